From an optimization exercise on the open Yosys and OpenROAD flow, aimed at small area, a short achievable clock period and few clock cycles; shortcuts taken in it are not production practice.
Where RTL was checked, it was by simulation tests only, not by an equivalence proof against the original.
Runs are listed by start time; runs that overlapped did not see each other's results, and the first one shown may already differ from the original design.
Not every run is shown, and edits may drop behaviour that the tests do not exercise.
Function not checked in runs 3 to 6: the RTL went through the layout flow alone.
Power and IR drop assume default switching activity.

## flow/design.v

```verilog
module bl_engine (
  input  wire        clk,
  input  wire        rst,
  input  wire        rx_valid,
  input  wire [7:0]  rx_data,
  input  wire        rx_err,
  output wire        rx_ready,
  output wire        tx_valid,
  output wire [7:0]  tx_data,
  input  wire        tx_ready,
  output wire        op_valid,
  output wire [3:0]  op_cmd,
  output wire [31:0] op_addr,
  output wire [15:0] op_wdata,
  input  wire        op_ready,
  input  wire        op_ok,
  input  wire [31:0] op_rdata,
  input  wire        rdp_level,
  output wire        exited
);
  localparam [7:0] ACK  = 8'hCD;
  localparam [7:0] NACK = 8'hAB;
  localparam [31:0] RAM_START   = 32'h2000_0000;
  localparam [31:0] RAM_END     = 32'h2000_4FFF;
  localparam [31:0] FLASH_START = 32'h0800_0000;
  localparam [31:0] FLASH_END   = 32'h0800_FFFF;
  localparam [31:0] APP_BASE    = 32'h0800_8000;
  localparam [3:0] OP_FLASH_UNLOCK = 4'd0;
  localparam [3:0] OP_FLASH_LOCK   = 4'd1;
  localparam [3:0] OP_OPT_UNLOCK   = 4'd2;
  localparam [3:0] OP_OPT_LOCK     = 4'd3;
  localparam [3:0] OP_PAGE_ERASE   = 4'd4;
  localparam [3:0] OP_MASS_ERASE   = 4'd5;
  localparam [3:0] OP_PROG_HALF    = 4'd6;
  localparam [3:0] OP_OPT_PROG_RDP = 4'd7;
  localparam [3:0] OP_OPT_LAUNCH   = 4'd8;
  localparam [3:0] OP_MEM_READ     = 4'd9;
  localparam [3:0] OP_SET_MSP      = 4'd10;
  localparam [3:0] OP_DEINIT       = 4'd11;
  localparam [3:0] OP_CALL         = 4'd12;
  localparam [3:0] C_VER    = 4'd0;
  localparam [3:0] C_HELP   = 4'd1;
  localparam [3:0] C_CID    = 4'd2;
  localparam [3:0] C_RDP    = 4'd3;
  localparam [3:0] C_JUMP   = 4'd4;
  localparam [3:0] C_ERASE  = 4'd5;
  localparam [3:0] C_WRITE  = 4'd6;
  localparam [3:0] C_CHROP  = 4'd7;
  localparam [3:0] C_UNIMPL = 4'd8;
  localparam [3:0] C_NONE   = 4'd9;
  localparam [4:0] S_CLEAR     = 5'd0;
  localparam [4:0] S_LEN       = 5'd1;
  localparam [4:0] S_BODY      = 5'd2;
  localparam [4:0] S_DISC      = 5'd3;
  localparam [4:0] S_CRC       = 5'd4;
  localparam [4:0] S_CHECK     = 5'd5;
  localparam [4:0] S_NACK      = 5'd6;
  localparam [4:0] S_HDR0      = 5'd7;
  localparam [4:0] S_HDR1      = 5'd8;
  localparam [4:0] S_EXEC      = 5'd9;
  localparam [4:0] S_PAY       = 5'd10;
  localparam [4:0] S_E_UNLOCK  = 5'd11;
  localparam [4:0] S_E_ERASE   = 5'd12;
  localparam [4:0] S_E_LOCK    = 5'd13;
  localparam [4:0] S_W_UNLOCK  = 5'd14;
  localparam [4:0] S_W_PROG    = 5'd15;
  localparam [4:0] S_W_LOCK    = 5'd16;
  localparam [4:0] S_C_FUNLOCK = 5'd17;
  localparam [4:0] S_C_OUNLOCK = 5'd18;
  localparam [4:0] S_C_PROG    = 5'd19;
  localparam [4:0] S_C_OLOCK   = 5'd20;
  localparam [4:0] S_C_FLOCK   = 5'd21;
  localparam [4:0] S_LAUNCH    = 5'd22;
  localparam [4:0] S_RD_SP     = 5'd23;
  localparam [4:0] S_RD_ENTRY  = 5'd24;
  localparam [4:0] S_SETMSP    = 5'd25;
  localparam [4:0] S_DEINIT    = 5'd26;
  localparam [4:0] S_CALL      = 5'd27;
  localparam [4:0] S_EXITED    = 5'd28;
  localparam [4:0] S_W_LD0     = 5'd29;
  localparam [4:0] S_W_LD1     = 5'd30;
  function [31:0] crc_byte;
    input [31:0] c;
    input [7:0]  b;
    integer i;
    reg [31:0] x;
    begin
      x = c ^ {24'd0, b};
      for (i = 0; i < 32; i = i + 1)
        x = x[31] ? ((x << 1) ^ 32'h04C1_1DB7) : (x << 1);
      crc_byte = x;
    end
  endfunction
  function [3:0] decode;
    input [7:0] op;
    begin
      case (op)
        8'h10: decode = C_VER;
        8'h11: decode = C_HELP;
        8'h12: decode = C_CID;
        8'h13: decode = C_RDP;
        8'h14: decode = C_JUMP;
        8'h15: decode = C_ERASE;
        8'h16: decode = C_WRITE;
        8'h17, 8'h18, 8'h19, 8'h20: decode = C_UNIMPL;
        8'h21: decode = C_CHROP;
        default: decode = C_NONE;
      endcase
    end
  endfunction
  function [7:0] registry;
    input [3:0] i;
    begin
      case (i)
        4'd0:  registry = 8'h10;
        4'd1:  registry = 8'h11;
        4'd2:  registry = 8'h12;
        4'd3:  registry = 8'h13;
        4'd4:  registry = 8'h14;
        4'd5:  registry = 8'h15;
        4'd6:  registry = 8'h16;
        4'd7:  registry = 8'h17;
        4'd8:  registry = 8'h18;
        4'd9:  registry = 8'h19;
        4'd10: registry = 8'h20;
        default: registry = 8'h21;
      endcase
    end
  endfunction
  function valid_addr;
    input [31:0] a;
    begin
      valid_addr = (a >= RAM_START && a <= RAM_END) ||
                   (a >= FLASH_START && a <= FLASH_END);
    end
  endfunction
  reg [4:0]  state;
  reg [7:0]  buf_q [0:199];
  reg [7:0]  len_q;       
  reg [7:0]  idx;         
  reg [31:0] crc;
  reg [3:0]  cmd;
  reg [7:0]  status;
  reg [3:0]  pay_idx;
  reg        mass;        
  reg [31:0] waddr;       
  reg [7:0]  ptr;         
  reg [31:0] trl;         
  reg [15:0] half;        
  reg [6:0]  units_left;  
  reg [31:0] sp;
  reg [31:0] target;
  reg        exited_q;
  wire [7:0]  opc        = buf_q[1];
  wire [31:0] arg_addr   = {buf_q[5], buf_q[4], buf_q[3], buf_q[2]};
  wire [7:0]  arg_start  = buf_q[2];
  wire [7:0]  arg_count  = buf_q[3];
  wire [7:0]  arg_wlen   = buf_q[6];
  wire [7:0]  arg_level  = buf_q[2];
  wire [7:0]  rd_byte    = buf_q[ptr];    
  wire [8:0]  erase_end  = {1'b0, arg_start} + {1'b0, arg_count};
  wire [31:0] page_addr  = FLASH_START + {12'd0, arg_start, 12'd0};
  wire [15:0] page_count = {6'd0, arg_count, 2'b00};
  wire [32:0] wlast = {1'b0, arg_addr} + {25'd0, arg_wlen} - 33'd1;
  wire dest_in_ram   = (arg_addr >= RAM_START) && (arg_addr <= RAM_END);
  wire dest_in_flash = (arg_addr >= FLASH_START) && (arg_addr <= FLASH_END);
  wire dest_ok = valid_addr(arg_addr) && !arg_addr[0] && !arg_wlen[0] &&
                 ((arg_wlen == 8'd0) ||
                  (dest_in_ram   && wlast <= {1'b0, RAM_END}) ||
                  (dest_in_flash && wlast <= {1'b0, FLASH_END}));
  reg shape_ok;
  always @(*) begin
    case (cmd)
      C_VER, C_HELP, C_CID, C_RDP: shape_ok = (len_q == 8'd5);
      C_JUMP:  shape_ok = (len_q == 8'd9);
      C_ERASE: shape_ok = (len_q == 8'd7);
      C_WRITE: shape_ok = (len_q >= 8'd10) && ({1'b0, len_q} == 9'd10 + {1'b0, arg_wlen});
      C_CHROP: shape_ok = (len_q == 8'd6);
      default: shape_ok = 1'b0;
    endcase
  end
  reg [7:0] reply_len;
  always @(*) begin
    case (cmd)
      C_VER:   reply_len = 8'd4;
      C_HELP:  reply_len = 8'd12;
      C_CID:   reply_len = 8'd2;
      default: reply_len = 8'd1;
    endcase
  end
  reg [7:0] pay_byte;
  always @(*) begin
    case (cmd)
      C_VER: begin
        case (pay_idx)
          4'd0:    pay_byte = 8'd100;
          4'd1:    pay_byte = 8'd1;
          default: pay_byte = 8'd0;
        endcase
      end
      C_HELP:  pay_byte = registry(pay_idx);
      C_CID:   pay_byte = (pay_idx == 4'd0) ? 8'h10 : 8'h04;
      C_RDP:   pay_byte = {7'd0, rdp_level};
      default: pay_byte = status;
    endcase
  end
  assign rx_ready = (state == S_LEN) || (state == S_BODY) || (state == S_DISC);
  wire   rx_fire  = rx_valid && rx_ready;
  assign tx_valid = (state == S_NACK) || (state == S_HDR0) ||
                    (state == S_HDR1) || (state == S_PAY);
  assign tx_data  = (state == S_NACK) ? NACK :
                    (state == S_HDR0) ? ACK  :
                    (state == S_HDR1) ? reply_len : pay_byte;
  wire   tx_fire  = tx_valid && tx_ready;
  reg [3:0]  opc_r;
  reg [31:0] opa_r;
  reg [15:0] opd_r;
  reg        opv_r;
  always @(*) begin
    opv_r = 1'b1;
    opa_r = 32'd0;
    opd_r = 16'd0;
    case (state)
      S_E_UNLOCK, S_W_UNLOCK, S_C_FUNLOCK: opc_r = OP_FLASH_UNLOCK;
      S_E_LOCK, S_W_LOCK, S_C_FLOCK:       opc_r = OP_FLASH_LOCK;
      S_C_OUNLOCK:                         opc_r = OP_OPT_UNLOCK;
      S_C_OLOCK:                           opc_r = OP_OPT_LOCK;
      S_E_ERASE: begin
        opc_r = mass ? OP_MASS_ERASE : OP_PAGE_ERASE;
        opa_r = page_addr;
        opd_r = page_count;
      end
      S_W_PROG: begin
        opc_r = OP_PROG_HALF;
        opa_r = waddr;
        opd_r = half;
      end
      S_C_PROG: begin
        opc_r = OP_OPT_PROG_RDP;
        opd_r = {8'd0, arg_level};
      end
      S_LAUNCH:   opc_r = OP_OPT_LAUNCH;
      S_RD_SP: begin
        opc_r = OP_MEM_READ;
        opa_r = APP_BASE;
      end
      S_RD_ENTRY: begin
        opc_r = OP_MEM_READ;
        opa_r = APP_BASE + 32'd4;
      end
      S_SETMSP: begin
        opc_r = OP_SET_MSP;
        opa_r = sp;
      end
      S_DEINIT:   opc_r = OP_DEINIT;
      S_CALL: begin
        opc_r = OP_CALL;
        opa_r = target;
      end
      default: begin
        opv_r = 1'b0;
        opc_r = 4'd0;
      end
    endcase
  end
  assign op_valid = opv_r;
  assign op_cmd   = opc_r;
  assign op_addr  = opa_r;
  assign op_wdata = opd_r;
  wire   op_fire  = op_valid && op_ready;
  assign exited = exited_q;
  integer k;
  always @(posedge clk) begin
    if (state == S_CLEAR) begin
      for (k = 0; k < 200; k = k + 1)
        buf_q[k] <= 8'd0;
    end else if (rx_fire && !rx_err && state == S_LEN) begin
      buf_q[0] <= rx_data;
    end else if (rx_fire && !rx_err && state == S_BODY) begin
      buf_q[idx] <= rx_data;
    end
  end
  always @(posedge clk) begin
    if (rst) begin
      state    <= S_CLEAR;
      exited_q <= 1'b0;
      len_q    <= 8'd0;
      idx      <= 8'd0;
      crc      <= 32'hFFFF_FFFF;
      cmd      <= C_NONE;
      status   <= 8'd0;
      pay_idx  <= 4'd0;
      mass     <= 1'b0;
      waddr    <= 32'd0;
      ptr      <= 8'd0;
      trl      <= 32'd0;
      half     <= 16'd0;
      units_left <= 7'd0;
      sp       <= 32'd0;
      target   <= 32'd0;
    end else begin
      case (state)
        S_CLEAR: begin
          idx     <= 8'd0;
          pay_idx <= 4'd0;
          crc     <= 32'hFFFF_FFFF;
          state   <= S_LEN;
        end
        S_LEN: if (rx_fire) begin
          if (rx_err) begin
            state <= S_NACK;
          end else begin
            len_q <= rx_data;
            idx   <= 8'd1;
            if (rx_data == 8'd0)
              state <= S_NACK;
            else if (rx_data < 8'd5 || rx_data > 8'd199)
              state <= S_DISC;
            else
              state <= S_BODY;
          end
        end
        S_DISC: if (rx_fire) begin
          idx <= idx + 8'd1;
          if (rx_err || idx == len_q)
            state <= S_NACK;
        end
        S_BODY: if (rx_fire) begin
          idx <= idx + 8'd1;
          if (rx_err) begin
            state <= S_NACK;
          end else if (idx == len_q) begin
            cmd <= decode(opc);
            if (decode(opc) == C_NONE || decode(opc) == C_UNIMPL) begin
              state <= S_NACK;
            end else begin
              ptr   <= 8'd0;
              state <= S_CRC;
            end
          end
        end
        S_CRC: begin
          ptr <= ptr + 8'd1;
          if (ptr <= len_q - 8'd4)
            crc <= crc_byte(crc, rd_byte);
          else
            trl <= {rd_byte, trl[31:8]};
          if (ptr == len_q)
            state <= S_CHECK;
        end
        S_CHECK: begin
          if (crc != trl || !shape_ok)
            state <= S_NACK;
          else
            state <= S_HDR0;
        end
        S_NACK: if (tx_fire) state <= S_CLEAR;
        S_HDR0: if (tx_fire) state <= S_HDR1;
        S_HDR1: if (tx_fire) state <= S_EXEC;
        S_EXEC: begin
          case (cmd)
            C_JUMP: begin
              status <= valid_addr(arg_addr) ? 8'h01 : 8'h00;
              target <= arg_addr | 32'd1;
              state  <= S_PAY;
            end
            C_ERASE: begin
              mass <= (arg_count == 8'hFF);
              if (arg_count != 8'hFF && erase_end > 9'd16) begin
                status <= 8'h00;
                state  <= S_PAY;
              end else begin
                state <= S_E_UNLOCK;
              end
            end
            C_WRITE: begin
              waddr      <= arg_addr;
              ptr        <= 8'd7;
              units_left <= arg_wlen[7:1];
              if (!dest_ok) begin
                status <= 8'h00;
                state  <= S_PAY;
              end else begin
                state <= S_W_UNLOCK;
              end
            end
            C_CHROP: begin
              if (arg_level > 8'd1) begin
                status <= 8'h00;
                state  <= S_PAY;
              end else begin
                state <= S_C_FUNLOCK;
              end
            end
            default: state <= S_PAY;
          endcase
        end
        S_E_UNLOCK: if (op_fire) begin
          if (op_ok) begin
            state <= S_E_ERASE;
          end else begin
            status <= 8'h02;
            state  <= S_E_LOCK;
          end
        end
        S_E_ERASE: if (op_fire) begin
          status <= op_ok ? 8'h03 : 8'h02;
          state  <= S_E_LOCK;
        end
        S_E_LOCK: if (op_fire) state <= S_PAY;
        S_W_UNLOCK: if (op_fire) begin
          if (!op_ok) begin
            status <= 8'h00;
            state  <= S_W_LOCK;
          end else begin
            status <= 8'h01;
            state  <= (units_left == 7'd0) ? S_W_LOCK : S_W_LD0;
          end
        end
        S_W_LD0: begin
          half[7:0] <= rd_byte;
          ptr       <= ptr + 8'd1;
          state     <= S_W_LD1;
        end
        S_W_LD1: begin
          half[15:8] <= rd_byte;
          ptr        <= ptr + 8'd1;
          state      <= S_W_PROG;
        end
        S_W_PROG: if (op_fire) begin
          waddr      <= waddr + 32'd2;
          units_left <= units_left - 7'd1;
          if (!op_ok) begin
            status <= 8'h00;
            state  <= S_W_LOCK;
          end else if (units_left == 7'd1) begin
            state <= S_W_LOCK;
          end else begin
            state <= S_W_LD0;
          end
        end
        S_W_LOCK: if (op_fire) state <= S_PAY;
        S_C_FUNLOCK: if (op_fire) begin
          if (op_ok) begin
            state <= S_C_OUNLOCK;
          end else begin
            status <= 8'h00;
            state  <= S_C_OLOCK;
          end
        end
        S_C_OUNLOCK: if (op_fire) begin
          if (op_ok) begin
            state <= S_C_PROG;
          end else begin
            status <= 8'h00;
            state  <= S_C_OLOCK;
          end
        end
        S_C_PROG: if (op_fire) begin
          status <= op_ok ? 8'h01 : 8'h00;
          state  <= S_C_OLOCK;
        end
        S_C_OLOCK: if (op_fire) state <= S_C_FLOCK;
        S_C_FLOCK: if (op_fire) state <= S_PAY;
        S_PAY: if (tx_fire) begin
          pay_idx <= pay_idx + 4'd1;
          if ({4'd0, pay_idx} == reply_len - 8'd1) begin
            if (cmd == C_CHROP && status == 8'h01)
              state <= S_LAUNCH;
            else if (cmd == C_JUMP && status == 8'h01)
              state <= (arg_addr == APP_BASE) ? S_RD_SP : S_CALL;
            else
              state <= S_CLEAR;
          end
        end
        S_LAUNCH: if (op_fire) state <= S_CLEAR;
        S_RD_SP: if (op_fire) begin
          sp    <= op_rdata;
          state <= S_RD_ENTRY;
        end
        S_RD_ENTRY: if (op_fire) begin
          target <= op_rdata;
          state  <= S_SETMSP;
        end
        S_SETMSP: if (op_fire) state <= S_DEINIT;
        S_DEINIT: if (op_fire) state <= S_CALL;
        S_CALL: if (op_fire) begin
          exited_q <= 1'b1;
          state    <= S_EXITED;
        end
        S_EXITED: ;
        default: state <= S_CLEAR;
      endcase
    end
  end
endmodule
```

## flow/run.sh

```bash
#!/bin/bash
# synth_recipe.tcl (not shown) runs the flow's synth.tcl, then flattens the netlist and writes it again
# the make line also repeats each setting of config.mk as NAME=value (left out here)
make -C /OpenROAD-flow-scripts/flow DESIGN_CONFIG=/design/flow/config.mk WORK_HOME=/design/flow/orfs CLKGATE_MAP_FILE= SYNTH_SCRIPT=/design/flow/synth_recipe.tcl finish
```

## flow/config.mk

```make
export PLATFORM = sky130hd
export DESIGN_NAME = bl_engine
export DESIGN_NICKNAME = bl_engine
export VERILOG_FILES = /design/flow/design.v
export SDC_FILE = /design/flow/constraint.sdc
export NUM_CORES = 4
export LEC_CHECK = 0
export CAP_MARGIN = 20
export CORE_MARGIN = 2
export CORE_UTILIZATION = 40
export PLACE_DENSITY = 0.6
export SLEW_MARGIN = 20
```

## flow/constraint.sdc

```tcl
create_clock -name core_clock -period 10.0 [get_ports {clk}]
set_input_delay 2.0000 -clock core_clock [delete_from_list [all_inputs] [get_ports {clk}]]
set_output_delay 2.0000 -clock core_clock [all_outputs]
set_load 0.01 [all_outputs]
```

==> flow_summary.yaml, run 1 <==
global_routing:
  grt_max_degree: 184
  grt_first_pass_wirelength_um: 455000
  antenna_found_initial: 5
  gr-total-overflow: 0
  track_usage_pct: 22.0
  first_global_vias: 65500
detailed_routing:
  drt_first_pass_iters: 9
  routed_via_density: 5.70
  wirelength_um: 311000
  dr_wl_met3_um: 22100
  top_layer: "met5"
  route.met2.wl_um: 151000
  vias: 66000
  drt_iter0_markers: 7417
  routedWlPerCell_um: 26.9
  drc: 0
  met1_length_um: 130000
  antenna_left: 0
sta:
  min_period_ps: 6190
  hold_violations: 0
  setup_violations: 0
  tightest_slew_ps: 1190
  slew_viol_final: 0
  rsz0062_at_grt: "false"
  max_freq_mhz: 161
  skew_ps: 62.9
  holdWs_ps: 454
  fin_ws_ps: 3810
  final.period_utilization_pct: 61.9
  relSlewSlack_pct: 19.9
  setup_tns_ps: 0
synth:
  mappedNetlistNets: 7985
  async_flop_share_pct: 0
  synth_compound_area_share_pct: 4.70
  synthAdderAreaFrac_pct: 1.22
  ys_ff_latch: 2286
  synth_top_area_share_pct: 55.9
  ys_seq_area_share_pct: 60.3
  synth_xor_area_share_pct: 3.02
  synth_comb_area_leader: "multiplexers"
  synth.avg_cell_area_um2: 14.0
  synth_top_cell_by_area: "edfxtp_1"
  synth_ff_type: "edfxtp_1"
  yosys.area_share.simple_pct: 13.9
  synth_area_um2: 110000
  yosysWarnings: 1
  netlist_instances: 7833
  synth-edff-count: 2048
  ys_types: 90
  synth.area.mux_share_pct: 14.0
  yosys-top-cells-area: "edfxtp_1 56%, mux4_2 12%, and2_1 9.1%"
clock_tree:
  cts_hold_buf: 0
  cts_resized: 0
  cts_buffer_depth: 3
  cts_buffers: 237
  clk_latency_ps: 910
  root_buffer: "clkbuf_16"
  cts_tree: "done"
  clock-sinks: 2286
  htreeDepth: 4
  postCtsSetupRepairBufs: 0
  clk_pin_slew_ps: 70
floorplanning:
  die_area_um2: 279000
  fp.dieW_um: 528
  start_util_pct: 40.2
  core_um2: 274000
  die_y_um: 528
  num_io_pins: 112
  num_rows: 192
pwr:
  powerDensity_nw_per_um2: 356
  p_leak_nw: 41.8
  ir_drop_v: 0.000757
layout:
  ff_latch_area_um2: 66300
  fillers: 23900
  final_cell_mix: "2048 x edfxtp_1, 1607 x and2_1, 599 x mux4_2, 536 x nor2_1, 253 x nand2_1"
  nNetsFinal: 7940
  multiInputGateArea_um2: 40600
  final_common_cell: "edfxtp_1"
  synthToLayoutAreaGrowth_pct: 11.4
  fin_cells: 11600
  drive_gt1_share_pct: 15.6
  utilization_pct: 44.8
place:
  port_buffers: 111
  place.gp.congestion: 0.902
  dp_cells: 11100
  dpl.hpwl_um: 196000
  post-place-ws_ps: 3770
critical_path:
  crit_chain: "buf_4 > buf_4 > mux4_2 > mux2i_1 > mux2_2 > o21ai_1 > a2111oi_0 > nor3_2 > xnor2_2 > xnor2_2 > xnor2_1 > xnor2_1 > xnor2_1 > o32a_1"
  end_kind: "flip-flop"
  start_kind: "flip-flop"
  crit_slowest_cell: "a2111oi_0"
  max_stage_delay_ps: 920
  critPathBufInv: 2
  cp.required_ps: 10760
  arrival_ps: 6950
  crit_top_cell: "xnor2_1"
  crit_type: "reg2reg"
  cp_max_fo: 40
  path_delay_family: "XOR/XNOR gates"
min_path:
  hp-start: "sp[29]"
  min_path_type: "reg2reg"
run_status:
  outcome: "no timing/DRC/antenna violations"
run:
  max_cap_violations: 0
-- cell families after synthesis --
family                     after synthesis
and+or+nand+nor                       2777
DFF                                   2286
AOI/OAI and AO/OA                      827
muxes                                  787
buffers and inverters                  715
xor gates and xnor gates               335
adders and majority gates              106
-- layer usage --
layer  track usage, %  vias to the layer above
met2             36.2                     2554
met4             6.19                        2
met5                0                        -
met3             3.75                      429
met1             29.9                    34200
li1                 -                    28900
-- per-stage QoR --
step	power, mW	area [µm²]
finish	43.6	123000
detailed placement	34.7	115000
global placement	34.5	115000
floorplan	29.3	110000
CTS	43.7	122000
global route	45.7	122000
-- final timing paths --
path | endpoint | slack (ps) | cells past startpoint
worst max-delay path | crc[15] | 3810 | 14
worst min-delay path | sp[29] | 450 | 2
worst max register to register | crc[15] | 3810 | 14
worst min register to register | sp[29] | 450 | 2
-- where the power goes --
part / switching (mW) / internal, mW
logic: 10.3 / 7.73
clock network: 3.89 / 5.14
registers: 1.49 / 15.1
-- cell usage after synthesis, types with 9 or more instances --
cell / instances
nand3_1: 89
a22o_1: 17
inv_1: 127
a222oi_1: 21
a221o_1: 12
or3_1: 11
o211ai_1: 18
xnor2_2: 11
nand4_1: 37
o21ai_0: 297
a21o_1: 17
and3_1: 19
nor2b_1: 53
mux2_2: 12
xor2_1: 68
or2_2: 22
dfxtp_1: 238
nand2b_1: 27
buf_6: 26
xnor2_1: 234
a31oi_1: 20
mux2i_1: 176
mux4_2: 599
a22oi_1: 24
nor4_1: 25
o22ai_1: 36
and2_1: 1607
a21oi_1: 191
nor3b_1: 9
buf_1: 28
a2111oi_0: 9
buf_4: 34
a211oi_1: 66
o32ai_1: 9
buf_2: 75
edfxtp_1: 2048
a221oi_1: 10
nand2_1: 255
nor3_1: 58
nor2_1: 542
ha_1: 102
clkbuf_1: 414
-- registers in the layout, summed over array words and instances (netlist names), 4 cells and up, named ones only --
name,count
idx,8
sp,32
ptr,8
len_q,8
trl,32
pay_idx,4
half,16
state,5
crc,32
buf_q,2048
target,32
waddr,32
units_left,7
cmd,4
-- worst reg2reg max path, cell delays in order (launching register included) --
cell and delay (ps):
dfxtp_4 710, buf_4 610, buf_4 710, mux4_2 640, mux2i_1 150, mux2_2 220, o21ai_1 70, a2111oi_0 920
nor3_2 320, xnor2_2 570, xnor2_2 210, xnor2_1 340, xnor2_1 140, xnor2_1 140, o32a_1 310
-- layout make-up --
class	count	area share, %
Antenna cell	3	0.00613
Multi-Input combinational cell	4832	33.1
Tap cell	3589	3.67
Sequential cell	2286	54.1
Clock buffer	277	5.01
Clock inverter	172	1.44
Inverter	130	0.401
Timing Repair Buffer	301	2.25
Testbench counts, summed over its fixed seeds: cycles 97,479.
==> run 2, diff against run 1 <==
==> flow/design.v (replaced) <==
module bl_engine (
  input  wire        clk,
  input  wire        rst,
  input  wire        rx_valid,
  input  wire [7:0]  rx_data,
  input  wire        rx_err,
  output wire        rx_ready,
  output wire        tx_valid,
  output wire [7:0]  tx_data,
  input  wire        tx_ready,
  output wire        op_valid,
  output wire [3:0]  op_cmd,
  output wire [31:0] op_addr,
  output wire [15:0] op_wdata,
  input  wire        op_ready,
  input  wire        op_ok,
  input  wire [31:0] op_rdata,
  input  wire        rdp_level,
  output wire        exited
);
  localparam [7:0] ACK  = 8'hCD;
  localparam [7:0] NACK = 8'hAB;
  localparam [3:0] OP_FLASH_UNLOCK = 4'd0;
  localparam [3:0] OP_FLASH_LOCK   = 4'd1;
  localparam [3:0] OP_OPT_UNLOCK   = 4'd2;
  localparam [3:0] OP_OPT_LOCK     = 4'd3;
  localparam [3:0] OP_PAGE_ERASE   = 4'd4;
  localparam [3:0] OP_MASS_ERASE   = 4'd5;
  localparam [3:0] OP_PROG_HALF    = 4'd6;
  localparam [3:0] OP_OPT_PROG_RDP = 4'd7;
  localparam [3:0] OP_OPT_LAUNCH   = 4'd8;
  localparam [3:0] OP_MEM_READ     = 4'd9;
  localparam [3:0] OP_SET_MSP      = 4'd10;
  localparam [3:0] OP_DEINIT       = 4'd11;
  localparam [3:0] OP_CALL         = 4'd12;
  localparam integer RL = 95;    
  localparam integer FB = 5;     
  localparam [4:0] S_RX    = 5'd0;
  localparam [4:0] S_NACK  = 5'd1;
  localparam [4:0] S_ACK   = 5'd2;
  localparam [4:0] S_RLEN  = 5'd3;
  localparam [4:0] S_PAY   = 5'd4;
  localparam [4:0] S_RES   = 5'd5;
  localparam [4:0] S_E_UNL = 5'd6;
  localparam [4:0] S_E_ERA = 5'd7;
  localparam [4:0] S_E_LCK = 5'd8;
  localparam [4:0] S_W_UNL = 5'd9;
  localparam [4:0] S_W_PRG = 5'd10;
  localparam [4:0] S_W_LCK = 5'd11;
  localparam [4:0] S_C_FUN = 5'd12;
  localparam [4:0] S_C_OUN = 5'd13;
  localparam [4:0] S_C_PRG = 5'd14;
  localparam [4:0] S_C_OLK = 5'd15;
  localparam [4:0] S_C_FLK = 5'd16;
  localparam [4:0] S_LAUNCH= 5'd17;
  localparam [4:0] S_J_RD1 = 5'd18;
  localparam [4:0] S_J_RD2 = 5'd19;
  localparam [4:0] S_J_MSP = 5'd20;
  localparam [4:0] S_J_DEI = 5'd21;
  localparam [4:0] S_J_CALL= 5'd22;
  localparam [4:0] S_EXIT  = 5'd23;
  function [31:0] crc_byte;
    input [31:0] c;
    input [7:0]  b;
    integer i;
    reg [31:0] x;
    begin
      x = c ^ {24'd0, b};
      for (i = 0; i < 32; i = i + 1)
        x = x[31] ? ((x << 1) ^ 32'h04C1_1DB7) : (x << 1);
      crc_byte = x;
    end
  endfunction
  reg        rdy;         
  reg        rxon;        
  reg        first_q;     
  reg        last_q;      
  reg [7:0]  cnt;         
  reg [2:0]  hp;          
  reg        par;         
  reg        bv;
  reg [7:0]  bd;
  reg        b_first, b_op, b_addr, b_len, b_dat, b_odd, b_trl, b_last, b_err;
  reg [4:0]  st;
  reg [31:0] crc;
  reg        m;           
  reg [7:0]  nq;          
  reg [7:0]  len_q;       
  reg        ndisc;       
  reg        c_id, c_jump, c_erase, c_write, c_chrop;
  reg [1:0]  c_sub;       
  reg        shape_q, dest_ok_q, e_ok_q, lvl_ok_q, valid_q, app_q;
  reg        txv;
  reg [7:0]  txd;
  reg        opv;
  reg [3:0]  opc;
  reg [31:0] opa;
  reg [15:0] opd;
  reg        exited_q;
  reg [3:0]  pidx;
  reg [15:0] ring [0:RL-1];
  reg [7:0]  lo_q;
  reg        pend;        
  reg        first_hw;    
  reg [6:0]  wpos;        
  reg [6:0]  rpos;        
  reg [6:0]  wcount;      
  reg [6:0]  nxt;         
  reg [15:0] fifo [0:FB-1];
  reg [2:0]  fwp, frp, fcnt;
  assign rx_ready = rdy;
  assign tx_valid = txv;
  assign tx_data  = txd;
  assign op_valid = opv;
  assign op_cmd   = opc;
  assign op_addr  = opa;
  assign op_wdata = opd;
  assign exited   = exited_q;
  wire acc     = rx_valid & rdy;
  wire trl_now = !first_q & (cnt[7:2] == 6'd0);
  wire dat_now = (hp == 3'd7) & !trl_now;
  wire end_now = rx_err | (first_q ? (rx_data == 8'd0) : last_q);
  wire wr_now  = pend & (first_hw | (wpos == 7'd94));
  wire pend_n  = (pend & !wr_now) | (acc & dat_now & par & !rx_err);
  wire fhw_n   = first_hw & !wr_now;
  wire stall_n = pend_n & !fhw_n & (wr_now | (wpos != 7'd93));
  reg        hit;
  reg [15:0] tap;
  always @(*) begin
    hit = 1'b1;
    case (rpos)
      7'd0:  tap = ring[0];
      7'd12: tap = ring[12];
      7'd24: tap = ring[24];
      7'd36: tap = ring[36];
      7'd48: tap = ring[48];
      7'd60: tap = ring[60];
      7'd71: tap = ring[71];
      7'd83: tap = ring[83];
      default: begin hit = 1'b0; tap = ring[0]; end
    endcase
  end
  wire fetch  = hit & (nxt != wcount) & (fcnt != FB);
  wire fempty = (fcnt == 3'd0);
  wire [15:0] head = fifo[frp];
  reg  pop;
  reg  fin;
  wire fire_tx = txv & tx_ready;
  wire fire_op = opv & op_ready;
  reg [7:0] rlen;
  always @(*) begin
    if (c_id)
      case (c_sub)
        2'd0: rlen = 8'd4;
        2'd1: rlen = 8'd12;
        2'd2: rlen = 8'd2;
        default: rlen = 8'd1;
      endcase
    else
      rlen = 8'd1;
  end
  reg [7:0] pay;
  always @(*) begin
    if (c_jump)
      pay = {7'd0, valid_q};
    else
      case (c_sub)
        2'd0: pay = (pidx == 4'd0) ? 8'h64 : (pidx == 4'd1) ? 8'h01 : 8'h00;
        2'd1: pay = (pidx == 4'd10) ? 8'h20 : (pidx == 4'd11) ? 8'h21 : {4'h1, pidx};
        2'd2: pay = (pidx == 4'd0) ? 8'h10 : 8'h04;
        default: pay = {7'd0, rdp_level};
      endcase
  end
  wire [31:0] a = opa;
  wire in_ram   = (a[31:16] == 16'h2000) && (a[15:12] < 4'h5);
  wire in_flash = (a[31:16] == 16'h0800);
  wire [16:0] wend = {1'b0, a[15:0]} + {9'd0, len_q};
  wire [8:0]  eend = {1'b0, a[7:0]} + {1'b0, a[15:8]};
  integer i;
  always @(posedge clk) begin
    ring[0] <= wr_now ? {bd, lo_q} : ring[RL-1];
    for (i = 1; i < RL; i = i + 1)
      ring[i] <= ring[i-1];
    if (fetch)
      fifo[fwp] <= tap;
  end
  always @(posedge clk) begin
    bv      <= acc & !rst;
    b_first <= first_q;
    b_op    <= (hp == 3'd1);
    b_addr  <= (hp >= 3'd2) && (hp <= 3'd5);
    b_len   <= (hp == 3'd6);
    b_dat   <= dat_now;
    b_odd   <= par;
    b_trl   <= trl_now;
    b_last  <= end_now;
    b_err   <= rx_err;
    if (acc) bd <= rx_data;
    shape_q   <= (c_id    && nq == 8'd5) ||
                 (c_jump  && nq == 8'd9) ||
                 (c_erase && nq == 8'd7) ||
                 (c_chrop && nq == 8'd6) ||
                 (c_write && {1'b0, nq} == {1'b0, len_q} + 9'd10);
    dest_ok_q <= (in_ram || in_flash) && !a[0] && !len_q[0] &&
                 ((in_flash && (!wend[16] || wend[15:0] == 16'd0)) ||
                  (in_ram && wend <= 17'h05000));
    e_ok_q    <= (a[15:8] == 8'hFF) || (eend <= 9'd16);
    lvl_ok_q  <= (a[7:1] == 7'd0);
    valid_q   <= in_ram || in_flash;
    app_q     <= (a == 32'h0800_8000);
    if (rst) begin
      rdy      <= 1'b1;
      rxon     <= 1'b1;
      first_q  <= 1'b1;
      last_q   <= 1'b0;
      cnt      <= 8'd0;
      hp       <= 3'd0;
      par      <= 1'b0;
      st       <= S_RX;
      crc      <= 32'hFFFF_FFFF;
      m        <= 1'b1;
      nq       <= 8'd0;
      len_q    <= 8'd0;
      ndisc    <= 1'b0;
      c_id     <= 1'b0;
      c_jump   <= 1'b0;
      c_erase  <= 1'b0;
      c_write  <= 1'b0;
      c_chrop  <= 1'b0;
      c_sub    <= 2'd0;
      txv      <= 1'b0;
      txd      <= 8'd0;
      opv      <= 1'b0;
      opc      <= 4'd0;
      opa      <= 32'd0;
      opd      <= 16'd0;
      exited_q <= 1'b0;
      pidx     <= 4'd0;
      lo_q     <= 8'd0;
      pend     <= 1'b0;
      first_hw <= 1'b1;
      wpos     <= 7'd0;
      rpos     <= 7'd0;
      wcount   <= 7'd0;
      nxt      <= 7'd0;
      fwp      <= 3'd0;
      frp      <= 3'd0;
      fcnt     <= 3'd0;
    end else begin
      if (acc) begin
        if (end_now) begin
          first_q <= 1'b1;
          hp      <= 3'd0;
          par     <= 1'b0;
        end else begin
          first_q <= 1'b0;
          if (hp != 3'd7) hp <= hp + 3'd1;
          if (first_q) begin
            cnt    <= rx_data - 8'd1;
            last_q <= (rx_data == 8'd1);
          end else begin
            cnt    <= cnt - 8'd1;
            last_q <= (cnt == 8'd1);
          end
          if (dat_now) par <= ~par;
        end
      end
      pend     <= pend_n;
      first_hw <= fhw_n;
      if (wr_now) begin
        wpos   <= 7'd93;
        wcount <= wcount + 7'd1;
      end else begin
        wpos   <= (wpos == 7'd94) ? 7'd0 : wpos + 7'd1;
      end
      if (wr_now && first_hw)
        rpos <= 7'd0;
      else if (fetch)
        rpos <= (rpos == 7'd0) ? 7'd94 : rpos - 7'd1;
      else
        rpos <= (rpos == 7'd94) ? 7'd0 : rpos + 7'd1;
      if (fetch) begin
        nxt <= nxt + 7'd1;
        fwp <= (fwp == FB - 1) ? 3'd0 : fwp + 3'd1;
      end
      if (pop)
        frp <= (frp == FB - 1) ? 3'd0 : frp + 3'd1;
      fcnt <= fcnt + {2'd0, fetch} - {2'd0, pop};
      if (bv) begin
        if (b_trl) begin
          crc <= {8'd0, crc[31:8]};
          m   <= m & (bd == crc[7:0]);
        end else begin
          crc <= crc_byte(crc, bd);
        end
        if (b_first) begin
          nq       <= bd;
          ndisc    <= (bd < 8'd5) || (bd > 8'd199);
          first_hw <= 1'b1;
          wcount   <= 7'd0;
          nxt      <= 7'd0;
          fwp      <= 3'd0;
          frp      <= 3'd0;
          fcnt     <= 3'd0;
        end
        if (b_op) begin
          c_id    <= (bd[7:2] == 6'b000100);
          c_sub   <= bd[1:0];
          c_jump  <= (bd == 8'h14);
          c_erase <= (bd == 8'h15);
          c_write <= (bd == 8'h16);
          c_chrop <= (bd == 8'h21);
        end
        if (b_addr)
          opa <= {bd, opa[31:8]};
        if (b_len)
          len_q <= bd;
        if (b_dat && !b_odd)
          lo_q <= bd;
      end
      case (st)
        S_RX: if (bv && b_last) begin
          crc <= 32'hFFFF_FFFF;
          m   <= 1'b1;
          pidx <= 4'd0;
          txv <= 1'b1;
          if (!b_err && !b_first && !ndisc && m && (bd == crc[7:0]) && shape_q &&
              (c_id || c_jump || c_erase || c_write || c_chrop)) begin
            txd <= ACK;
            st  <= S_ACK;
          end else begin
            txd <= NACK;
            st  <= S_NACK;
          end
        end
        S_NACK: if (fire_tx) begin
          txv <= 1'b0;
          st  <= S_RX;
        end
        S_ACK: if (fire_tx) begin
          txd <= rlen;
          st  <= S_RLEN;
        end
        S_RLEN: if (fire_tx) begin
          pidx <= 4'd1;
          if (c_erase) begin
            opa <= {12'h080, opa[7:0], 12'h000};
            opd <= {6'd0, opa[15:8], 2'b00};
            if (e_ok_q) begin
              txv <= 1'b0; opv <= 1'b1; opc <= OP_FLASH_UNLOCK; st <= S_E_UNL;
            end else begin
              txd <= 8'h00; st <= S_RES;
            end
          end else if (c_write) begin
            if (dest_ok_q) begin
              txv <= 1'b0; opv <= 1'b1; opc <= OP_FLASH_UNLOCK; st <= S_W_UNL;
            end else begin
              txd <= 8'h00; st <= S_RES;
            end
          end else if (c_chrop) begin
            opd <= {15'd0, opa[0]};
            if (lvl_ok_q) begin
              txv <= 1'b0; opv <= 1'b1; opc <= OP_FLASH_UNLOCK; st <= S_C_FUN;
            end else begin
              txd <= 8'h00; st <= S_RES;
            end
          end else begin
            txd <= pay;    
            st  <= S_PAY;
          end
        end
        S_PAY: if (fire_tx) begin
          pidx <= pidx + 4'd1;
          if ({4'd0, pidx} == rlen) begin
            txv <= 1'b0;
            if (c_jump && valid_q) begin
              opv <= 1'b1;
              if (app_q) begin
                opc <= OP_MEM_READ; st <= S_J_RD1;
              end else begin
                opc <= OP_CALL; opa[0] <= 1'b1; st <= S_J_CALL;
              end
            end else begin
              st <= S_RX;
            end
          end else begin
            txd <= pay;
          end
        end
        S_RES: if (fire_tx) begin
          txv <= 1'b0;
          if (c_chrop && txd[0]) begin
            opv <= 1'b1; opc <= OP_OPT_LAUNCH; st <= S_LAUNCH;
          end else begin
            st <= S_RX;
          end
        end
        S_E_UNL: if (fire_op) begin
          if (op_ok) begin
            opc <= (opd[9:2] == 8'hFF) ? OP_MASS_ERASE : OP_PAGE_ERASE;
            st  <= S_E_ERA;
          end else begin
            txd <= 8'h02; opc <= OP_FLASH_LOCK; st <= S_E_LCK;
          end
        end
        S_E_ERA: if (fire_op) begin
          txd <= op_ok ? 8'h03 : 8'h02; opc <= OP_FLASH_LOCK; st <= S_E_LCK;
        end
        S_E_LCK, S_W_LCK, S_C_FLK: if (fire_op) begin
          opv <= 1'b0; txv <= 1'b1; st <= S_RES;
        end
        S_W_UNL: if (fire_op) begin
          if (!op_ok) begin
            txd <= 8'h00; opc <= OP_FLASH_LOCK; st <= S_W_LCK;
          end else begin
            txd <= 8'h01;
            if (len_q[7:1] == 7'd0) begin
              opc <= OP_FLASH_LOCK; st <= S_W_LCK;
            end else begin
              opc <= OP_PROG_HALF; st <= S_W_PRG;
              opv <= !fempty;
              opd <= head;
            end
          end
        end
        S_W_PRG: begin
          if (!opv) begin
            opv <= !fempty;
            opd <= head;
          end else if (fire_op) begin
            opa[15:1] <= opa[15:1] + 15'd1;
            len_q     <= len_q - 8'd2;
            if (!op_ok) begin
              txd <= 8'h00; opc <= OP_FLASH_LOCK; st <= S_W_LCK;
            end else if (len_q[7:1] == 7'd1) begin
              opc <= OP_FLASH_LOCK; st <= S_W_LCK;
            end else begin
              opv <= !fempty;
              opd <= head;
            end
          end
        end
        S_C_FUN: if (fire_op) begin
          if (op_ok) begin
            opc <= OP_OPT_UNLOCK; st <= S_C_OUN;
          end else begin
            txd <= 8'h00; opc <= OP_OPT_LOCK; st <= S_C_OLK;
          end
        end
        S_C_OUN: if (fire_op) begin
          if (op_ok) begin
            opc <= OP_OPT_PROG_RDP; st <= S_C_PRG;
          end else begin
            txd <= 8'h00; opc <= OP_OPT_LOCK; st <= S_C_OLK;
          end
        end
        S_C_PRG: if (fire_op) begin
          txd <= {7'd0, op_ok}; opc <= OP_OPT_LOCK; st <= S_C_OLK;
        end
        S_C_OLK: if (fire_op) begin
          opc <= OP_FLASH_LOCK; st <= S_C_FLK;
        end
        S_LAUNCH: if (fire_op) begin
          opv <= 1'b0; st <= S_RX;
        end
        S_J_RD1: if (fire_op) begin
          crc    <= op_rdata;
          opa[2] <= 1'b1;
          st     <= S_J_RD2;
        end
        S_J_RD2: if (fire_op) begin
          opa <= crc;
          crc <= op_rdata;
          opc <= OP_SET_MSP;
          st  <= S_J_MSP;
        end
        S_J_MSP: if (fire_op) begin
          opa <= crc;
          opc <= OP_DEINIT;
          st  <= S_J_DEI;
        end
        S_J_DEI: if (fire_op) begin
          opc <= OP_CALL;
          st  <= S_J_CALL;
        end
        S_J_CALL: if (fire_op) begin
          opv      <= 1'b0;
          exited_q <= 1'b1;
          st       <= S_EXIT;
        end
        default: ;
      endcase
      if (fin)
        rxon <= 1'b1;
      else if (acc && end_now)
        rxon <= 1'b0;
      rdy <= (fin || (rxon && !(acc && end_now))) && !stall_n;
    end
  end
  always @(*) begin
    pop = 1'b0;
    fin = 1'b0;
    case (st)
      S_W_UNL: pop = fire_op && op_ok && (len_q[7:1] != 7'd0) && !fempty;
      S_W_PRG: pop = !fempty && (!opv || (fire_op && op_ok && len_q[7:1] != 7'd1));
      default: ;
    endcase
    case (st)
      S_NACK:   fin = fire_tx;
      S_PAY:    fin = fire_tx && ({4'd0, pidx} == rlen) && !(c_jump && valid_q);
      S_RES:    fin = fire_tx && !(c_chrop && txd[0]);
      S_LAUNCH: fin = fire_op;
      default: ;
    endcase
  end
endmodule
==> flow_summary.yaml, run 2 <==
run_status:
  outcome: "no timing/DRC/antenna violations"
synth:
  synth_top_area_share_pct: 69.0
  synth-edff-count: 88
  yosys-top-cells-area: "dfxtp_1 69%, edfxtp_1 5.3%, xnor2_1 3.4%"
  ys_seq_area_share_pct: 74.2
  yosysMostFrequentCell: "dfxtp_1"
  netlist_instances: 3754
  yosysWarnings: 2
  async_flop_share_pct: 0
  synth_area_um2: 50200
  synth_ff_type: "dfxtp_1"
  ys_ff_latch: 1816
  ys_types: 83
  synth.avg_cell_area_um2: 13.4
  synth_top_cell_by_area: "dfxtp_1"
  ys_top_cells_by_count: "1728 x dfxtp_1, 257 x nor2_1, 213 x nand2_1, 197 x xnor2_1, 193 x a21oi_1"
  mappedNetlistNets: 3855
layout:
  final_common_cell: "dfxtp_1"
  final_cell_mix: "1727 x dfxtp_1, 254 x nor2_1, 212 x nand2_1, 197 x xnor2_1, 193 x a21oi_1"
  fillers: 10800
  reg_top3: "ring (1520), fifo (80)"
  final_area_um2: 58800
  nNetsFinal: 4025
  drive_gt1_share_pct: 10.2
  regMostFlops: "ring"
  synthToLayoutAreaGrowth_pct: 17.3
  largest_register_ffs: 1520
critical_path:
  arrival_ps: 5090
  crit_type: "reg2reg"
  crit_slowest_cell: "o21a_1"
  max_stage_delay_ps: 810
  cp_max_fo: 33
  cp.required_ps: 10570
  timing.rr.end: "fcnt[2]"
  timing.rr.start: "rpos[0]"
  crit_chain: "inv_1 > ha_1 > nor2b_1 > nand2_1 > a21oi_1 > a21oi_1 > o22ai_4 > buf_4 > o21a_1 > inv_1 > ha_1 > inv_1 > ha_1 > fa_1 > xnor2_1 > nor2_1"
  end_kind: "flip-flop"
  start_kind: "flip-flop"
  rrSetupSlack_ps: 5480
  ff2ff_path_depth: 16
sta:
  skew_ps: 74.7
  rsz0062_at_grt: "false"
  min_period_ps: 4520
  setup_violations: 0
  slew_viol_final: 0
  hold_violations: 0
  tightest_slew_ps: 1060
  final.period_utilization_pct: 45.2
  relSlewSlack_pct: 29.1
  max_freq_mhz: 221
  setup_tns_ps: 0
clock_tree:
  postCtsSetupRepairBufs: 0
  clk_pin_slew_ps: 60
  cts_tree: "done"
  root_buffer: "clkbuf_16"
  cts_resized: 0
  cts_hold_buf: 0
  htreeDepth: 4
  cts_buffer_depth: 3
  clk_latency_ps: 760
  cts_buffers: 167
  clock-sinks: 1816
min_path:
  hp-start: "ring[15][6]"
  min_to: "ring[16][6]"
  min_path_type: "reg2reg"
  whs_path_depth: 0
floorplanning:
  core_um2: 124000
  fp.dieW_um: 358
  die_area_um2: 128000
  num_io_pins: 112
  die_y_um: 358
  start_util_pct: 40.4
  num_rows: 129
detailed_routing:
  drt_iter0_markers: 2115
  routedWlPerCell_um: 18.5
  routed_via_density: 4.76
  vias: 27100
  wirelength_um: 105000
  antenna_left: 0
  drt_first_pass_iters: 6
  drc: 0
global_routing:
  gr-total-overflow: 0
  track_usage_pct: 16.3
  first_global_vias: 26300
  antenna_found_initial: 3
  grt_first_pass_wirelength_um: 160000
  grt_max_degree: 75
place:
  dpl.hpwl_um: 66300
  place.gp.congestion: 0.920
  port_buffers: 111
  postPlaceCellArea_um2: 53100
run:
  max_cap_violations: 0
-- run 2: changes by cell type in the layout (fill, tap and decap cells not counted), sizes merged, moves of 142 or more --
| cell | previous run | this run |
|---|---|---|
| edfxtp | 2048 | 88 |
| and2 | 1607 | 21 |
| buf | 189 | 47 |
| nor2 | 542 | 257 |
| mux4 | 599 | 16 |
| o21ai | 299 | 93 |
| dfxtp | 238 | 1728 |
-- run 2: kinds of logic after synthesis --
kind of cell    count (synthesis)  share of synthesized area, %
compound gates                544                          7.02
xor+xnor                      321                          7.05
fa+ha+maj                      53                          1.37
buf+inv                       202                          1.62
flops                        1816                          74.2
mux                            72                          1.88
simple gates                  746                          6.84
-- run 2: worst max-delay path: cells and delay by family, from the launching register on --
| family | cells | cell delay [ps] |
|---|---|---|
| compound gates | 4 | 1270 |
| xor+xnor | 1 | 160 |
| fa+ha+maj | 4 | 1120 |
| buf+inv | 4 | 910 |
| flops | 1 | 350 |
| simple gates | 3 | 550 |
-- run 2: routing by layer --
metal | up-vias | routed length (µm) | global-route usage, %
met5 | - | 0 | 0
met4 | 0 | 3150 | 6.10
met3 | 215 | 6860 | 3.51
met2 | 836 | 44100 | 23.9
met1 | 13000 | 51100 | 23.6
li1 | 13100 | - | -
-- run 2: worst max path at each step --
| stage | from | end | slack [ps] | depth (start not counted) |
|---|---|---|---|---|
| after detailed placement | rx_data[0] | cnt[2] | 5090 | 8 |
| final | rpos[0] | fcnt[2] | 5480 | 16 |
| after global placement | op_ok | fcnt[2] | 5210 | 12 |
| after global routing | rpos[0] | fcnt[2] | 5150 | 16 |
| after CTS | rpos[0] | fcnt[2] | 5480 | 16 |
| after floorplan | op_ready | fcnt[1] | 5820 | 9 |
-- run 2: cell type report --
class | instances | area (µm²) | share of cell area [%]
diodes | 1 | 2.50 | 0.00425
flip-flops and latches | 1816 | 37200 | 63.3
multi-input cells | 1736 | 12200 | 20.8
repair buffers | 157 | 1450 | 2.47
clock buffers | 230 | 4700 | 7.99
well taps | 1637 | 2050 | 3.48
clock inverters | 75 | 1010 | 1.72
inverters | 46 | 173 | 0.293
-- run 2: stage by stage --
step | worst slack [ps] | hold slack (ps) | cells | util [%]
floorplan | 5820 | 310 | 3754 | -
global placement | 5210 | 310 | 5392 | 42.8
detailed placement | 5090 | 312 | 5392 | 42.8
CTS | 5480 | 293 | 5697 | 47.4
global route | 5150 | 303 | 5697 | 47.4
finish | 5480 | 296 | 5698 | 47.4
Testbench counts for the RTL of run 2, summed over its fixed seeds: cycles 52,786.
Power of run 2 is left out: the tool's default activity adds up to more than one toggle a clock period on the data nets, which glitch-free logic cannot reach.
==> run 3, diff against run 2 <==
==> flow/design.v (replaced) <==
module bl_engine (
  input  wire        clk,
  input  wire        rst,
  input  wire        rx_valid,
  input  wire [7:0]  rx_data,
  input  wire        rx_err,
  output wire        rx_ready,
  output wire        tx_valid,
  output wire [7:0]  tx_data,
  input  wire        tx_ready,
  output wire        op_valid,
  output wire [3:0]  op_cmd,
  output wire [31:0] op_addr,
  output wire [15:0] op_wdata,
  input  wire        op_ready,
  input  wire        op_ok,
  input  wire [31:0] op_rdata,
  input  wire        rdp_level,
  output wire        exited
);
  localparam [7:0] ACK  = 8'hCD;
  localparam [7:0] NACK = 8'hAB;
  localparam [3:0] OP_FLASH_UNLOCK = 4'd0;
  localparam [3:0] OP_FLASH_LOCK   = 4'd1;
  localparam [3:0] OP_OPT_UNLOCK   = 4'd2;
  localparam [3:0] OP_OPT_LOCK     = 4'd3;
  localparam [3:0] OP_PAGE_ERASE   = 4'd4;
  localparam [3:0] OP_MASS_ERASE   = 4'd5;
  localparam [3:0] OP_PROG_HALF    = 4'd6;
  localparam [3:0] OP_OPT_PROG_RDP = 4'd7;
  localparam [3:0] OP_OPT_LAUNCH   = 4'd8;
  localparam [3:0] OP_MEM_READ     = 4'd9;
  localparam [3:0] OP_SET_MSP      = 4'd10;
  localparam [3:0] OP_DEINIT       = 4'd11;
  localparam [3:0] OP_CALL         = 4'd12;
  localparam integer RL = 95;    
  localparam integer FB = 5;     
  function [31:0] crc_byte;
    input [31:0] c;
    input [7:0]  b;
    integer i;
    reg [31:0] x;
    begin
      x = c ^ {24'd0, b};
      for (i = 0; i < 32; i = i + 1)
        x = x[31] ? ((x << 1) ^ 32'h04C1_1DB7) : (x << 1);
      crc_byte = x;
    end
  endfunction
  function [6:0] inc7;
    input [6:0] x;
    integer k;
    reg c;
    begin
      c = 1'b1;
      for (k = 0; k < 7; k = k + 1) begin
        inc7[k] = x[k] ^ c;
        c = c & x[k];
      end
    end
  endfunction
  function [6:0] dec7;
    input [6:0] x;
    integer k;
    reg b;
    begin
      b = 1'b1;
      for (k = 0; k < 7; k = k + 1) begin
        dec7[k] = x[k] ^ b;
        b = b & !x[k];
      end
    end
  endfunction
  reg        rdy;         
  reg        rxon;        
  reg        first_q;     
  reg        last_q;      
  reg [7:0]  cnt;         
  reg [2:0]  hp;          
  reg        par;         
  reg        bv;
  reg [7:0]  bd;
  reg        b_first, b_op, b_addr, b_len, b_dat, b_odd, b_trl, b_last, b_err;
  reg [31:0] crc;
  reg        m;           
  reg [7:0]  nq;          
  reg [7:0]  len_q;       
  reg        ndisc;       
  reg        c_id, c_jump, c_erase, c_write, c_chrop;
  reg [1:0]  c_sub;       
  reg        shape_q, dest_ok_q, e_ok_q, lvl_ok_q, valid_q, app_q;
  reg        txv;
  reg [7:0]  txd;         
  reg        t_nack, t_ack, t_rlen, t_pay, t_res;
  reg [3:0]  pidx;
  reg        opv;
  reg        pw;          
  reg        jmp2;        
  reg [3:0]  opc;         
  reg [31:0] opa;
  reg [15:0] opd;
  reg        exited_q;
  reg [15:0] ring [0:RL-1];
  reg [7:0]  lo_q;
  reg        pend;        
  reg        first_hw;    
  reg [6:0]  wpos;        
  reg        w94;         
  reg [6:0]  rpos;        
  reg [6:0]  avl;         
  reg        avl_nz;
  reg [7:0]  sel;         
  reg        hit;
  reg [15:0] fifo [0:FB-1];
  reg [2:0]  fwp, frp;
  reg [FB-1:0] fth;       
  assign rx_ready = rdy;
  assign tx_valid = txv;
  assign tx_data  = txd;
  assign op_valid = opv;
  assign op_cmd   = opc;
  assign op_addr  = opa;
  assign op_wdata = opd;
  assign exited   = exited_q;
  wire acc     = rx_valid & rdy;
  wire trl_now = !first_q & (cnt[7:3] == 5'd0) & (cnt[2:0] <= 3'd4);
  wire dat_now = (hp == 3'd7) & !trl_now;
  wire end_now = rx_err | (first_q ? (rx_data == 8'd0) : last_q);
  wire wr_now  = pend & (first_hw | w94);
  wire pend_n  = (pend & !wr_now) | (acc & dat_now & par & !rx_err);
  wire fhw_n   = first_hw & !wr_now;
  wire stall_n = pend_n & !fhw_n & (wr_now | (wpos != 7'd93));
  wire [15:0] tap = ({16{sel[0]}} & ring[0])  | ({16{sel[1]}} & ring[12]) |
                    ({16{sel[2]}} & ring[24]) | ({16{sel[3]}} & ring[36]) |
                    ({16{sel[4]}} & ring[48]) | ({16{sel[5]}} & ring[60]) |
                    ({16{sel[6]}} & ring[71]) | ({16{sel[7]}} & ring[83]);
  wire fetch  = hit & avl_nz & !fth[FB-1];
  wire fempty = !fth[0];
  wire [15:0] head = fifo[frp];
  wire [7:0] sel_up = {rpos == 7'd82, rpos == 7'd70, rpos == 7'd59, rpos == 7'd47,
                       rpos == 7'd35, rpos == 7'd23, rpos == 7'd11, rpos == 7'd94};
  wire [7:0] sel_dn = {rpos == 7'd84, rpos == 7'd72, rpos == 7'd61, rpos == 7'd49,
                       rpos == 7'd37, rpos == 7'd25, rpos == 7'd13, rpos == 7'd1};
  wire fire_tx = txv & tx_ready;
  wire fire_op = opv & op_ready;
  reg [7:0] rlen;
  always @(*) begin
    if (c_id)
      case (c_sub)
        2'd0: rlen = 8'd4;
        2'd1: rlen = 8'd12;
        2'd2: rlen = 8'd2;
        default: rlen = 8'd1;
      endcase
    else
      rlen = 8'd1;
  end
  wire pay_last = ({4'd0, pidx} == rlen);
  reg [7:0] pay;
  always @(*) begin
    if (c_jump)
      pay = {7'd0, valid_q};
    else
      case (c_sub)
        2'd0: pay = (pidx == 4'd0) ? 8'h64 : (pidx == 4'd1) ? 8'h01 : 8'h00;
        2'd1: pay = (pidx == 4'd10) ? 8'h20 : (pidx == 4'd11) ? 8'h21 : {4'h1, pidx};
        2'd2: pay = (pidx == 4'd0) ? 8'h10 : 8'h04;
        default: pay = {7'd0, rdp_level};
      endcase
  end
  wire w_more = (len_q[7:1] != 7'd0);    
  wire w_last = (len_q[7:1] == 7'd1);    
  wire pop    = !fempty & ((pw) |
                (fire_op & op_ok & (((opc == OP_PROG_HALF) & !w_last) |
                                    ((opc == OP_FLASH_UNLOCK) & c_write & w_more))));
  wire ack_ok = !b_err && !b_first && !ndisc && m && (bd == crc[7:0]) && shape_q &&
                (c_id || c_jump || c_erase || c_write || c_chrop);
  wire pre_ok = (c_erase && e_ok_q) || (c_write && dest_ok_q) || (c_chrop && lvl_ok_q);
  wire fin    = (fire_tx & (t_nack |
                            (t_pay & pay_last & !(c_jump & valid_q)) |
                            (t_res & !(c_chrop & txd[0])))) |
                (fire_op & (opc == OP_OPT_LAUNCH));
  wire [31:0] crc_x = crc ^ {24'd0, bd};
  wire [31:0] crc_nx;
  assign crc_nx[0] = ^(crc_x & 32'hF7011641);
  assign crc_nx[1] = ^(crc_x & 32'h19033AC3);
  assign crc_nx[2] = ^(crc_x & 32'hC50763C7);
  assign crc_nx[3] = ^(crc_x & 32'h8A0EC78E);
  assign crc_nx[4] = ^(crc_x & 32'hE31C995D);
  assign crc_nx[5] = ^(crc_x & 32'h313824FB);
  assign crc_nx[6] = ^(crc_x & 32'h627049F6);
  assign crc_nx[7] = ^(crc_x & 32'h33E185AD);
  assign crc_nx[8] = ^(crc_x & 32'h90C21D1B);
  assign crc_nx[9] = ^(crc_x & 32'h21843A36);
  assign crc_nx[10] = ^(crc_x & 32'hB409622D);
  assign crc_nx[11] = ^(crc_x & 32'h9F13D21B);
  assign crc_nx[12] = ^(crc_x & 32'hC926B277);
  assign crc_nx[13] = ^(crc_x & 32'h924D64EE);
  assign crc_nx[14] = ^(crc_x & 32'h249AC9DC);
  assign crc_nx[15] = ^(crc_x & 32'h493593B8);
  assign crc_nx[16] = ^(crc_x & 32'h656A3131);
  assign crc_nx[17] = ^(crc_x & 32'hCAD46262);
  assign crc_nx[18] = ^(crc_x & 32'h95A8C4C4);
  assign crc_nx[19] = ^(crc_x & 32'h2B518988);
  assign crc_nx[20] = ^(crc_x & 32'h56A31310);
  assign crc_nx[21] = ^(crc_x & 32'hAD462620);
  assign crc_nx[22] = ^(crc_x & 32'hAD8D5A01);
  assign crc_nx[23] = ^(crc_x & 32'hAC1BA243);
  assign crc_nx[24] = ^(crc_x & 32'h58374486);
  assign crc_nx[25] = ^(crc_x & 32'hB06E890C);
  assign crc_nx[26] = ^(crc_x & 32'h97DC0459);
  assign crc_nx[27] = ^(crc_x & 32'h2FB808B2);
  assign crc_nx[28] = ^(crc_x & 32'h5F701164);
  assign crc_nx[29] = ^(crc_x & 32'hBEE022C8);
  assign crc_nx[30] = ^(crc_x & 32'h7DC04590);
  assign crc_nx[31] = ^(crc_x & 32'hFB808B20);
  wire [31:0] a = opa;
  wire in_ram   = (a[31:16] == 16'h2000) && (a[15:12] < 4'h5);
  wire in_flash = (a[31:16] == 16'h0800);
  wire [16:0] wend = {1'b0, a[15:0]} + {9'd0, len_q};
  wire [8:0]  eend = {1'b0, a[7:0]} + {1'b0, a[15:8]};
  integer i;
  always @(posedge clk) begin
    ring[0] <= wr_now ? {bd, lo_q} : ring[RL-1];
    for (i = 1; i < RL; i = i + 1)
      ring[i] <= ring[i-1];
    if (fetch)
      fifo[fwp] <= tap;
  end
  always @(posedge clk) begin
    bv      <= acc & !rst;
    b_first <= first_q;
    b_op    <= (hp == 3'd1);
    b_addr  <= (hp >= 3'd2) && (hp <= 3'd5);
    b_len   <= (hp == 3'd6);
    b_dat   <= dat_now;
    b_odd   <= par;
    b_trl   <= trl_now;
    b_last  <= end_now;
    b_err   <= rx_err;
    if (acc) bd <= rx_data;
    shape_q   <= (c_id    && nq == 8'd5) ||
                 (c_jump  && nq == 8'd9) ||
                 (c_erase && nq == 8'd7) ||
                 (c_chrop && nq == 8'd6) ||
                 (c_write && {1'b0, nq} == {1'b0, len_q} + 9'd10);
    dest_ok_q <= (in_ram || in_flash) && !a[0] && !len_q[0] &&
                 ((in_flash && (!wend[16] || wend[15:0] == 16'd0)) ||
                  (in_ram && wend <= 17'h05000));
    e_ok_q    <= (a[15:8] == 8'hFF) || (eend <= 9'd16);
    lvl_ok_q  <= (a[7:1] == 7'd0);
    valid_q   <= in_ram || in_flash;
    app_q     <= (a == 32'h0800_8000);
    if (acc) begin
      if (first_q) begin
        cnt    <= rx_data;
        last_q <= (rx_data == 8'd1);
      end else begin
        cnt    <= cnt - 8'd1;
        last_q <= (cnt == 8'd2);
      end
    end
    if (rst) begin
      first_q <= 1'b1;
      hp      <= 3'd0;
      par     <= 1'b0;
    end else if (acc) begin
      first_q <= end_now;
      hp      <= end_now ? 3'd0 : (hp == 3'd7) ? 3'd7 : hp + 3'd1;
      par     <= !end_now & (par ^ dat_now);
    end
    if (wr_now)
      wpos <= 7'd93;
    else
      wpos <= w94 ? 7'd0 : wpos + 7'd1;
    w94 <= !wr_now && (wpos == 7'd93);
    if (rst) begin
      pend     <= 1'b0;
      first_hw <= 1'b1;
    end else begin
      pend     <= pend_n;
      first_hw <= fhw_n | (bv & b_first);
    end
    if (wr_now && first_hw) begin
      rpos <= 7'd0;
      sel  <= 8'h01;
      hit  <= 1'b1;
    end else if (fetch) begin
      rpos <= (rpos == 7'd0) ? 7'd94 : rpos - 7'd1;
      sel  <= sel_dn;
      hit  <= |sel_dn;
    end else begin
      rpos <= (rpos == 7'd94) ? 7'd0 : rpos + 7'd1;
      sel  <= sel_up;
      hit  <= |sel_up;
    end
    if (fetch)
      fwp <= (fwp == FB - 1) ? 3'd0 : fwp + 3'd1;
    if (pop)
      frp <= (frp == FB - 1) ? 3'd0 : frp + 3'd1;
    if (rst || (bv && b_first)) begin
      avl    <= 7'd0;
      avl_nz <= 1'b0;
      fth    <= {FB{1'b0}};
      fwp    <= 3'd0;
      frp    <= 3'd0;
    end else begin
      if (wr_now && !fetch)
        avl <= inc7(avl);
      else if (!wr_now && fetch)
        avl <= dec7(avl);
      avl_nz <= wr_now | (fetch ? (avl != 7'd1) : (avl != 7'd0));
      if (fetch && !pop)
        fth <= {fth[FB-2:0], 1'b1};
      else if (!fetch && pop)
        fth <= {1'b0, fth[FB-1:1]};
    end
    if (bv) begin
      if (b_first) begin
        nq    <= bd;
        ndisc <= (bd < 8'd5) || (bd > 8'd199);
      end
      if (b_op) begin
        c_id    <= (bd[7:2] == 6'b000100);
        c_sub   <= bd[1:0];
        c_jump  <= (bd == 8'h14);
        c_erase <= (bd == 8'h15);
        c_write <= (bd == 8'h16);
        c_chrop <= (bd == 8'h21);
      end
      if (b_addr)
        opa <= {bd, opa[31:8]};
      if (b_len)
        len_q <= bd;
      if (b_dat && !b_odd)
        lo_q <= bd;
    end
    if (rst || (bv && b_last)) begin
      crc <= 32'hFFFF_FFFF;
      m   <= 1'b1;
    end else if (bv) begin
      if (b_trl) begin
        crc <= {8'd0, crc[31:8]};
        m   <= m & (bd == crc[7:0]);
      end else begin
        crc <= crc_nx;
      end
    end else if (fire_op && opc == OP_MEM_READ) begin
      crc <= op_rdata;
    end
    if (rst) begin
      txv    <= 1'b0;
      t_nack <= 1'b0;
      t_ack  <= 1'b0;
      t_rlen <= 1'b0;
      t_pay  <= 1'b0;
      t_res  <= 1'b0;
      opv    <= 1'b0;
      pw     <= 1'b0;
      exited_q <= 1'b0;
    end else begin
      if (bv && b_last) begin
        txv <= 1'b1;
        if (ack_ok) t_ack  <= 1'b1;
        else        t_nack <= 1'b1;
      end
      if (fire_tx) begin
        if (t_nack) begin
          t_nack <= 1'b0;
          txv    <= 1'b0;
        end
        if (t_ack) begin
          t_ack  <= 1'b0;
          t_rlen <= 1'b1;
        end
        if (t_rlen) begin
          t_rlen <= 1'b0;
          if (c_erase || c_write || c_chrop) begin
            if (pre_ok) begin
              txv <= 1'b0;
              opv <= 1'b1;
            end else begin
              t_res <= 1'b1;
            end
          end else begin
            t_pay <= 1'b1;
          end
        end
        if (t_pay && pay_last) begin
          t_pay <= 1'b0;
          txv   <= 1'b0;
          if (c_jump && valid_q)
            opv <= 1'b1;
        end
        if (t_res) begin
          t_res <= 1'b0;
          txv   <= 1'b0;
          if (c_chrop && txd[0])
            opv <= 1'b1;
        end
      end
      if (pw && !fempty) begin
        pw  <= 1'b0;
        opv <= 1'b1;
      end
      if (fire_op) begin
        case (opc)
          OP_FLASH_UNLOCK: if (c_write && op_ok && w_more) begin
            opv <= !fempty;
            pw  <= fempty;
          end
          OP_FLASH_LOCK: begin
            opv   <= 1'b0;
            txv   <= 1'b1;
            t_res <= 1'b1;
          end
          OP_PROG_HALF: if (op_ok && !w_last) begin
            opv <= !fempty;
            pw  <= fempty;
          end
          OP_CALL: begin
            opv      <= 1'b0;
            exited_q <= 1'b1;
          end
          OP_OPT_LAUNCH: opv <= 1'b0;
          default: ;
        endcase
      end
    end
    if (bv && b_last) begin
      pidx <= 4'd0;
      txd  <= ack_ok ? ACK : NACK;
    end
    if (fire_tx) begin
      if (t_ack)
        txd <= rlen;
      if (t_rlen) begin
        pidx <= 4'd1;
        if (c_erase || c_write || c_chrop) begin
          opc <= OP_FLASH_UNLOCK;
          if (!pre_ok)
            txd <= 8'h00;
          if (c_erase) begin
            opa <= {12'h080, opa[7:0], 12'h000};
            opd <= {6'd0, opa[15:8], 2'b00};
          end
          if (c_chrop)
            opd <= {15'd0, opa[0]};
        end else begin
          txd <= pay;    
        end
      end
      if (t_pay) begin
        pidx <= pidx + 4'd1;
        txd  <= pay;
        jmp2 <= 1'b0;
        if (app_q) begin
          opc <= OP_MEM_READ;
        end else begin
          opc    <= OP_CALL;
          opa[0] <= 1'b1;
        end
      end
      if (t_res)
        opc <= OP_OPT_LAUNCH;
    end
    if (pw && !fempty)
      opd <= head;
    if (fire_op) begin
      case (opc)
        OP_FLASH_UNLOCK: begin
          if (c_erase) begin
            if (op_ok) opc <= (opd[9:2] == 8'hFF) ? OP_MASS_ERASE : OP_PAGE_ERASE;
            else begin txd <= 8'h02; opc <= OP_FLASH_LOCK; end
          end else if (c_write) begin
            txd <= {7'd0, op_ok};
            opd <= head;
            opc <= (op_ok && w_more) ? OP_PROG_HALF : OP_FLASH_LOCK;
          end else begin
            if (op_ok) opc <= OP_OPT_UNLOCK;
            else begin txd <= 8'h00; opc <= OP_OPT_LOCK; end
          end
        end
        OP_OPT_UNLOCK: begin
          if (op_ok) opc <= OP_OPT_PROG_RDP;
          else begin txd <= 8'h00; opc <= OP_OPT_LOCK; end
        end
        OP_OPT_LOCK: opc <= OP_FLASH_LOCK;
        OP_PAGE_ERASE, OP_MASS_ERASE: begin
          txd <= op_ok ? 8'h03 : 8'h02;
          opc <= OP_FLASH_LOCK;
        end
        OP_PROG_HALF: begin
          opa[15:1] <= opa[15:1] + 15'd1;
          len_q     <= len_q - 8'd2;
          opd       <= head;
          if (!op_ok || w_last) begin
            txd <= {7'd0, op_ok};
            opc <= OP_FLASH_LOCK;
          end
        end
        OP_OPT_PROG_RDP: begin
          txd <= {7'd0, op_ok};
          opc <= OP_OPT_LOCK;
        end
        OP_MEM_READ: begin
          jmp2 <= 1'b1;
          if (!jmp2) begin
            opa[2] <= 1'b1;
          end else begin
            opa <= crc;
            opc <= OP_SET_MSP;
          end
        end
        OP_SET_MSP: begin
          opa <= crc;
          opc <= OP_DEINIT;
        end
        OP_DEINIT: opc <= OP_CALL;
        default: ;
      endcase
    end
    if (rst) begin
      rxon <= 1'b1;
      rdy  <= 1'b1;
    end else begin
      rxon <= fin | (rxon & !(acc & end_now));
      rdy  <= (fin | (rxon & !(acc & end_now))) & !stall_n;
    end
  end
endmodule
==> flow/flow/run.sh (new file) <==
#!/bin/bash
# The standard layout, with buf_2 port buffers and timing repair aimed
# at a tighter setup target; each ORFS step logs under orfs/logs/.
cd "$(dirname "$0")/.."
bash standard.sh BUFFER_PORTS_ARGS="-buffer_cell sky130_fd_sc_hd__buf_2" SETUP_SLACK_MARGIN=6.8 finish > standard.log 2>&1
==> flow/standard.sh (new file) <==
#!/bin/bash
# synth_recipe.tcl (not shown) runs the flow's synth.tcl, then flattens the netlist and writes it again
# the make line also repeats each setting of config.mk as NAME=value (left out here)
make -C /OpenROAD-flow-scripts/flow DESIGN_CONFIG=/design/flow/config.mk WORK_HOME=/design/flow/orfs CLKGATE_MAP_FILE= SYNTH_SCRIPT=/design/flow/synth_recipe.tcl "${@:-finish}"
removed: flow/run.sh
==> flow_summary.yaml, run 3 <==
synth:
  synth_top_area_share_pct: 69.3
  ys_seq_area_share_pct: 76.7
  yosysWarnings: 2
  yosys-top-cells-area: "dfxtp_1 69%, edfxtp_1 7.4%, xnor2_1 3.1%"
  synth_area_um2: 49300
  ys_top_cells_by_count: "1705 x dfxtp_1, 187 x nand2_1, 172 x xnor2_1, 154 x nor2_1, 122 x edfxtp_1"
  netlist_instances: 3519
  yosysMostFrequentCell: "dfxtp_1"
  synth_ff_type: "dfxtp_1"
  async_flop_share_pct: 0
  synth_top_cell_by_area: "dfxtp_1"
  synth.avg_cell_area_um2: 14.0
  ys_types: 88
  ys_ff_latch: 1827
  synth-edff-count: 122
  mappedNetlistNets: 3617
floorplanning:
  start_util_pct: 40.4
  num_io_pins: 112
  num_rows: 128
  core_um2: 122000
  die_area_um2: 126000
  fp.dieW_um: 355
  die_y_um: 355
sta:
  min_period_ps: 3240
  final.period_utilization_pct: 32.4
  skew_ps: 58.0
  tightest_slew_ps: 1050
  setup_tns_ps: 0
  max_freq_mhz: 309
  relSlewSlack_pct: 29.9
  slew_viol_final: 0
  hold_violations: 0
  rsz0062_at_grt: "true"
  setup_violations: 0
critical_path:
  rrSetupSlack_ps: 6940
  crit_type: "reg2out"
  timing.rr.start: "bd[7]"
  path_delay_family: "flip-flops"
  critPathBufInv: 1
  crit_slowest_cell: "dfxtp_4"
  cp.required_ps: 8000
  cp_max_fo: 5
  timing.rr.end: "crc[2]"
  start_kind: "flip-flop"
  max_stage_delay_ps: 370
  crit_chain: "buf_6"
  ff2ff_path_depth: 11
  end_kind: "primary output"
  arrival_ps: 1240
detailed_routing:
  drt_iter0_markers: 1880
  wirelength_um: 99900
  routed_via_density: 4.68
  drc: 0
  routedWlPerCell_um: 18.2
  antenna_left: 0
  vias: 25600
  drt_first_pass_iters: 6
clock_tree:
  clk_pin_slew_ps: 60
  clock-sinks: 1827
  root_buffer: "clkbuf_16"
  cts_hold_buf: 0
  cts_buffer_depth: 3
  clk_latency_ps: 770
  cts_tree: "done"
  htreeDepth: 4
  cts_buffers: 164
place:
  dpl.hpwl_um: 61900
  dp_cells: 5124
  place.gp.congestion: 0.883
  port_buffers: 111
pwr:
  powerDensity_nw_per_um2: 297
  ir_drop_v: 0.000173
  p_leak_nw: 22.5
layout:
  drive_gt1_share_pct: 15.7
  final_common_cell: "dfxtp_1"
  fin_cells: 5480
  regMostFlops: "ring"
  largest_register_ffs: 1520
  reg_top3: "ring (1520), fifo (80)"
  nNetsFinal: 3823
  final_cell_mix: "1633 x dfxtp_1, 186 x nand2_1, 172 x xnor2_1, 168 x clkbuf_16, 153 x nor2_1"
  synthToLayoutAreaGrowth_pct: 18.0
run:
  max_cap_violations: 0
run_status:
  outcome: "no timing/DRC/antenna violations"
min_path:
  min_path_type: "reg2reg"
  min_to: "ring[2][3]"
  hp-start: "ring[1][3]"
  whs_path_depth: 0
global_routing:
  antenna_found_initial: 3
  track_usage_pct: 15.8
  first_global_vias: 25200
  gr-total-overflow: 0
  grt_max_degree: 52
  grt_first_pass_wirelength_um: 152000
==> run 3: changes by cell type after synthesis, moves of 26 or more <==
cell      delta
nor3_1      -31
a221oi_1    -33
a22oi_1     +85
clkbuf_1    -33
nor2_1     -103
nand2_1     -26
a21oi_1     -72
edfxtp_1    +34
mux2i_1     +35
a31oi_1     -27
==> run 3: where the power goes <==
group	internal (mW)	leakage, nW	switching, mW
logic	1.54	4.98	1.61
clock network	3.69	2.77	2.65
registers	7.46	14.8	0.290
==> run 3: final cells by class <==
cell class | count | area, µm²
repair buffers | 189 | 1550
fillers | 10600 | 63900
inverters | 49 | 188
clock inverters | 63 | 866
well taps | 1625 | 2030
multi-input cells | 1494 | 10700
flip-flops and latches | 1827 | 38000
clock buffers | 232 | 4760
diodes | 1 | 2.50
==> run 3: worst max-delay path by stage <==
stage | start | to | slack (ps) | cells after the start
6_report | txv | tx_valid | 6760 | 1
5_1_grt | opd[14] | op_wdata[14] | 6710 | 1
4_1_cts | txv | tx_valid | 6710 | 1
3_5_place_dp | op_ready | opa[7] | 6010 | 5
3_3_place_gp | op_ready | crc[23] | 6020 | 7
2_1_floorplan | op_ok | fth[1] | 6630 | 11
==> run 3: cell families after synthesis <==
family          count (synthesis)  share of synthesized area [%]
compound gates                474                           6.24
xor+xnor                      277                           5.83
simple gates                  595                           5.79
fa+ha+maj                      50                           1.30
mux                            98                           2.42
buf+inv                       198                           1.70
flops                        1827                           76.7
==> run 3: repair_timing <==
action | in CTS | in global routing
setup buffers | 50 | 10
setup endpoints to repair | 90 | 100
resized for setup | 195 | 10
pin swaps | 0 | 2
==> run 3: metrics by stage <==
stage / hold slack (ps) / total power [mW] / worst slack (ps) / utilization (%) / cell area, µm²
after floorplan: 310 / 10.2 / 6630 / - / 49400
after global placement: 310 / 10.9 / 6020 / 42.1 / 51400
after detailed placement: 312 / 10.9 / 6010 / 42.1 / 51400
after CTS: 294 / 17.4 / 6710 / 47.5 / 58000
after global routing: 298 / 17.9 / 6710 / 47.6 / 58100
final: 295 / 17.2 / 6760 / 47.6 / 58100
==> run 3: per-layer routing <==
layer	track usage, %	part of all wire [%]	vias to the layer above
met1	21.9	47	12300
met2	24.1	43	750
met4	6.23	3.1	0
met3	3.51	6.3	214
li1	-	-	12300
met5	0	0	-
==> run 4, diff against run 3 <==
--- a/flow/config.mk
+++ b/flow/config.mk
@@ -8,5 +8,6 @@
 export CAP_MARGIN = 20
 export CORE_MARGIN = 2
-export CORE_UTILIZATION = 40
-export PLACE_DENSITY = 0.6
+export CORE_UTILIZATION = 60
+export CTS_BUF_LIST = sky130_fd_sc_hd__clkbuf_8
+export PLACE_DENSITY = 0.75
 export SLEW_MARGIN = 20
==> flow_summary.yaml, run 4 <==
run_status:
  outcome: "no timing/DRC/antenna violations"
sta:
  setup_tns_ps: 0
  rsz0062_at_grt: "true"
  final.period_utilization_pct: 34.1
  slew_viol_final: 0
  fin_ws_ps: 6590
  setup_violations: 0
  hold_violations: 0
  min_period_ps: 3410
  skew_ps: 87.3
  tightest_slew_ps: 1120
  relSlewSlack_pct: 24.8
  max_freq_mhz: 294
clock_tree:
  clk_latency_ps: 910
  cts_buffers: 275
  clock-sinks: 1827
  cts_tree: "done"
  root_buffer: "clkbuf_8"
  htreeDepth: 5
  clk_pin_slew_ps: 70
  cts_hold_buf: 0
  cts_buffer_depth: 4
global_routing:
  gr-total-overflow: 0
  track_usage_pct: 24.5
  first_global_vias: 27100
  antenna_found_initial: 5
  grt_first_pass_wirelength_um: 158000
  grt_max_degree: 53
critical_path:
  critPathBufInv: 1
  crit_slowest_cell: "dfxtp_4"
  max_stage_delay_ps: 400
  start_kind: "flip-flop"
  arrival_ps: 1410
  cp_max_fo: 2
  cp.required_ps: 8000
  path_delay_family: "flip-flops"
  end_kind: "primary output"
  crit_chain: "buf_6"
  crit_type: "reg2out"
synth:
  synth_top_cell_by_area: "dfxtp_1"
  synth-edff-count: 122
  synth_ff_type: "dfxtp_1"
  yosys-top-cells-area: "dfxtp_1 69%, edfxtp_1 7.4%, xnor2_1 3.1%"
  synth_xor_area_share_pct: 5.83
  synth.avg_cell_area_um2: 14.0
  ys_top_cells_by_count: "1705 x dfxtp_1, 187 x nand2_1, 172 x xnor2_1, 154 x nor2_1, 122 x edfxtp_1"
  yosys.area_share.simple_pct: 5.79
  synth_comb_area_leader: "compound AO/OA/AOI/OAI gates"
  async_flop_share_pct: 0
  synth.area.mux_share_pct: 2.42
  mappedNetlistNets: 3617
  synth_top_area_share_pct: 69.3
  yosysWarnings: 2
  synthAdderAreaFrac_pct: 1.30
  synth_area_um2: 49300
  ys_types: 88
  netlist_instances: 3519
  ys_seq_area_share_pct: 76.7
  synth_compound_area_share_pct: 6.24
  yosysMostFrequentCell: "dfxtp_1"
  ys_ff_latch: 1827
place:
  post-place-ws_ps: 5930
  port_buffers: 111
  place.gp.congestion: 0.939
  postPlaceCellArea_um2: 50700
  dpl.hpwl_um: 59500
layout:
  nNetsFinal: 3933
  final_common_cell: "dfxtp_1"
  final_area_um2: 57200
  regMostFlops: "ring"
  reg_top3: "ring (1520), fifo (80)"
  drive_gt1_share_pct: 17.8
  largest_register_ffs: 1520
  final_cell_mix: "1637 x dfxtp_1, 336 x clkbuf_8, 186 x nand2_1, 172 x xnor2_1, 153 x nor2_1"
  synthToLayoutAreaGrowth_pct: 16.1
  fillers: 5210
floorplanning:
  fp.dieW_um: 291
  die_area_um2: 84400
  num_rows: 105
  num_io_pins: 112
  start_util_pct: 60.3
  die_y_um: 291
  core_um2: 81700
detailed_routing:
  vias: 26600
  drc: 0
  drt_first_pass_iters: 7
  routedWlPerCell_um: 20.3
  drt_iter0_markers: 1912
  routed_via_density: 5.22
  wirelength_um: 103000
  antenna_left: 0
run:
  max_cap_violations: 0
min_path:
  min_path_type: "reg2reg"
pwr:
  powerDensity_nw_per_um2: 291
  ir_drop_v: 0.000190
  p_leak_nw: 22.8
[run 4: cell counts after synthesis]
No cell type changed its count.
[run 4: through the flow]
stage          std cells  power, mW  utilization [%]  hold WS, ps
2_1_floorplan       3519       10.2                -          310
3_3_place_gp        4569       10.8             62.1          309
3_5_place_dp        4569       10.8             62.1          312
4_1_cts             5085       16.8             69.9          260
5_1_grt             5097       17.4             70.0          289
6_report            5098       16.7             70.0          267
[run 4: final cells by class]
type / count / area [µm²] / share of cell area [%]
Clock buffer: 336 / 4620 / 8.08
Clock inverter: 128 / 763 / 1.33
Antenna cell: 6 / 15.0 / 0.0262
Timing Repair Buffer: 188 / 1530 / 2.68
Sequential cell: 1827 / 38000 / 66.4
Inverter: 49 / 188 / 0.328
Multi-Input combinational cell: 1494 / 10800 / 18.8
Tap cell: 1070 / 1340 / 2.34
[run 4: what timing repair did]
item                       CTS  global route
setup buffers               52             7
setup endpoints to repair   68            71
gates resized for setup    189             4
[run 4: per-layer routing]
layer | GRT usage [%] | part of all wire, % | up-vias
li1 | - | - | 12600
met4 | 10.6 | 3.6 | 0
met2 | 38.9 | 46 | 1018
met5 | 0 | 0 | -
met1 | 32.9 | 43 | 12700
met3 | 4.86 | 6.5 | 265
[run 4: power by group]
group          internal (mW)  switching (mW)  leakage (nW)
combinational           1.53            1.50          4.96
clock                   3.21            2.69          3.08
sequential              7.45           0.287          14.8
[run 4: worst paths after layout]
kind / slack (ps) / from / endpoint / cells past startpoint
max: 6590 / opd[13] / op_wdata[13] / 1
min: 270 / ring[32][1] / ring[33][1] / 0
max reg2reg: 6980 / bd[6] / txd[1] / 10
min reg2reg: 270 / ring[32][1] / ring[33][1] / 0
[run 4: cell families after synthesis]
family,count (synthesis)
adders and majority gates,50
DFF,1827
buffers and inverters,198
muxes,98
and+or+nand+nor,595
xor gates and xnor gates,277
AOI/OAI and AO/OA,474
==> run 5, diff against run 4 <==
--- a/flow/design.v
+++ b/flow/design.v
@@ -34,5 +34,5 @@
   localparam [3:0] OP_DEINIT       = 4'd11;
   localparam [3:0] OP_CALL         = 4'd12;
-  localparam integer RL = 95;    
+  localparam integer RL = 89;    
   localparam integer FB = 5;     
   function [31:0] crc_byte;
@@ -130,16 +130,18 @@
   wire pend_n  = (pend & !wr_now) | (acc & dat_now & par & !rx_err);
   wire fhw_n   = first_hw & !wr_now;
-  wire stall_n = pend_n & !fhw_n & (wr_now | (wpos != 7'd93));
-  wire [15:0] tap = ({16{sel[0]}} & ring[0])  | ({16{sel[1]}} & ring[12]) |
-                    ({16{sel[2]}} & ring[24]) | ({16{sel[3]}} & ring[36]) |
-                    ({16{sel[4]}} & ring[48]) | ({16{sel[5]}} & ring[60]) |
-                    ({16{sel[6]}} & ring[71]) | ({16{sel[7]}} & ring[83]);
+  wire stall_n = pend_n & !fhw_n & (wr_now | (wpos != 7'd87));
+  wire [15:0] tap = ({16{sel[0]}} & ring[0]) |
+                    ({16{sel[1]}} & ring[11]) |
+                    ({16{sel[2]}} & ring[22]) |
+                    ({16{sel[3]}} & ring[33]) |
+                    ({16{sel[4]}} & ring[44]) |
+                    ({16{sel[5]}} & ring[56]) |
+                    ({16{sel[6]}} & ring[67]) |
+                    ({16{sel[7]}} & ring[78]);
   wire fetch  = hit & avl_nz & !fth[FB-1];
   wire fempty = !fth[0];
   wire [15:0] head = fifo[frp];
-  wire [7:0] sel_up = {rpos == 7'd82, rpos == 7'd70, rpos == 7'd59, rpos == 7'd47,
-                       rpos == 7'd35, rpos == 7'd23, rpos == 7'd11, rpos == 7'd94};
-  wire [7:0] sel_dn = {rpos == 7'd84, rpos == 7'd72, rpos == 7'd61, rpos == 7'd49,
-                       rpos == 7'd37, rpos == 7'd25, rpos == 7'd13, rpos == 7'd1};
+  wire [7:0] sel_up = {rpos == 7'd77, rpos == 7'd66, rpos == 7'd55, rpos == 7'd43, rpos == 7'd32, rpos == 7'd21, rpos == 7'd10, rpos == 7'd88};
+  wire [7:0] sel_dn = {rpos == 7'd79, rpos == 7'd68, rpos == 7'd57, rpos == 7'd45, rpos == 7'd34, rpos == 7'd23, rpos == 7'd12, rpos == 7'd1};
   wire fire_tx = txv & tx_ready;
   wire fire_op = opv & op_ready;
@@ -271,8 +273,8 @@
     end
     if (wr_now)
-      wpos <= 7'd93;
+      wpos <= 7'd87;
     else
       wpos <= w94 ? 7'd0 : wpos + 7'd1;
-    w94 <= !wr_now && (wpos == 7'd93);
+    w94 <= !wr_now && (wpos == 7'd87);
     if (rst) begin
       pend     <= 1'b0;
@@ -287,9 +289,9 @@
       hit  <= 1'b1;
     end else if (fetch) begin
-      rpos <= (rpos == 7'd0) ? 7'd94 : rpos - 7'd1;
+      rpos <= (rpos == 7'd0) ? 7'd88 : rpos - 7'd1;
       sel  <= sel_dn;
       hit  <= |sel_dn;
     end else begin
-      rpos <= (rpos == 7'd94) ? 7'd0 : rpos + 7'd1;
+      rpos <= (rpos == 7'd88) ? 7'd0 : rpos + 7'd1;
       sel  <= sel_up;
       hit  <= |sel_up;
--- a/flow/config.mk
+++ b/flow/config.mk
@@ -8,6 +8,5 @@
 export CAP_MARGIN = 20
 export CORE_MARGIN = 2
-export CORE_UTILIZATION = 60
-export CTS_BUF_LIST = sky130_fd_sc_hd__clkbuf_8
-export PLACE_DENSITY = 0.75
+export CORE_UTILIZATION = 40
+export PLACE_DENSITY = 0.6
 export SLEW_MARGIN = 20
==> flow_summary.yaml, run 5 <==
layout:
  nNetsFinal: 3738
  fin_cells: 5306
  reg_top3: "ring (1424), fifo (80)"
  fillers: 10200
  final_cell_mix: "1541 x dfxtp_1, 189 x nand2_1, 189 x xnor2_1, 158 x clkbuf_16"
  multiInputGateArea_um2: 10700
  ff_latch_area_um2: 36100
  largest_register_ffs: 1424
  regMostFlops: "ring"
  drive_gt1_share_pct: 15.4
  final_common_cell: "dfxtp_1"
  final_area_um2: 55800
  utilization_pct: 47.5
  synthToLayoutAreaGrowth_pct: 18.2
synth:
  synth_top_cell_by_area: "dfxtp_1"
  ys_ff_latch: 1731
  ys_types: 84
  synth.avg_cell_area_um2: 13.7
  synth_top_area_share_pct: 68.2
  synth_xor_area_share_pct: 5.67
  async_flop_share_pct: 0
  synth_comb_area_leader: "compound AO/OA/AOI/OAI gates"
  synthAdderAreaFrac_pct: 1.33
  yosysWarnings: 2
  synth_ff_type: "dfxtp_1"
  synth_area_um2: 47300
  synth.area.mux_share_pct: 2.49
  yosys.area_share.simple_pct: 6.15
  netlist_instances: 3444
  mappedNetlistNets: 3541
  yosysMostFrequentCell: "dfxtp_1"
  ys_top_cells_by_count: "1609 x dfxtp_1, 192 x xnor2_1, 191 x nand2_1, 139 x a21oi_1, 139 x nor2_1"
  ys_seq_area_share_pct: 75.9
  yosys-top-cells-area: "dfxtp_1 68%, edfxtp_1 7.8%, xnor2_1 3.6%"
  synth_compound_area_share_pct: 6.73
  synth-edff-count: 122
pwr:
  switching_share_pct: 27.1
  total_power_mw: 16.7
  switching_power_mw: 4.51
  power_frac_comb_pct: 19.5
  p_leak_nw: 21.6
  power_frac_clock_pct: 36.2
  power_frac_seq_pct: 44.3
  p_int_mw: 12.1
  ir_drop_v: 0.000167
  powerDensity_nw_per_um2: 298
sta:
  max_freq_mhz: 305
  relSlewSlack_pct: 31.7
  rsz0062_at_grt: "true"
  setup_tns_ps: 0
  slew_viol_final: 0
  skew_ps: 42.0
  min_period_ps: 3280
  tightest_slew_ps: 1020
  final.period_utilization_pct: 32.8
  hold_violations: 0
  setup_violations: 0
critical_path:
  timing.rr.start: "crc[2]"
  timing.rr.end: "crc[4]"
  critPathBufInv: 1
  cp.required_ps: 8000
  ff2ff_path_depth: 10
  crit_type: "reg2out"
  path_delay_family: "flip-flops"
  crit_chain: "buf_6"
  start_kind: "flip-flop"
  rrSetupSlack_ps: 6880
  end_kind: "primary output"
  crit_slowest_cell: "dfxtp_4"
  cp_max_fo: 2
  max_stage_delay_ps: 410
  arrival_ps: 1280
min_path:
  min_to: "ring[77][4]"
  whs_path_depth: 0
  hp-start: "ring[76][4]"
  min_path_type: "reg2reg"
detailed_routing:
  wirelength_um: 97700
  routed_via_density: 4.73
  drt_first_pass_iters: 6
  antenna_left: 0
  drc: 0
  drt_iter0_markers: 1737
  vias: 25100
  routedWlPerCell_um: 18.4
clock_tree:
  clk_latency_ps: 750
  cts_tree: "done"
  htreeDepth: 4
  cts_buffers: 156
  cts_buffer_depth: 3
  clk_pin_slew_ps: 60
  clock-sinks: 1731
  root_buffer: "clkbuf_16"
floorplanning:
  num_rows: 126
  start_util_pct: 40.2
  fp.dieW_um: 348
  die_y_um: 348
  die_area_um2: 121000
  core_um2: 118000
  num_io_pins: 112
global_routing:
  gr-total-overflow: 0
  antenna_found_initial: 3
  first_global_vias: 24400
  grt_max_degree: 45
  track_usage_pct: 16.1
  grt_first_pass_wirelength_um: 149000
place:
  dpl.hpwl_um: 60100
  port_buffers: 111
  place.gp.congestion: 0.872
  dp_cells: 4967
  postPlaceCellArea_um2: 49400
run:
  max_cap_violations: 0
run_status:
  outcome: "no timing/DRC/antenna violations"
run 5: cell count changes in the layout (fill, tap and decap cells not counted), moves of 19 or more:
cell       before   now
o21ai_0        69    96
clkbuf_16       0   158
inv_1         133    38
dfxtp_1      1637  1541
a21oi_1       120   139
o21ai_1        24     4
clkbuf_8      336    35
clkbuf_1        0    34
run 5: worst max path at each step:
stage	start	endpoint	slack [ps]	cells past startpoint
2_1_floorplan	op_ok	fth[1]	6700	11
3_3_place_gp	tx_ready	opd[3]	5910	7
3_5_place_dp	tx_ready	opd[3]	5870	7
4_1_cts	opa[14]	op_addr[14]	6570	1
5_1_grt	opd[12]	op_wdata[12]	6680	1
6_report	opd[12]	op_wdata[12]	6720	1
run 5: cell type report:
class / count / share of cell area [%]
multi-input cells: 1516 / 19.2
well taps: 1536 / 3.44
inverters: 41 / 0.282
flip-flops and latches: 1731 / 64.6
repair buffers: 195 / 2.82
clock inverters: 59 / 1.45
clock buffers: 227 / 8.17
diodes: 1 / 0.00448
run 5: through the flow:
stage               setup slack [ps]  hold WS, ps
finish                          6720          304
global route                    6680          308
CTS                             6570          303
detailed placement              5870          312
global placement                5910          310
floorplan                       6700          310
run 5: power by group through the flow:
stage | Sequential, mW | Clock (mW) | Combinational (mW)
4_1_cts | 7.37 | 6.18 | 3.19
3_5_place_dp | 7.56 | 0 | 3.05
2_1_floorplan | 7.33 | 0 | 2.56
6_report | 7.38 | 6.03 | 3.24
3_3_place_gp | 7.56 | 0 | 3.06
5_1_grt | 7.38 | 6.46 | 3.49
run 5: layer usage:
metal,part of all wire [%],vias up,wire (µm),track usage [%]
met5,0,-,0,0
li1,-,12100,-,-
met4,3.3,0,3250,6.60
met1,47,12000,46300,22.6
met3,5.8,210,5700,3.24
met2,43,728,42400,24.2
run 5: what timing repair did:
action	CTS	global route
setup buffers	48	4
hold buffers	0	0
gates resized for setup	186	11
cloned	0	0
endpoints found under the setup margin	73	72
run 5: cells by family after synthesis:
| group | count (synthesis) |
|---|---|
| compound gates | 497 |
| xor+xnor | 271 |
| fa+ha+maj | 49 |
| buf+inv | 197 |
| flops | 1731 |
| mux | 97 |
| simple gates | 602 |
==> run 6, diff against run 5 <==
==> flow/flow/run.sh (replaced) <==
#!/bin/bash
# The standard layout, with buf_2 port buffers, timing repair aimed at a
# tighter setup target and CTS without dummy loads; each ORFS step logs under
# orfs/logs/, the make output goes to standard.log.
cd "$(dirname "$0")/.."
bash standard.sh BUFFER_PORTS_ARGS="-buffer_cell sky130_fd_sc_hd__buf_2" SETUP_SLACK_MARGIN=6.8 \
  CTS_ARGS="-sink_clustering_enable -repair_clock_nets -dont_use_dummy_load" finish > standard.log 2>&1
==> flow_summary.yaml, run 6 <==
run_status:
  outcome: "no timing/DRC/antenna violations"
floorplanning:
  die_area_um2: 121000
  fp.dieW_um: 348
  num_rows: 126
  num_io_pins: 112
  core_um2: 118000
  start_util_pct: 40.2
  die_y_um: 348
global_routing:
  track_usage_pct: 15.9
  gr-total-overflow: 0
  first_global_vias: 24200
  grt_first_pass_wirelength_um: 147000
  grt_max_degree: 45
  antenna_found_initial: 3
synth:
  ys_types: 84
  async_flop_share_pct: 0
  synth_top_area_share_pct: 68.2
  ys_seq_area_share_pct: 75.9
  mappedNetlistNets: 3541
  synth_ff_type: "dfxtp_1"
  synth.avg_cell_area_um2: 13.7
  ys_top_cells_by_count: "1609 x dfxtp_1, 192 x xnor2_1, 191 x nand2_1, 139 x a21oi_1, 139 x nor2_1"
  synth-edff-count: 122
  yosysWarnings: 2
  synth_top_cell_by_area: "dfxtp_1"
  yosysMostFrequentCell: "dfxtp_1"
  yosys-top-cells-area: "dfxtp_1 68%, edfxtp_1 7.8%, xnor2_1 3.6%"
  netlist_instances: 3444
  synth.area.mux_share_pct: 2.49
  synthAdderAreaFrac_pct: 1.33
  synth_xor_area_share_pct: 5.67
  synth_comb_area_leader: "compound AO/OA/AOI/OAI gates"
  ys_ff_latch: 1731
  synth_area_um2: 47300
  yosys.area_share.simple_pct: 6.15
  synth_compound_area_share_pct: 6.73
min_path:
  min_path_type: "reg2reg"
sta:
  slew_viol_final: 0
  relSlewSlack_pct: 31.8
  setup_tns_ps: 0
  skew_ps: 76.9
  min_period_ps: 3250
  hold_violations: 0
  max_freq_mhz: 308
  tightest_slew_ps: 1020
  setup_violations: 0
  final.period_utilization_pct: 32.5
  rsz0062_at_grt: "true"
detailed_routing:
  routedWlPerCell_um: 18.7
  antenna_left: 0
  drt_iter0_markers: 1677
  vias: 24900
  routed_via_density: 4.81
  drt_first_pass_iters: 7
  drc: 0
  wirelength_um: 96600
critical_path:
  max_stage_delay_ps: 410
  path_delay_family: "flip-flops"
  arrival_ps: 1250
  cp_max_fo: 2
  crit_slowest_cell: "dfxtp_4"
  critPathBufInv: 1
  crit_type: "reg2out"
  end_kind: "primary output"
  cp.required_ps: 8000
  start_kind: "flip-flop"
  crit_chain: "buf_6"
layout:
  largest_register_ffs: 1424
  fin_cells: 5176
  final_cell_mix: "1542 x dfxtp_1, 189 x nand2_1, 189 x xnor2_1, 156 x clkbuf_16"
  synthToLayoutAreaGrowth_pct: 15.0
  final_common_cell: "dfxtp_1"
  nNetsFinal: 3738
  utilization_pct: 46.2
  regMostFlops: "ring"
  drive_gt1_share_pct: 13.3
  reg_top3: "ring (1424), fifo (80)"
pwr:
  switching_share_pct: 26.6
  p_int_mw: 11.4
  ir_drop_v: 0.000169
  p_leak_nw: 20.9
  power_frac_comb_pct: 20.8
  power_frac_clock_pct: 31.8
  powerDensity_nw_per_um2: 286
  switching_power_mw: 4.14
  power_frac_seq_pct: 47.5
place:
  place.gp.congestion: 0.872
  port_buffers: 111
  dpl.hpwl_um: 60100
  dp_cells: 4967
clock_tree:
  clock-sinks: 1731
  cts_buffer_depth: 3
  clk_latency_ps: 760
  cts_tree: "done"
  cts_buffers: 156
  clk_pin_slew_ps: 60
  htreeDepth: 4
  root_buffer: "clkbuf_16"
  cts_hold_buf: 0
run:
  max_cap_violations: 0
==> run 6: cell types whose count changed in the layout (fill, tap and decap cells not counted), sizes merged <==
cell      delta
inv          -9
clkbuf      -71
bufinv       -9
clkinv      -33
clkinvlp     -8
==> run 6: timing repair <==
| item | CTS | global route |
|---|---|---|
| setup buffers | 48 | 4 |
| setup endpoints to repair | 75 | 49 |
| endpoints found under the hold margin | 0 | 0 |
| resized for setup | 176 | 14 |
==> run 6: worst paths after layout <==
check | start | end | slack (ps) | cells after the start
max reg2reg | crc[2] | crc[4] | 6950 | 10
min | ring[84][9] | ring[85][9] | 260 | 0
max | opd[12] | op_wdata[12] | 6750 | 1
min reg2reg | ring[84][9] | ring[85][9] | 260 | 0
==> run 6: cell type report <==
class / instances / area (µm²)
Antenna cell: 1 / 2.50
Clock buffer: 156 / 3900
Sequential cell: 1731 / 36100
Multi-Input combinational cell: 1516 / 10700
Fill cell: 10400 / 63300
Tap cell: 1536 / 1920
Timing Repair Buffer: 195 / 1530
Inverter: 41 / 158
==> run 6: per-layer routing <==
layer	share of wire, %	routed length [µm]	track usage [%]	vias up
li1	-	-	-	12000
met1	47	45700	22.3	11900
met2	43	41900	24.0	728
met3	5.9	5730	3.25	223
met4	3.4	3310	6.46	0
met5	0	0	0	-
==> run 6: kinds of logic (layout without fill, tap and decap cells) <==
group	after synthesis	in the layout
other	0	1
muxes	97	97
buffers and inverters	197	392
adders and majority gates	49	49
AOI/OAI and AO/OA	497	497
DFF	1731	1731
and+or+nand+nor	602	602
xor gates and xnor gates	271	271
==> run 6: through the flow <==
step / worst slack [ps] / power, mW / hold WS [ps] / cell area (µm²)
floorplan: 6700 / 9.89 / 310 / 47300
global placement: 5910 / 10.6 / 310 / 49400
detailed placement: 5870 / 10.6 / 312 / 49400
CTS: 6620 / 15.6 / 261 / 54200
global route: 6710 / 16.2 / 263 / 54300
finish: 6750 / 15.6 / 263 / 54300
==> run 6: power by group through the flow <==
stage	sequential (mW)	combinational, mW	clock (mW)
after floorplan	7.33	2.56	0
after global placement	7.56	3.06	0
after detailed placement	7.56	3.05	0
after CTS	7.37	3.18	5.08
after global routing	7.38	3.48	5.35
final	7.38	3.23	4.94
==> run 7, diff against run 6 <==
--- a/flow/design.v
+++ b/flow/design.v
@@ -176,6 +176,9 @@
                 (fire_op & op_ok & (((opc == OP_PROG_HALF) & !w_last) |
                                     ((opc == OP_FLASH_UNLOCK) & c_write & w_more))));
-  wire ack_ok = !b_err && !b_first && !ndisc && m && (bd == crc[7:0]) && shape_q &&
-                (c_id || c_jump || c_erase || c_write || c_chrop);
+  wire dec_now = acc & end_now;
+  wire m2      = bv ? (m & (bd == crc[7:0])) : m;
+  wire [7:0] c2 = bv ? crc[15:8] : crc[7:0];
+  wire ack_ok  = !rx_err && !first_q && !ndisc && m2 && (rx_data == c2) && shape_q &&
+                 (c_id || c_jump || c_erase || c_write || c_chrop);
   wire pre_ok = (c_erase && e_ok_q) || (c_write && dest_ok_q) || (c_chrop && lvl_ok_q);
   wire fin    = (fire_tx & (t_nack |
@@ -256,4 +259,5 @@
     if (acc) begin
       if (first_q) begin
+        ndisc  <= (rx_data < 8'd5) || (rx_data > 8'd199);
         cnt    <= rx_data;
         last_q <= (rx_data == 8'd1);
@@ -319,8 +323,6 @@
     end
     if (bv) begin
-      if (b_first) begin
+      if (b_first)
         nq    <= bd;
-        ndisc <= (bd < 8'd5) || (bd > 8'd199);
-      end
       if (b_op) begin
         c_id    <= (bd[7:2] == 6'b000100);
@@ -362,5 +364,5 @@
       exited_q <= 1'b0;
     end else begin
-      if (bv && b_last) begin
+      if (dec_now) begin
         txv <= 1'b1;
         if (ack_ok) t_ack  <= 1'b1;
@@ -430,5 +432,5 @@
       end
     end
-    if (bv && b_last) begin
+    if (dec_now) begin
       pidx <= 4'd0;
       txd  <= ack_ok ? ACK : NACK;
--- a/flow/config.mk
+++ b/flow/config.mk
@@ -8,5 +8,5 @@
 export CAP_MARGIN = 20
 export CORE_MARGIN = 2
-export CORE_UTILIZATION = 40
-export PLACE_DENSITY = 0.6
+export CORE_UTILIZATION = 60
+export PLACE_DENSITY = 0.75
 export SLEW_MARGIN = 20
==> flow_summary.yaml, run 7 <==
run_status:
  outcome: "no timing/DRC/antenna violations"
layout:
  reg_top3: "ring (1424), fifo (80)"
  nNetsFinal: 3758
  synthToLayoutAreaGrowth_pct: 13.6
  utilization_pct: 68.6
  final_common_cell: "dfxtp_1"
  regMostFlops: "ring"
  final_cell_mix: "1537 x dfxtp_1, 201 x xnor2_1, 189 x nand2_1, 153 x clkbuf_16, 146 x a21oi_1"
  fillers: 5316
  drive_gt1_share_pct: 13.6
  largest_register_ffs: 1424
  final_area_um2: 53900
detailed_routing:
  vias: 25600
  routedWlPerCell_um: 20.9
  drt_iter0_markers: 2294
  drc: 0
  wirelength_um: 98400
  antenna_left: 0
  drt_first_pass_iters: 6
  routed_via_density: 5.44
floorplanning:
  start_util_pct: 60.3
  die_y_um: 285
  num_io_pins: 112
  core_um2: 78600
  die_area_um2: 81300
  num_rows: 103
  fp.dieW_um: 285
critical_path:
  endpoint: "fth[1]"
  critPathLaunch: "op_ok"
  rrSetupSlack_ps: 6910
  timing.rr.end: "fth[1]"
  start_kind: "input port"
  ff2ff_path_depth: 10
  arrival_ps: 3830
  crit_type: "in2reg"
  cp_max_fo: 6
  crit_top_cell: "nor2_1"
  crit_slowest_cell: "a311oi_4"
  timing.rr.start: "len_q[4]"
  crit_chain: "buf_8 > clkinvlp_4 > a311oi_4 > a31oi_1 > nor2_2 > o21ai_4 > ha_4 > buf_6 > nor2_1 > a21oi_1 > nor2_1"
  cp.required_ps: 10560
  max_stage_delay_ps: 390
  end_kind: "flip-flop"
global_routing:
  grt_first_pass_wirelength_um: 149000
  grt_use_met3_pct: 4.76
  grt-busiest-layer: "met2"
  met2_usage_pct: 38.7
  first_global_vias: 25100
  track_usage_pct: 24.1
  gr-total-overflow: 0
  grtUsageMet1_pct: 32.8
  grt_max_degree: 46
  antenna_found_initial: 2
clock_tree:
  clock-sinks: 1730
  cts_tree: "done"
  cts_hold_buf: 0
  cts_buffer_depth: 3
  htreeDepth: 4
  root_buffer: "clkbuf_16"
  cts_buffers: 153
  clk_latency_ps: 730
  clk_pin_slew_ps: 60
synth:
  ys_types: 87
  ys_ff_latch: 1730
  synth_top_cell_by_area: "dfxtp_1"
  synth_top_area_share_pct: 67.9
  yosysMostFrequentCell: "dfxtp_1"
  ys_seq_area_share_pct: 75.6
  synth_area_um2: 47400
  mappedNetlistNets: 3556
  synth.avg_cell_area_um2: 13.7
  yosys-top-cells-area: "dfxtp_1 68%, edfxtp_1 7.7%, xnor2_1 3.7%"
  async_flop_share_pct: 0
  ys_top_cells_by_count: "1608 x dfxtp_1, 201 x xnor2_1, 191 x nand2_1, 149 x a21oi_1, 138 x nor2_1"
  synth-edff-count: 122
  synth_ff_type: "dfxtp_1"
  netlist_instances: 3459
  yosysWarnings: 2
pwr:
  powerDensity_nw_per_um2: 284
  ir_drop_v: 0.000172
  p_leak_nw: 20.6
min_path:
  min_path_type: "reg2reg"
run:
  max_cap_violations: 0
sta:
  slew_viol_final: 0
  hold_violations: 0
  final.period_utilization_pct: 32.7
  fin_ws_ps: 6730
  min_period_ps: 3270
  tightest_slew_ps: 1080
  setup_violations: 0
  relSlewSlack_pct: 27.6
  skew_ps: 68.1
  setup_tns_ps: 0
  rsz0062_at_grt: "true"
  max_freq_mhz: 305
place:
  post-place-ws_ps: 5930
  dpl.hpwl_um: 59700
  place.gp.congestion: 0.909
  port_buffers: 111
  postPlaceCellArea_um2: 48900
run 7: changes by cell type after synthesis, moves of 7 or more:
cell,delta
a21oi_1,+10
nor3_1,+12
o21ai_0,-10
xnor2_1,+9
nand3_1,-13
a211oi_1,-8
xor2_1,+8
clkbuf_1,-7
inv_1,+9
run 7: how the worst min path moves through the flow:
stage | startpoint | endpoint | cells after the start
2_1_floorplan | ring[9][0] | ring[10][0] | 0
3_3_place_gp | ring[27][5] | ring[28][5] | 0
3_5_place_dp | ring[32][14] | ring[33][14] | 0
4_1_cts | ring[4][2] | ring[5][2] | 0
5_1_grt | ring[8][13] | ring[9][13] | 0
6_report | ring[4][2] | ring[5][2] | 0
run 7: per-layer routing:
| layer | share of wire (%) | wire [µm] |
|---|---|---|
| met1 | 44 | 43000 |
| met3 | 6.7 | 6550 |
| met4 | 2.9 | 2900 |
| met5 | 0.011 | 11 |
| met2 | 47 | 46000 |
run 7: repair_timing:
action                     CTS  global route
setup buffers               50            17
gates resized for setup    176            34
pin swaps                    0             9
setup endpoints to repair   78            49
run 7: cell type report:
class                   count  area, µm²  share of cell area [%]
diodes                      4       10.0                  0.0186
inverters                  50        195                   0.362
clock buffers             153       3830                    7.10
flip-flops and latches   1730      36000                    66.9
well taps                1050       1310                    2.44
repair buffers            197       1560                    2.89
multi-input cells        1529      10900                    20.3
run 7: power by group:
group | internal, mW | switching (mW)
Clock | 2.68 | 2.22
Sequential | 7.07 | 0.288
Combinational | 1.50 | 1.53
run 7: critical path, delay by kind of cell:
family / cells / cell delay (ps)
adders and majority gates: 1 / 320
AOI/OAI and AO/OA: 4 / 750
and+or+nand+nor: 3 / 400
buffers and inverters: 3 / 350
run 7: kinds of logic (layout without fill, tap and decap cells):
logic type	count (synthesis)	after routing	synth area share, %
simple gates	596	596	6.07
fa+ha+maj	49	49	1.32
buf+inv	200	400	1.81
mux	101	101	2.56
flops	1730	1730	75.6
compound gates	498	498	6.76
xor+xnor	285	285	5.88
other cells	0	4	0
run 7: through the flow:
stage / power [mW] / std cells / hold WS (ps)
3_3_place_gp: 10.4 / 4489 / 309
5_1_grt: 15.9 / 4709 / 292
4_1_cts: 15.3 / 4692 / 274
2_1_floorplan: 9.77 / 3459 / 310
3_5_place_dp: 10.4 / 4489 / 312
6_report: 15.3 / 4713 / 283
Testbench counts for the RTL of run 7, summed over its fixed seeds: cycles 52,366.
==> run 8, diff against run 7 <==
--- a/flow/config.mk
+++ b/flow/config.mk
@@ -8,5 +8,5 @@
 export CAP_MARGIN = 20
 export CORE_MARGIN = 2
-export CORE_UTILIZATION = 60
-export PLACE_DENSITY = 0.75
+export CORE_UTILIZATION = 40
+export PLACE_DENSITY = 0.6
 export SLEW_MARGIN = 20
==> flow_summary.yaml, run 8 <==
layout:
  regMostFlops: "ring"
  synthToLayoutAreaGrowth_pct: 15.0
  fillers: 10300
  utilization_pct: 46.3
  final_common_cell: "dfxtp_1"
  drive_gt1_share_pct: 13.8
  largest_register_ffs: 1424
  reg_top3: "ring (1424), fifo (80)"
  final_cell_mix: "1533 x dfxtp_1, 201 x xnor2_1, 189 x nand2_1, 158 x clkbuf_16, 148 x a21oi_1"
  nNetsFinal: 3767
  final_area_um2: 54500
sta:
  final.period_utilization_pct: 32.1
  tightest_slew_ps: 1080
  holdWs_ps: 277
  min_period_ps: 3210
  hold_violations: 0
  relSlewSlack_pct: 27.7
  max_freq_mhz: 311
  skew_ps: 90.8
  setup_violations: 0
  setup_tns_ps: 0
  slew_viol_final: 0
  rsz0062_at_grt: "true"
floorplanning:
  fp.dieW_um: 348
  die_y_um: 348
  num_io_pins: 112
  die_area_um2: 121000
  core_um2: 118000
  start_util_pct: 40.3
  num_rows: 126
critical_path:
  critPathBufInv: 1
  cp_max_fo: 2
  crit_chain: "buf_6"
  max_stage_delay_ps: 340
  crit_slowest_cell: "dfxtp_2"
  arrival_ps: 1210
  crit_type: "reg2out"
  end_kind: "primary output"
  start_kind: "flip-flop"
  path_delay_family: "flip-flops"
  cp.required_ps: 8000
pwr:
  ir_drop_v: 0.000149
  total_power_mw: 15.4
  powerDensity_nw_per_um2: 282
  p_leak_nw: 20.7
detailed_routing:
  vias: 25000
  drc: 0
  wirelength_um: 98200
  antenna_left: 0
  drt_first_pass_iters: 6
  routedWlPerCell_um: 18.9
  drt_iter0_markers: 1839
  routed_via_density: 4.80
global_routing:
  first_global_vias: 24300
  antenna_found_initial: 3
  track_usage_pct: 16.1
  grt_first_pass_wirelength_um: 149000
  gr-total-overflow: 0
  grt_max_degree: 39
synth:
  netlist_instances: 3459
  ys_ff_latch: 1730
  synth_area_um2: 47400
  ys_types: 87
  synth_top_cell_by_area: "dfxtp_1"
  async_flop_share_pct: 0
  mappedNetlistNets: 3556
  yosysMostFrequentCell: "dfxtp_1"
  synth-edff-count: 122
  yosysWarnings: 2
  ys_seq_area_share_pct: 75.6
  synth_ff_type: "dfxtp_1"
  synth.avg_cell_area_um2: 13.7
  synth_top_area_share_pct: 67.9
  ys_top_cells_by_count: "1608 x dfxtp_1, 201 x xnor2_1, 191 x nand2_1, 149 x a21oi_1, 138 x nor2_1"
  yosys-top-cells-area: "dfxtp_1 68%, edfxtp_1 7.7%, xnor2_1 3.7%"
clock_tree:
  root_buffer: "clkbuf_16"
  cts_buffers: 158
  clk_latency_ps: 760
  cts_buffer_depth: 3
  cts_tree: "done"
  clk_pin_slew_ps: 60
  htreeDepth: 4
  cts_hold_buf: 0
  clock-sinks: 1730
run_status:
  outcome: "no timing/DRC/antenna violations"
place:
  dpl.hpwl_um: 62500
  port_buffers: 111
  postPlaceCellArea_um2: 49500
  place.gp.congestion: 0.912
min_path:
  min_path_type: "reg2reg"
run:
  max_cap_violations: 0
-- run 8: cell counts after synthesis --
Identical to the previous run, type by type.
-- run 8: final timing paths --
kind / end / slack (ps) / start / depth (start not counted)
worst max-delay path: op_wdata[13] / 6790 / opd[13] / 1
worst min-delay path: ring[50][1] / 280 / ring[49][1] / 0
worst max register to register: crc[2] / 6950 / bd[6] / 10
worst min register to register: ring[50][1] / 280 / ring[49][1] / 0
-- run 8: final cells by class --
class / instances / area (µm²) / area share [%]
Clock buffer: 158 / 3950 / 7.25
Multi-Input combinational cell: 1529 / 10900 / 20.0
Timing Repair Buffer: 201 / 1520 / 2.79
Tap cell: 1536 / 1920 / 3.52
Inverter: 50 / 195 / 0.358
Sequential cell: 1730 / 36000 / 66.1
Antenna cell: 3 / 7.51 / 0.0138
-- run 8: routing by layer --
layer  wire length (µm)  track usage [%]  vias to the layer above
li1                   -                -                    12100
met1              47100             22.9                    12000
met2              42300             24.3                      679
met3               5220             3.09                      198
met4               3580             6.48                        0
met5                  0                0                        -
-- run 8: through the flow --
step | worst slack, ps | instances
after floorplan | 6510 | 3459
after global placement | 5960 | 4980
after detailed placement | 5930 | 4980
after CTS | 6730 | 5190
after global routing | 6720 | 5205
final | 6790 | 5207
-- run 8: power by group --
| part | internal (mW) | total (mW) | switching (mW) | leakage, nW |
|---|---|---|---|---|
| combinational | 1.49 | 3.03 | 1.53 | 4.77 |
| sequential | 7.07 | 7.35 | 0.273 | 13.9 |
| clock | 2.76 | 4.99 | 2.23 | 1.95 |
-- run 8: cell families (layout without fill, tap and decap cells) --
logic type                 count (synthesis)  in the layout  share of synthesized area, %
xor gates and xnor gates                 285            285                          5.88
buffers and inverters                    200            409                          1.81
adders and majority gates                 49             49                          1.32
other                                      0              3                             0
muxes                                    101            101                          2.56
DFF                                     1730           1730                          75.6
and+or+nand+nor                          596            596                          6.07
AOI/OAI and AO/OA                        498            498                          6.76
-- run 8: repair_timing --
item	4_1_cts	5_1_grt
setup buffers	52	13
endpoints found under the setup margin	106	44
gates resized for setup	171	20
pin swaps	1	4
==> run 9, diff against run 8 <==
--- a/flow/flow/run.sh
+++ b/flow/flow/run.sh
@@ -5,3 +5,3 @@
 cd "$(dirname "$0")/.."
 bash standard.sh BUFFER_PORTS_ARGS="-buffer_cell sky130_fd_sc_hd__buf_2" SETUP_SLACK_MARGIN=6.8 \
-  CTS_ARGS="-sink_clustering_enable -repair_clock_nets -dont_use_dummy_load" finish > standard.log 2>&1
+  CTS_ARGS="-sink_clustering_enable -repair_clock_nets -dont_use_dummy_load -sink_clustering_size 30 -sink_clustering_max_diameter 100" finish > standard.log 2>&1
==> flow_summary.yaml, run 9 <==
synth:
  ys_types: 87
  synth_top_area_share_pct: 67.9
  mappedNetlistNets: 3556
  synth_ff_type: "dfxtp_1"
  synth_top_cell_by_area: "dfxtp_1"
  yosys-top-cells-area: "dfxtp_1 68%, edfxtp_1 7.7%, xnor2_1 3.7%"
  netlist_instances: 3459
  yosysMostFrequentCell: "dfxtp_1"
  async_flop_share_pct: 0
  ys_top_cells_by_count: "1608 x dfxtp_1, 201 x xnor2_1, 191 x nand2_1, 149 x a21oi_1, 138 x nor2_1"
  ys_seq_area_share_pct: 75.6
  synth.avg_cell_area_um2: 13.7
  synth_area_um2: 47400
  synth-edff-count: 122
  ys_ff_latch: 1730
  yosysWarnings: 2
clock_tree:
  cts_buffer_depth: 3
  cts_tree: "done"
  clk_pin_slew_ps: 120
  clock-sinks: 1730
  htreeDepth: 3
  root_buffer: "clkbuf_16"
  cts_buffers: 70
  cts_hold_buf: 0
  clk_latency_ps: 690
detailed_routing:
  route.met2.wl_um: 41400
  antenna_left: 0
  vias: 24500
  met1_length_um: 46400
  routedWlPerCell_um: 18.9
  drc: 0
  drt_first_pass_iters: 7
  drt_iter0_markers: 1827
  routed_via_density: 4.78
  dr_wl_met3_um: 5340
  top_layer: "met4"
  wirelength_um: 96900
sta:
  relSlewSlack_pct: 31.2
  setup_tns_ps: 0
  slew_viol_final: 0
  hold_violations: 0
  skew_ps: 89.2
  min_period_ps: 3220
  rsz0062_at_grt: "true"
  final.period_utilization_pct: 32.2
  setup_violations: 0
  max_freq_mhz: 311
  tightest_slew_ps: 1030
critical_path:
  cp_max_fo: 16
  crit_chain: "buf_2 > nand2_1 > nor2_2 > nand2_1 > a21oi_1 > a21oi_1 > nand2_1"
  start_kind: "input port"
  critPathBufInv: 1
  path_delay_family: "simple AND/OR/NAND/NOR gates"
  cp.required_ps: 10600
  crit_slowest_cell: "nor2_2"
  crit_top_cell: "nand2_1"
  crit_type: "in2reg"
  arrival_ps: 3820
  end_kind: "flip-flop"
  max_stage_delay_ps: 920
layout:
  nNetsFinal: 3680
  final_common_cell: "dfxtp_1"
  regMostFlops: "ring"
  drive_gt1_share_pct: 11.6
  largest_register_ffs: 1424
  fin_cells: 5120
  synthToLayoutAreaGrowth_pct: 10.0
  final_cell_mix: "1537 x dfxtp_1, 201 x xnor2_1, 189 x nand2_1, 148 x a21oi_1, 136 x nor2_1"
  reg_top3: "ring (1424), fifo (80)"
min_path:
  min_path_type: "reg2reg"
floorplanning:
  die_area_um2: 121000
  num_rows: 126
  fp.dieW_um: 348
  num_io_pins: 112
  die_y_um: 348
  core_um2: 118000
  start_util_pct: 40.3
place:
  place.gp.congestion: 0.912
  dp_cells: 4980
  port_buffers: 111
  dpl.hpwl_um: 62500
global_routing:
  track_usage_pct: 15.8
  grt_max_degree: 39
  first_global_vias: 23300
  gr-total-overflow: 0
  grt_first_pass_wirelength_um: 146000
  antenna_found_initial: 2
run_status:
  outcome: "no timing/DRC/antenna violations"
pwr:
  p_leak_nw: 19.5
  ir_drop_v: 0.000149
  powerDensity_nw_per_um2: 260
run:
  max_cap_violations: 0
[run 9: cell counts after synthesis]
Identical to the previous run, type by type.
[run 9: what timing repair did]
action,in CTS,in global routing
gates resized for setup,130,26
endpoints found under the setup margin,121,53
setup buffers,52,14
gates cloned,1,0
pin swaps,2,4
[run 9: final cells by class]
cell class / count / area [µm²]
fill: 10600 / 65600
multi-input combinational: 1530 / 10900
tap: 1536 / 1920
timing repair buffer: 201 / 1360
antenna: 3 / 7.51
inverter: 50 / 195
clock buffer: 70 / 1750
sequential: 1730 / 36000
[run 9: layer usage]
metal / vias up / track usage, %
met2: 665 / 23.9
met3: 168 / 2.84
li1: 11900 / -
met1: 11800 / 22.7
met5: - / 0
met4: 0 / 5.76
[run 9: path summary, 6_finish.rpt]
kind | to | cells after the start | slack [ps] | start
worst max-delay path | crc[8] | 7 | 6780 | op_ready
worst min-delay path | ring[59][2] | 0 | 280 | ring[58][2]
worst max register to register | crc[2] | 9 | 6890 | crc[6]
worst min register to register | ring[59][2] | 0 | 280 | ring[58][2]
[run 9: kinds of logic after synthesis]
logic type	after synthesis	synth area share, %
buffers and inverters	200	1.81
AOI/OAI and AO/OA	498	6.76
adders and majority gates	49	1.32
xor gates and xnor gates	285	5.88
DFF	1730	75.6
and+or+nand+nor	596	6.07
muxes	101	2.56
[run 9: metrics by stage]
step	util (%)	hold slack [ps]	setup slack [ps]	instance area, µm²	total power, mW
after floorplan	-	310	6510	47500	9.77
after global routing	44.3	292	6740	52200	14.2
after global placement	42.1	310	5960	49500	10.4
after detailed placement	42.1	312	5930	49500	10.4
after CTS	44.1	290	6640	51900	13.6
final	44.3	284	6780	52200	13.5
[run 9: worst register-to-register path: stages (launching register included)]
cell and delay (ps):
dfxtp_1 740, xnor2_4 250, ha_1 480, xor2_1 390, xnor3_1 490, xnor2_1 220
xnor2_1 150, nor2_1 50, a21oi_1 170, a22oi_1 100
[run 9: report_power, final]
part | switching, mW | total, mW | internal, mW
combinational | 1.53 | 3.02 | 1.49
sequential | 0.274 | 7.34 | 7.06
clock | 1.93 | 3.19 | 1.27
total | 3.73 | 13.5 | 9.82
==> run 10, diff against run 9 <==
--- a/flow/design.v
+++ b/flow/design.v
@@ -48,4 +48,16 @@
     end
   endfunction
+  function [2:0] next5;
+    input [2:0] x;
+    begin
+      case (x)
+        3'd0: next5 = 3'd1;
+        3'd1: next5 = 3'd2;
+        3'd2: next5 = 3'd3;
+        3'd3: next5 = 3'd4;
+        default: next5 = 3'd0;
+      endcase
+    end
+  endfunction
   function [6:0] inc7;
     input [6:0] x;
@@ -84,5 +96,5 @@
   reg [31:0] crc;
   reg        m;           
-  reg [7:0]  nq;          
+  reg        n5, n6, n7, n9, wsh;   
   reg [7:0]  len_q;       
   reg        ndisc;       
@@ -96,5 +108,4 @@
   reg        opv;
   reg        pw;          
-  reg        jmp2;        
   reg [3:0]  opc;         
   reg [31:0] opa;
@@ -107,9 +118,9 @@
   reg [6:0]  wpos;        
   reg        w94;         
-  reg [6:0]  rpos;        
+  reg [3:0]  roff;
   reg [6:0]  avl;         
   reg        avl_nz;
-  reg [7:0]  sel;         
-  reg        hit;
+  reg [7:0]  sel;
+  reg        hit;         
   reg [15:0] fifo [0:FB-1];
   reg [2:0]  fwp, frp;
@@ -142,6 +153,8 @@
   wire fempty = !fth[0];
   wire [15:0] head = fifo[frp];
-  wire [7:0] sel_up = {rpos == 7'd77, rpos == 7'd66, rpos == 7'd55, rpos == 7'd43, rpos == 7'd32, rpos == 7'd21, rpos == 7'd10, rpos == 7'd88};
-  wire [7:0] sel_dn = {rpos == 7'd79, rpos == 7'd68, rpos == 7'd57, rpos == 7'd45, rpos == 7'd34, rpos == 7'd23, rpos == 7'd12, rpos == 7'd1};
+  wire [3:0] rlast  = sel[4] ? 4'd11 : 4'd10;    
+  wire [3:0] rlastp = sel[5] ? 4'd11 : 4'd10;    
+  wire       rend   = (roff == rlast);
+  wire       rbeg   = (roff == 4'd0);
   wire fire_tx = txv & tx_ready;
   wire fire_op = opv & op_ready;
@@ -223,6 +236,7 @@
   wire in_ram   = (a[31:16] == 16'h2000) && (a[15:12] < 4'h5);
   wire in_flash = (a[31:16] == 16'h0800);
-  wire [16:0] wend = {1'b0, a[15:0]} + {9'd0, len_q};
-  wire [8:0]  eend = {1'b0, a[7:0]} + {1'b0, a[15:8]};
+  wire [8:0]  lsum = {1'b0, a[7:0]} + {1'b0, len_q};
+  wire        lfit = !lsum[8] || (lsum[7:0] == 8'd0);
+  wire [5:0]  eend = {1'b0, a[4:0]} + {1'b0, a[12:8]};    
   integer i;
   always @(posedge clk) begin
@@ -245,13 +259,11 @@
     b_err   <= rx_err;
     if (acc) bd <= rx_data;
-    shape_q   <= (c_id    && nq == 8'd5) ||
-                 (c_jump  && nq == 8'd9) ||
-                 (c_erase && nq == 8'd7) ||
-                 (c_chrop && nq == 8'd6) ||
-                 (c_write && {1'b0, nq} == {1'b0, len_q} + 9'd10);
-    dest_ok_q <= (in_ram || in_flash) && !a[0] && !len_q[0] &&
-                 ((in_flash && (!wend[16] || wend[15:0] == 16'd0)) ||
-                  (in_ram && wend <= 17'h05000));
-    e_ok_q    <= (a[15:8] == 8'hFF) || (eend <= 9'd16);
+    shape_q   <= (c_id && n5) || (c_jump && n9) || (c_erase && n7) ||
+                 (c_chrop && n6) || (c_write && wsh);
+    dest_ok_q <= !a[0] && !len_q[0] &&
+                 ((in_flash && (a[15:8] != 8'hFF || lfit)) ||
+                  (in_ram && (a[15:8] != 8'h4F || lfit)));
+    e_ok_q    <= (a[15:8] == 8'hFF) ||
+                 (a[7:5] == 3'd0 && a[15:13] == 3'd0 && eend <= 6'd16);
     lvl_ok_q  <= (a[7:1] == 7'd0);
     valid_q   <= in_ram || in_flash;
@@ -289,20 +301,20 @@
     end
     if (wr_now && first_hw) begin
-      rpos <= 7'd0;
+      roff <= 4'd0;
       sel  <= 8'h01;
       hit  <= 1'b1;
     end else if (fetch) begin
-      rpos <= (rpos == 7'd0) ? 7'd88 : rpos - 7'd1;
-      sel  <= sel_dn;
-      hit  <= |sel_dn;
+      roff <= rbeg ? rlastp : roff - 4'd1;
+      if (rbeg) sel <= {sel[0], sel[7:1]};
+      hit  <= (roff == 4'd1);
     end else begin
-      rpos <= (rpos == 7'd88) ? 7'd0 : rpos + 7'd1;
-      sel  <= sel_up;
-      hit  <= |sel_up;
+      roff <= rend ? 4'd0 : roff + 4'd1;
+      if (rend) sel <= {sel[6:0], sel[7]};
+      hit  <= rend;
     end
     if (fetch)
-      fwp <= (fwp == FB - 1) ? 3'd0 : fwp + 3'd1;
+      fwp <= next5(fwp);
     if (pop)
-      frp <= (frp == FB - 1) ? 3'd0 : frp + 3'd1;
+      frp <= next5(frp);
     if (rst || (bv && b_first)) begin
       avl    <= 7'd0;
@@ -323,6 +335,11 @@
     end
     if (bv) begin
-      if (b_first)
-        nq    <= bd;
+      if (b_first) begin
+        n5 <= (bd == 8'd5);
+        n6 <= (bd == 8'd6);
+        n7 <= (bd == 8'd7);
+        n9 <= (bd == 8'd9);
+        wsh <= 1'b0;
+      end
       if (b_op) begin
         c_id    <= (bd[7:2] == 6'b000100);
@@ -335,6 +352,8 @@
       if (b_addr)
         opa <= {bd, opa[31:8]};
-      if (b_len)
+      if (b_len) begin
         len_q <= bd;
+        wsh   <= (cnt - 8'd4 == bd) && (cnt >= 8'd4);    
+      end
       if (b_dat && !b_odd)
         lo_q <= bd;
@@ -458,5 +477,4 @@
         pidx <= pidx + 4'd1;
         txd  <= pay;
-        jmp2 <= 1'b0;
         if (app_q) begin
           opc <= OP_MEM_READ;
@@ -509,6 +527,5 @@
         end
         OP_MEM_READ: begin
-          jmp2 <= 1'b1;
-          if (!jmp2) begin
+          if (!opa[2]) begin    
             opa[2] <= 1'b1;
           end else begin
==> flow/flow/run.sh (replaced) <==
#!/bin/bash
# The standard layout, with buf_2 port buffers, timing repair aimed at a
# tighter setup target and CTS without dummy loads; each ORFS step logs under
# orfs/logs/, the make output goes to standard.log.
cd "$(dirname "$0")/.."
bash standard.sh BUFFER_PORTS_ARGS="-buffer_cell sky130_fd_sc_hd__buf_2" SETUP_SLACK_MARGIN=6.8 \
  CTS_ARGS="-sink_clustering_enable -repair_clock_nets -dont_use_dummy_load" finish > standard.log 2>&1
==> flow_summary.yaml, run 10 <==
synth:
  synth_top_cell_by_area: "dfxtp_1"
  yosysMostFrequentCell: "dfxtp_1"
  yosys-top-cells-area: "dfxtp_1 69%, edfxtp_1 7.6%, xnor2_1 3.6%"
  netlist_instances: 3348
  synth_top_area_share_pct: 68.7
  synth_area_um2: 46700
  ys_seq_area_share_pct: 76.4
  ys_types: 93
  async_flop_share_pct: 0
  synth.avg_cell_area_um2: 14.0
  ys_ff_latch: 1723
  synth-edff-count: 119
  yosysWarnings: 2
  mappedNetlistNets: 3438
  synth_ff_type: "dfxtp_1"
  ys_top_cells_by_count: "1604 x dfxtp_1, 194 x xnor2_1, 167 x nand2_1, 140 x a21oi_1, 119 x edfxtp_1"
clock_tree:
  cts_tree: "done"
  clock-sinks: 1723
  cts_buffer_depth: 3
  clk_latency_ps: 730
  cts_buffers: 157
  root_buffer: "clkbuf_16"
  clk_pin_slew_ps: 60
  htreeDepth: 4
  cts_hold_buf: 0
floorplanning:
  num_rows: 125
  num_io_pins: 112
  core_um2: 116000
  start_util_pct: 40.3
  die_y_um: 346
  die_area_um2: 120000
  fp.dieW_um: 346
detailed_routing:
  antenna_left: 0
  drt_first_pass_iters: 7
  routed_via_density: 4.79
  routedWlPerCell_um: 18.9
  drc: 0
  wirelength_um: 95600
  vias: 24300
  drt_iter0_markers: 1711
sta:
  max_freq_mhz: 313
  fin_ws_ps: 6810
  hold_violations: 0
  rsz0062_at_grt: "true"
  relSlewSlack_pct: 29.0
  setup_violations: 0
  tightest_slew_ps: 1060
  skew_ps: 67.7
  setup_tns_ps: 0
  slew_viol_final: 0
  final.period_utilization_pct: 31.9
  min_period_ps: 3190
critical_path:
  crit_type: "reg2out"
  critPathBufInv: 1
  arrival_ps: 1190
  path_delay_family: "flip-flops"
  max_stage_delay_ps: 330
  cp.required_ps: 8000
  crit_slowest_cell: "dfxtp_2"
  crit_chain: "buf_6"
  start_kind: "flip-flop"
  cp_max_fo: 2
  rrSetupSlack_ps: 6880
  end_kind: "primary output"
place:
  place.gp.congestion: 0.869
  post-place-ws_ps: 5790
  postPlaceCellArea_um2: 48800
  dpl.hpwl_um: 59200
  dp_cells: 4850
  port_buffers: 111
layout:
  drive_gt1_share_pct: 14.6
  nNetsFinal: 3630
  regMostFlops: "ring"
  fin_cells: 5063
  final_area_um2: 53800
  final_common_cell: "dfxtp_1"
  final_cell_mix: "1531 x dfxtp_1, 194 x xnor2_1, 162 x nand2_1, 157 x clkbuf_16, 138 x a21oi_1"
  largest_register_ffs: 1424
  utilization_pct: 46.3
  synthToLayoutAreaGrowth_pct: 15.1
  reg_top3: "ring (1424), fifo (80)"
pwr:
  ir_drop_v: 0.000122
  p_leak_nw: 20.8
  switching_power_mw: 2.98
  powerDensity_nw_per_um2: 247
  power_frac_comb_pct: 9.7
  p_int_mw: 10.3
  switching_share_pct: 22.4
  power_frac_clock_pct: 37.1
  power_frac_seq_pct: 53.2
global_routing:
  first_global_vias: 23600
  antenna_found_initial: 2
  grt_first_pass_wirelength_um: 146000
  track_usage_pct: 16.0
  gr-total-overflow: 0
  grt_max_degree: 51
min_path:
  min_path_type: "reg2reg"
run:
  max_cap_violations: 0
run_status:
  outcome: "no timing/DRC/antenna violations"
run 10: cell types whose count changed in the layout (fill, tap and decap cells not counted), sizes merged, moves of 10 or more:
| cell | delta |
|---|---|
| nand2b | -10 |
| mux2i | -31 |
| nor3 | -11 |
| a31oi | -10 |
| a221oi | +14 |
| clkbuf | +88 |
| buf | -16 |
| nand2 | -24 |
| nor2 | -23 |
run 10: worst paths after layout:
path                              startpoint      endpoint  depth (start not counted)
worst max register to register         bd[4]        crc[5]                          9
worst min register to register  ring[40][13]  ring[41][13]                          0
worst min-delay path            ring[40][13]  ring[41][13]                          0
worst max-delay path                  opd[1]   op_wdata[1]                          1
run 10: area by class of cell:
class                           count  area, µm²
Fill cell                       10200      62300
Sequential cell                  1723      35900
Multi-Input combinational cell   1418      10300
Clock buffer                      157       3930
Tap cell                         1524       1910
Timing Repair Buffer              186       1510
Inverter                           54        206
Antenna cell                        1       2.50
run 10: repair_timing:
action	in CTS	in global routing
gates resized for setup	198	10
pin swaps	0	1
gates cloned	0	0
setup buffers	46	9
setup endpoints to repair	71	56
run 10: cell families after synthesis:
kind of cell / synth area share (%)
AOI/OAI and AO/OA: 6.67
and+or+nand+nor: 5.78
xor gates and xnor gates: 6.18
DFF: 76.4
buffers and inverters: 1.90
adders and majority gates: 1.18
muxes: 1.91
run 10: power by group through the flow:
stage | Clock, mW | Sequential (mW) | Combinational, mW
after floorplan | 0 | 7.16 | 1.00
after global placement | 0 | 7.26 | 1.21
after detailed placement | 0 | 7.26 | 1.21
after CTS | 5.09 | 7.08 | 1.28
after global routing | 5.35 | 7.08 | 1.38
final | 4.94 | 7.08 | 1.29
run 10: per-layer routing:
metal  global-route usage (%)  up-vias  wire (µm)
li1                         -    11700          -
met1                     22.0    11700      44700
met2                     24.5      705      41900
met3                     3.87      186       6290
met4                     5.78        0       2760
met5                        0        -          0
run 10: metrics by stage:
stage,hold WS (ps),power (mW)
final,289,13.3
after global routing,296,13.8
after CTS,283,13.4
after detailed placement,312,8.46
after global placement,310,8.46
after floorplan,310,8.17
Testbench counts for the RTL of run 10, summed over its fixed seeds: cycles 52,366.
==> run 11, diff against run 10 <==
--- a/flow/flow/run.sh
+++ b/flow/flow/run.sh
@@ -5,3 +5,3 @@
 cd "$(dirname "$0")/.."
 bash standard.sh BUFFER_PORTS_ARGS="-buffer_cell sky130_fd_sc_hd__buf_2" SETUP_SLACK_MARGIN=6.8 \
-  CTS_ARGS="-sink_clustering_enable -repair_clock_nets -dont_use_dummy_load" finish > standard.log 2>&1
+  CTS_ARGS="-sink_clustering_enable -repair_clock_nets -dont_use_dummy_load -sink_clustering_size 24 -sink_clustering_max_diameter 80" finish > standard.log 2>&1
==> flow_summary.yaml, run 11 <==
clock_tree:
  htreeDepth: 3
  clock-sinks: 1723
  cts_tree: "done"
  root_buffer: "clkbuf_16"
  cts_buffers: 86
  clk_pin_slew_ps: 90
  cts_hold_buf: 0
  clk_latency_ps: 690
  cts_buffer_depth: 3
synth:
  yosysWarnings: 2
  mappedNetlistNets: 3438
  synth_area_um2: 46700
  ys_top_cells_by_count: "1604 x dfxtp_1, 194 x xnor2_1, 167 x nand2_1, 140 x a21oi_1, 119 x edfxtp_1"
  ys_seq_area_share_pct: 76.4
  synth_ff_type: "dfxtp_1"
  ys_ff_latch: 1723
  yosys-top-cells-area: "dfxtp_1 69%, edfxtp_1 7.6%, xnor2_1 3.6%"
  synth-edff-count: 119
  netlist_instances: 3348
  synth_top_area_share_pct: 68.7
  yosysMostFrequentCell: "dfxtp_1"
  synth.avg_cell_area_um2: 14.0
  async_flop_share_pct: 0
  ys_types: 93
  synth_top_cell_by_area: "dfxtp_1"
layout:
  synthToLayoutAreaGrowth_pct: 10.6
  final_cell_mix: "1533 x dfxtp_1, 194 x xnor2_1, 162 x nand2_1, 138 x a21oi_1, 119 x edfxtp_1"
  antennaDiodeCount: 0
  fillers: 10400
  largest_register_ffs: 1424
  final_common_cell: "dfxtp_1"
  regMostFlops: "ring"
  multiInputGateArea_um2: 10300
  ff_latch_area_um2: 35900
  reg_top3: "ring (1424), fifo (80)"
  nNetsFinal: 3547
  drive_gt1_share_pct: 12.6
floorplanning:
  die_area_um2: 120000
  num_rows: 125
  fp.dieW_um: 346
  die_y_um: 346
  core_um2: 116000
  start_util_pct: 40.3
  num_io_pins: 112
sta:
  holdWs_ps: 289
  hold_violations: 0
  relSlewSlack_pct: 29.5
  rsz0062_at_grt: "true"
  setup_tns_ps: 0
  fin_ws_ps: 6790
  skew_ps: 103
  min_period_ps: 3210
  setup_violations: 0
  max_freq_mhz: 311
  tightest_slew_ps: 1060
  slew_viol_final: 0
  final.period_utilization_pct: 32.1
detailed_routing:
  wirelength_um: 93600
  routedWlPerCell_um: 18.8
  drc: 0
  routed_via_density: 4.76
  antenna_left: 0
  vias: 23700
  drt_first_pass_iters: 5
  drt_iter0_markers: 1839
pwr:
  powerDensity_nw_per_um2: 229
  p_leak_nw: 19.8
  total_power_mw: 11.8
  ir_drop_v: 0.000133
critical_path:
  path_delay_family: "flip-flops"
  crit_slowest_cell: "dfxtp_4"
  cp_max_fo: 10
  critPathBufInv: 1
  start_kind: "flip-flop"
  end_kind: "primary output"
  cp.required_ps: 8000
  crit_chain: "buf_2"
  arrival_ps: 1210
  max_stage_delay_ps: 420
  crit_type: "reg2out"
global_routing:
  grt_first_pass_wirelength_um: 142000
  track_usage_pct: 15.5
  grt_max_degree: 51
  antenna_found_initial: 2
  gr-total-overflow: 0
  first_global_vias: 22600
place:
  place.gp.congestion: 0.869
  post-place-ws_ps: 5790
  port_buffers: 111
  dpl.hpwl_um: 59200
run_status:
  outcome: "no timing/DRC/antenna violations"
min_path:
  min_path_type: "reg2reg"
run:
  max_cap_violations: 0
## run 11: cell counts after synthesis
Identical to the previous run, type by type.
## run 11: repair_timing
action                                 in CTS  in global routing
endpoints found under the hold margin       0                  0
setup buffers                              32                 11
pin swaps                                   1                  1
gates resized for setup                   148                 13
setup endpoints to repair                  85                 36
## run 11: cells by family after synthesis
kind of cell	share of synthesized area, %
buffers and inverters	1.90
adders and majority gates	1.18
AOI/OAI and AO/OA	6.67
muxes	1.91
and+or+nand+nor	5.78
xor gates and xnor gates	6.18
DFF	76.4
## run 11: where the power goes
part	switching (mW)	internal, mW
logic	0.672	0.590
clock network	1.97	1.53
registers	0.104	6.97
## run 11: path summary, 6_finish.rpt
path              depth (start not counted)  slack, ps         from     endpoint
setup / recovery                          1       6790       opc[3]    op_cmd[3]
hold / removal                            0        290  ring[35][2]  ring[36][2]
setup reg to reg                         11       6980        bd[6]       crc[6]
hold reg to reg                           0        290  ring[35][2]  ring[36][2]
## run 11: metal layers
layer  wire (µm)  up-vias  track usage, %
li1            -    11500               -
met1       44700    11400            22.1
met2       40200      650            23.7
met4        2870        2            4.87
met5          13        -               0
met3        5740      170            3.25
## run 11: stage by stage
step	cell area (µm²)	cells	util [%]
after floorplan	46900	3348	-
after global placement	48800	4849	42.1
after detailed placement	48800	4850	42.1
after CTS	51600	4968	44.4
after global routing	51700	4979	44.5
final	51700	4979	44.5
## run 11: layout make-up
type	instances	share of cell area [%]
clock buffer	86	4.16
inverter	54	0.399
multi-input combinational	1418	20.0
sequential	1723	69.4
tap	1524	3.69
timing repair buffer	174	2.32
==> run 12, diff against run 11 <==
--- a/flow/flow/run.sh
+++ b/flow/flow/run.sh
@@ -1,5 +1,6 @@
 #!/bin/bash
 # The standard layout, with buf_2 port buffers, timing repair aimed at a
-# tighter setup target and CTS without dummy loads; each ORFS step logs under
+# tighter setup target and CTS without dummy loads and with larger sink
+# clusters; each ORFS step logs under
 # orfs/logs/, the make output goes to standard.log.
 cd "$(dirname "$0")/.."
==> flow_summary.yaml, run 12 <==
synth:
  synth.area.mux_share_pct: 1.91
  synth_top_cell_by_area: "dfxtp_1"
  synth_compound_area_share_pct: 6.67
  ys_top_cells_by_count: "1604 x dfxtp_1, 194 x xnor2_1, 167 x nand2_1, 140 x a21oi_1, 119 x edfxtp_1"
  synth_top_area_share_pct: 68.7
  yosysWarnings: 2
  ys_types: 93
  synth_ff_type: "dfxtp_1"
  netlist_instances: 3348
  synth_xor_area_share_pct: 6.18
  yosysMostFrequentCell: "dfxtp_1"
  synthAdderAreaFrac_pct: 1.18
  yosys-top-cells-area: "dfxtp_1 69%, edfxtp_1 7.6%, xnor2_1 3.6%"
  ys_ff_latch: 1723
  ys_seq_area_share_pct: 76.4
  mappedNetlistNets: 3438
  synth_area_um2: 46700
  async_flop_share_pct: 0
  synth.avg_cell_area_um2: 14.0
  synth_comb_area_leader: "compound AO/OA/AOI/OAI gates"
  yosys.area_share.simple_pct: 5.78
  synth-edff-count: 119
critical_path:
  crit_type: "reg2out"
  start_kind: "flip-flop"
  path_delay_family: "flip-flops"
  max_stage_delay_ps: 420
  critPathBufInv: 1
  end_kind: "primary output"
  ff2ff_path_depth: 11
  arrival_ps: 1210
  crit_cells: 1
  cp_max_fo: 10
  cp.required_ps: 8000
  crit_chain: "buf_2"
  crit_slowest_cell: "dfxtp_4"
floorplanning:
  die_y_um: 346
  core_um2: 116000
  num_io_pins: 112
  start_util_pct: 40.3
  num_rows: 125
  die_area_um2: 120000
  fp.dieW_um: 346
pwr:
  p_leak_nw: 19.8
  power_frac_comb_pct: 10.7
  ir_drop_v: 0.000133
  power_frac_clock_pct: 29.6
  switching_power_mw: 2.75
  switching_share_pct: 23.2
  p_int_mw: 9.09
  power_frac_seq_pct: 59.7
  powerDensity_nw_per_um2: 229
clock_tree:
  clk_pin_slew_ps: 90
  cts_buffer_depth: 3
  root_buffer: "clkbuf_16"
  clk_latency_ps: 690
  htreeDepth: 3
  clock-sinks: 1723
  cts_buffers: 86
  cts_tree: "done"
sta:
  max_freq_mhz: 311
  rsz0062_at_grt: "true"
  hold_violations: 0
  setup_violations: 0
  skew_ps: 103
  final.period_utilization_pct: 32.1
  min_period_ps: 3210
  slew_viol_final: 0
  fin_ws_ps: 6790
  setup_tns_ps: 0
  tightest_slew_ps: 1060
  relSlewSlack_pct: 29.5
layout:
  antennaDiodeCount: 0
  reg_top3: "ring (1424), fifo (80)"
  synthToLayoutAreaGrowth_pct: 10.6
  final_cell_mix: "1533 x dfxtp_1, 194 x xnor2_1, 162 x nand2_1, 138 x a21oi_1, 119 x edfxtp_1"
  final_common_cell: "dfxtp_1"
  nNetsFinal: 3547
  regMostFlops: "ring"
  largest_register_ffs: 1424
  utilization_pct: 44.5
  drive_gt1_share_pct: 12.6
detailed_routing:
  routed_via_density: 4.76
  wirelength_um: 93600
  drt_first_pass_iters: 5
  vias: 23700
  routedWlPerCell_um: 18.8
  antenna_left: 0
  drc: 0
  drt_iter0_markers: 1839
run:
  max_cap_violations: 0
place:
  dpl.hpwl_um: 59200
  post-place-ws_ps: 5790
  place.gp.congestion: 0.869
  port_buffers: 111
min_path:
  whs_path_depth: 0
  min_path_type: "reg2reg"
run_status:
  outcome: "no timing/DRC/antenna violations"
global_routing:
  track_usage_pct: 15.5
  grt_max_degree: 51
  gr-total-overflow: 0
  first_global_vias: 22600
  grt_first_pass_wirelength_um: 142000
  antenna_found_initial: 2
-- run 12: cell counts in the layout (fill, tap and decap cells not counted) --
No cell type changed its count.
-- run 12: layout make-up --
cell class / instances / area, µm²
repair buffers: 174 / 1200
clock buffers: 86 / 2150
fillers: 10400 / 64400
well taps: 1524 / 1910
flip-flops and latches: 1723 / 35900
inverters: 54 / 206
multi-input cells: 1418 / 10300
-- run 12: power groups by stage --
| stage | Sequential, mW | Combinational (mW) | Clock (mW) |
|---|---|---|---|
| after floorplan | 7.16 | 1.00 | 0 |
| after global placement | 7.26 | 1.21 | 0 |
| after detailed placement | 7.26 | 1.21 | 0 |
| after CTS | 7.07 | 1.25 | 3.63 |
| after global routing | 7.08 | 1.35 | 3.85 |
| final | 7.07 | 1.26 | 3.50 |
-- run 12: cell families after synthesis --
logic type	after synthesis
flip-flops	1723
AND/OR/NAND/NOR	542
AO/OA/AOI/OAI	475
XOR/XNOR	289
buffers and inverters	207
multiplexers	69
adder cells (fa/ha/maj)	43
-- run 12: what timing repair did --
| item | 4_1_cts | 5_1_grt |
|---|---|---|
| gates resized for setup | 148 | 13 |
| setup endpoints to repair | 85 | 36 |
| pin swaps | 1 | 1 |
| setup buffers | 32 | 11 |
| hold buffers | 0 | 0 |
-- run 12: path summary, 6_finish.rpt --
check	from	slack, ps	end
max	opc[3]	6790	op_cmd[3]
min	ring[35][2]	290	ring[36][2]
max reg2reg	bd[6]	6980	crc[6]
min reg2reg	ring[35][2]	290	ring[36][2]
-- run 12: routing by layer --
layer	track usage, %	vias up	share of wire, %
li1	-	11500	-
met4	4.87	2	3.1
met3	3.25	170	6.1
met1	22.1	11400	48
met2	23.7	650	43
met5	0	-	0.014
-- run 12: stage by stage --
stage | hold slack [ps] | area (µm²) | power (mW) | std cells
5_1_grt | 288 | 51700 | 12.3 | 4979
3_3_place_gp | 310 | 48800 | 8.46 | 4849
6_report | 289 | 51700 | 11.8 | 4979
4_1_cts | 277 | 51600 | 12.0 | 4968
3_5_place_dp | 312 | 48800 | 8.46 | 4850
2_1_floorplan | 310 | 46900 | 8.17 | 3348
==> run 13, diff against run 12 <==
==> flow/flow/run.sh (replaced) <==
#!/bin/bash
# The standard layout, with buf_2 port buffers, timing repair aimed at a
# tighter setup target and CTS without dummy loads; each ORFS step logs under
# orfs/logs/, the make output goes to standard.log.
cd "$(dirname "$0")/.."
bash standard.sh BUFFER_PORTS_ARGS="-buffer_cell sky130_fd_sc_hd__buf_2" SETUP_SLACK_MARGIN=7.0 \
  CTS_ARGS="-sink_clustering_enable -repair_clock_nets -dont_use_dummy_load -sink_clustering_size 24 -sink_clustering_max_diameter 80" finish > standard.log 2>&1
==> flow_summary.yaml, run 13 <==
clock_tree:
  cts_tree: "done"
  cts_hold_buf: 0
  clock-sinks: 1723
  cts_buffer_depth: 3
  htreeDepth: 3
  clk_latency_ps: 670
  root_buffer: "clkbuf_16"
  clk_pin_slew_ps: 90
  cts_buffers: 85
detailed_routing:
  drt_iter0_markers: 1782
  drt_first_pass_iters: 6
  antenna_left: 0
  vias: 23700
  routedWlPerCell_um: 18.6
  routed_via_density: 4.75
  wirelength_um: 93000
  drc: 0
sta:
  max_freq_mhz: 317
  slew_viol_final: 0
  skew_ps: 63.7
  setup_tns_ps: 0
  tightest_slew_ps: 1120
  relSlewSlack_pct: 25.3
  rsz0062_at_grt: "true"
  setup_violations: 0
  min_period_ps: 3160
  final.period_utilization_pct: 31.6
  hold_violations: 0
layout:
  synthToLayoutAreaGrowth_pct: 11.6
  fin_cells: 4993
  final_cell_mix: "1530 x dfxtp_1, 194 x xnor2_1, 162 x nand2_1, 138 x a21oi_1, 119 x edfxtp_1"
  drive_gt1_share_pct: 13.2
  regMostFlops: "ring"
  final_common_cell: "dfxtp_1"
  reg_top3: "ring (1424), fifo (80)"
  antennaDiodeCount: 0
  nNetsFinal: 3561
  largest_register_ffs: 1424
synth:
  synth-edff-count: 119
  ys_ff_latch: 1723
  ys_seq_area_share_pct: 76.4
  yosysMostFrequentCell: "dfxtp_1"
  netlist_instances: 3348
  ys_top_cells_by_count: "1604 x dfxtp_1, 194 x xnor2_1, 167 x nand2_1, 140 x a21oi_1, 119 x edfxtp_1"
  async_flop_share_pct: 0
  ys_types: 93
  synth_top_cell_by_area: "dfxtp_1"
  synth.avg_cell_area_um2: 14.0
  synth_area_um2: 46700
  yosys-top-cells-area: "dfxtp_1 69%, edfxtp_1 7.6%, xnor2_1 3.6%"
  synth_top_area_share_pct: 68.7
  synth_ff_type: "dfxtp_1"
  mappedNetlistNets: 3438
  yosysWarnings: 2
critical_path:
  cp.required_ps: 8000
  cp_max_fo: 5
  crit_slowest_cell: "dfxtp_4"
  crit_chain: "buf_6"
  arrival_ps: 1160
  start_kind: "flip-flop"
  max_stage_delay_ps: 400
  end_kind: "primary output"
  crit_type: "reg2out"
  path_delay_family: "flip-flops"
  critPathBufInv: 1
pwr:
  p_leak_nw: 20.0
  ir_drop_v: 0.000123
  powerDensity_nw_per_um2: 228
global_routing:
  grt_max_degree: 51
  grt_first_pass_wirelength_um: 142000
  gr-total-overflow: 0
  track_usage_pct: 15.4
  first_global_vias: 23000
  antenna_found_initial: 1
floorplanning:
  fp.dieW_um: 346
  num_rows: 125
  die_area_um2: 120000
  core_um2: 116000
  die_y_um: 346
  num_io_pins: 112
  start_util_pct: 40.3
place:
  place.gp.congestion: 0.860
  dp_cells: 4843
  port_buffers: 111
  dpl.hpwl_um: 58200
min_path:
  min_path_type: "reg2reg"
run:
  max_cap_violations: 0
run_status:
  outcome: "no timing/DRC/antenna violations"
run 13: cell families after synthesis:
| group | synth area share, % |
|---|---|
| AOI/OAI and AO/OA | 6.67 |
| DFF | 76.4 |
| muxes | 1.91 |
| buffers and inverters | 1.90 |
| and+or+nand+nor | 5.78 |
| xor gates and xnor gates | 6.18 |
| adders and majority gates | 1.18 |
run 13: through the flow:
step	area (µm²)	setup WS [ps]	hold slack, ps	total power, mW	utilization [%]
global placement	48800	5820	310	8.49	42.1
finish	52100	6840	292	11.9	44.9
CTS	52000	6770	295	12.0	44.8
floorplan	47000	6630	310	8.17	-
detailed placement	48800	5820	312	8.49	42.1
global route	52100	6780	290	12.3	44.9
run 13: what timing repair did:
action                     in CTS  in global routing
gates resized for setup       198                 11
setup endpoints to repair     113                106
gates cloned                    1                  1
pin swaps                       2                  2
setup buffers                  53                  9
run 13: final cells by class:
class,instances,area (µm²)
fillers,10300,63900
flip-flops and latches,1723,35900
inverters,54,206
multi-input cells,1419,10400
repair buffers,187,1550
well taps,1524,1910
clock buffers,85,2130
repair inverters,1,5.00
run 13: routing by layer:
metal	wire [µm]	vias up	part of all wire (%)	global-route usage, %
met4	2990	0	3.2	5.13
met3	5200	152	5.6	3.15
met2	39500	586	42	23.2
li1	-	11500	-	-
met5	0	-	0	0
met1	45300	11500	49	22.1
run 13: final timing paths:
| path | cells past startpoint | to | from | slack [ps] |
|---|---|---|---|---|
| setup / recovery | 1 | op_addr[27] | opa[27] | 6840 |
| hold / removal | 0 | ring[52][15] | ring[51][15] | 290 |
| hold reg to reg | 0 | ring[52][15] | ring[51][15] | 290 |
| setup reg to reg | 10 | crc[6] | crc[6] | 7150 |
run 13: where the power goes:
| part | internal [mW] | switching [mW] |
|---|---|---|
| clock network | 1.52 | 1.97 |
| logic | 0.614 | 0.700 |
| registers | 6.97 | 0.109 |
| total | 9.10 | 2.78 |
==> run 14, diff against run 13 <==
==> flow/flow/run.sh (replaced) <==
#!/bin/bash
# The standard layout, with buf_2 port buffers, timing repair aimed at a
# tighter setup target and CTS without dummy loads; each ORFS step logs under
# orfs/logs/, the make output goes to standard.log.
cd "$(dirname "$0")/.."
bash standard.sh BUFFER_PORTS_ARGS="-buffer_cell sky130_fd_sc_hd__buf_2" SETUP_SLACK_MARGIN=7.3 \
  CTS_ARGS="-sink_clustering_enable -repair_clock_nets -dont_use_dummy_load -sink_clustering_size 24 -sink_clustering_max_diameter 80" finish > standard.log 2>&1
==> flow_summary.yaml, run 14 <==
synth:
  yosysMostFrequentCell: "dfxtp_1"
  ys_top_cells_by_count: "1604 x dfxtp_1, 194 x xnor2_1, 167 x nand2_1, 140 x a21oi_1, 119 x edfxtp_1"
  async_flop_share_pct: 0
  mappedNetlistNets: 3438
  synth-edff-count: 119
  yosys-top-cells-area: "dfxtp_1 69%, edfxtp_1 7.6%, xnor2_1 3.6%"
  synth_compound_area_share_pct: 6.67
  synth_top_cell_by_area: "dfxtp_1"
  synth.area.mux_share_pct: 1.91
  synthAdderAreaFrac_pct: 1.18
  synth_ff_type: "dfxtp_1"
  synth_xor_area_share_pct: 6.18
  netlist_instances: 3348
  yosysWarnings: 2
  synth_top_area_share_pct: 68.7
  yosys.area_share.simple_pct: 5.78
  synth.avg_cell_area_um2: 14.0
  synth_comb_area_leader: "compound AO/OA/AOI/OAI gates"
  ys_seq_area_share_pct: 76.4
  synth_area_um2: 46700
  ys_types: 93
  ys_ff_latch: 1723
detailed_routing:
  routed_via_density: 4.81
  wirelength_um: 99400
  drt_first_pass_iters: 5
  antenna_left: 0
  routedWlPerCell_um: 19.6
  vias: 24400
  drt_iter0_markers: 1967
  drc: 0
critical_path:
  crit_slowest_cell: "dfxtp_4"
  cp.required_ps: 8000
  cp_max_fo: 2
  crit_chain: "buf_6"
  path_delay_family: "flip-flops"
  end_kind: "primary output"
  arrival_ps: 1210
  start_kind: "flip-flop"
  critPathBufInv: 1
  crit_type: "reg2out"
  rrSetupSlack_ps: 7300
  max_stage_delay_ps: 440
floorplanning:
  core_um2: 116000
  start_util_pct: 40.3
  die_y_um: 346
  num_rows: 125
  num_io_pins: 112
  die_area_um2: 120000
  fp.dieW_um: 346
layout:
  final_cell_mix: "1529 x dfxtp_1, 184 x xnor2_1, 158 x nand2_1, 119 x edfxtp_1"
  nNetsFinal: 3646
  synthToLayoutAreaGrowth_pct: 15.2
  multiInputGateArea_um2: 11100
  drive_gt1_share_pct: 18.0
  largest_register_ffs: 1424
  ff_latch_area_um2: 35900
  fillers: 10200
  final_area_um2: 53800
  reg_top3: "ring (1424), fifo (80)"
  regMostFlops: "ring"
  final_common_cell: "dfxtp_1"
pwr:
  p_int_mw: 9.15
  switching_power_mw: 2.81
  p_leak_nw: 20.6
  power_frac_clock_pct: 29.1
  ir_drop_v: 0.000141
  total_power_mw: 12.0
  power_frac_seq_pct: 59.2
  power_frac_comb_pct: 11.8
  switching_share_pct: 23.5
  powerDensity_nw_per_um2: 222
clock_tree:
  root_buffer: "clkbuf_16"
  htreeDepth: 3
  cts_buffers: 85
  cts_tree: "done"
  clk_latency_ps: 670
  clk_pin_slew_ps: 100
  cts_buffer_depth: 3
  clock-sinks: 1723
sta:
  max_freq_mhz: 312
  slew_viol_final: 0
  relSlewSlack_pct: 31.3
  min_period_ps: 3210
  tightest_slew_ps: 1020
  hold_violations: 0
  final.period_utilization_pct: 32.1
  setup_tns_ps: 0
  rsz0062_at_grt: "true"
  skew_ps: 89.8
  setup_violations: 0
global_routing:
  gr-total-overflow: 0
  first_global_vias: 23000
  grt_first_pass_wirelength_um: 147000
  track_usage_pct: 16.2
  grt_max_degree: 45
  antenna_found_initial: 3
run_status:
  outcome: "no timing/DRC/antenna violations"
place:
  dpl.hpwl_um: 60700
  port_buffers: 111
  postPlaceCellArea_um2: 49000
  place.gp.congestion: 0.891
min_path:
  min_path_type: "reg2reg"
run:
  max_cap_violations: 0
==> run 14: changes by cell type in the layout (fill, tap and decap cells not counted), moves of 10 or more <==
cell	previous run	this run
buf_6	60	99
dfxtp_4	41	51
buf_4	75	113
a221oi_1	15	3
a21oi_1	138	111
buf_2	47	37
xnor2_1	194	184
a21oi_2	1	28
a221oi_2	1	12
==> run 14: power groups by stage <==
stage          combinational [mW]  clock, mW  sequential, mW
3_3_place_gp                 1.23          0            7.25
6_report                     1.41       3.48            7.08
3_5_place_dp                 1.24          0            7.25
4_1_cts                      1.35       3.59            7.07
2_1_floorplan                1.01          0            7.16
5_1_grt                      1.50       3.83            7.08
==> run 14: area by class of cell <==
cell class              count  share of cell area [%]
diodes                      1                 0.00465
clock buffers              85                    3.95
inverters                  54                   0.393
multi-input cells        1421                    20.6
flip-flops and latches   1723                    66.7
well taps                1524                    3.54
repair buffers            270                    4.75
repair inverters            1                 0.00930
==> run 14: repair_timing <==
action                                  4_1_cts  5_1_grt
setup buffers                                82       47
endpoints found under the setup margin      145      173
gates resized for setup                     281      109
cloned                                        5        5
hold buffers                                  0        0
pin swaps                                    35       50
==> run 14: kinds of logic after synthesis <==
group                    count (synthesis)
AO/OA/AOI/OAI                          475
AND/OR/NAND/NOR                        542
flip-flops                            1723
adder cells (fa/ha/maj)                 43
XOR/XNOR                               289
multiplexers                            69
buffers and inverters                  207
==> run 14: final timing paths <==
check / to / depth (start not counted) / startpoint
worst max-delay path: op_wdata[0] / 1 / opd[0]
worst min-delay path: ring[76][8] / 0 / ring[75][8]
worst min register to register: ring[76][8] / 0 / ring[75][8]
worst max register to register: txd[1] / 9 / c_erase
==> run 14: through the flow <==
stage | util, % | worst slack, ps | hold slack (ps) | std cells
4_1_cts | 45.5 | 6760 | 276 | 5026
5_1_grt | 46.4 | 6750 | 284 | 5078
6_report | 46.4 | 6790 | 279 | 5079
3_5_place_dp | 42.3 | 6140 | 312 | 4854
3_3_place_gp | 42.3 | 6150 | 310 | 4854
2_1_floorplan | - | 6650 | 310 | 3348
==> run 14: per-layer routing <==
metal	global-route usage [%]	up-vias	wire length, µm
li1	-	11700	-
met3	3.66	190	6870
met1	22.8	11900	45600
met2	24.4	733	43400
met5	0	-	0
met4	5.55	0	3500
==> run 15, diff against run 14 <==
==> flow/flow/run.sh (replaced) <==
#!/bin/bash
# The standard layout, with buf_2 port buffers, timing repair aimed at a
# tighter setup target and CTS without dummy loads and with larger sink
# clusters; each ORFS step logs under
# orfs/logs/, the make output goes to standard.log.
cd "$(dirname "$0")/.."
bash standard.sh BUFFER_PORTS_ARGS="-buffer_cell sky130_fd_sc_hd__buf_2" SETUP_SLACK_MARGIN=7.0 \
  CTS_ARGS="-sink_clustering_enable -repair_clock_nets -dont_use_dummy_load -sink_clustering_size 24 -sink_clustering_max_diameter 80" finish > standard.log 2>&1
==> flow_summary.yaml, run 15 <==
layout:
  final_area_um2: 52100
  drive_gt1_share_pct: 13.2
  largest_register_ffs: 1424
  nNetsFinal: 3561
  synthToLayoutAreaGrowth_pct: 11.6
  reg_top3: "ring (1424), fifo (80)"
  final_cell_mix: "1530 x dfxtp_1, 194 x xnor2_1, 162 x nand2_1, 138 x a21oi_1, 119 x edfxtp_1"
  regMostFlops: "ring"
  antennaDiodeCount: 0
  final_common_cell: "dfxtp_1"
synth:
  async_flop_share_pct: 0
  synth_top_area_share_pct: 68.7
  synth_ff_type: "dfxtp_1"
  synth-edff-count: 119
  yosysMostFrequentCell: "dfxtp_1"
  yosys-top-cells-area: "dfxtp_1 69%, edfxtp_1 7.6%, xnor2_1 3.6%"
  ys_seq_area_share_pct: 76.4
  ys_types: 93
  synth.avg_cell_area_um2: 14.0
  netlist_instances: 3348
  synth_top_cell_by_area: "dfxtp_1"
  ys_ff_latch: 1723
  mappedNetlistNets: 3438
  synth_area_um2: 46700
  yosysWarnings: 2
  ys_top_cells_by_count: "1604 x dfxtp_1, 194 x xnor2_1, 167 x nand2_1, 140 x a21oi_1, 119 x edfxtp_1"
critical_path:
  start_kind: "flip-flop"
  critPathBufInv: 1
  crit_chain: "buf_6"
  critPathLaunch: "opa[27]"
  max_stage_delay_ps: 400
  cp.required_ps: 8000
  crit_type: "reg2out"
  path_delay_family: "flip-flops"
  crit_slowest_cell: "dfxtp_4"
  ff2ff_path_depth: 10
  timing.rr.start: "crc[6]"
  rrSetupSlack_ps: 7150
  cp_max_fo: 5
  end_kind: "primary output"
  arrival_ps: 1160
  timing.rr.end: "crc[6]"
pwr:
  powerDensity_nw_per_um2: 228
  p_leak_nw: 20.0
  power_frac_seq_pct: 59.6
  ir_drop_v: 0.000123
  power_frac_clock_pct: 29.4
  switching_share_pct: 23.4
  switching_power_mw: 2.78
  p_int_mw: 9.10
  power_frac_comb_pct: 11.1
sta:
  tightest_slew_ps: 1120
  setup_violations: 0
  min_period_ps: 3160
  relSlewSlack_pct: 25.3
  skew_ps: 63.7
  slew_viol_final: 0
  final.period_utilization_pct: 31.6
  setup_tns_ps: 0
  rsz0062_at_grt: "true"
  max_freq_mhz: 317
  hold_violations: 0
min_path:
  whs_path_depth: 0
  min_path_type: "reg2reg"
  hp-start: "ring[51][15]"
  min_to: "ring[52][15]"
global_routing:
  grt_first_pass_wirelength_um: 142000
  gr-total-overflow: 0
  grt_max_degree: 51
  antenna_found_initial: 1
  first_global_vias: 23000
  track_usage_pct: 15.4
clock_tree:
  cts_buffers: 85
  root_buffer: "clkbuf_16"
  clk_pin_slew_ps: 90
  htreeDepth: 3
  cts_tree: "done"
  clk_latency_ps: 670
  clock-sinks: 1723
  cts_hold_buf: 0
  cts_buffer_depth: 3
detailed_routing:
  drt_first_pass_iters: 6
  antenna_left: 0
  vias: 23700
  drt_iter0_markers: 1782
  routedWlPerCell_um: 18.6
  routed_via_density: 4.75
  drc: 0
  wirelength_um: 93000
floorplanning:
  start_util_pct: 40.3
  die_y_um: 346
  num_io_pins: 112
  fp.dieW_um: 346
  die_area_um2: 120000
  num_rows: 125
  core_um2: 116000
run:
  max_cap_violations: 0
run_status:
  outcome: "no timing/DRC/antenna violations"
place:
  dpl.hpwl_um: 58200
  postPlaceCellArea_um2: 48800
  port_buffers: 111
  place.gp.congestion: 0.860
[run 15: cell families after synthesis]
kind of cell             synth area share (%)
AO/OA/AOI/OAI                            6.67
XOR/XNOR                                 6.18
AND/OR/NAND/NOR                          5.78
flip-flops                               76.4
buffers and inverters                    1.90
adder cells (fa/ha/maj)                  1.18
multiplexers                             1.91
[run 15: layout make-up]
class	count	area [µm²]
repair buffers	187	1550
flip-flops and latches	1723	35900
clock buffers	85	2130
repair inverters	1	5.00
fillers	10300	63900
inverters	54	206
well taps	1524	1910
multi-input cells	1419	10400
[run 15: what timing repair did]
item                                    in CTS  in global routing
pin swaps                                    2                  2
setup buffers                               53                  9
endpoints found under the setup margin     113                106
resized for setup                          198                 11
gates cloned                                 1                  1
[run 15: layer usage]
layer | wire, µm | part of all wire [%] | vias to the layer above | GRT usage [%]
met5 | 0 | 0 | - | 0
met4 | 2990 | 3.2 | 0 | 5.13
met3 | 5200 | 5.6 | 152 | 3.15
met2 | 39500 | 42 | 586 | 23.2
met1 | 45300 | 49 | 11500 | 22.1
li1 | - | - | 11500 | -
[run 15: worst max path at each step]
stage                        to  slack (ps)  depth (start not counted)
detailed placement      opa[14]        5820                          6
CTS                    rx_ready        6770                          1
global placement        opa[14]        5820                          6
global route        op_wdata[1]        6780                          1
finish              op_addr[27]        6840                          1
floorplan                fth[1]        6630                         11
[run 15: per-stage QoR]
| stage | util [%] | hold slack [ps] | worst slack [ps] | cells | power [mW] |
|---|---|---|---|---|---|
| 2_1_floorplan | - | 310 | 6630 | 3348 | 8.17 |
| 3_3_place_gp | 42.1 | 310 | 5820 | 4843 | 8.49 |
| 3_5_place_dp | 42.1 | 312 | 5820 | 4843 | 8.49 |
| 4_1_cts | 44.8 | 295 | 6770 | 4982 | 12.0 |
| 5_1_grt | 44.9 | 290 | 6780 | 4993 | 12.3 |
| 6_report | 44.9 | 292 | 6840 | 4993 | 11.9 |
[run 15: worst register-to-register path, cell delays in order, from the launching register on]
cell and delay (ps):
dfxtp_2 490, xor2_4 370, inv_1 90, ha_1 480, xor2_1 300, xnor2_1 180
xor2_1 190, xnor3_1 250, nor2_1 120, xnor2_1 170, o21ai_1 80
[run 15: power groups by stage]
stage / registers (mW) / logic (mW) / clock network (mW)
6_report: 7.08 / 1.31 / 3.49
5_1_grt: 7.08 / 1.41 / 3.85
4_1_cts: 7.08 / 1.31 / 3.60
3_5_place_dp: 7.26 / 1.22 / 0
3_3_place_gp: 7.26 / 1.22 / 0
2_1_floorplan: 7.16 / 1.00 / 0
==> run 16, diff against run 15 <==
--- a/flow/config.mk
+++ b/flow/config.mk
@@ -8,5 +8,5 @@
 export CAP_MARGIN = 20
 export CORE_MARGIN = 2
-export CORE_UTILIZATION = 40
-export PLACE_DENSITY = 0.6
+export CORE_UTILIZATION = 50
+export PLACE_DENSITY = 0.65
 export SLEW_MARGIN = 20
==> flow_summary.yaml, run 16 <==
detailed_routing:
  wirelength_um: 90700
  drt_iter0_markers: 2050
  antenna_left: 0
  routedWlPerCell_um: 19.2
  drt_first_pass_iters: 7
  drc: 0
  routed_via_density: 5.03
  vias: 23800
synth:
  synth-edff-count: 119
  synth.avg_cell_area_um2: 14.0
  yosysWarnings: 2
  yosys-top-cells-area: "dfxtp_1 69%, edfxtp_1 7.6%, xnor2_1 3.6%"
  synth_area_um2: 46700
  ys_ff_latch: 1723
  netlist_instances: 3348
  synth_ff_type: "dfxtp_1"
  async_flop_share_pct: 0
  ys_seq_area_share_pct: 76.4
  synth_top_cell_by_area: "dfxtp_1"
  ys_top_cells_by_count: "1604 x dfxtp_1, 194 x xnor2_1, 167 x nand2_1, 140 x a21oi_1, 119 x edfxtp_1"
  ys_types: 93
  mappedNetlistNets: 3438
  yosysMostFrequentCell: "dfxtp_1"
  synth_top_area_share_pct: 68.7
sta:
  hold_violations: 0
  slew_viol_final: 0
  setup_violations: 0
  setup_tns_ps: 0
  min_period_ps: 3200
  tightest_slew_ps: 1040
  skew_ps: 90.4
  relSlewSlack_pct: 30.5
  rsz0062_at_grt: "true"
  max_freq_mhz: 313
  fin_ws_ps: 6800
  final.period_utilization_pct: 32.0
clock_tree:
  cts_buffers: 87
  cts_hold_buf: 0
  root_buffer: "clkbuf_16"
  clock-sinks: 1723
  htreeDepth: 3
  cts_tree: "done"
  clk_pin_slew_ps: 90
  cts_buffer_depth: 3
  clk_latency_ps: 670
floorplanning:
  die_area_um2: 95900
  die_y_um: 310
  num_rows: 112
  num_io_pins: 112
  start_util_pct: 50.3
  fp.dieW_um: 310
  core_um2: 92900
layout:
  final_area_um2: 51900
  regMostFlops: "ring"
  drive_gt1_share_pct: 13.4
  reg_top3: "ring (1424), fifo (80)"
  final_common_cell: "dfxtp_1"
  final_cell_mix: "1530 x dfxtp_1, 194 x xnor2_1, 162 x nand2_1, 138 x a21oi_1, 119 x edfxtp_1"
  nNetsFinal: 3568
  largest_register_ffs: 1424
  synthToLayoutAreaGrowth_pct: 11.0
pwr:
  p_leak_nw: 20.0
  powerDensity_nw_per_um2: 229
  ir_drop_v: 0.000155
critical_path:
  crit_chain: "buf_6"
  cp_max_fo: 2
  cp.required_ps: 8000
  max_stage_delay_ps: 410
  path_delay_family: "flip-flops"
  crit_slowest_cell: "dfxtp_4"
  start_kind: "flip-flop"
  crit_type: "reg2out"
  end_kind: "primary output"
  arrival_ps: 1200
  critPathBufInv: 1
place:
  place.gp.congestion: 0.880
  dpl.hpwl_um: 56800
  port_buffers: 111
  post-place-ws_ps: 5810
  postPlaceCellArea_um2: 48500
min_path:
  min_path_type: "reg2reg"
global_routing:
  antenna_found_initial: 7
  grt_max_degree: 51
  gr-total-overflow: 0
  grt_first_pass_wirelength_um: 136000
  track_usage_pct: 18.8
  first_global_vias: 22600
run:
  max_cap_violations: 0
run_status:
  outcome: "no timing/DRC/antenna violations"
-- run 16: through the flow --
step	instances	hold slack [ps]	util, %	power (mW)
after floorplan	3348	310	-	8.17
after global placement	4575	310	52.2	8.47
after detailed placement	4575	312	52.2	8.47
after CTS	4717	272	55.7	12.0
after global routing	4730	274	55.8	12.3
final	4732	268	55.8	11.9
-- run 16: final timing paths --
path | from | to | slack, ps | cells after the start
worst min-delay path | ring[29][12] | ring[30][12] | 270 | 0
worst max-delay path | opd[1] | op_wdata[1] | 6800 | 1
worst min register to register | ring[29][12] | ring[30][12] | 270 | 0
worst max register to register | crc[7] | crc[6] | 7200 | 9
-- run 16: timing repair --
| item | 4_1_cts | 5_1_grt |
|---|---|---|
| pin swaps | 2 | 2 |
| setup buffers | 53 | 12 |
| resized for setup | 188 | 9 |
| cloned | 2 | 1 |
| setup endpoints to repair | 104 | 100 |
-- run 16: cell families after synthesis --
group | Yosys count | synth area share [%]
AO/OA/AOI/OAI | 475 | 6.67
XOR/XNOR | 289 | 6.18
adder cells (fa/ha/maj) | 43 | 1.18
AND/OR/NAND/NOR | 542 | 5.78
flip-flops | 1723 | 76.4
multiplexers | 69 | 1.91
buffers and inverters | 207 | 1.90
-- run 16: final cells by class --
type | instances | area [µm²]
repair inverters | 1 | 5.00
inverters | 54 | 206
fillers | 7467 | 41000
well taps | 1254 | 1570
flip-flops and latches | 1723 | 35900
repair buffers | 191 | 1560
multi-input cells | 1420 | 10500
diodes | 2 | 5.00
clock buffers | 87 | 2180
-- run 16: metal layers --
metal	part of all wire (%)	GRT usage [%]	vias up
met5	0.039	0	-
met4	3.6	6.83	4
met3	5.3	3.23	193
met2	44	29.2	676
met1	47	26.4	11400
li1	-	-	11500
-- run 16: power by group --
part | internal (mW) | switching [mW]
Sequential | 6.97 | 0.110
Combinational | 0.616 | 0.688
Clock | 1.55 | 1.96
==> run 17, diff against run 16 <==
--- a/flow/design.v
+++ b/flow/design.v
@@ -359,5 +359,5 @@
         lo_q <= bd;
     end
-    if (rst || (bv && b_last)) begin
+    if (rxon && first_q && !bv) begin
       crc <= 32'hFFFF_FFFF;
       m   <= 1'b1;
--- a/flow/config.mk
+++ b/flow/config.mk
@@ -8,5 +8,5 @@
 export CAP_MARGIN = 20
 export CORE_MARGIN = 2
-export CORE_UTILIZATION = 50
-export PLACE_DENSITY = 0.65
+export CORE_UTILIZATION = 40
+export PLACE_DENSITY = 0.6
 export SLEW_MARGIN = 20
==> flow_summary.yaml, run 17 <==
global_routing:
  gr-total-overflow: 0
  antenna_found_initial: 1
  grt_first_pass_wirelength_um: 142000
  first_global_vias: 22800
  track_usage_pct: 15.9
  grt_max_degree: 34
floorplanning:
  fp.dieW_um: 345
  num_rows: 125
  start_util_pct: 40.2
  die_area_um2: 119000
  core_um2: 116000
  num_io_pins: 112
  die_y_um: 345
run:
  max_cap_violations: 0
sta:
  holdWs_ps: 273
  min_period_ps: 3200
  tightest_slew_ps: 1100
  skew_ps: 65.0
  slew_viol_final: 0
  fin_ws_ps: 6800
  rsz0062_at_grt: "true"
  hold_violations: 0
  final.period_utilization_pct: 32.0
  setup_violations: 0
  relSlewSlack_pct: 26.5
  setup_tns_ps: 0
  max_freq_mhz: 313
pwr:
  p_leak_nw: 20.0
  ir_drop_v: 0.000140
  powerDensity_nw_per_um2: 251
  p_int_mw: 9.65
  power_frac_comb_pct: 18.5
  switching_share_pct: 26.2
  power_frac_clock_pct: 26.6
  power_frac_seq_pct: 54.9
  switching_power_mw: 3.42
synth:
  synth_comb_area_leader: "compound AO/OA/AOI/OAI gates"
  ys_seq_area_share_pct: 76.7
  ys_types: 72
  synth_top_cell_by_area: "dfxtp_1"
  ys_ff_latch: 1722
  async_flop_share_pct: 0
  synth_top_area_share_pct: 69.0
  netlist_instances: 3380
  synth_ff_type: "dfxtp_1"
  synth.avg_cell_area_um2: 13.8
  synth-edff-count: 119
  synth_area_um2: 46500
  ys_top_cells_by_count: "1603 x dfxtp_1, 207 x nand2_1, 203 x xnor2_1, 138 x nor2_1, 128 x a21oi_1"
  synth.area.mux_share_pct: 2.03
  mappedNetlistNets: 3470
  synth_xor_area_share_pct: 6.14
  synth_compound_area_share_pct: 6.34
  yosysWarnings: 2
  yosysMostFrequentCell: "dfxtp_1"
  yosys.area_share.simple_pct: 5.86
  yosys-top-cells-area: "dfxtp_1 69%, edfxtp_1 7.7%, xnor2_1 3.8%"
  synthAdderAreaFrac_pct: 1.16
place:
  dp_cells: 4890
  place.gp.congestion: 0.897
  dpl.hpwl_um: 60500
  port_buffers: 111
  post-place-ws_ps: 5820
critical_path:
  critPathLaunch: "opd[0]"
  cp_max_fo: 2
  arrival_ps: 1200
  cp.required_ps: 8000
  ff2ff_path_depth: 5
  timing.rr.end: "crc[2]"
  path_delay_family: "flip-flops"
  rrSetupSlack_ps: 7170
  timing.rr.start: "bv"
  crit_chain: "buf_6"
  max_stage_delay_ps: 430
  critPathBufInv: 1
  end_kind: "primary output"
  crit_type: "reg2out"
  start_kind: "flip-flop"
  crit_slowest_cell: "dfxtp_4"
min_path:
  min_path_type: "reg2reg"
  hp-start: "ring[52][5]"
  min_to: "ring[53][5]"
  whs_path_depth: 0
layout:
  fillers: 10300
  synthToLayoutAreaGrowth_pct: 12.0
  nNetsFinal: 3607
  drive_gt1_share_pct: 12.7
  fin_cells: 5040
  multiInputGateArea_um2: 10300
  reg_top3: "ring (1424), fifo (80)"
  ff_latch_area_um2: 35900
  regMostFlops: "ring"
  final_cell_mix: "1530 x dfxtp_1, 205 x nand2_1, 202 x xnor2_1, 133 x nor2_1, 125 x a21oi_1"
  largest_register_ffs: 1424
  final_common_cell: "dfxtp_1"
clock_tree:
  cts_hold_buf: 0
  root_buffer: "clkbuf_16"
  cts_buffers: 85
  cts_tree: "done"
  clock-sinks: 1722
  clk_pin_slew_ps: 90
  cts_buffer_depth: 3
  clk_latency_ps: 680
  htreeDepth: 3
detailed_routing:
  drt_first_pass_iters: 6
  antenna_left: 0
  drc: 0
  vias: 24100
  wirelength_um: 95400
  routedWlPerCell_um: 18.9
  drt_iter0_markers: 2103
  routed_via_density: 4.77
run_status:
  outcome: "no timing/DRC/antenna violations"
-- run 17: worst max-delay path by stage --
| stage | end | slack [ps] | depth (start not counted) |
|---|---|---|---|
| after global routing | op_wdata[0] | 6730 | 1 |
| after floorplan | fth[1] | 6630 | 11 |
| final | op_wdata[0] | 6800 | 1 |
| after global placement | opa[14] | 5880 | 5 |
| after CTS | op_wdata[0] | 6750 | 1 |
| after detailed placement | opa[14] | 5820 | 5 |
-- run 17: power groups by stage --
stage	sequential [mW]	clock [mW]	combinational, mW
floorplan	7.19	0	1.94
global placement	7.36	0	2.32
detailed placement	7.35	0	2.32
CTS	7.17	3.58	2.40
global route	7.18	3.83	2.61
finish	7.17	3.47	2.42
-- run 17: area by class of cell --
type | count | area share, %
Antenna cell | 1 | 0.00481
Tap cell | 1524 | 3.66
Sequential cell | 1722 | 68.9
Inverter | 52 | 0.382
Timing Repair Buffer | 196 | 3.18
Multi-Input combinational cell | 1459 | 19.7
Timing Repair inverter | 1 | 0.00962
Clock buffer | 85 | 4.09
-- run 17: cell families after synthesis --
family / Yosys count
flip-flops: 1722
XOR/XNOR: 298
adder cells (fa/ha/maj): 42
buffers and inverters: 200
multiplexers: 74
AO/OA/AOI/OAI: 459
AND/OR/NAND/NOR: 585
-- run 17: stage by stage --
stage	utilization [%]	power, mW	cell area (µm²)
CTS	44.8	13.1	51900
detailed placement	42.1	9.68	48700
finish	45.0	13.1	52000
global route	45.0	13.6	52000
global placement	42.1	9.68	48700
floorplan	-	9.13	46700
-- run 17: what timing repair did --
action,in CTS,in global routing
setup buffers,52,10
resized for setup,208,22
pin swaps,2,8
hold endpoints to repair,0,0
setup endpoints to repair,102,92
gates cloned,1,1
-- run 17: layer usage --
| layer | GRT usage [%] | vias up | share of wire (%) |
|---|---|---|---|
| li1 | - | 11600 | - |
| met1 | 22.6 | 11600 | 47 |
| met2 | 23.9 | 718 | 43 |
| met3 | 3.71 | 166 | 7.3 |
| met4 | 5.15 | 0 | 3.0 |
| met5 | 0 | - | 0 |
Testbench counts for the RTL of run 17, summed over its fixed seeds: cycles 52,366.
==> run 18, diff against run 17 <==
--- a/flow/flow/run.sh
+++ b/flow/flow/run.sh
@@ -6,3 +6,3 @@
 cd "$(dirname "$0")/.."
 bash standard.sh BUFFER_PORTS_ARGS="-buffer_cell sky130_fd_sc_hd__buf_2" SETUP_SLACK_MARGIN=7.0 \
-  CTS_ARGS="-sink_clustering_enable -repair_clock_nets -dont_use_dummy_load -sink_clustering_size 24 -sink_clustering_max_diameter 80" finish > standard.log 2>&1
+  CTS_ARGS="-sink_clustering_enable -repair_clock_nets -dont_use_dummy_load -sink_clustering_size 27 -sink_clustering_max_diameter 90" finish > standard.log 2>&1
==> flow_summary.yaml, run 18 <==
critical_path:
  max_stage_delay_ps: 430
  end_kind: "primary output"
  critPathLaunch: "opd[0]"
  ff2ff_path_depth: 5
  cp_max_fo: 2
  start_kind: "flip-flop"
  critPathBufInv: 1
  endpoint: "op_wdata[0]"
  timing.rr.end: "crc[4]"
  path_delay_family: "flip-flops"
  timing.rr.start: "bv"
  arrival_ps: 1170
  crit_type: "reg2out"
  crit_chain: "buf_6"
  cp.required_ps: 8000
  rrSetupSlack_ps: 7170
  crit_cells: 1
  crit_slowest_cell: "dfxtp_4"
pwr:
  p_int_mw: 9.50
  switching_power_mw: 3.38
  ir_drop_v: 0.000129
  powerDensity_nw_per_um2: 248
  p_leak_nw: 19.9
  power_frac_comb_pct: 18.7
  switching_share_pct: 26.3
  power_frac_seq_pct: 55.7
  power_frac_clock_pct: 25.6
  total_power_mw: 12.9
synth:
  synth_top_cell_by_area: "dfxtp_1"
  synth_compound_area_share_pct: 6.34
  synth_comb_area_leader: "compound AO/OA/AOI/OAI gates"
  netlist_instances: 3380
  yosysMostFrequentCell: "dfxtp_1"
  synth_ff_type: "dfxtp_1"
  ys_ff_latch: 1722
  ys_seq_area_share_pct: 76.7
  synth-edff-count: 119
  synth_area_um2: 46500
  synth.area.mux_share_pct: 2.03
  async_flop_share_pct: 0
  synth.avg_cell_area_um2: 13.8
  yosys.area_share.simple_pct: 5.86
  ys_types: 72
  ys_top_cells_by_count: "1603 x dfxtp_1, 207 x nand2_1, 203 x xnor2_1, 138 x nor2_1, 128 x a21oi_1"
  synth_top_area_share_pct: 69.0
  synth_xor_area_share_pct: 6.14
  mappedNetlistNets: 3470
  synthAdderAreaFrac_pct: 1.16
  yosysWarnings: 2
  yosys-top-cells-area: "dfxtp_1 69%, edfxtp_1 7.7%, xnor2_1 3.8%"
floorplanning:
  die_y_um: 345
  core_um2: 116000
  die_area_um2: 119000
  num_io_pins: 112
  num_rows: 125
  start_util_pct: 40.2
  fp.dieW_um: 345
sta:
  rsz0062_at_grt: "true"
  setup_tns_ps: 0
  min_period_ps: 3170
  relSlewSlack_pct: 25.4
  final.period_utilization_pct: 31.7
  max_freq_mhz: 315
  setup_violations: 0
  hold_violations: 0
  slew_viol_final: 0
  skew_ps: 82.8
  holdWs_ps: 269
  tightest_slew_ps: 1110
clock_tree:
  cts_tree: "done"
  cts_buffers: 76
  clk_latency_ps: 660
  root_buffer: "clkbuf_16"
  clk_pin_slew_ps: 100
  clock-sinks: 1722
  htreeDepth: 3
  cts_buffer_depth: 3
layout:
  final_common_cell: "dfxtp_1"
  reg_top3: "ring (1424), fifo (80)"
  drive_gt1_share_pct: 12.5
  synthToLayoutAreaGrowth_pct: 11.5
  final_area_um2: 51800
  multiInputGateArea_um2: 10300
  ff_latch_area_um2: 35900
  regMostFlops: "ring"
  nNetsFinal: 3599
  fillers: 10400
  final_cell_mix: "1530 x dfxtp_1, 205 x nand2_1, 202 x xnor2_1, 132 x nor2_1, 125 x a21oi_1"
  largest_register_ffs: 1424
global_routing:
  antenna_found_initial: 2
  track_usage_pct: 15.9
  grt_first_pass_wirelength_um: 142000
  gr-total-overflow: 0
  grt_max_degree: 34
  first_global_vias: 22500
place:
  port_buffers: 111
  postPlaceCellArea_um2: 48700
  place.gp.congestion: 0.897
  dpl.hpwl_um: 60500
detailed_routing:
  routedWlPerCell_um: 18.9
  vias: 23900
  routed_via_density: 4.76
  drt_iter0_markers: 2020
  drc: 0
  wirelength_um: 95100
  antenna_left: 0
  drt_first_pass_iters: 5
run_status:
  outcome: "no timing/DRC/antenna violations"
run:
  max_cap_violations: 0
min_path:
  min_path_type: "reg2reg"
[run 18: cell count changes in the layout (fill, tap and decap cells not counted), sizes merged]
cell / before / now
buf: 196 / 197
clkbuf: 85 / 76
[run 18: stage by stage]
| stage | util (%) | std cells | worst slack (ps) |
|---|---|---|---|
| final | 44.8 | 5032 | 6830 |
| after global routing | 44.8 | 5032 | 6740 |
| after CTS | 44.6 | 5019 | 6770 |
| after detailed placement | 42.1 | 4890 | 5820 |
| after global placement | 42.1 | 4890 | 5880 |
| after floorplan | - | 3380 | 6630 |
[run 18: cells by family (layout without fill, tap and decap cells)]
family | Yosys count | in the layout
xor gates and xnor gates | 298 | 298
DFF | 1722 | 1722
muxes | 74 | 74
buffers and inverters | 200 | 326
adders and majority gates | 42 | 42
other | 0 | 1
AOI/OAI and AO/OA | 459 | 459
and+or+nand+nor | 585 | 586
[run 18: worst min path at each step]
stage	end	slack (ps)	depth (start not counted)	from
detailed placement	ring[10][1]	310	0	ring[9][1]
global route	ring[54][5]	270	0	ring[53][5]
CTS	ring[54][5]	270	0	ring[53][5]
global placement	ring[81][13]	310	0	ring[80][13]
finish	ring[54][5]	270	0	ring[53][5]
floorplan	ring[10][0]	310	0	ring[9][0]
[run 18: cell type report]
class / count / share of cell area (%)
Antenna cell: 1 / 0.00483
Timing Repair Buffer: 197 / 3.21
Tap cell: 1524 / 3.68
Clock buffer: 76 / 3.67
Sequential cell: 1722 / 69.2
Inverter: 52 / 0.384
Timing Repair inverter: 1 / 0.00965
Multi-Input combinational cell: 1459 / 19.8
[run 18: repair_timing]
action | in CTS | in global routing
gates cloned | 1 | 1
pin swaps | 2 | 8
resized for setup | 209 | 23
hold endpoints to repair | 0 | 0
hold buffers | 0 | 0
endpoints found under the setup margin | 104 | 87
setup buffers | 52 | 11
[run 18: power by group through the flow]
stage	clock network [mW]	registers (mW)	logic, mW
finish	3.29	7.17	2.41
floorplan	0	7.19	1.94
CTS	3.40	7.17	2.40
global placement	0	7.36	2.32
detailed placement	0	7.35	2.32
global route	3.64	7.18	2.61
[run 18: metal layers]
metal  track usage, %  vias up  routed length (µm)
met1             22.5    11500               44600
met5                0        -                   0
met4             4.84        0                2950
met2             23.9      704               40500
li1                 -    11600                   -
met3             3.96      186                7080
[run 18: worst reg2reg max path, cell delays in order (launching register included)]
cell	delay (ps)
dfxtp_2	700
buf_4	490
inv_2	240
and3_1	450
nor2_1	590
a32oi_1	200
==> run 19, diff against run 18 <==
--- a/flow/flow/run.sh
+++ b/flow/flow/run.sh
@@ -6,3 +6,3 @@
 cd "$(dirname "$0")/.."
 bash standard.sh BUFFER_PORTS_ARGS="-buffer_cell sky130_fd_sc_hd__buf_2" SETUP_SLACK_MARGIN=7.0 \
-  CTS_ARGS="-sink_clustering_enable -repair_clock_nets -dont_use_dummy_load -sink_clustering_size 27 -sink_clustering_max_diameter 90" finish > standard.log 2>&1
+  CTS_ARGS="-sink_clustering_enable -repair_clock_nets -dont_use_dummy_load -sink_clustering_size 24 -sink_clustering_max_diameter 80" finish > standard.log 2>&1
--- a/flow/config.mk
+++ b/flow/config.mk
@@ -8,5 +8,5 @@
 export CAP_MARGIN = 20
 export CORE_MARGIN = 2
-export CORE_UTILIZATION = 40
-export PLACE_DENSITY = 0.6
+export CORE_UTILIZATION = 35
+export PLACE_DENSITY = 0.55
 export SLEW_MARGIN = 20
==> flow_summary.yaml, run 19 <==
place:
  port_buffers: 111
  postPlaceCellArea_um2: 49000
  place.gp.congestion: 0.880
  dp_cells: 5131
  dpl.hpwl_um: 62700
floorplanning:
  start_util_pct: 35.3
  die_y_um: 368
  core_um2: 132000
  num_rows: 133
  fp.dieW_um: 368
  num_io_pins: 112
  die_area_um2: 136000
pwr:
  ir_drop_v: 0.000122
  p_int_mw: 9.65
  power_frac_clock_pct: 26.6
  powerDensity_nw_per_um2: 250
  power_frac_seq_pct: 54.6
  power_frac_comb_pct: 18.8
  switching_power_mw: 3.46
  p_leak_nw: 20.0
  switching_share_pct: 26.4
  total_power_mw: 13.1
critical_path:
  cp.required_ps: 8000
  cp_max_fo: 2
  rrSetupSlack_ps: 7180
  path_delay_family: "flip-flops"
  crit_cells: 1
  critPathBufInv: 1
  critPathLaunch: "opd[0]"
  max_stage_delay_ps: 440
  ff2ff_path_depth: 10
  timing.rr.end: "crc[5]"
  endpoint: "op_wdata[0]"
  crit_type: "reg2out"
  arrival_ps: 1230
  start_kind: "flip-flop"
  crit_slowest_cell: "dfxtp_4"
  end_kind: "primary output"
  timing.rr.start: "bd[7]"
  crit_chain: "buf_6"
sta:
  skew_ps: 72.9
  relSlewSlack_pct: 31.9
  tightest_slew_ps: 1020
  hold_violations: 0
  final.period_utilization_pct: 32.3
  setup_violations: 0
  max_freq_mhz: 310
  slew_viol_final: 0
  holdWs_ps: 290
  rsz0062_at_grt: "true"
  setup_tns_ps: 0
  min_period_ps: 3230
global_routing:
  grt_first_pass_wirelength_um: 148000
  gr-total-overflow: 0
  track_usage_pct: 14.4
  first_global_vias: 23000
  antenna_found_initial: 3
  grt_max_degree: 33
layout:
  final_common_cell: "dfxtp_1"
  fin_cells: 5281
  ff_latch_area_um2: 35900
  reg_top3: "ring (1424), fifo (80)"
  fillers: 12200
  largest_register_ffs: 1424
  regMostFlops: "ring"
  drive_gt1_share_pct: 13.0
  nNetsFinal: 3618
  antennaDiodeCount: 0
  multiInputGateArea_um2: 10300
  final_area_um2: 52500
  synthToLayoutAreaGrowth_pct: 12.9
  final_cell_mix: "1532 x dfxtp_1, 205 x nand2_1, 202 x xnor2_1, 133 x nor2_1, 125 x a21oi_1"
synth:
  netlist_instances: 3380
  synth-edff-count: 119
  yosysMostFrequentCell: "dfxtp_1"
  ys_types: 72
  yosys-top-cells-area: "dfxtp_1 69%, edfxtp_1 7.7%, xnor2_1 3.8%"
  synth_top_cell_by_area: "dfxtp_1"
  ys_seq_area_share_pct: 76.7
  mappedNetlistNets: 3470
  synth_top_area_share_pct: 69.0
  async_flop_share_pct: 0
  ys_ff_latch: 1722
  ys_top_cells_by_count: "1603 x dfxtp_1, 207 x nand2_1, 203 x xnor2_1, 138 x nor2_1, 128 x a21oi_1"
  synth_area_um2: 46500
  synth_ff_type: "dfxtp_1"
  synth.avg_cell_area_um2: 13.8
  yosysWarnings: 2
min_path:
  hp-start: "ring[63][9]"
  min_path_type: "reg2reg"
detailed_routing:
  vias: 24000
  drt_first_pass_iters: 6
  routed_via_density: 4.54
  wirelength_um: 99100
  drt_iter0_markers: 2051
  routedWlPerCell_um: 18.8
  drc: 0
  antenna_left: 0
clock_tree:
  cts_buffers: 85
  clock-sinks: 1722
  clk_latency_ps: 690
  cts_buffer_depth: 3
  cts_hold_buf: 0
  root_buffer: "clkbuf_16"
  htreeDepth: 3
  clk_pin_slew_ps: 100
  cts_tree: "done"
run_status:
  outcome: "no timing/DRC/antenna violations"
run:
  max_cap_violations: 0
[run 19: cell count changes in the layout (fill, tap and decap cells not counted), sizes merged]
cell    before  now
buf        197  205
clkbuf      76   87
diode        1    0
[run 19: metrics by stage]
step	setup WS (ps)	utilization, %
finish	6770	39.9
CTS	6740	39.7
global route	6730	39.9
floorplan	6630	-
detailed placement	5740	37.3
global placement	5860	37.3
[run 19: timing repair]
| item | 4_1_cts | 5_1_grt |
|---|---|---|
| resized for setup | 216 | 28 |
| setup endpoints to repair | 99 | 94 |
| pin swaps | 6 | 9 |
| setup buffers | 51 | 11 |
| cloned | 1 | 1 |
[run 19: kinds of logic after synthesis]
group	share of synthesized area [%]
AO/OA/AOI/OAI	6.34
adder cells (fa/ha/maj)	1.16
XOR/XNOR	6.14
multiplexers	2.03
AND/OR/NAND/NOR	5.86
flip-flops	76.7
buffers and inverters	1.76
[run 19: power groups by stage]
stage,clock network [mW],logic [mW],registers [mW]
5_1_grt,3.86,2.66,7.16
6_report,3.48,2.47,7.16
4_1_cts,3.61,2.45,7.15
3_3_place_gp,0,2.38,7.34
3_5_place_dp,0,2.38,7.34
2_1_floorplan,0,1.94,7.19
[run 19: final cells by class]
cell class	instances	area share (%)
sequential	1722	68.4
clock buffer	85	4.05
timing repair inverter	1	0.00953
tap	1755	4.18
multi-input combinational	1459	19.6
inverter	52	0.379
timing repair buffer	207	3.37
[run 19: worst min-delay path by stage]
stage	to	slack (ps)	cells past startpoint
finish	ring[64][9]	290	0
global route	ring[66][9]	290	0
CTS	ring[20][3]	290	0
detailed placement	ring[11][5]	310	0
global placement	ring[80][8]	310	0
floorplan	ring[10][0]	310	0
[run 19: routing by layer]
layer | track usage [%] | up-vias | share of wire, %
met2 | 21.5 | 636 | 43
li1 | - | 11600 | -
met4 | 4.48 | 0 | 2.8
met1 | 20.5 | 11600 | 48
met5 | 0 | - | 0
met3 | 3.36 | 149 | 6.5
==> run 20, diff against run 19 <==
--- a/flow/design.v
+++ b/flow/design.v
@@ -121,5 +121,5 @@
   reg [6:0]  avl;         
   reg        avl_nz;
-  reg [7:0]  sel;
+  reg [11:0] sel;
   reg        hit;         
   reg [15:0] fifo [0:FB-1];
@@ -143,16 +143,20 @@
   wire stall_n = pend_n & !fhw_n & (wr_now | (wpos != 7'd87));
   wire [15:0] tap = ({16{sel[0]}} & ring[0]) |
-                    ({16{sel[1]}} & ring[11]) |
-                    ({16{sel[2]}} & ring[22]) |
-                    ({16{sel[3]}} & ring[33]) |
-                    ({16{sel[4]}} & ring[44]) |
-                    ({16{sel[5]}} & ring[56]) |
-                    ({16{sel[6]}} & ring[67]) |
-                    ({16{sel[7]}} & ring[78]);
+                    ({16{sel[1]}} & ring[7]) |
+                    ({16{sel[2]}} & ring[15]) |
+                    ({16{sel[3]}} & ring[22]) |
+                    ({16{sel[4]}} & ring[30]) |
+                    ({16{sel[5]}} & ring[37]) |
+                    ({16{sel[6]}} & ring[44]) |
+                    ({16{sel[7]}} & ring[52]) |
+                    ({16{sel[8]}} & ring[59]) |
+                    ({16{sel[9]}} & ring[67]) |
+                    ({16{sel[10]}} & ring[74]) |
+                    ({16{sel[11]}} & ring[82]);
   wire fetch  = hit & avl_nz & !fth[FB-1];
   wire fempty = !fth[0];
   wire [15:0] head = fifo[frp];
-  wire [3:0] rlast  = sel[4] ? 4'd11 : 4'd10;    
-  wire [3:0] rlastp = sel[5] ? 4'd11 : 4'd10;    
+  wire [3:0] rlast  = |(sel & 12'h54A) ? 4'd7 : 4'd6;    
+  wire [3:0] rlastp = |(sel & 12'hA94) ? 4'd7 : 4'd6;    
   wire       rend   = (roff == rlast);
   wire       rbeg   = (roff == 4'd0);
@@ -302,13 +306,13 @@
     if (wr_now && first_hw) begin
       roff <= 4'd0;
-      sel  <= 8'h01;
+      sel  <= 12'd1;
       hit  <= 1'b1;
     end else if (fetch) begin
       roff <= rbeg ? rlastp : roff - 4'd1;
-      if (rbeg) sel <= {sel[0], sel[7:1]};
+      if (rbeg) sel <= {sel[0], sel[11:1]};
       hit  <= (roff == 4'd1);
     end else begin
       roff <= rend ? 4'd0 : roff + 4'd1;
-      if (rend) sel <= {sel[6:0], sel[7]};
+      if (rend) sel <= {sel[10:0], sel[11]};
       hit  <= rend;
     end
--- a/flow/config.mk
+++ b/flow/config.mk
@@ -8,5 +8,5 @@
 export CAP_MARGIN = 20
 export CORE_MARGIN = 2
-export CORE_UTILIZATION = 35
-export PLACE_DENSITY = 0.55
+export CORE_UTILIZATION = 40
+export PLACE_DENSITY = 0.6
 export SLEW_MARGIN = 20
==> flow_summary.yaml, run 20 <==
sta:
  max_freq_mhz: 316
  fin_ws_ps: 6830
  hold_violations: 0
  skew_ps: 94.0
  relSlewSlack_pct: 21.7
  rsz0062_at_grt: "true"
  setup_violations: 0
  final.period_utilization_pct: 31.7
  tightest_slew_ps: 1170
  slew_viol_final: 0
  min_period_ps: 3170
  setup_tns_ps: 0
critical_path:
  critPathLaunch: "opc[0]"
  crit_type: "reg2out"
  rrSetupSlack_ps: 7080
  start_kind: "flip-flop"
  cp.required_ps: 8000
  crit_slowest_cell: "dfxtp_2"
  timing.rr.start: "crc[2]"
  end_kind: "primary output"
  critPathBufInv: 2
  path_delay_family: "flip-flops"
  ff2ff_path_depth: 9
  cp_max_fo: 2
  timing.rr.end: "crc[4]"
  arrival_ps: 1170
  max_stage_delay_ps: 320
  crit_chain: "buf_8 > buf_6"
floorplanning:
  core_um2: 116000
  num_io_pins: 112
  num_rows: 125
  die_y_um: 346
  fp.dieW_um: 346
  die_area_um2: 120000
  start_util_pct: 40.3
global_routing:
  first_global_vias: 23500
  antenna_found_initial: 2
  gr-total-overflow: 0
  grt_first_pass_wirelength_um: 151000
  grt_max_degree: 46
  track_usage_pct: 16.5
pwr:
  p_int_mw: 9.50
  powerDensity_nw_per_um2: 240
  p_leak_nw: 20.3
  power_frac_clock_pct: 27.9
  power_frac_seq_pct: 56.5
  switching_power_mw: 3.16
  total_power_mw: 12.7
  ir_drop_v: 0.000140
  switching_share_pct: 24.9
  power_frac_comb_pct: 15.7
detailed_routing:
  routedWlPerCell_um: 19.9
  drt_iter0_markers: 2053
  vias: 24500
  drt_first_pass_iters: 5
  routed_via_density: 4.84
  antenna_left: 0
  wirelength_um: 101000
  drc: 0
clock_tree:
  clk_pin_slew_ps: 90
  htreeDepth: 3
  clock-sinks: 1726
  cts_tree: "done"
  cts_buffer_depth: 3
  clk_latency_ps: 700
  cts_buffers: 86
  root_buffer: "clkbuf_16"
min_path:
  hp-start: "ring[10][13]"
  min_to: "ring[11][13]"
  whs_path_depth: 0
  min_path_type: "reg2reg"
layout:
  reg_top3: "ring (1424), fifo (80)"
  drive_gt1_share_pct: 13.7
  multiInputGateArea_um2: 10900
  nNetsFinal: 3627
  final_cell_mix: "1536 x dfxtp_1, 195 x nand2_1, 190 x xnor2_1, 121 x nor2_1"
  fillers: 10300
  regMostFlops: "ring"
  largest_register_ffs: 1424
  synthToLayoutAreaGrowth_pct: 12.7
  ff_latch_area_um2: 36000
  final_common_cell: "dfxtp_1"
place:
  port_buffers: 111
  post-place-ws_ps: 5870
  dpl.hpwl_um: 62300
  place.gp.congestion: 0.871
synth:
  synth_top_cell_by_area: "dfxtp_1"
  synth_top_area_share_pct: 68.6
  yosysMostFrequentCell: "dfxtp_1"
  async_flop_share_pct: 0
  ys_top_cells_by_count: "1607 x dfxtp_1, 200 x nand2_1, 195 x xnor2_1, 125 x a21oi_1, 124 x nor2_1"
  mappedNetlistNets: 3489
  yosys-top-cells-area: "dfxtp_1 69%, edfxtp_1 7.6%, xnor2_1 3.6%"
  ys_types: 82
  synth_area_um2: 46900
  synth.avg_cell_area_um2: 13.8
  synth_ff_type: "dfxtp_1"
  yosysWarnings: 2
  netlist_instances: 3399
  ys_ff_latch: 1726
  ys_seq_area_share_pct: 76.2
  synth-edff-count: 119
run:
  max_cap_violations: 0
run_status:
  outcome: "no timing/DRC/antenna violations"
## run 20: cell types whose count changed after synthesis, moves of 8 or more
cell | previous run | this run
a32oi_1 | 12 | 3
o21ai_1 | 23 | 3
nor2_1 | 138 | 124
clkbuf_1 | 97 | 110
a22oi_1 | 87 | 23
xnor2_1 | 203 | 195
o21ai_0 | 72 | 86
a221oi_1 | 7 | 67
nand4_1 | 30 | 13
a22o_1 | 1 | 49
xnor2_2 | 14 | 6
nand3_1 | 54 | 62
xor2_1 | 70 | 60
## run 20: how the worst max path moves through the flow
stage                               to  cells after the start
final                        op_cmd[0]                      2
after global routing         op_cmd[0]                      2
after CTS                 op_wdata[15]                      1
after detailed placement        txd[3]                      7
after global placement          txd[3]                      7
after floorplan                 fth[1]                     12
## run 20: layer usage
layer | share of wire (%) | global-route usage (%) | wire [µm]
met4 | 4.1 | 6.73 | 4170
met1 | 47 | 23.0 | 47300
met2 | 44 | 25.9 | 44400
met5 | 0 | 0 | 0
met3 | 4.8 | 2.38 | 4880
## run 20: per-stage QoR
| stage | cell area [µm²] | instances | hold slack (ps) | utilization [%] |
|---|---|---|---|---|
| finish | 52800 | 5060 | 268 | 45.5 |
| CTS | 52600 | 5051 | 258 | 45.3 |
| detailed placement | 49300 | 4905 | 312 | 42.4 |
| global route | 52800 | 5059 | 266 | 45.5 |
| global placement | 49300 | 4905 | 310 | 42.4 |
| floorplan | 47300 | 3399 | 310 | - |
## run 20: cells by family (layout without fill, tap and decap cells)
kind of cell	count (synthesis)	count (layout)	share of synthesized area [%]
buffers and inverters	205	339	1.76
xor gates and xnor gates	272	272	5.50
and+or+nand+nor	570	572	5.80
muxes	75	75	2.04
other	0	1	0
adders and majority gates	42	42	1.15
AOI/OAI and AO/OA	509	509	7.50
DFF	1726	1726	76.2
## run 20: worst register-to-register path: cells and delay by family, from the launching register on
kind | cells | cell delay, ps
xor+xnor | 6 | 1390
flops | 1 | 710
fa+ha+maj | 1 | 450
simple gates | 1 | 200
compound gates | 1 | 70
## run 20: power groups by stage
stage	combinational [mW]	clock, mW	sequential, mW
after CTS	1.96	3.63	7.14
final	1.98	3.53	7.15
after global placement	1.85	0	7.33
after global routing	2.14	3.87	7.15
after floorplan	1.56	0	7.20
after detailed placement	1.84	0	7.33
## run 20: repair_timing
action                     CTS  global route
hold buffers                 0             0
hold endpoints to repair     0             0
resized for setup          213            35
gates cloned                 3             0
pin swaps                   11            10
setup buffers               57             8
setup endpoints to repair  121           120
## run 20: layout make-up
| cell class | count | share of cell area [%] |
|---|---|---|
| clock buffer | 86 | 4.07 |
| multi-input combinational | 1470 | 20.5 |
| inverter | 42 | 0.320 |
| timing repair buffer | 210 | 3.36 |
| antenna | 1 | 0.00474 |
| timing repair inverter | 1 | 0.00947 |
| tap | 1524 | 3.61 |
| sequential | 1726 | 68.1 |
Testbench counts for the RTL of run 20, summed over its fixed seeds: cycles 51,884.
==> run 21, diff against run 20 <==
--- a/flow/flow/run.sh
+++ b/flow/flow/run.sh
@@ -5,4 +5,4 @@
 # orfs/logs/, the make output goes to standard.log.
 cd "$(dirname "$0")/.."
-bash standard.sh BUFFER_PORTS_ARGS="-buffer_cell sky130_fd_sc_hd__buf_2" SETUP_SLACK_MARGIN=7.0 \
+bash standard.sh BUFFER_PORTS_ARGS="-buffer_cell sky130_fd_sc_hd__buf_2" SETUP_SLACK_MARGIN=7.1 \
   CTS_ARGS="-sink_clustering_enable -repair_clock_nets -dont_use_dummy_load -sink_clustering_size 24 -sink_clustering_max_diameter 80" finish > standard.log 2>&1
==> flow_summary.yaml, run 21 <==
pwr:
  powerDensity_nw_per_um2: 238
  ir_drop_v: 0.000135
  p_leak_nw: 20.5
synth:
  yosysWarnings: 2
  async_flop_share_pct: 0
  synth-edff-count: 119
  yosys-top-cells-area: "dfxtp_1 69%, edfxtp_1 7.6%, xnor2_1 3.6%"
  ys_types: 82
  synth_area_um2: 46900
  synth.avg_cell_area_um2: 13.8
  ys_seq_area_share_pct: 76.2
  yosysMostFrequentCell: "dfxtp_1"
  synth_top_cell_by_area: "dfxtp_1"
  netlist_instances: 3399
  mappedNetlistNets: 3489
  synth_ff_type: "dfxtp_1"
  ys_ff_latch: 1726
  synth_top_area_share_pct: 68.6
  ys_top_cells_by_count: "1607 x dfxtp_1, 200 x nand2_1, 195 x xnor2_1, 125 x a21oi_1, 124 x nor2_1"
place:
  port_buffers: 111
  place.gp.congestion: 0.897
  dpl.hpwl_um: 62800
  postPlaceCellArea_um2: 49400
sta:
  final.period_utilization_pct: 31.3
  max_freq_mhz: 320
  skew_ps: 54.5
  rsz0062_at_grt: "true"
  relSlewSlack_pct: 31.6
  tightest_slew_ps: 1020
  setup_tns_ps: 0
  min_period_ps: 3130
  hold_violations: 0
  setup_violations: 0
  holdWs_ps: 302
  slew_viol_final: 0
clock_tree:
  cts_tree: "done"
  htreeDepth: 3
  cts_buffer_depth: 3
  cts_buffers: 86
  clk_latency_ps: 670
  clock-sinks: 1726
  root_buffer: "clkbuf_16"
  clk_pin_slew_ps: 90
floorplanning:
  die_y_um: 346
  core_um2: 116000
  num_rows: 125
  start_util_pct: 40.3
  num_io_pins: 112
  die_area_um2: 120000
  fp.dieW_um: 346
layout:
  reg_top3: "ring (1424), fifo (80)"
  synthToLayoutAreaGrowth_pct: 13.6
  nNetsFinal: 3647
  final_cell_mix: "1537 x dfxtp_1, 192 x nand2_1, 188 x xnor2_1, 119 x edfxtp_1, 118 x nor2_1"
  final_area_um2: 53300
  largest_register_ffs: 1424
  drive_gt1_share_pct: 15.2
  final_common_cell: "dfxtp_1"
  utilization_pct: 45.8
  regMostFlops: "ring"
critical_path:
  end_kind: "primary output"
  arrival_ps: 1130
  max_stage_delay_ps: 380
  crit_slowest_cell: "dfxtp_4"
  start_kind: "flip-flop"
  cp_max_fo: 2
  critPathBufInv: 1
  crit_type: "reg2out"
  rrSetupSlack_ps: 7260
  crit_chain: "buf_6"
  cp.required_ps: 8000
  path_delay_family: "flip-flops"
detailed_routing:
  antenna_left: 0
  vias: 24700
  wirelength_um: 102000
  route.met2.wl_um: 45700
  routed_via_density: 4.86
  dr_wl_met3_um: 4520
  drt_first_pass_iters: 5
  drt_iter0_markers: 1811
  top_layer: "met4"
  routedWlPerCell_um: 20.1
  drc: 0
  met1_length_um: 48000
run_status:
  outcome: "no timing/DRC/antenna violations"
global_routing:
  first_global_vias: 23800
  grt_first_pass_wirelength_um: 152000
  gr-total-overflow: 0
  track_usage_pct: 16.7
  grt_max_degree: 42
  antenna_found_initial: 1
min_path:
  min_path_type: "reg2reg"
run:
  max_cap_violations: 0
## run 21: cell counts after synthesis
Identical to the previous run, type by type.
## run 21: kinds of logic (layout without fill, tap and decap cells)
group	Yosys count	count (layout)	share of synthesized area, %
flops	1726	1726	76.2
simple gates	570	573	5.80
compound gates	509	509	7.50
xor+xnor	272	272	5.50
buf+inv	205	358	1.76
mux	75	75	2.04
fa+ha+maj	42	42	1.15
other cells	0	2	0
## run 21: stage by stage
stage,setup WS (ps),instances,total power [mW]
after floorplan,6530,3399,8.76
after global placement,5900,4908,9.19
after detailed placement,5840,4908,9.19
after CTS,6830,5064,12.8
after global routing,6830,5079,13.2
final,6870,5081,12.7
## run 21: layout make-up
class,count,area (µm²)
fill,10300,62900
clock buffer,86,2150
inverter,42,174
timing repair buffer,229,1970
antenna,2,5.00
sequential,1726,36000
timing repair inverter,1,5.00
multi-input combinational,1471,11100
tap,1524,1910
## run 21: where the power goes
group          total, mW  switching (mW)  internal (mW)  leakage, nW
clock               3.53            2.00           1.54         1.06
sequential          7.15           0.154           6.99         14.2
combinational       2.02            1.03          0.987         5.18
## run 21: what timing repair did
item,in CTS,in global routing
setup endpoints to repair,133,118
cloned,3,2
gates resized for setup,224,47
pin swaps,12,16
hold buffers,0,0
setup buffers,67,12
## run 21: final timing paths
kind / startpoint / to / cells past startpoint
worst max-delay path: opa[30] / op_addr[30] / 1
worst min-delay path: ring[17][4] / ring[18][4] / 0
worst max register to register: bd[1] / crc[8] / 10
worst min register to register: ring[17][4] / ring[18][4] / 0
## run 21: layer usage
layer / vias up / global-route usage [%]
li1: 11800 / -
met1: 12000 / 23.5
met2: 633 / 26.3
met3: 207 / 2.18
met4: 0 / 6.04
met5: - / 0
==> run 22, diff against run 21 <==
--- a/flow/design.v
+++ b/flow/design.v
@@ -121,5 +121,5 @@
   reg [6:0]  avl;         
   reg        avl_nz;
-  reg [11:0] sel;
+  reg [7:0]  sel;
   reg        hit;         
   reg [15:0] fifo [0:FB-1];
@@ -143,20 +143,16 @@
   wire stall_n = pend_n & !fhw_n & (wr_now | (wpos != 7'd87));
   wire [15:0] tap = ({16{sel[0]}} & ring[0]) |
-                    ({16{sel[1]}} & ring[7]) |
-                    ({16{sel[2]}} & ring[15]) |
-                    ({16{sel[3]}} & ring[22]) |
-                    ({16{sel[4]}} & ring[30]) |
-                    ({16{sel[5]}} & ring[37]) |
-                    ({16{sel[6]}} & ring[44]) |
-                    ({16{sel[7]}} & ring[52]) |
-                    ({16{sel[8]}} & ring[59]) |
-                    ({16{sel[9]}} & ring[67]) |
-                    ({16{sel[10]}} & ring[74]) |
-                    ({16{sel[11]}} & ring[82]);
+                    ({16{sel[1]}} & ring[11]) |
+                    ({16{sel[2]}} & ring[22]) |
+                    ({16{sel[3]}} & ring[33]) |
+                    ({16{sel[4]}} & ring[44]) |
+                    ({16{sel[5]}} & ring[56]) |
+                    ({16{sel[6]}} & ring[67]) |
+                    ({16{sel[7]}} & ring[78]);
   wire fetch  = hit & avl_nz & !fth[FB-1];
   wire fempty = !fth[0];
   wire [15:0] head = fifo[frp];
-  wire [3:0] rlast  = |(sel & 12'h54A) ? 4'd7 : 4'd6;    
-  wire [3:0] rlastp = |(sel & 12'hA94) ? 4'd7 : 4'd6;    
+  wire [3:0] rlast  = sel[4] ? 4'd11 : 4'd10;    
+  wire [3:0] rlastp = sel[5] ? 4'd11 : 4'd10;    
   wire       rend   = (roff == rlast);
   wire       rbeg   = (roff == 4'd0);
@@ -306,13 +302,13 @@
     if (wr_now && first_hw) begin
       roff <= 4'd0;
-      sel  <= 12'd1;
+      sel  <= 8'h01;
       hit  <= 1'b1;
     end else if (fetch) begin
       roff <= rbeg ? rlastp : roff - 4'd1;
-      if (rbeg) sel <= {sel[0], sel[11:1]};
+      if (rbeg) sel <= {sel[0], sel[7:1]};
       hit  <= (roff == 4'd1);
     end else begin
       roff <= rend ? 4'd0 : roff + 4'd1;
-      if (rend) sel <= {sel[10:0], sel[11]};
+      if (rend) sel <= {sel[6:0], sel[7]};
       hit  <= rend;
     end
@@ -363,5 +359,5 @@
         lo_q <= bd;
     end
-    if (rxon && first_q && !bv) begin
+    if (rst || (bv && b_last)) begin
       crc <= 32'hFFFF_FFFF;
       m   <= 1'b1;
--- a/flow/flow/run.sh
+++ b/flow/flow/run.sh
@@ -5,4 +5,4 @@
 # orfs/logs/, the make output goes to standard.log.
 cd "$(dirname "$0")/.."
-bash standard.sh BUFFER_PORTS_ARGS="-buffer_cell sky130_fd_sc_hd__buf_2" SETUP_SLACK_MARGIN=7.1 \
+bash standard.sh BUFFER_PORTS_ARGS="-buffer_cell sky130_fd_sc_hd__buf_2" SETUP_SLACK_MARGIN=7.0 \
   CTS_ARGS="-sink_clustering_enable -repair_clock_nets -dont_use_dummy_load -sink_clustering_size 24 -sink_clustering_max_diameter 80" finish > standard.log 2>&1
--- a/flow/config.mk
+++ b/flow/config.mk
@@ -11,2 +11,3 @@
 export PLACE_DENSITY = 0.6
 export SLEW_MARGIN = 20
+export TNS_END_PERCENT = 20
==> flow_summary.yaml, run 22 <==
detailed_routing:
  routed_via_density: 4.75
  drc: 0
  drt_first_pass_iters: 5
  wirelength_um: 93500
  antenna_left: 0
  routedWlPerCell_um: 18.8
  vias: 23600
  drt_iter0_markers: 1763
clock_tree:
  clk_pin_slew_ps: 100
  root_buffer: "clkbuf_16"
  clock-sinks: 1723
  htreeDepth: 3
  cts_tree: "done"
  clk_latency_ps: 680
  cts_buffers: 88
  cts_buffer_depth: 3
floorplanning:
  num_rows: 125
  core_um2: 116000
  die_y_um: 346
  die_area_um2: 120000
  start_util_pct: 40.3
  num_io_pins: 112
  fp.dieW_um: 346
layout:
  final_area_um2: 51800
  fin_cells: 4979
  regMostFlops: "ring"
  reg_top3: "ring (1424), fifo (80)"
  fillers: 10300
  synthToLayoutAreaGrowth_pct: 11.0
  final_common_cell: "dfxtp_1"
  nNetsFinal: 3544
  utilization_pct: 44.7
  final_cell_mix: "1535 x dfxtp_1, 194 x xnor2_1, 162 x nand2_1, 138 x a21oi_1, 119 x edfxtp_1"
  largest_register_ffs: 1424
  drive_gt1_share_pct: 12.4
place:
  post-place-ws_ps: 5830
  postPlaceCellArea_um2: 48800
  place.gp.congestion: 0.870
  dpl.hpwl_um: 59500
  port_buffers: 111
  dp_cells: 4848
synth:
  synth_area_um2: 46700
  yosys-top-cells-area: "dfxtp_1 69%, edfxtp_1 7.6%, xnor2_1 3.6%"
  netlist_instances: 3348
  synth.avg_cell_area_um2: 14.0
  ys_ff_latch: 1723
  ys_top_cells_by_count: "1604 x dfxtp_1, 194 x xnor2_1, 167 x nand2_1, 140 x a21oi_1, 119 x edfxtp_1"
  synth_ff_type: "dfxtp_1"
  synth-edff-count: 119
  ys_types: 93
  ys_seq_area_share_pct: 76.4
  mappedNetlistNets: 3438
  async_flop_share_pct: 0
  yosysMostFrequentCell: "dfxtp_1"
  synth_top_cell_by_area: "dfxtp_1"
  synth_top_area_share_pct: 68.7
  yosysWarnings: 2
critical_path:
  crit_chain: "buf_2"
  start_kind: "flip-flop"
  cp.required_ps: 8000
  max_stage_delay_ps: 400
  cp_max_fo: 4
  crit_type: "reg2out"
  path_delay_family: "flip-flops"
  arrival_ps: 1190
  critPathBufInv: 1
  end_kind: "primary output"
  crit_slowest_cell: "dfxtp_2"
sta:
  tightest_slew_ps: 1050
  holdWs_ps: 264
  rsz0062_at_grt: "true"
  setup_violations: 0
  max_freq_mhz: 313
  fin_ws_ps: 6810
  hold_violations: 0
  relSlewSlack_pct: 29.5
  skew_ps: 116
  setup_tns_ps: 0
  min_period_ps: 3190
  final.period_utilization_pct: 31.9
  slew_viol_final: 0
pwr:
  ir_drop_v: 0.000117
  powerDensity_nw_per_um2: 229
  total_power_mw: 11.9
  p_leak_nw: 19.8
run:
  max_cap_violations: 0
global_routing:
  grt_max_degree: 51
  track_usage_pct: 15.4
  grt_first_pass_wirelength_um: 141000
  gr-total-overflow: 0
  antenna_found_initial: 2
  first_global_vias: 22800
run_status:
  outcome: "no timing/DRC/antenna violations"
min_path:
  min_path_type: "reg2reg"
run 22: cell count changes in the layout (fill, tap and decap cells not counted), moves of 31 or more:
cell	delta
a21oi_1	+31
a221oi_1	-37
a22o_1	-49
a22oi_1	+64
buf_4	-47
buf_6	-39
run 22: where the power goes:
group	internal, mW	switching (mW)
Clock	1.57	1.96
Combinational	0.601	0.686
Sequential	6.97	0.106
run 22: layout make-up:
| type | count | area [µm²] | area share (%) |
|---|---|---|---|
| Sequential cell | 1723 | 35800 | 69.1 |
| Multi-Input combinational cell | 1418 | 10400 | 20.1 |
| Clock buffer | 88 | 2200 | 4.25 |
| Tap cell | 1524 | 1910 | 3.68 |
| Timing Repair Buffer | 169 | 1260 | 2.44 |
| Inverter | 54 | 206 | 0.398 |
| Antenna cell | 3 | 7.51 | 0.0145 |
run 22: per-layer routing:
| metal | vias up | routed length [µm] | track usage (%) |
|---|---|---|---|
| li1 | 11500 | - | - |
| met1 | 11400 | 44800 | 21.7 |
| met2 | 586 | 40500 | 23.6 |
| met3 | 162 | 5350 | 3.19 |
| met4 | 0 | 2780 | 4.97 |
| met5 | - | 0 | 0 |
run 22: logic make-up (layout without fill, tap and decap cells):
family,count (synthesis),in the layout,share of synthesized area [%]
other,0,3,0
buffers and inverters,207,311,1.90
adders and majority gates,43,43,1.18
DFF,1723,1723,76.4
muxes,69,69,1.91
AOI/OAI and AO/OA,475,475,6.67
and+or+nand+nor,542,542,5.78
xor gates and xnor gates,289,289,6.18
run 22: final timing paths:
check | from | endpoint | cells past startpoint | slack [ps]
setup reg to reg | bv | txd[1] | 7 | 7120
setup / recovery | opa[28] | op_addr[28] | 1 | 6810
hold reg to reg | ring[42][13] | ring[43][13] | 0 | 260
hold / removal | ring[42][13] | ring[43][13] | 0 | 260
run 22: timing repair:
action,4_1_cts,5_1_grt
setup buffers,25,15
setup endpoints to repair,110,132
resized for setup,133,31
hold buffers,0,0
Testbench counts for the RTL of run 22, summed over its fixed seeds: cycles 52,366.
==> run 23, diff against run 22 <==
--- a/flow/design.v
+++ b/flow/design.v
@@ -359,5 +359,5 @@
         lo_q <= bd;
     end
-    if (rst || (bv && b_last)) begin
+    if (rxon && first_q && !bv) begin
       crc <= 32'hFFFF_FFFF;
       m   <= 1'b1;
==> flow_summary.yaml, run 23 <==
run_status:
  outcome: "no timing/DRC/antenna violations"
floorplanning:
  num_io_pins: 112
  die_area_um2: 119000
  num_rows: 125
  fp.dieW_um: 345
  start_util_pct: 40.2
  core_um2: 116000
  die_y_um: 345
sta:
  slew_viol_final: 0
  hold_violations: 0
  final.period_utilization_pct: 32.2
  skew_ps: 83.8
  rsz0062_at_grt: "true"
  max_freq_mhz: 311
  tightest_slew_ps: 976
  holdWs_ps: 270
  min_period_ps: 3220
  setup_violations: 0
  relSlewSlack_pct: 34.7
  setup_tns_ps: 0
clock_tree:
  cts_buffers: 86
  clk_latency_ps: 690
  cts_tree: "done"
  root_buffer: "clkbuf_16"
  htreeDepth: 3
  cts_buffer_depth: 3
  clock-sinks: 1722
  clk_pin_slew_ps: 90
pwr:
  ir_drop_v: 0.000158
  power_frac_clock_pct: 26.7
  p_leak_nw: 19.8
  switching_power_mw: 3.45
  powerDensity_nw_per_um2: 254
  p_int_mw: 9.64
  switching_share_pct: 26.4
  power_frac_seq_pct: 54.9
  total_power_mw: 13.1
  power_frac_comb_pct: 18.4
detailed_routing:
  drt_iter0_markers: 1871
  routed_via_density: 4.73
  drt_first_pass_iters: 5
  vias: 23700
  routedWlPerCell_um: 18.6
  antenna_left: 0
  drc: 0
  wirelength_um: 93400
critical_path:
  path_delay_family: "flip-flops"
  arrival_ps: 1220
  crit_type: "reg2out"
  rrSetupSlack_ps: 6960
  crit_chain: "buf_6"
  cp.required_ps: 8000
  cp_max_fo: 2
  max_stage_delay_ps: 440
  crit_slowest_cell: "dfxtp_4"
  start_kind: "flip-flop"
  end_kind: "primary output"
  critPathBufInv: 1
global_routing:
  grt_first_pass_wirelength_um: 140000
  antenna_found_initial: 4
  grt_max_degree: 37
  gr-total-overflow: 0
  track_usage_pct: 15.5
  first_global_vias: 22700
layout:
  final_common_cell: "dfxtp_1"
  regMostFlops: "ring"
  synthToLayoutAreaGrowth_pct: 10.9
  final_cell_mix: "1545 x dfxtp_1, 206 x nand2_1, 203 x xnor2_1, 134 x nor2_1, 127 x a21oi_1"
  ff_latch_area_um2: 35800
  largest_register_ffs: 1424
  fin_cells: 5022
  multiInputGateArea_um2: 10200
  reg_top3: "ring (1424), fifo (80)"
  drive_gt1_share_pct: 11.4
  fillers: 10400
  nNetsFinal: 3587
synth:
  synth_area_um2: 46500
  async_flop_share_pct: 0
  ys_seq_area_share_pct: 76.7
  ys_top_cells_by_count: "1603 x dfxtp_1, 207 x nand2_1, 203 x xnor2_1, 138 x nor2_1, 128 x a21oi_1"
  mappedNetlistNets: 3470
  ys_types: 72
  synth_ff_type: "dfxtp_1"
  synth-edff-count: 119
  yosys-top-cells-area: "dfxtp_1 69%, edfxtp_1 7.7%, xnor2_1 3.8%"
  synth.avg_cell_area_um2: 13.8
  netlist_instances: 3380
  synth_top_area_share_pct: 69.0
  yosysWarnings: 2
  ys_ff_latch: 1722
  yosysMostFrequentCell: "dfxtp_1"
  synth_top_cell_by_area: "dfxtp_1"
place:
  port_buffers: 111
  dpl.hpwl_um: 59700
  place.gp.congestion: 0.900
  dp_cells: 4887
run:
  max_cap_violations: 0
min_path:
  min_path_type: "reg2reg"
## run 23: cells by family after synthesis
logic type | share of synthesized area, %
multiplexers | 2.03
AO/OA/AOI/OAI | 6.34
flip-flops | 76.7
adder cells (fa/ha/maj) | 1.16
buffers and inverters | 1.76
XOR/XNOR | 6.14
AND/OR/NAND/NOR | 5.86
## run 23: power groups by stage
stage / combinational (mW) / sequential [mW] / clock, mW
finish: 2.41 / 7.19 / 3.50
global route: 2.60 / 7.19 / 3.85
detailed placement: 2.36 / 7.36 / 0
global placement: 2.36 / 7.37 / 0
CTS: 2.40 / 7.19 / 3.61
floorplan: 1.94 / 7.19 / 0
## run 23: path summary, 6_finish.rpt
check | from | to | cells after the start
hold reg to reg | ring[60][14] | ring[61][14] | 0
setup reg to reg | opc[1] | fth[1] | 11
hold / removal | ring[60][14] | ring[61][14] | 0
setup / recovery | opd[0] | op_wdata[0] | 1
## run 23: final cells by class
cell class,count,area share [%]
flip-flops and latches,1722,69.4
multi-input cells,1458,19.7
clock buffers,86,4.17
well taps,1524,3.70
repair buffers,177,2.58
inverters,52,0.386
diodes,3,0.0146
## run 23: timing repair
item,4_1_cts,5_1_grt
pin swaps,1,8
setup buffers,23,23
gates resized for setup,96,65
hold buffers,0,0
endpoints found under the setup margin,122,111
## run 23: stage by stage
step	util [%]	setup slack [ps]	area (µm²)
after floorplan	-	6620	46600
final	44.6	6780	51600
after global placement	42.0	5830	48600
after CTS	44.2	6740	51200
after global routing	44.6	6740	51600
after detailed placement	42.0	5800	48600
## run 23: routing by layer
layer	track usage (%)	routed length, µm
met1	21.8	44700
met2	23.8	40000
met3	3.38	5520
met4	4.78	3220
met5	0	0
Testbench counts for the RTL of run 23, summed over its fixed seeds: cycles 52,366.

-- port drivers added, routing unchanged --
In the flow no input, the clock included, has a driving cell. The finished layouts below were timed again as built, in two steps. Step 1 (the two cells are an assumption about what drives the block):
set clk [get_ports {clk}]
set_driving_cell -lib_cell sky130_fd_sc_hd__clkbuf_16 $clk
set_driving_cell -lib_cell sky130_fd_sc_hd__buf_2 [delete_from_list [all_inputs] $clk]
Step 2, shift: input delay + t, output delay - t, t = (earliest + latest rising clock arrival at the registers) / 2. This alone moves slack from input paths to output paths. Slacks: ideal ports / drivers / drivers and shift; pairs: ideal ports / drivers.
run | t (ns) | setup WS [ns] | worst data-port slew with drivers (ns)
run 1 | 0.972 | 3.808 / 3.808 / 3.808 | 0.10
run 2 | 0.800 | 5.480 / 5.480 / 5.015 | 0.07
run 3 | 0.809 | 6.763 / 6.692 / 6.209 | 0.12
run 4 | 0.926 | 6.593 / 6.531 / 5.939 | 0.07
run 5 | 0.803 | 6.719 / 6.651 / 6.101 | 0.08
run 6 | 0.785 | 6.753 / 6.685 / 6.088 | 0.07
run 7 | 0.764 | 6.725 / 6.694 / 5.929 | 0.10
run 8 | 0.778 | 6.788 / 6.721 / 6.052 | 0.11
run 9 | 0.707 | 6.781 / 6.765 / 6.102 | 0.12
run 10 | 0.765 | 6.806 / 6.735 / 6.147 | 0.08
run 11 | 0.713 | 6.787 / 6.713 / 6.161 | 0.08
run 12 | 0.713 | 6.787 / 6.713 / 6.161 | 0.08
run 13 | 0.709 | 6.845 / 6.774 / 6.352 | 0.08
run 14 | 0.695 | 6.790 / 6.718 / 6.370 | 0.09
run 15 | 0.709 | 6.845 / 6.774 / 6.352 | 0.08
run 16 | 0.677 | 6.801 / 6.743 / 6.362 | 0.09
run 17 | 0.698 | 6.803 / 6.739 / 6.301 | 0.09
run 18 | 0.690 | 6.829 / 6.764 / 6.301 | 0.09
run 19 | 0.699 | 6.773 / 6.707 / 6.301 | 0.09
run 20 | 0.712 | 6.835 / 6.771 / 6.202 | 0.08
run 21 | 0.696 | 6.871 / 6.802 / 6.279 | 0.10
run 22 | 0.689 | 6.809 / 6.740 / 6.193 | 0.09
run 23 | 0.701 | 6.784 / 6.718 / 6.171 | 0.11
After both steps every run listed still meets setup and hold. The setup slack of run 7, which loses most, moves by -0.031 ns with the drivers and by -0.796 ns with both steps.
